What follows belongs to an exercise in optimizing a design on an open flow for small area, a short achievable clock period and few clock cycles; a production flow would make more cautious choices.
In this exercise RTL edits were held to simulation tests only and were not proved equivalent to the original.
The runs stand in the order in which they began. Some may have run side by side, so a run need not build on the results above it, and the first need not be the original design.
Some runs may be left out. An edit can pass the tests and still lose a function that they never use.

===== flow/design.v =====
module elliott900 (
    input  wire        clk,
    input  wire        rst,           
    input  wire [17:0] start_addr,    
    input  wire [31:0] limit,         
    output wire        mem_req,
    output wire        mem_we,
    output wire [13:0] mem_addr,
    output wire [17:0] mem_wdata,
    input  wire        mem_ack,
    input  wire [17:0] mem_rdata,
    output wire        io_req,
    output wire [2:0]  io_dev,
    output wire [7:0]  io_out,
    input  wire        io_ack,
    input  wire [7:0]  io_in,
    input  wire [1:0]  io_status,
    output wire        halted,
    output wire [4:0]  exit_code,
    output wire [2:0]  fatal_cause,
    output wire [13:0] stop_addr,
    output wire [17:0] acc_a,
    output wire [17:0] acc_q
);
    localparam [3:0] S_INIT  = 4'd0,    
                     S_RSCR  = 4'd1,    
                     S_WSCR  = 4'd2,    
                     S_FETCH = 4'd3,    
                     S_RB    = 4'd4,    
                     S_EXEC  = 4'd5,    
                     S_ROP   = 4'd6,    
                     S_OP    = 4'd7,    
                     S_WOP   = 4'd8,    
                     S_MUL   = 4'd9,
                     S_DIV   = 4'd10,
                     S_IO    = 4'd11,
                     S_DONE  = 4'd12,   
                     S_HALT  = 4'd13;
    localparam [2:0] C_SCR_OVERFLOW  = 3'd1,
                     C_ADDRESS_RANGE = 3'd2,
                     C_SHIFT_RANGE   = 3'd3,
                     C_UNSUPPORTED   = 3'd4,
                     C_DIVIDE_ZERO   = 3'd5,
                     C_DEVICE_ERROR  = 3'd6;
    localparam [2:0] D_READER = 3'd0, D_TTYIN = 3'd1, D_PLOT = 3'd2,
                     D_PUNCH  = 3'd3, D_TTYOUT = 3'd4;
    function [17:0] io_word;
        input [3:0] i;
        case (i)
            4'd0:    io_word = 18'o777775;
            4'd1:    io_word = 18'o017764;
            4'd2:    io_word = 18'o117775;
            4'd3:    io_word = 18'o364000;
            4'd4:    io_word = 18'o237772;
            4'd5:    io_word = 18'o217767;
            4'd6:    io_word = 18'o364000;
            4'd7:    io_word = 18'o537764;
            4'd8:    io_word = 18'o240001;
            4'd9:    io_word = 18'o100001;
            4'd10:   io_word = 18'o237766;
            default: io_word = 18'o217761;
        endcase
    endfunction
    reg [3:0]  state;
    reg [3:0]  init_cnt;
    reg        level4;         
    reg        first;          
    reg [17:0] A, Q;
    reg [13:0] last_scr;
    reg [3:0]  fn;
    reg [15:0] m;
    reg [17:0] opv;
    reg [13:0] wa;
    reg [17:0] wd;
    reg [31:0] icount;
    reg [35:0] mul_acc, mul_cand;
    reg [17:0] mul_plier;
    reg        mul_neg;
    reg [35:0] div_nq;
    reg [17:0] div_rem;
    reg [17:0] div_d;
    reg        div_neg;
    reg [5:0]  seq_cnt;
    reg [4:0]  h_code;
    reg [2:0]  h_cause;
    reg [13:0] h_stop;
    wire [13:0] scr_idx = level4 ? 14'd6 : 14'd0;
    wire [13:0] b_idx   = level4 ? 14'd7 : 14'd1;
    reg        mreq, mwe;
    reg [13:0] maddr;
    reg [17:0] mwdata;
    always @(*) begin
        mreq = 1'b0; mwe = 1'b0; maddr = 14'd0; mwdata = 18'd0;
        case (state)
            S_INIT: begin
                mreq = 1'b1; mwe = 1'b1;
                if (init_cnt == 4'd12) begin
                    maddr = 14'd0; mwdata = start_addr;
                end else begin
                    maddr = 14'd8180 + {10'd0, init_cnt}; mwdata = io_word(init_cnt);
                end
            end
            S_RSCR:  begin mreq = 1'b1; maddr = scr_idx; end
            S_WSCR:  begin mreq = 1'b1; mwe = 1'b1; maddr = scr_idx; mwdata = {4'd0, last_scr} + 18'd1; end
            S_FETCH: begin mreq = 1'b1; maddr = last_scr; end
            S_RB:    begin mreq = 1'b1; maddr = b_idx; end
            S_ROP:   begin mreq = 1'b1; maddr = m[13:0]; end
            S_WOP:   begin mreq = 1'b1; mwe = 1'b1; maddr = wa; mwdata = wd; end
            default: ;
        endcase
    end
    assign mem_req   = mreq;
    assign mem_we    = mwe;
    assign mem_addr  = maddr;
    assign mem_wdata = mwdata;
    wire        m_bad   = m[15:14] != 2'b00;                        
    wire        m_prot  = !level4 && m[13:0] >= 14'd8180 && m[13:0] <= 14'd8191;
    wire [12:0] key     = m[12:0];
    wire [14:0] scr_p1  = {1'b0, last_scr} + 15'd1;                 
    wire [35:0] aq       = {A, Q};
    wire        sh_left  = key <= 13'd2047;
    wire        sh_right = key >= 13'd6144;
    wire [13:0] sh_rn    = 14'd8192 - {1'b0, key};
    wire [5:0]  sh_k     = sh_left  ? ((key > 13'd36) ? 6'd36 : key[5:0])
                                    : ((sh_rn > 14'd36) ? 6'd36 : sh_rn[5:0]);
    wire [35:0] sh_l     = aq << sh_k;
    wire [35:0] sh_r     = $signed(aq) >>> sh_k;
    wire [35:0] sh_res   = sh_left ? sh_l : sh_r;
    wire [17:0] mag_a   = A[17] ? (18'd0 - A) : A;
    wire [17:0] mag_v   = opv[17] ? (18'd0 - opv) : opv;
    wire [35:0] mag_aq  = A[17] ? (36'd0 - aq) : aq;
    wire [35:0] mul_p   = mul_neg ? (36'd0 - mul_acc) : mul_acc;
    wire [18:0] div_sh  = {div_rem, div_nq[35]};
    wire        div_ge  = div_sh >= {1'b0, div_d};
    wire [36:0] div_t   = div_neg ? (37'd0 - {1'b0, div_nq}) : {1'b0, div_nq};
    wire [17:0] div_quo = div_t[18:1];
    wire [17:0] rd_a    = {A[10:0], 7'd0} | {10'd0, io_in};
    reg [2:0] dev;
    always @(*) begin
        case (key)
            13'd2048: dev = D_READER;
            13'd2052: dev = D_TTYIN;
            13'd4864: dev = D_PLOT;
            13'd6144: dev = D_PUNCH;
            default:  dev = D_TTYOUT;
        endcase
    end
    wire key_ok = key == 13'd2048 || key == 13'd2052 || key == 13'd4864 ||
                  key == 13'd6144 || key == 13'd6148;
    assign io_req = state == S_IO;
    assign io_dev = (state == S_IO) ? dev : 3'd0;
    assign io_out = (state != S_IO)    ? 8'd0 :
                    (dev == D_PLOT)    ? {2'd0, A[5:0]} :
                    (dev == D_PUNCH)   ? A[7:0] :
                    (dev == D_TTYOUT)  ? {1'b0, A[6:0]} : 8'd0;
    assign halted      = state == S_HALT;
    assign exit_code   = h_code;
    assign fatal_cause = h_cause;
    assign stop_addr   = h_stop;
    assign acc_a       = A;
    assign acc_q       = Q;
    task fatal;
        input [2:0] cause;
        begin
            h_code  <= 5'd1;
            h_cause <= cause;
            state   <= S_HALT;
        end
    endtask
    task halt;
        input [4:0] code;
        begin
            h_code <= code;
            state  <= S_HALT;
        end
    endtask
    task store;    
        input [17:0] data;
        begin
            if (m_prot) begin
                state <= S_DONE;
            end else begin
                wa    <= m[13:0];
                wd    <= data;
                state <= S_WOP;
            end
        end
    endtask
    always @(posedge clk) begin
        if (rst) begin
            state    <= S_INIT;
            init_cnt <= 4'd0;
            level4   <= 1'b0;
            first    <= 1'b1;
            A        <= 18'd0;
            Q        <= 18'd0;
            icount   <= 32'd0;
            h_code   <= 5'd0;
            h_cause  <= 3'd0;
            h_stop   <= 14'd0;
        end else begin
            case (state)
                S_INIT: if (mem_ack) begin
                    if (init_cnt == 4'd12) state <= S_RSCR;
                    init_cnt <= init_cnt + 4'd1;
                end
                S_RSCR: if (mem_ack) begin
                    if (!first && mem_rdata == {4'd0, last_scr}) begin
                        h_stop <= last_scr;
                        halt(5'd0);                                  
                    end else if (mem_rdata[17:14] != 4'd0) begin
                        fatal(C_SCR_OVERFLOW);
                    end else begin
                        last_scr <= mem_rdata[13:0];
                        state    <= S_WSCR;
                    end
                end
                S_WSCR: if (mem_ack) state <= S_FETCH;
                S_FETCH: if (mem_ack) begin
                    fn    <= mem_rdata[16:13];
                    m     <= {2'b00, last_scr[13], mem_rdata[12:0]};
                    first <= 1'b0;
                    state <= mem_rdata[17] ? S_RB : S_EXEC;
                end
                S_RB: if (mem_ack) begin
                    m     <= m + mem_rdata[15:0];
                    state <= S_EXEC;
                end
                S_EXEC: begin
                    icount <= icount + 32'd1;
                    case (fn)
                        4'd0, 4'd1, 4'd2, 4'd4, 4'd6, 4'd10, 4'd12, 4'd13:
                            if (m_bad) fatal(C_ADDRESS_RANGE);
                            else       state <= S_ROP;
                        4'd3:
                            if (m_bad) fatal(C_ADDRESS_RANGE);
                            else       store({1'b0, Q[17:1]});
                        4'd5:
                            if (m_bad) fatal(C_ADDRESS_RANGE);
                            else       store(A);
                        4'd11: begin
                            Q <= {3'd0, scr_p1 & 15'h6000};
                            if (m_bad) fatal(C_ADDRESS_RANGE);
                            else       store({5'd0, scr_p1[12:0]});
                        end
                        4'd7, 4'd8, 4'd9: begin
                            if (fn == 4'd8 || (fn == 4'd7 && A == 18'd0) ||
                                (fn == 4'd9 && A[17])) begin
                                wa    <= scr_idx;
                                wd    <= {2'd0, m};
                                state <= S_WOP;
                            end else begin
                                state <= S_DONE;
                            end
                        end
                        4'd14: begin
                            if (sh_left || sh_right) begin
                                A     <= sh_res[35:18];
                                Q     <= sh_res[17:0];
                                state <= S_DONE;
                            end else begin
                                fatal(C_SHIFT_RANGE);
                            end
                        end
                        default: begin    
                            if (key == 13'd7168) begin
                                level4 <= 1'b1;
                                state  <= S_DONE;
                            end else if (key_ok) begin
                                state  <= S_IO;
                            end else begin
                                fatal(C_UNSUPPORTED);
                            end
                        end
                    endcase
                end
                S_ROP: if (mem_ack) begin
                    opv   <= mem_rdata;
                    state <= S_OP;
                end
                S_OP: begin
                    case (fn)
                        4'd0: begin
                            Q     <= opv;
                            wa    <= b_idx;
                            wd    <= opv;
                            state <= S_WOP;
                        end
                        4'd1: begin A <= A + opv;  state <= S_DONE; end
                        4'd2: begin A <= opv - A;  state <= S_DONE; end
                        4'd4: begin A <= opv;      state <= S_DONE; end
                        4'd6: begin A <= A & opv;  state <= S_DONE; end
                        4'd10: store(opv + 18'd1);
                        4'd12: begin
                            mul_acc   <= 36'd0;
                            mul_cand  <= {18'd0, mag_a};
                            mul_plier <= mag_v;
                            mul_neg   <= A[17] ^ opv[17];
                            seq_cnt   <= 6'd0;
                            state     <= S_MUL;
                        end
                        default: begin    
                            if (opv == 18'd0) begin
                                fatal(C_DIVIDE_ZERO);
                            end else begin
                                div_nq  <= mag_aq;
                                div_rem <= 18'd0;
                                div_d   <= mag_v;
                                div_neg <= A[17] ^ opv[17];
                                seq_cnt <= 6'd0;
                                state   <= S_DIV;
                            end
                        end
                    endcase
                end
                S_WOP: if (mem_ack) state <= S_DONE;
                S_MUL: begin
                    if (seq_cnt == 6'd18) begin
                        Q     <= {mul_p[16:0], A[17]};
                        A     <= mul_p[34:17];
                        state <= S_DONE;
                    end else begin
                        if (mul_plier[0]) mul_acc <= mul_acc + mul_cand;
                        mul_cand  <= mul_cand << 1;
                        mul_plier <= mul_plier >> 1;
                        seq_cnt   <= seq_cnt + 6'd1;
                    end
                end
                S_DIV: begin
                    if (seq_cnt == 6'd36) begin
                        A     <= div_quo | 18'd1;
                        Q     <= div_quo & 18'o777776;
                        state <= S_DONE;
                    end else begin
                        div_rem <= div_ge ? (div_sh[17:0] - div_d) : div_sh[17:0];
                        div_nq  <= {div_nq[34:0], div_ge};
                        seq_cnt <= seq_cnt + 6'd1;
                    end
                end
                S_IO: if (io_ack) begin
                    case (io_status)
                        2'd0: begin
                            if (dev == D_READER || dev == D_TTYIN) A <= rd_a;
                            state <= S_DONE;
                        end
                        2'd1: halt((dev == D_READER) ? 5'd2 : 5'd4);    
                        2'd2: halt(5'd16);                              
                        default: fatal(C_DEVICE_ERROR);
                    endcase
                end
                S_DONE: begin
                    if (limit != 32'd0 && icount >= limit) halt(5'd8);
                    else                                   state <= S_RSCR;
                end
                default: ;    
            endcase
        end
    end
endmodule

===== flow/run.sh =====
#!/bin/bash
# synth_recipe.tcl (not shown) runs the flow's synth.tcl, then flattens the netlist and writes it again
# the make line also repeats each setting of config.mk as NAME=value (left out here)
make -C /OpenROAD-flow-scripts/flow DESIGN_CONFIG=/design/flow/config.mk WORK_HOME=/design/flow/orfs CLKGATE_MAP_FILE= SYNTH_SCRIPT=/design/flow/synth_recipe.tcl finish

===== flow/config.mk =====
export PLATFORM = sky130hd
export DESIGN_NAME = elliott900
export DESIGN_NICKNAME = elliott900
export VERILOG_FILES = /design/flow/design.v
export SDC_FILE = /design/flow/constraint.sdc
export NUM_CORES = 4
export LEC_CHECK = 0
export CAP_MARGIN = 20
export CORE_MARGIN = 2
export CORE_UTILIZATION = 40
export PLACE_DENSITY = 0.6
export SLEW_MARGIN = 20

===== flow/constraint.sdc =====
create_clock -name core_clock -period 7.0 [get_ports {clk}]
set_input_delay 1.4000 -clock core_clock [delete_from_list [all_inputs] [get_ports {clk}]]
set_output_delay 1.4000 -clock core_clock [all_outputs]
set_load 0.01 [all_outputs]

==> impl_metrics.env, run 1 <==
export IMPL_path_class="flip-flop to flip-flop"
export IMPL_r2r_slack_ns=1.62
export IMPL_synth_compound_area_share_pct=24.8
export IMPL_rows=101
export IMPL_wl_mm=140
export IMPL_synth_flop_cell="edfxtp_1"
export IMPL_slowest_stage="o21ai_2"
export IMPL_clk_path_buf_depth=3
export IMPL_finalHoldViolCount=0
export IMPL_fin_tns_setup_ns=0
export IMPL_grt_pass1_wl_mm=202
export IMPL_first_global_vias=29273
export IMPL_synth_fa_ha_area_share_pct=6.22
export IMPL_met3_length_mm=13.8
export IMPL_cts_tree="built"
export IMPL_yosys_area_share_simple_pct=21.2
export IMPL_crit_chain="inv_1 > buf_4 > ha_1 > nand2b_1 > nor4b_4 > xnor2_1 > a21o_4 > o21ai_2 > nand3_1 > buf_4 > o22ai_1 > nor2_1 > a21oi_1 > o21ai_0 > a211oi_1"
export IMPL_fmax_ghz=0.186
export IMPL_syn_area_per_cell_sq_um=8.09
export IMPL_rsz0062_at_grt="false"
export IMPL_layout_min_cycle_time_ns=5.38
export IMPL_synth_xor_xnor_area_share_pct=8.00
export IMPL_final_antenna_net_count=0
export IMPL_die_area_sq_um=78800
export IMPL_finalSetupViolCount=0
export IMPL_yosysUniqueCellTypes=100
export IMPL_synth_area_sq_um=30600
export IMPL_synth_edf_count=252
export IMPL_cp_max_fo=42
export IMPL_wl_met2_mm=59.6
export IMPL_max_slew_margin_pct=21.5
export IMPL_stdcell_count=4931
export IMPL_holdWs_ns=0.473
export IMPL_synth_seq_cells=363
export IMPL_holdPathStages=1
export IMPL_final_max_slew_viol_count=0
export IMPL_r2r_start="m[0]"
export IMPL_utilization_pct=46.3
export IMPL_cts_setup_buffers=0
export IMPL_ctsHoldBuffers=0
export IMPL_ctsHtreeMaxLevel=2
export IMPL_io_buffer_count=186
export IMPL_fin_nets=4093
export IMPL_max_stage_delay_ns=0.67
export IMPL_clk_latency_ns=0.61
export IMPL_core_sq_um=75900
export IMPL_synth_comb_area_leader="compound AO/OA/AOI/OAI gates"
export IMPL_cp_data_required_time_ns=7.50
export IMPL_wire_per_inst_um=28.4
export IMPL_start_util_pct=40.4
export IMPL_reg2reg_to="A[2]"
export IMPL_maxCapViolations=0
export IMPL_finalCritPeriodShare_pct=76.8
export IMPL_cp_end_kind="flip-flop"
export IMPL_hold_path_class="flip-flop to flip-flop"
export IMPL_drive_above_1_share_pct=7.64
export IMPL_ios=187
export IMPL_dp_hpwl_mm=105
export IMPL_grt_ovfl_total=0
export IMPL_die_width_um=281
export IMPL_cts_clk_slew_worst_paths_ns=0.06
export IMPL_ctsResizeCount=0
export IMPL_crit_path_frequent_cell="buf_4"
export IMPL_async_flop_share_pct=0
export IMPL_firstDrtPassIters=8
export IMPL_hold_path_end="h_code[3]"
export IMPL_wl_met1_mm=57.7
export IMPL_fin_skew_ns=0.0360
export IMPL_worstRegToRegCells=15
export IMPL_yosys_warnings=1
export IMPL_num_vias=31456
export IMPL_drtIter0Drc=4737
export IMPL_cts_buffers=46
export IMPL_yosys_mux_area_fraction_pct=2.63
export IMPL_antenna_found_initial=5
export IMPL_drc=0
export IMPL_cp_start_kind="flip-flop"
export IMPL_gp_congestion=1.10
export IMPL_grt_max_degree=77
export IMPL_status="finished clean"
export IMPL_cts_sinks=363
export IMPL_syn2layout_area_growth_pct=14.6
export IMPL_tightest_slew_ns=1.17
export IMPL_min_from="h_code[3]"
export IMPL_die_h_um=281
export IMPL_worstPathArrival_ns=5.87
export IMPL_grt_use_total_pct=34.6
export IMPL_dp_cells=4842
export IMPL_synth_fp_nets=4020
export IMPL_clock_root_buffer="clkbuf_16"
export IMPL_ys_seq_area_share_pct=31.9
export IMPL_via_per_inst=6.38
export IMPL_syn_inst=3788
export IMPL_routed_top_layer="met5"
==> cells in the mapped netlist (39+ instances only) <==
library cell	n	area share [%]
o31ai_1	39	0.96
clkbuf_1	213	2.6
nand3_1	115	1.9
nor4_1	39	0.80
nand2_1	394	4.8
mux2i_1	61	2.0
o211ai_1	74	1.8
o21ai_0	290	4.7
nand2b_1	53	1.1
edfxtp_1	252	25
or2_2	48	0.98
xor2_1	160	4.6
and2_1	40	0.82
nor2_1	443	5.4
ha_1	146	6.0
nand4_1	40	0.82
a211oi_1	63	1.5
xnor2_1	120	3.4
nor3_1	91	1.5
a21oi_1	174	2.8
a21o_1	52	1.3
inv_1	114	1.4
or3_1	39	0.80
o22ai_1	69	1.4
dfxtp_1	111	7.3
==> worst max path at each step <==
stage / startpoint / to / cells past startpoint
5_1_grt: fn[0] / A[16] / 16
4_1_cts: state[1] / io_out[7] / 7
2_1_floorplan: rst / mul_cand[0] / 5
3_5_place_dp: m[0] / Q[16] / 15
6_report: m[0] / A[2] / 15
3_3_place_gp: m[0] / A[2] / 15
==> stage by stage <==
step                      setup slack (ns)  cell area [sq um]
after floorplan                       1.74              30600
after global placement                1.89              33600
after detailed placement              1.88              33600
after CTS                             1.73              35100
after global routing                  1.40              35100
final                                 1.62              35100
==> critical path, delay by kind of cell, from the launching register on <==
kind            cells  cell delay, ns
compound gates      6            2.29
xor+xnor            1            0.17
fa+ha+maj           1            0.39
buf+inv             3            0.78
flops               1            0.38
simple gates        4            1.23
==> area by class of cell <==
class,count,area (sq um)
well taps,1030,1290
inverters,119,447
repair buffers,301,2730
clock inverters,30,275
clock buffers,56,1200
multi-input cells,3030,19400
flip-flops and latches,363,9790
diodes,2,5.00
fillers,7555,40800
==> cells by family after synthesis <==
logic type               after synthesis
multiplexers                          75
buffers and inverters                395
XOR/XNOR                             280
AND/OR/NAND/NOR                     1398
adder cells (fa/ha/maj)              150
flip-flops                           363
AO/OA/AOI/OAI                       1127
==> state kept, by name, indices dropped and copies added (netlist names), 3 cells and up, named ones only <==
name,count
last_scr,14
wd,18
wa,14
h_stop,14
seq_cnt,6
div_nq,36
mul_cand,35
icount,32
div_rem,18
fn,4
mul_plier,18
state,4
A,17
opv,18
mul_acc,35
init_cnt,4
Q,17
div_d,18
m,16
h_cause,3
h_code,5
==> cell usage in the layout, fill, tap and decap left out, types with 17 or more instances in the layout <==
master,instances
nor2_1,439
nand2_1,394
o21ai_0,289
edfxtp_1,252
clkdlybuf4s50_1,185
a21oi_1,171
xor2_1,160
ha_1,146
xnor2_1,120
buf_4,115
inv_1,114
nand3_1,114
dfxtp_1,110
nor3_1,85
o211ai_1,74
o22ai_1,68
a211oi_1,63
mux2i_1,61
nand2b_1,53
a21o_1,52
or2_2,48
clkbuf_16,46
and2_1,40
nand4_1,40
or3_1,39
o31ai_1,39
nor4_1,38
a221oi_1,32
a31oi_1,30
and3_1,27
nor2b_1,26
a22oi_1,26
o221ai_1,22
o21a_1,20
o211a_1,17
o21ai_1,17
==> routing by layer <==
| layer | GRT usage [%] | up-vias |
|---|---|---|
| met3 | 7.10 | 456 |
| met1 | 46.4 | 15030 |
| met4 | 18.3 | 2 |
| li1 | - | 14120 |
| met5 | 0 | - |
| met2 | 52.3 | 1848 |
Testbench counts, summed over its fixed seeds: cycles 364,449.
Power of run 1 is not shown: the default activity estimate is doubtful for this run.
==> run 2, diff against run 1 <==
==> flow/design.v (replaced) <==
module elliott900 (
    input  wire        clk,
    input  wire        rst,           
    input  wire [17:0] start_addr,    
    input  wire [31:0] limit,         
    output wire        mem_req,
    output wire        mem_we,
    output wire [13:0] mem_addr,
    output wire [17:0] mem_wdata,
    input  wire        mem_ack,
    input  wire [17:0] mem_rdata,
    output wire        io_req,
    output wire [2:0]  io_dev,
    output wire [7:0]  io_out,
    input  wire        io_ack,
    input  wire [7:0]  io_in,
    input  wire [1:0]  io_status,
    output wire        halted,
    output wire [4:0]  exit_code,
    output wire [2:0]  fatal_cause,
    output wire [13:0] stop_addr,
    output wire [17:0] acc_a,
    output wire [17:0] acc_q
);
    localparam [4:0] S_INIT  = 5'd0,    
                     S_INITB = 5'd1,    
                     S_FE    = 5'd2,    
                     S_RD    = 5'd3,    
                     S_WR    = 5'd4,    
                     S_DW    = 5'd5,    
                     S_SH0   = 5'd6,    
                     S_SH    = 5'd7,    
                     S_MUL   = 5'd8,
                     S_DIV0  = 5'd9,
                     S_DIV   = 5'd10,
                     S_DP1   = 5'd11,   
                     S_DP2   = 5'd12,   
                     S_IOD   = 5'd13,   
                     S_IOW   = 5'd14,   
                     S_RF    = 5'd15,   
                     S_HW    = 5'd16,   
                     S_FS    = 5'd17,   
                     S_FB    = 5'd18,   
                     S_L6    = 5'd19,   
                     S_L7    = 5'd20,   
                     S_HALT  = 5'd21;
    localparam [1:0] R_HALT = 2'd0, R_FETCH = 2'd1, R_LEVEL = 2'd3;
    localparam [2:0] C_SCR_OVERFLOW  = 3'd1,
                     C_ADDRESS_RANGE = 3'd2,
                     C_SHIFT_RANGE   = 3'd3,
                     C_UNSUPPORTED   = 3'd4,
                     C_DIVIDE_ZERO   = 3'd5,
                     C_DEVICE_ERROR  = 3'd6;
    function [17:0] io_word;
        input [3:0] i;    
        case (i)
            4'd4:    io_word = 18'o777775;
            4'd5:    io_word = 18'o017764;
            4'd6:    io_word = 18'o117775;
            4'd7:    io_word = 18'o364000;
            4'd8:    io_word = 18'o237772;
            4'd9:    io_word = 18'o217767;
            4'd10:   io_word = 18'o364000;
            4'd11:   io_word = 18'o537764;
            4'd12:   io_word = 18'o240001;
            4'd13:   io_word = 18'o100001;
            4'd14:   io_word = 18'o237766;
            default: io_word = 18'o217761;
        endcase
    endfunction
    reg [4:0]  st;
    reg        mreq, mwe;
    reg [13:0] maddr;
    reg [17:0] wdata;
    reg        ireq;
    reg [2:0]  idev;
    reg [7:0]  iout;
    reg [17:0] A, Q;
    reg [17:0] pc;           
    reg [17:0] B;            
    reg        bdirty;       
    reg [13:0] ls;           
    reg [3:0]  fn;
    reg [1:0]  mhi;          
    reg        oh_s, oh_b;   
    reg [17:0] R;            
    reg [5:0]  cnt;
    reg [31:0] rem;          
    reg        level4, first, ffl, iop, alu_p;
    reg        nneg, qhi0, cfix, shl;
    reg [1:0]  ret;
    reg        hp_lim, hp_ds, hp_ov, fhit;
    reg [4:0]  h_code;
    reg [2:0]  h_cause;
    wire [13:0] scr_idx = {11'd0, level4, level4, 1'b0};
    wire [13:0] b_idx   = {11'd0, level4, level4, 1'b1};
    wire        lim_en  = |limit;
    assign mem_req     = mreq;
    assign mem_we      = mwe;
    assign mem_addr    = maddr;
    assign mem_wdata   = wdata;
    assign io_req      = ireq;
    assign io_dev      = idev;
    assign io_out      = iout;
    assign halted      = st == S_HALT;
    assign exit_code   = h_code;
    assign fatal_cause = h_cause;
    assign stop_addr   = ls;
    assign acc_a       = A;
    assign acc_q       = Q;
    wire [14:0] pc_inc  = {1'b0, pc[13:0]} + 15'd1;        
    wire        d_b     = mem_rdata[17];
    wire [3:0]  d_f     = mem_rdata[16:13];
    wire [13:0] d_a     = {pc[13], mem_rdata[12:0]};
    wire [15:0] d_m     = d_b ? ({2'b00, d_a} + B[15:0]) : {2'b00, d_a};
    wire        d_rd    = d_f == 4'd0 || d_f == 4'd1 || d_f == 4'd2 || d_f == 4'd4 ||
                          d_f == 4'd6 || d_f == 4'd10 || d_f == 4'd12 || d_f == 4'd13;
    wire        d_stf   = d_f == 4'd3 || d_f == 4'd5 || d_f == 4'd11;
    wire        d_jmp   = d_f == 4'd7 || d_f == 4'd8 || d_f == 4'd9;
    wire        d_take  = d_f == 4'd8 || (d_f == 4'd7 && A == 18'd0) || (d_f == 4'd9 && A[17]);
    wire [17:0] d_sval  = (d_f == 4'd5) ? A :
                          (d_f == 4'd3) ? {1'b0, Q[17:1]} : {5'd0, pc_inc[12:0]};
    function prot;
        input [13:0] ad;
        input        l4;
        prot = !l4 && ad[13:4] == 10'h1FF && (ad[3] | ad[2]);
    endfunction
    wire        m_hit   = maddr[13:3] == 11'd0 && maddr[2:1] == {level4, level4};
    wire        m_bad   = mhi != 2'b00;
    wire [17:0] v       = oh_s ? pc : oh_b ? B : mem_rdata;    
    wire        at_iod  = st == S_IOD;
    wire [12:0] key     = at_iod ? maddr[12:0] : mem_rdata[12:0];
    wire        k_rd    = key == 13'd2048;
    wire        k_ti    = key == 13'd2052;
    wire        k_pl    = key == 13'd4864;
    wire        k_pu    = key == 13'd6144;
    wire        k_to    = key == 13'd6148;
    wire        k_lt    = key == 13'd7168;
    wire [2:0]  k_dev   = k_ti ? 3'd1 : k_pl ? 3'd2 : k_pu ? 3'd3 : k_to ? 3'd4 : 3'd0;
    wire [7:0]  k_out   = k_pl ? {2'd0, A[5:0]} : k_pu ? A[7:0] : {1'b0, A[6:0]};
    wire        k_outd  = k_pl | k_pu | k_to;
    wire        k_ind   = k_rd | k_ti;
    wire        in_mul  = st == S_MUL;
    wire        in_div  = st == S_DIV;
    wire        in_sh   = st == S_SH;
    wire        in_dp1  = st == S_DP1;
    wire        in_dp2  = st == S_DP2;
    wire        dneg    = wdata[17];
    wire        pre     = in_div && (cnt > 6'd18);
    wire        msb     = (pre ? R[17] : Q[17]) ^ nneg;
    wire        xsh     = in_div | (in_sh & shl);             
    wire        x_zero  = in_dp2;
    wire        y_q     = in_dp2;
    wire        y_zero  = in_sh | (in_mul & !Q[0]);
    wire        last    = cnt == 6'd1;
    wire        nga     = alu_p && fn == 4'd2;
    wire        invx    = nga;
    reg         invy, cin;
    always @(*) begin
        if (in_mul)              begin invy = last & Q[0]; cin = last & Q[0]; end
        else if (in_div | in_dp1) begin invy = !dneg;       cin = !dneg;       end
        else if (in_dp2)         begin invy = nneg ^ dneg;  cin = (nneg ^ dneg) ^ cfix; end
        else                     begin invy = 1'b0;         cin = nga;         end
    end
    wire [18:0] xa   = x_zero ? 19'd0 : xsh ? {A, msb} : {A[17], A};
    wire [18:0] xv   = xa ^ {19{invx}};
    wire [18:0] ya   = y_zero ? 19'd0 : y_q ? {qhi0, Q} : {wdata[17], wdata};
    wire [18:0] yv   = ya ^ {19{invy}};
    wire [18:0] sum  = xv + yv + {18'd0, cin};
    wire        ge   = in_div & !sum[18];
    wire [12:0] pl      = maddr[12:0];
    wire        sh_left = pl[12:11] == 2'b00;
    wire        sh_rght = pl[12:11] == 2'b11;
    wire [5:0]  pl_neg  = 6'd0 - pl[5:0];
    wire [5:0]  sh_k    = sh_left ? ((pl > 13'd36) ? 6'd36 : pl[5:0])
                                  : ((pl < 13'd8156) ? 6'd36 : pl_neg);
    wire        sh_big  = cnt >= 6'd18;                  
    wire [5:0]  sh_nx   = sh_big ? cnt - 6'd18 : cnt - 6'd1;
    function sh_end;      
        input [5:0] c;
        sh_end = c == 6'd1 || c == 6'd18;
    endfunction
    task fetch;       
        input [13:0] ad;
        begin
            mreq  <= 1'b1;
            mwe   <= 1'b0;
            maddr <= ad;
            st    <= S_FE;
        end
    endtask
    task flush;       
        input [17:0] v;
        input [1:0]  r;
        begin
            mreq  <= 1'b1;
            mwe   <= 1'b1;
            maddr <= scr_idx;
            wdata <= v;
            ret   <= r;
            st    <= S_FS;
        end
    endtask
    task io_halt;     
        begin
            ireq <= 1'b0;
            iop  <= 1'b0;
            case (io_status)
                2'd1:    begin h_code <= (idev == 3'd0) ? 5'd2 : 5'd4; end
                2'd2:    begin h_code <= 5'd16; end
                default: begin h_code <= 5'd1; h_cause <= C_DEVICE_ERROR; end
            endcase
        end
    endtask
    wire io_ok = io_ack && io_status == 2'd0;
    always @(posedge clk) begin
        hp_lim <= lim_en && rem == 32'd0;
        hp_ds  <= !first && pc == {4'd0, ls};
        hp_ov  <= pc[17:14] != 4'd0;
        fhit   <= pc[13:3] == 11'd0 && pc[2:1] == {level4, level4};
        oh_s   <= m_hit && !maddr[0];
        oh_b   <= m_hit && maddr[0];
        if (alu_p) begin
            alu_p <= 1'b0;
            if (fn == 4'd6) A <= A & wdata;
            else            A <= sum[17:0];
        end
        if (rst) begin
            st      <= S_INIT;
            mreq    <= 1'b1;
            mwe     <= 1'b1;
            maddr   <= 14'd8180;
            wdata   <= io_word(4'd4);
            cnt     <= 6'd4;
            ireq    <= 1'b0;
            iop     <= 1'b0;
            alu_p   <= 1'b0;
            level4  <= 1'b0;
            first   <= 1'b1;
            bdirty  <= 1'b0;
            ffl     <= 1'b0;
            A       <= 18'd0;
            Q       <= 18'd0;
            pc      <= start_addr;
            rem     <= limit;
            h_code  <= 5'd0;
            h_cause <= 3'd0;
        end else begin
            case (st)
                S_INIT: if (mem_ack) begin
                    cnt <= cnt + 6'd1;
                    if (cnt[3:0] == 4'd15) begin
                        mwe   <= 1'b0;
                        maddr <= 14'd1;
                        st    <= S_INITB;
                    end else begin
                        maddr <= {10'h1FF, cnt[3:0] + 4'd1};
                        wdata <= io_word(cnt[3:0] + 4'd1);
                    end
                end
                S_INITB: if (mem_ack) begin
                    B <= mem_rdata;
                    fetch(pc[13:0]);
                end
                S_FE: begin
                    if (mem_ack) begin
                        if (iop && io_ack && io_status != 2'd0) begin
                            io_halt;
                            flush(pc, R_HALT);
                        end else if (iop && !io_ack) begin
                            mreq <= 1'b0;                    
                            st   <= S_RF;
                        end else if (hp_lim | hp_ds | hp_ov) begin
                            iop  <= 1'b0;
                            ireq <= 1'b0;
                            if (hp_lim)     h_code <= 5'd8;
                            else if (hp_ds) h_code <= 5'd0;
                            else begin      h_code <= 5'd1; h_cause <= C_SCR_OVERFLOW; end
                            flush(pc, R_HALT);
                        end else if (fhit && !ffl) begin
                            iop  <= 1'b0;
                            ireq <= 1'b0;
                            flush({3'd0, pc_inc}, R_FETCH);
                        end else begin
                            iop   <= 1'b0;
                            ireq  <= 1'b0;
                            ls    <= pc[13:0];
                            pc    <= {3'd0, pc_inc};
                            first <= 1'b0;
                            ffl   <= 1'b0;
                            rem   <= rem - 32'd1;
                            fn    <= d_f;
                            mhi   <= d_m[15:14];
                            maddr <= d_m[13:0];
                            wdata <= d_sval;
                            if (d_f == 4'd11) Q <= {3'd0, pc_inc[14:13], 13'd0};
                            if (d_rd) begin
                                st    <= S_RD;
                            end else if (d_stf) begin
                                if (d_b) begin
                                    mreq <= 1'b0;
                                    st   <= S_DW;
                                end else if (prot(d_a, level4)) begin
                                    fetch(pc_inc[13:0]);
                                end else begin
                                    mwe   <= 1'b1;
                                    st    <= S_WR;
                                end
                            end else if (d_jmp) begin
                                if (d_take) begin
                                    pc <= {2'd0, d_m};
                                    fetch(d_m[13:0]);
                                end else begin
                                    fetch(pc_inc[13:0]);
                                end
                            end else if (d_f == 4'd14) begin
                                mreq <= 1'b0;
                                st   <= S_SH0;
                            end else if (d_b) begin           
                                mreq <= 1'b0;
                                st   <= S_IOD;
                            end else if (k_outd) begin
                                ireq <= 1'b1; idev <= k_dev; iout <= k_out; iop <= 1'b1;
                                fetch(pc_inc[13:0]);
                            end else if (k_ind) begin
                                ireq <= 1'b1; idev <= k_dev;
                                mreq <= 1'b0;
                                st   <= S_IOW;
                            end else if (k_lt) begin
                                if (level4) fetch(pc_inc[13:0]);
                                else        flush({3'd0, pc_inc}, R_LEVEL);
                            end else begin
                                h_code <= 5'd1; h_cause <= C_UNSUPPORTED;
                                flush({3'd0, pc_inc}, R_HALT);
                            end
                        end
                    end else if (iop && io_ack) begin
                        if (io_status != 2'd0) begin
                            io_halt;
                            st <= S_HW;
                        end else begin
                            iop  <= 1'b0;
                            ireq <= 1'b0;
                        end
                    end
                end
                S_RF: if (io_ack) begin
                    if (io_status != 2'd0) begin
                        io_halt;
                        flush(pc, R_HALT);
                    end else begin
                        iop  <= 1'b0;
                        ireq <= 1'b0;
                        fetch(pc[13:0]);
                    end
                end
                S_HW: if (mem_ack) flush(pc, R_HALT);
                S_RD: if (mem_ack) begin
                    if (m_bad) begin
                        h_code <= 5'd1; h_cause <= C_ADDRESS_RANGE;
                        flush(pc, R_HALT);
                    end else begin
                        case (fn)
                            4'd0: begin
                                Q <= v; B <= v; bdirty <= 1'b1;
                                fetch(pc[13:0]);
                            end
                            4'd4: begin
                                A <= v;
                                fetch(pc[13:0]);
                            end
                            4'd10: begin
                                if (prot(maddr, level4)) begin
                                    fetch(pc[13:0]);
                                end else begin
                                    mwe   <= 1'b1;
                                    wdata <= v + 18'd1;
                                    st    <= S_WR;
                                end
                            end
                            4'd12: begin
                                wdata <= v;
                                Q    <= A;
                                A    <= 18'd0;
                                cnt  <= 6'd18;
                                mreq <= 1'b0;
                                st   <= S_MUL;
                            end
                            4'd13: begin
                                wdata <= v;
                                mreq <= 1'b0;
                                st   <= S_DIV0;
                            end
                            default: begin       
                                wdata <= v;
                                alu_p <= 1'b1;
                                fetch(pc[13:0]);
                            end
                        endcase
                    end
                end
                S_WR: if (mem_ack) begin
                    if (m_hit && !maddr[0]) begin
                        pc <= wdata;
                        fetch(wdata[13:0]);
                    end else begin
                        if (m_hit) B <= wdata;
                        fetch(pc[13:0]);
                    end
                end
                S_DW: begin
                    if (m_bad) begin
                        h_code <= 5'd1; h_cause <= C_ADDRESS_RANGE;
                        flush(pc, R_HALT);
                    end else if (prot(maddr, level4)) begin
                        fetch(pc[13:0]);
                    end else begin
                        mreq  <= 1'b1;
                        mwe   <= 1'b1;
                        st    <= S_WR;
                    end
                end
                S_IOD: begin
                    if (k_outd) begin
                        ireq <= 1'b1; idev <= k_dev; iout <= k_out; iop <= 1'b1;
                        fetch(pc[13:0]);
                    end else if (k_ind) begin
                        ireq <= 1'b1; idev <= k_dev;
                        st   <= S_IOW;
                    end else if (k_lt) begin
                        if (level4) fetch(pc[13:0]);
                        else        flush(pc, R_LEVEL);
                    end else begin
                        h_code <= 5'd1; h_cause <= C_UNSUPPORTED;
                        flush(pc, R_HALT);
                    end
                end
                S_IOW: if (io_ack) begin
                    if (io_status != 2'd0) begin
                        io_halt;
                        flush(pc, R_HALT);
                    end else begin
                        ireq <= 1'b0;
                        A    <= {A[10:0], 7'd0} | {10'd0, io_in};
                        fetch(pc[13:0]);
                    end
                end
                S_SH0: begin
                    if (!sh_left && !sh_rght) begin
                        h_code <= 5'd1; h_cause <= C_SHIFT_RANGE;
                        flush(pc, R_HALT);
                    end else begin
                        shl  <= sh_left;
                        nneg <= 1'b0;
                        cnt  <= sh_k;
                        if (sh_k == 6'd0)      fetch(pc[13:0]);
                        else begin
                            if (sh_end(sh_k))  begin mreq <= 1'b1; mwe <= 1'b0; maddr <= pc[13:0]; end
                            st <= S_SH;
                        end
                    end
                end
                S_SH: begin
                    if (sh_big) begin
                        cnt <= cnt - 6'd18;
                        if (shl) begin A <= Q;          Q <= 18'd0; end
                        else     begin A <= {18{A[17]}}; Q <= A;    end
                    end else begin
                        cnt <= cnt - 6'd1;
                        if (shl) begin
                            A <= xa[17:0];
                            Q <= {Q[16:0], 1'b0};
                        end else begin
                            A <= sum[18:1];
                            Q <= {sum[0], Q[17:1]};
                        end
                    end
                    if (sh_end(sh_nx)) begin mreq <= 1'b1; mwe <= 1'b0; maddr <= pc[13:0]; end
                    if (sh_end(cnt)) st <= S_FE;
                end
                S_MUL: begin
                    cnt <= cnt - 6'd1;
                    if (last) begin
                        A  <= sum[17:0];
                        st <= S_FE;
                    end else begin
                        A <= sum[18:1];
                        Q <= {sum[0], Q[17:1]};
                    end
                    if (cnt == 6'd2) begin mreq <= 1'b1; mwe <= 1'b0; maddr <= pc[13:0]; end
                end
                S_DIV0: begin
                    if (wdata == 18'd0) begin
                        h_code <= 5'd1; h_cause <= C_DIVIDE_ZERO;
                        flush(pc, R_HALT);
                    end else begin
                        nneg <= A[17];
                        R    <= A;
                        A    <= 18'd0;
                        qhi0 <= 1'b0;
                        cnt  <= (A == {18{A[17]}}) ? 6'd18 : 6'd36;
                        st   <= S_DIV;
                    end
                end
                S_DIV: begin
                    cnt <= cnt - 6'd1;
                    A   <= ge ? sum[17:0] : xa[17:0];
                    if (pre) begin
                        R <= {R[16:0], 1'b0};
                        if (cnt == 6'd19) qhi0 <= ge;
                    end else begin
                        Q <= {Q[16:0], ge};
                    end
                    cfix <= 1'b0;
                    if (last) begin
                        if (nneg) st <= S_DP1;
                        else begin
                            mreq <= 1'b1; mwe <= 1'b0; maddr <= pc[13:0];
                            st <= S_DP2;
                        end
                    end
                end
                S_DP1: begin
                    cfix <= &sum;
                    mreq <= 1'b1; mwe <= 1'b0; maddr <= pc[13:0];
                    st   <= S_DP2;
                end
                S_DP2: begin
                    A  <= {sum[18:2], 1'b1};
                    Q  <= {sum[18:2], 1'b0};
                    st <= S_FE;
                end
                S_FS: if (mem_ack) begin
                    if (bdirty) begin
                        bdirty <= 1'b0;
                        maddr  <= b_idx;
                        wdata  <= B;
                        st     <= S_FB;
                    end else begin
                        mwe <= 1'b0;
                        case (ret)
                            R_HALT:  begin mreq <= 1'b0; st <= S_HALT; end
                            R_FETCH: begin ffl <= 1'b1; maddr <= pc[13:0]; st <= S_FE; end
                            default: begin maddr <= 14'd6; st <= S_L6; end
                        endcase
                    end
                end
                S_FB: if (mem_ack) begin
                    mwe <= 1'b0;
                    case (ret)
                        R_HALT:  begin mreq <= 1'b0; st <= S_HALT; end
                        R_FETCH: begin ffl <= 1'b1; maddr <= pc[13:0]; st <= S_FE; end
                        default: begin maddr <= 14'd6; st <= S_L6; end
                    endcase
                end
                S_L6: if (mem_ack) begin
                    pc    <= mem_rdata;
                    maddr <= 14'd7;
                    st    <= S_L7;
                end
                S_L7: if (mem_ack) begin
                    B      <= mem_rdata;
                    level4 <= 1'b1;
                    fetch(pc[13:0]);
                end
                default: ;    
            endcase
        end
    end
endmodule
==> run 2 against run 1 <==
  * Via count is 9.6% lower
  * Worst hold slack improved by 0.017 ns
  * Wire length fell by 2.6%
  * Clock skew down 0.013 ns
  * Die area is 25% lower
  * Area after synthesis down 25%
  * Sequential share of layout area decreased by 6.6 points
  * Maximum frequency shrank 19%
  * First-iteration DRC count shrank 3.5%
  * Utilization is 1.6 points higher
  * Non-clock buffer count grew 42
  * Register-to-register slack worse by 1.3 ns
==> impl_metrics.env, run 2 <==
export IMPL_async_flop_share_pct=0
export IMPL_setup_slack_ns=0.345
export IMPL_cts_sinks=225
export IMPL_fin_nets=3358
export IMPL_finalHoldViolCount=0
export IMPL_finalSetupViolCount=0
export IMPL_synth_flop_cell="edfxtp_1"
export IMPL_wire_per_inst_um=34.1
export IMPL_wl_mm=136
export IMPL_drc=0
export IMPL_crit_chain="inv_1 > ha_1 > nor2b_1 > o31ai_1 > a21oi_1 > mux2i_1 > xnor2_1 > a21oi_1 > xnor2_1 > fa_1 > fa_1 > nand2b_1 > a211oi_1 > o31ai_1 > o22ai_1 > xnor3_1 > buf_4 > mux2_4 > a221oi_2 > o22ai_1"
export IMPL_synth_commonest_cells="nand2_1, o21ai_0, nor2_1"
export IMPL_via_per_inst=7.11
export IMPL_cts_tree="built"
export IMPL_fin_skew_ns=0.0232
export IMPL_yosysTopAreaCellShare_pct=16.2
export IMPL_cts_setup_buffers=0
export IMPL_hold_path_class="flip-flop to flip-flop"
export IMPL_dp_hpwl_mm=99.3
export IMPL_ctsHtreeMaxLevel=1
export IMPL_die_h_um=243
export IMPL_die_width_um=243
export IMPL_clock_root_buffer="clkbuf_16"
export IMPL_final_antenna_net_count=0
export IMPL_regMostFlops="rem"
export IMPL_finalCritPeriodShare_pct=95.1
export IMPL_dp_slack_ns=0.642
export IMPL_slowest_stage="xnor3_1"
export IMPL_fmax_ghz=0.150
export IMPL_yosysTopAreaCell="edfxtp_1"
export IMPL_syn_inst=3114
export IMPL_fin_tns_setup_ns=0
export IMPL_rows=87
export IMPL_first_global_vias=26512
export IMPL_ys_seq_area_share_pct=25.1
export IMPL_cp_data_required_time_ns=7.49
export IMPL_syn2layout_area_growth_pct=18.2
export IMPL_syn_area_per_cell_sq_um=7.33
export IMPL_most_common_layout_cells="nand2_1, o21ai_0, nor2_1"
export IMPL_grt_pass1_wl_mm=193
export IMPL_gp_congestion=1.09
export IMPL_io_buffer_count=186
export IMPL_yosys_warnings=1
export IMPL_clk_latency_ns=0.64
export IMPL_core_sq_um=56400
export IMPL_drive_above_1_share_pct=9.10
export IMPL_antenna_found_initial=5
export IMPL_drtIter0Drc=4572
export IMPL_start_util_pct=40.5
export IMPL_cts_clk_slew_worst_paths_ns=0.06
export IMPL_largest_reg_flops=32
export IMPL_final_max_slew_viol_count=0
export IMPL_die_area_sq_um=59000
export IMPL_layout_cells_most_common="nand2_1"
export IMPL_firstDrtPassIters=9
export IMPL_cts_buffers=31
export IMPL_design_area_sq_um=27000
export IMPL_yosysUniqueCellTypes=101
export IMPL_grt_ovfl_total=0
export IMPL_placedInstanceArea_sq_um=25800
export IMPL_yosysMostFrequentCell="nand2_1"
export IMPL_grt_max_degree=136
export IMPL_layout_min_cycle_time_ns=6.66
export IMPL_cp_end_kind="flip-flop"
export IMPL_grt_use_total_pct=44.3
export IMPL_status="finished clean"
export IMPL_ctsResizeCount=0
export IMPL_path_class="flip-flop to flip-flop"
export IMPL_synth_edf_count=123
export IMPL_worstPathArrival_ns=7.14
export IMPL_ctsHoldBuffers=0
export IMPL_synth_area_sq_um=22800
export IMPL_rsz0062_at_grt="false"
export IMPL_tightest_slew_ns=1.21
export IMPL_clk_path_buf_depth=3
export IMPL_maxCapViolations=0
export IMPL_ios=187
export IMPL_synth_seq_cells=225
export IMPL_num_vias=28427
export IMPL_max_slew_margin_pct=18.9
export IMPL_max_stage_delay_ns=0.75
export IMPL_cp_max_fo=16
export IMPL_synthTopCellsByArea="edfxtp_1, dfxtp_1, nand2_1, o21ai_0, a21oi_1"
export IMPL_synth_fp_nets=3254
export IMPL_cp_start_kind="flip-flop"
-- run 2: changes by cell type after synthesis, sizes merged, moves of 52 or more --
cell    previous run  this run
edfxtp           252       123
ha               146        55
xor2             160        46
a21oi            179       254
nand2            395       456
nand3            115        63
nor2             445       263
-- run 2: critical path, delay by kind of cell (launching register included) --
family          cells  cell delay, ns
compound gates      8            1.94
xor+xnor            3            0.97
fa+ha+maj           3            1.43
buf+inv             2            0.58
flops               1            0.64
mux                 2            0.59
simple gates        2            0.36
-- run 2: cells by family (layout without fill, tap and decap cells) --
family / count (synthesis) / count (layout) / share of synthesized area, %
other cells: 0 / 1 / 0
mux: 90 / 90 / 4.23
fa+ha+maj: 58 / 58 / 3.28
buf+inv: 339 / 468 / 6.08
compound gates: 1090 / 1090 / 31.6
simple gates: 1167 / 1167 / 24.0
flops: 225 / 225 / 25.1
xor+xnor: 145 / 145 / 5.62
-- run 2: worst paths after layout --
path | startpoint | endpoint | slack (ns) | cells after the start
setup / recovery | cnt[0] | A[10] | 0.34 | 20
hold / removal | ireq | ireq | 0.49 | 2
setup reg to reg | cnt[0] | A[10] | 0.34 | 20
hold reg to reg | ireq | ireq | 0.49 | 2
-- run 2: final cells by class --
class / instances / area, sq um
diodes: 1 / 2.50
clock buffers: 35 / 865
clock inverters: 23 / 305
fillers: 5765 / 29400
inverters: 67 / 251
multi-input cells: 2550 / 15800
flip-flops and latches: 225 / 5740
well taps: 756 / 946
repair buffers: 343 / 3050
-- run 2: stage by stage --
stage | util, % | instances | hold WS [ns]
2_1_floorplan | - | 3114 | 0.423
3_3_place_gp | 45.8 | 3941 | 0.469
3_5_place_dp | 45.8 | 3941 | 0.476
4_1_cts | 47.8 | 3999 | 0.488
5_1_grt | 47.8 | 3999 | 0.514
6_report | 47.9 | 4000 | 0.490
-- run 2: routing by layer --
layer | part of all wire (%) | track usage [%]
met2 | 42 | 65.2
met3 | 13 | 13.3
met4 | 8.2 | 29.9
met1 | 37 | 55.7
met5 | 0.031 | 0
Testbench counts for the RTL of run 2, summed over its fixed seeds: cycles 124,464.
Power of run 2 is not shown: the default activity estimate is doubtful for this run.
==> run 3, diff against run 2 <==
==> flow/design.v (replaced) <==
module elliott900 (
    input  wire        clk,
    input  wire        rst,           
    input  wire [17:0] start_addr,    
    input  wire [31:0] limit,         
    output wire        mem_req,
    output wire        mem_we,
    output wire [13:0] mem_addr,
    output wire [17:0] mem_wdata,
    input  wire        mem_ack,
    input  wire [17:0] mem_rdata,
    output wire        io_req,
    output wire [2:0]  io_dev,
    output wire [7:0]  io_out,
    input  wire        io_ack,
    input  wire [7:0]  io_in,
    input  wire [1:0]  io_status,
    output wire        halted,
    output wire [4:0]  exit_code,
    output wire [2:0]  fatal_cause,
    output wire [13:0] stop_addr,
    output wire [17:0] acc_a,
    output wire [17:0] acc_q
);
    localparam [4:0] S_INIT  = 5'd0,    
                     S_INITB = 5'd1,    
                     S_FE    = 5'd2,    
                     S_RD    = 5'd3,    
                     S_WR    = 5'd4,    
                     S_DW    = 5'd5,    
                     S_SH0   = 5'd6,    
                     S_SH    = 5'd7,    
                     S_MUL   = 5'd8,
                     S_DIV0  = 5'd9,
                     S_DIV   = 5'd10,
                     S_DP1   = 5'd11,   
                     S_DP2   = 5'd12,   
                     S_IOD   = 5'd13,   
                     S_IOW   = 5'd14,   
                     S_RF    = 5'd15,   
                     S_HW    = 5'd16,   
                     S_HX    = 5'd17,   
                     S_FS    = 5'd18,   
                     S_FB    = 5'd19,   
                     S_L6    = 5'd20,   
                     S_L7    = 5'd21,   
                     S_FX    = 5'd22,   
                     S_HALT  = 5'd23;
    localparam [1:0] R_HALT = 2'd0, R_FETCH = 2'd1, R_LEVEL = 2'd2;
    localparam [2:0] C_SCR_OVERFLOW  = 3'd1,
                     C_ADDRESS_RANGE = 3'd2,
                     C_SHIFT_RANGE   = 3'd3,
                     C_UNSUPPORTED   = 3'd4,
                     C_DIVIDE_ZERO   = 3'd5,
                     C_DEVICE_ERROR  = 3'd6;
    function [17:0] io_word;
        input [3:0] i;    
        case (i)
            4'd4:    io_word = 18'o777775;
            4'd5:    io_word = 18'o017764;
            4'd6:    io_word = 18'o117775;
            4'd7:    io_word = 18'o364000;
            4'd8:    io_word = 18'o237772;
            4'd9:    io_word = 18'o217767;
            4'd10:   io_word = 18'o364000;
            4'd11:   io_word = 18'o537764;
            4'd12:   io_word = 18'o240001;
            4'd13:   io_word = 18'o100001;
            4'd14:   io_word = 18'o237766;
            default: io_word = 18'o217761;
        endcase
    endfunction
    function prot;
        input [13:0] ad;
        input        l4;
        prot = !l4 && ad[13:4] == 10'h1FF && (ad[3] | ad[2]);
    endfunction
    reg [4:0]  st;
    reg        mreq, mwe;
    reg [13:0] maddr;        
    reg [1:0]  mhi;          
    reg [17:0] wdata;        
    reg        ireq;
    reg [2:0]  idev;
    reg [7:0]  iout;
    reg [17:0] A, Q;
    reg [17:0] pc;           
    reg [17:0] B;            
    reg        bdirty;       
    reg [13:0] ls;           
    reg [3:0]  fn;
    reg [17:0] R;            
    reg [5:0]  cnt;
    reg [31:0] rem;          
    reg        level4, first, ffl, iop, alu_p;
    reg        nneg, qhi0, cfix, shl;
    reg [1:0]  ret;
    reg        hp_lim, hp_ds, hp_ov, fhit, oh_s, oh_b;
    reg [4:0]  h_code;
    reg [2:0]  h_cause;
    assign mem_req     = mreq;
    assign mem_we      = mwe;
    assign mem_addr    = maddr;
    assign mem_wdata   = wdata;
    assign io_req      = ireq;
    assign io_dev      = idev;
    assign io_out      = iout;
    assign halted      = st == S_HALT;
    assign exit_code   = h_code;
    assign fatal_cause = h_cause;
    assign stop_addr   = ls;
    assign acc_a       = A;
    assign acc_q       = Q;
    wire        hp      = hp_lim | hp_ds | hp_ov;
    wire        in_fe   = st == S_FE;
    wire [14:0] pc_i    = {1'b0, pc[13:0]} + {14'd0, in_fe};
    wire [17:0] pc_p    = {pc[17:15], pc[14] | pc_i[14], pc_i[13:0]};
    wire        d_b     = mem_rdata[17];
    wire [3:0]  d_f     = mem_rdata[16:13];
    wire [13:0] d_a     = {pc[13], mem_rdata[12:0]};
    wire [15:0] d_m     = d_b ? ({2'b00, d_a} + B[15:0]) : {2'b00, d_a};
    wire        d_rd    = d_f == 4'd0 || d_f == 4'd1 || d_f == 4'd2 || d_f == 4'd4 ||
                          d_f == 4'd6 || d_f == 4'd10 || d_f == 4'd12 || d_f == 4'd13;
    wire        d_stf   = d_f == 4'd3 || d_f == 4'd5 || d_f == 4'd11;
    wire        d_jmp   = d_f == 4'd7 || d_f == 4'd8 || d_f == 4'd9;
    wire        d_take  = d_f == 4'd8 || (d_f == 4'd7 && A == 18'd0) || (d_f == 4'd9 && A[17]);
    wire        m_hit   = maddr[13:3] == 11'd0 && maddr[2:1] == {level4, level4};
    wire        m_bad   = mhi != 2'b00;
    wire [17:0] v       = oh_s ? pc : oh_b ? B : mem_rdata;    
    wire        at_iod  = st == S_IOD;
    wire [12:0] key     = at_iod ? maddr[12:0] : mem_rdata[12:0];
    wire        k_rd    = key == 13'd2048;
    wire        k_ti    = key == 13'd2052;
    wire        k_pl    = key == 13'd4864;
    wire        k_pu    = key == 13'd6144;
    wire        k_to    = key == 13'd6148;
    wire        k_lt    = key == 13'd7168;
    wire [2:0]  k_dev   = k_ti ? 3'd1 : k_pl ? 3'd2 : k_pu ? 3'd3 : k_to ? 3'd4 : 3'd0;
    wire [7:0]  k_out   = k_pl ? {2'd0, A[5:0]} : k_pu ? A[7:0] : {1'b0, A[6:0]};
    wire        k_outd  = k_pl | k_pu | k_to;
    wire        k_ind   = k_rd | k_ti;
    wire        in_mul  = st == S_MUL;
    wire        in_div  = st == S_DIV;
    wire        in_sh   = st == S_SH;
    wire        in_dp1  = st == S_DP1;
    wire        in_dp2  = st == S_DP2;
    wire        dneg    = wdata[17];
    wire        pre     = in_div && (cnt > 6'd18);
    wire        msb     = (pre ? R[17] : Q[17]) ^ nneg;
    wire        xsh     = in_div | (in_sh & shl);             
    wire        lda     = alu_p && fn == 4'd4;
    wire        nga     = alu_p && fn == 4'd2;
    wire        x_zero  = in_dp2 | lda;
    wire        y_q     = in_dp2;
    wire        y_zero  = in_sh | (in_mul & !Q[0]);
    wire        last    = cnt == 6'd1;
    reg         invy, cin;
    always @(*) begin
        if (in_mul)               begin invy = last & Q[0]; cin = last & Q[0]; end
        else if (in_div | in_dp1) begin invy = !dneg;       cin = !dneg;       end
        else if (in_dp2)          begin invy = nneg ^ dneg;  cin = (nneg ^ dneg) ^ cfix; end
        else                      begin invy = 1'b0;         cin = nga;         end
    end
    wire [18:0] xa   = x_zero ? 19'd0 : xsh ? {A, msb} : {A[17], A};
    wire [18:0] xv   = xa ^ {19{nga}};
    wire [18:0] ya   = y_zero ? 19'd0 : y_q ? {qhi0, Q} : {wdata[17], wdata};
    wire [18:0] yv   = ya ^ {19{invy}};
    wire [18:0] sum  = xv + yv + {18'd0, cin};
    wire        ge   = !sum[18];
    wire [12:0] pl      = maddr[12:0];
    wire        sh_left = pl[12:11] == 2'b00;
    wire        sh_rght = pl[12:11] == 2'b11;
    wire [5:0]  pl_neg  = 6'd0 - pl[5:0];
    wire [5:0]  sh_k    = sh_left ? ((pl > 13'd36) ? 6'd36 : pl[5:0])
                                  : ((pl < 13'd8156) ? 6'd36 : pl_neg);
    wire        sh_big  = cnt >= 6'd18;                  
    wire [5:0]  sh_nx   = sh_big ? cnt - 6'd18 : cnt - 6'd1;
    function sh_end;      
        input [5:0] c;
        sh_end = c == 6'd1 || c == 6'd18;
    endfunction
    reg [4:0]  st_n;
    reg        req_n, we_n;
    reg        ma_dm, ma_pc, ma_c;        
    reg [13:0] ma_k;
    reg        w_a, w_q1, w_sts, w_pc, w_v, w_b, w_init;
    reg        pc_ld_p, pc_ld_m, pc_ld_w;
    reg        b_ld_v, b_ld_w;
    reg        a_sum, a_sumh, a_xa, a_and, a_io, a_q, a_sgn, a_zero;
    reg        q_v, q_sts, q_a, q_mul, q_div, q_dp2, q_zero;
    reg        dec, alu_n, io_go, io_clr, io_go_out, set_bd, clr_bd, set_ffl, set_l4;
    reg        c_k, c_18, c_36, c_d1, c_d18, mul_go, div_go, sh_go, dp1_go, cfix_clr;
    reg        h_set;
    reg [4:0]  h_code_n;
    reg [2:0]  h_cause_n;
    reg [1:0]  ret_n;
    reg        ret_ld, w_inc;
    task do_fetch;
        begin req_n = 1'b1; we_n = 1'b0; ma_pc = 1'b1; st_n = S_FE; end
    endtask
    task do_flush;        
        input [1:0] r;
        begin
            req_n = 1'b1; we_n = 1'b1; ma_c = 1'b1; ma_k = {11'd0, level4, level4, 1'b0};
            w_pc = 1'b1; ret_ld = 1'b1; ret_n = r; st_n = S_FS;
        end
    endtask
    task do_fatal;
        input [2:0] c;
        begin h_set = 1'b1; h_code_n = 5'd1; h_cause_n = c; end
    endtask
    task do_iohalt;
        begin
            io_clr = 1'b1; h_set = 1'b1;
            case (io_status)
                2'd1:    h_code_n = (idev == 3'd0) ? 5'd2 : 5'd4;
                2'd2:    h_code_n = 5'd16;
                default: begin h_code_n = 5'd1; h_cause_n = C_DEVICE_ERROR; end
            endcase
        end
    endtask
    task do_after_flush;
        begin
            we_n = 1'b0;
            case (ret)
                R_HALT:  begin req_n = 1'b0; st_n = S_HALT; end
                R_FETCH: begin set_ffl = 1'b1; ma_pc = 1'b1; st_n = S_FE; end
                default: begin ma_c = 1'b1; ma_k = 14'd6; st_n = S_L6; end
            endcase
        end
    endtask
    task do_io;           
        begin
            if (k_outd) begin
                io_go = 1'b1; io_go_out = 1'b1;
                do_fetch;
            end else if (k_ind) begin
                io_go = 1'b1;
                req_n = 1'b0;
                st_n  = S_IOW;
            end else if (k_lt) begin
                if (level4) do_fetch;
                else        do_flush(R_LEVEL);
            end else begin
                do_fatal(C_UNSUPPORTED);
                do_flush(R_HALT);
            end
        end
    endtask
    always @(*) begin
        st_n = st; req_n = mreq; we_n = mwe;
        ma_dm = 1'b0; ma_pc = 1'b0; ma_c = 1'b0; ma_k = 14'd0;
        w_a = 1'b0; w_q1 = 1'b0; w_sts = 1'b0; w_pc = 1'b0; w_v = 1'b0; w_b = 1'b0; w_init = 1'b0;
        w_inc = 1'b0;
        pc_ld_p = 1'b0; pc_ld_m = 1'b0; pc_ld_w = 1'b0;
        b_ld_v = 1'b0; b_ld_w = 1'b0;
        a_sum = 1'b0; a_sumh = 1'b0; a_xa = 1'b0; a_and = 1'b0; a_io = 1'b0;
        a_q = 1'b0; a_sgn = 1'b0; a_zero = 1'b0;
        q_v = 1'b0; q_sts = 1'b0; q_a = 1'b0; q_mul = 1'b0; q_div = 1'b0; q_dp2 = 1'b0; q_zero = 1'b0;
        dec = 1'b0; alu_n = 1'b0; io_go = 1'b0; io_clr = 1'b0; io_go_out = 1'b0;
        set_bd = 1'b0; clr_bd = 1'b0; set_ffl = 1'b0; set_l4 = 1'b0;
        c_k = 1'b0; c_18 = 1'b0; c_36 = 1'b0; c_d1 = 1'b0; c_d18 = 1'b0;
        mul_go = 1'b0; div_go = 1'b0; sh_go = 1'b0; dp1_go = 1'b0; cfix_clr = 1'b0;
        h_set = 1'b0; h_code_n = h_code; h_cause_n = h_cause;
        ret_ld = 1'b0; ret_n = ret;
        if (alu_p) begin
            if (fn == 4'd6) a_and = 1'b1;
            else            a_sum = 1'b1;
        end
        case (st)
            S_INIT: if (mem_ack) begin
                c_d1 = 1'b1;
                if (cnt[3:0] == 4'd4) begin
                    we_n = 1'b0; ma_c = 1'b1; ma_k = 14'd1; st_n = S_INITB;
                end else begin
                    ma_c = 1'b1; ma_k = {10'h1FF, cnt[3:0] - 4'd1}; w_init = 1'b1;
                end
            end
            S_INITB: if (mem_ack) begin
                b_ld_v = 1'b1;
                do_fetch;
            end
            S_FE: begin
                if (mem_ack) begin
                    if (iop && io_ack && io_status != 2'd0) begin
                        do_iohalt;
                        req_n = 1'b0; st_n = S_HX;
                    end else if (iop && !io_ack) begin
                        req_n = 1'b0; st_n = S_RF;
                    end else if (hp) begin
                        io_clr = 1'b1; h_set = 1'b1;
                        if (hp_lim)     h_code_n = 5'd8;
                        else if (hp_ds) h_code_n = 5'd0;
                        else begin      h_code_n = 5'd1; h_cause_n = C_SCR_OVERFLOW; end
                        req_n = 1'b0; st_n = S_HX;
                    end else if (fhit && !ffl) begin
                        io_clr = 1'b1;
                        do_flush(R_FETCH);
                    end else begin
                        dec = 1'b1; io_clr = 1'b1; pc_ld_p = 1'b1; ma_dm = 1'b1;
                        if (d_f == 4'd5) w_a = 1'b1;
                        if (d_f == 4'd3) w_q1 = 1'b1;
                        if (d_f == 4'd11) begin w_sts = 1'b1; q_sts = 1'b1; end
                        if (d_rd) begin
                            st_n = S_RD;
                        end else if (d_stf) begin
                            if (d_b) begin
                                req_n = 1'b0; st_n = S_DW;
                            end else if (prot(d_a, level4)) begin
                                ma_dm = 1'b0; do_fetch;
                            end else begin
                                we_n = 1'b1; st_n = S_WR;
                            end
                        end else if (d_jmp) begin
                            if (d_take) begin
                                pc_ld_p = 1'b0; pc_ld_m = 1'b1; st_n = S_FE;
                            end else begin
                                ma_dm = 1'b0; do_fetch;
                            end
                        end else if (d_f == 4'd14) begin
                            req_n = 1'b0; st_n = S_SH0;
                        end else if (d_b) begin           
                            req_n = 1'b0; st_n = S_IOD;
                        end else begin
                            ma_dm = 1'b0;
                            do_io;
                        end
                    end
                end else if (iop && io_ack) begin
                    if (io_status != 2'd0) begin
                        do_iohalt;
                        st_n = S_HW;
                    end else begin
                        io_clr = 1'b1;
                    end
                end
            end
            S_RF: if (io_ack) begin
                if (io_status != 2'd0) begin
                    do_iohalt;
                    do_flush(R_HALT);
                end else begin
                    io_clr = 1'b1;
                    do_fetch;
                end
            end
            S_HW: if (mem_ack) do_flush(R_HALT);
            S_HX: do_flush(R_HALT);
            S_FX: do_fetch;
            S_RD: if (mem_ack) begin
                if (m_bad) begin
                    do_fatal(C_ADDRESS_RANGE);
                    do_flush(R_HALT);
                end else begin
                    case (fn)
                        4'd0: begin
                            q_v = 1'b1; b_ld_v = 1'b1; set_bd = 1'b1;
                            do_fetch;
                        end
                        4'd10: begin
                            if (prot(maddr, level4)) begin
                                do_fetch;
                            end else begin
                                we_n = 1'b1; w_v = 1'b1; w_inc = 1'b1; st_n = S_WR;
                            end
                        end
                        4'd12: begin
                            w_v = 1'b1; q_a = 1'b1; a_zero = 1'b1; c_18 = 1'b1; mul_go = 1'b1;
                            req_n = 1'b0; st_n = S_MUL;
                        end
                        4'd13: begin
                            w_v = 1'b1; req_n = 1'b0; st_n = S_DIV0;
                        end
                        default: begin       
                            w_v = 1'b1; alu_n = 1'b1;
                            do_fetch;
                        end
                    endcase
                end
            end
            S_WR: if (mem_ack) begin
                if (m_hit && !maddr[0]) begin
                    pc_ld_w = 1'b1; req_n = 1'b0; st_n = S_FX;
                end else begin
                    if (m_hit) b_ld_w = 1'b1;
                    do_fetch;
                end
            end
            S_DW: begin
                if (m_bad) begin
                    do_fatal(C_ADDRESS_RANGE);
                    do_flush(R_HALT);
                end else if (prot(maddr, level4)) begin
                    do_fetch;
                end else begin
                    req_n = 1'b1; we_n = 1'b1; st_n = S_WR;
                end
            end
            S_IOD: do_io;
            S_IOW: if (io_ack) begin
                if (io_status != 2'd0) begin
                    do_iohalt;
                    do_flush(R_HALT);
                end else begin
                    io_clr = 1'b1; a_io = 1'b1;
                    do_fetch;
                end
            end
            S_SH0: begin
                if (!sh_left && !sh_rght) begin
                    do_fatal(C_SHIFT_RANGE);
                    do_flush(R_HALT);
                end else begin
                    sh_go = 1'b1; c_k = 1'b1;
                    if (sh_k == 6'd0) do_fetch;
                    else begin
                        if (sh_end(sh_k)) begin req_n = 1'b1; we_n = 1'b0; ma_pc = 1'b1; end
                        st_n = S_SH;
                    end
                end
            end
            S_SH: begin
                if (sh_big) begin
                    c_d18 = 1'b1;
                    if (shl) begin a_q = 1'b1; q_zero = 1'b1; end
                    else     begin a_sgn = 1'b1; q_a = 1'b1; end
                end else begin
                    c_d1 = 1'b1;
                    if (shl) begin a_xa = 1'b1; q_div = 1'b1; end
                    else     begin a_sumh = 1'b1; q_mul = 1'b1; end
                end
                if (sh_end(sh_nx)) begin req_n = 1'b1; we_n = 1'b0; ma_pc = 1'b1; end
                if (sh_end(cnt)) st_n = S_FE;
            end
            S_MUL: begin
                c_d1 = 1'b1;
                if (last) begin a_sum = 1'b1; st_n = S_FE; end
                else      begin a_sumh = 1'b1; q_mul = 1'b1; end
                if (cnt == 6'd2) begin req_n = 1'b1; we_n = 1'b0; ma_pc = 1'b1; end
            end
            S_DIV0: begin
                if (wdata == 18'd0) begin
                    do_fatal(C_DIVIDE_ZERO);
                    do_flush(R_HALT);
                end else begin
                    div_go = 1'b1; a_zero = 1'b1;
                    if (A == {18{A[17]}}) c_18 = 1'b1; else c_36 = 1'b1;
                    st_n = S_DIV;
                end
            end
            S_DIV: begin
                c_d1 = 1'b1; cfix_clr = 1'b1;
                if (ge) a_sum = 1'b1; else a_xa = 1'b1;
                if (!pre) q_div = 1'b1;
                if (last) begin
                    if (nneg) st_n = S_DP1;
                    else begin req_n = 1'b1; we_n = 1'b0; ma_pc = 1'b1; st_n = S_DP2; end
                end
            end
            S_DP1: begin
                dp1_go = 1'b1;
                req_n = 1'b1; we_n = 1'b0; ma_pc = 1'b1; st_n = S_DP2;
            end
            S_DP2: begin
                a_sumh = 1'b1; q_dp2 = 1'b1; st_n = S_FE;
            end
            S_FS: if (mem_ack) begin
                if (bdirty) begin
                    clr_bd = 1'b1; ma_c = 1'b1; ma_k = {11'd0, level4, level4, 1'b1};
                    w_b = 1'b1; st_n = S_FB;
                end else begin
                    do_after_flush;
                end
            end
            S_FB: if (mem_ack) do_after_flush;
            S_L6: if (mem_ack) begin
                w_v = 1'b1; ma_c = 1'b1; ma_k = 14'd7; st_n = S_L7;
            end
            S_L7: if (mem_ack) begin
                b_ld_v = 1'b1; pc_ld_w = 1'b1; set_l4 = 1'b1;
                req_n = 1'b0; st_n = S_FX;
            end
            default: ;    
        endcase
    end
    wire [17:0] v_inc = v + {17'd0, w_inc};
    wire [13:0] ma_nx = ({14{ma_dm}} & d_m[13:0]) | ({14{ma_pc}} & pc_p[13:0]) |
                        ({14{ma_c}} & ma_k);
    wire [17:0] w_nx  = ({18{w_a}} & A) | ({18{w_q1}} & {1'b0, Q[17:1]}) |
                        ({18{w_sts | w_pc}} & {5'd0, pc_p[12:0]}) |
                        ({18{w_pc}} & {pc_p[17:13], 13'd0}) |
                        ({18{w_v}} & v_inc) | ({18{w_b}} & B) |
                        ({18{w_init}} & io_word(cnt[3:0] - 4'd1));
    wire [17:0] pc_nx = ({18{pc_ld_p}} & pc_p) | ({18{pc_ld_m}} & {2'd0, d_m}) |
                        ({18{pc_ld_w}} & wdata);
    wire [17:0] b_nx  = ({18{b_ld_v}} & v) | ({18{b_ld_w}} & wdata);
    wire [17:0] a_nx  = ({18{a_sum}} & sum[17:0]) |
                        ({18{a_sumh}} & {sum[18:2], sum[1] | in_dp2}) |
                        ({18{a_xa}} & xa[17:0]) | ({18{a_and}} & (A & wdata)) |
                        ({18{a_io}} & ({A[10:0], 7'd0} | {10'd0, io_in})) |
                        ({18{a_q}} & Q) | ({18{a_sgn}} & {18{A[17]}});
    wire [17:0] q_nx  = ({18{q_v}} & v) | ({18{q_sts}} & {3'd0, pc_p[14:13], 13'd0}) |
                        ({18{q_a}} & A) | ({18{q_mul}} & {sum[0], Q[17:1]}) |
                        ({18{q_div}} & {Q[16:0], ge & in_div}) |
                        ({18{q_dp2}} & {sum[18:2], 1'b0});
    wire [5:0]  c_nx  = ({6{c_k}} & sh_k) | ({6{c_18}} & 6'd18) | ({6{c_36}} & 6'd36) |
                        ({6{c_d1}} & (cnt - 6'd1)) | ({6{c_d18}} & (cnt - 6'd18));
    wire a_ld = a_sum | a_sumh | a_xa | a_and | a_io | a_q | a_sgn | a_zero;
    wire q_ld = q_v | q_sts | q_a | q_mul | q_div | q_dp2 | q_zero;
    always @(posedge clk) begin
        hp_lim <= (|limit) && rem == 32'd0;
        hp_ds  <= !first && pc == {4'd0, ls};
        hp_ov  <= pc[17:14] != 4'd0;
        fhit   <= pc[13:3] == 11'd0 && pc[2:1] == {level4, level4};
        oh_s   <= st == S_RD && m_hit && !maddr[0];
        oh_b   <= st == S_RD && m_hit && maddr[0];
        if (rst) begin
            st      <= S_INIT;
            mreq    <= 1'b1;
            mwe     <= 1'b1;
            maddr   <= 14'd8191;
            wdata   <= io_word(4'd15);
            cnt     <= 6'd15;
            ireq    <= 1'b0;
            iop     <= 1'b0;
            alu_p   <= 1'b0;
            level4  <= 1'b0;
            first   <= 1'b1;
            bdirty  <= 1'b0;
            ffl     <= 1'b0;
            A       <= 18'd0;
            Q       <= 18'd0;
            pc      <= start_addr;
            rem     <= limit;
            h_code  <= 5'd0;
            h_cause <= 3'd0;
        end else begin
            st    <= st_n;
            mreq  <= req_n;
            mwe   <= we_n;
            alu_p <= alu_n;
            if (ma_dm | ma_pc | ma_c)             maddr <= ma_nx;
            if (w_a | w_q1 | w_sts | w_pc | w_v | w_b | w_init) wdata <= w_nx;
            if (pc_ld_p | pc_ld_m | pc_ld_w)      pc    <= pc_nx;
            if (b_ld_v | b_ld_w)                  B     <= b_nx;
            if (a_ld)                             A     <= a_nx;
            if (q_ld)                             Q     <= q_nx;
            if (c_k | c_18 | c_36 | c_d1 | c_d18) cnt   <= c_nx;
            if (dec) begin
                ls    <= pc[13:0];
                first <= 1'b0;
                ffl   <= 1'b0;
                rem   <= rem - 32'd1;
                fn    <= d_f;
                mhi   <= d_m[15:14];
            end
            if (set_ffl) ffl <= 1'b1;
            if (set_bd)  bdirty <= 1'b1;
            if (clr_bd)  bdirty <= 1'b0;
            if (set_l4)  level4 <= 1'b1;
            if (io_clr)  begin ireq <= 1'b0; iop <= 1'b0; end
            if (io_go)   begin ireq <= 1'b1; iop <= io_go_out; idev <= k_dev; iout <= k_out; end
            if (h_set)   begin h_code <= h_code_n; h_cause <= h_cause_n; end
            if (ret_ld)  ret <= ret_n;
            if (sh_go)   begin shl <= sh_left; nneg <= 1'b0; end
            if (div_go)  begin nneg <= A[17]; R <= A; qhi0 <= 1'b0; end
            if (in_div && pre) begin
                R <= {R[16:0], 1'b0};
                if (cnt == 6'd19) qhi0 <= ge;
            end
            if (cfix_clr) cfix <= 1'b0;
            if (dp1_go)   cfix <= &sum;
        end
    end
endmodule
==> run 3 against run 2 <==
  * Still clean on timing, DRC and antenna
  * Worst hold slack got worse by 0.039 ns
  * Die area is 16% lower
  * Register-to-register slack improved by 0.46 ns
  * Cell count is 22% lower
  * Maximum frequency is 7.4% higher
  * Non-clock buffer count decreased by 101
  * Critical path type unchanged
  * Critical endpoint is now A[14]
  * Highest routed layer is now met4
==> impl_metrics.env, run 3 <==
export IMPL_dp_hpwl_mm=64.9
export IMPL_cts_sinks=225
export IMPL_layout_cells_most_common="nand2_1"
export IMPL_synthTopCellsByArea="edfxtp_1, dfxtp_1, nand2_1, a21oi_1, o21ai_0"
export IMPL_synth_edf_count=123
export IMPL_finalSetupViolCount=0
export IMPL_ctsResizeCount=0
export IMPL_drive_above_1_share_pct=6.92
export IMPL_cp_start_kind="flip-flop"
export IMPL_drtIter0Drc=2812
export IMPL_cp_end_kind="flip-flop"
export IMPL_syn2layout_area_growth_pct=17.6
export IMPL_final_antenna_net_count=0
export IMPL_regMostFlops="rem"
export IMPL_worstPathArrival_ns=6.70
export IMPL_final_max_slew_viol_count=0
export IMPL_grt_ovfl_total=0
export IMPL_firstDrtPassIters=8
export IMPL_gp_congestion=0.974
export IMPL_largest_reg_flops=32
export IMPL_fillCellCount=4726
export IMPL_yosysMostFrequentCell="nand2_1"
export IMPL_via_per_inst=6.67
export IMPL_hold_path_end="first"
export IMPL_grt_max_degree=89
export IMPL_synth_fp_nets=2541
export IMPL_first_global_vias=19819
export IMPL_cp_max_fo=28
export IMPL_drc=0
export IMPL_synth_seq_cells=225
export IMPL_fin_skew_ns=0.0309
export IMPL_clk_latency_ns=0.61
export IMPL_layout_min_cycle_time_ns=6.19
export IMPL_wire_per_inst_um=27.7
export IMPL_yosys_warnings=1
export IMPL_cts_buffers=29
export IMPL_stdcell_count=3129
export IMPL_max_slew_margin_pct=22.0
export IMPL_r2r_start="st[2]"
export IMPL_wl_mm=86.8
export IMPL_ys_seq_area_share_pct=30.1
export IMPL_dp_cells=3074
export IMPL_worstRegToRegCells=18
export IMPL_cts_clk_slew_worst_paths_ns=0.07
export IMPL_reg2reg_to="A[14]"
export IMPL_cts_setup_buffers=0
export IMPL_die_area_sq_um=49400
export IMPL_clock_root_buffer="clkbuf_16"
export IMPL_most_common_layout_cells="nand2_1, clkdlybuf4s50_1, a21oi_1"
export IMPL_synth_area_sq_um=19100
export IMPL_cp_data_required_time_ns=7.51
export IMPL_yosysUniqueCellTypes=96
export IMPL_fin_nets=2630
export IMPL_start_util_pct=40.3
export IMPL_grt_use_total_pct=33.9
export IMPL_rows=80
export IMPL_core_sq_um=47300
export IMPL_yosysTopAreaCellShare_pct=19.4
export IMPL_maxCapViolations=0
export IMPL_worstSetupStartpoint="st[2]"
export IMPL_num_vias=20859
export IMPL_die_h_um=222
export IMPL_finalCritPeriodShare_pct=88.5
export IMPL_min_from="first"
export IMPL_ctsHoldBuffers=0
export IMPL_path_class="flip-flop to flip-flop"
export IMPL_r2r_slack_ns=0.81
export IMPL_antenna_found_initial=1
export IMPL_hold_path_class="flip-flop to flip-flop"
export IMPL_syn_inst=2401
export IMPL_finalHoldViolCount=0
export IMPL_yosysTopAreaCell="edfxtp_1"
export IMPL_synth_commonest_cells="nand2_1, a21oi_1, nor2_1"
export IMPL_syn_area_per_cell_sq_um=7.94
export IMPL_grt_pass1_wl_mm=129
export IMPL_cts_tree="built"
export IMPL_rsz0062_at_grt="false"
export IMPL_clk_path_buf_depth=3
export IMPL_ios=187
export IMPL_fmax_ghz=0.161
export IMPL_holdPathStages=2
export IMPL_io_buffer_count=186
export IMPL_async_flop_share_pct=0
export IMPL_fin_tns_setup_ns=0
export IMPL_synth_flop_cell="edfxtp_1"
export IMPL_status="finished clean"
export IMPL_ctsHtreeMaxLevel=1
export IMPL_tightest_slew_ns=1.16
export IMPL_die_width_um=222
-- run 3: kinds of logic after synthesis --
logic type	after synthesis	share of synthesized area [%]
muxes	72	4.07
buffers and inverters	246	5.18
xor gates and xnor gates	144	6.69
DFF	225	30.1
and+or+nand+nor	909	23.4
adders and majority gates	60	4.03
AOI/OAI and AO/OA	745	26.5
-- run 3: how the worst max path moves through the flow --
stage                        to  slack (ns)  cells after the start
after CTS                 A[14]        0.98                     18
after global routing       cfix        0.42                     18
after detailed placement   A[4]        1.04                     18
after floorplan            A[9]        1.89                     21
after global placement    A[14]        1.18                     18
final                     A[14]        0.81                     18
-- run 3: metal layers --
layer / track usage, % / vias to the layer above / part of all wire [%]
li1: - / 9203 / -
met1: 44.5 / 10093 / 41
met2: 52.9 / 1288 / 44
met3: 6.41 / 275 / 9.1
met4: 18.3 / 0 / 5.9
met5: 0 / - / 0
-- run 3: critical path, stage by stage (launching register included) --
cell and delay, ns:
dfxtp_1 0.94, nand2_1 0.49, nor2_1 0.49, a21o_1 0.18, buf_4 0.23, nand2_1 0.08
a21oi_1 0.21, xor2_1 0.12, fa_1 0.49, fa_1 0.42, nor2b_1 0.22, o21ai_0 0.18
o211ai_1 0.27, o211a_1 0.24, a21oi_1 0.14, o21a_1 0.30, o21ai_1 0.61, o32ai_1 0.19
a211oi_1 0.29
-- run 3: layout make-up --
class	count	area (sq um)	area share [%]
Sequential cell	225	5740	25.6
Inverter	62	233	1.04
Antenna cell	1	2.50	0.0112
Timing Repair Buffer	242	2280	10.2
Clock inverter	13	241	1.08
Multi-Input combinational cell	1930	12400	55.2
Tap cell	615	769	3.43
Clock buffer	41	781	3.48
-- run 3: through the flow --
| stage | utilization, % | hold slack [ns] | instance area [sq um] | worst slack, ns |
|---|---|---|---|---|
| detailed placement | 45.2 | 0.438 | 21400 | 1.04 |
| finish | 47.4 | 0.451 | 22400 | 0.806 |
| CTS | 47.3 | 0.452 | 22400 | 0.977 |
| global route | 47.4 | 0.478 | 22400 | 0.417 |
| floorplan | - | 0.423 | 19100 | 1.89 |
| global placement | 45.2 | 0.437 | 21400 | 1.18 |
Testbench counts for the RTL of run 3, summed over its fixed seeds: cycles 124,768.
Power of run 3 is not shown: the default activity estimate is doubtful for this run.
==> run 4, diff against run 3 <==
--- a/flow/design.v
+++ b/flow/design.v
@@ -70,6 +70,25 @@
             default: io_word = 18'o217761;
         endcase
     endfunction
+    function [31:0] kadd;
+        input [31:0] x, y;
+        input        c0;
+        reg   [31:0] g, p, cg, cp;
+        integer      i, k;
+        begin
+            g = x & y;
+            p = x ^ y;
+            cg = g;
+            cp = p;
+            cg[0] = g[0] | (p[0] & c0);
+            for (k = 1; k < 32; k = k * 2)
+                for (i = 31; i >= k; i = i - 1) begin
+                    cg[i] = cg[i] | (cp[i] & cg[i-k]);
+                    cp[i] = cp[i] & cp[i-k];
+                end
+            kadd = p ^ {cg[30:0], c0};
+        end
+    endfunction
     function prot;
         input [13:0] ad;
         input        l4;
@@ -113,16 +132,20 @@
     assign acc_q       = Q;
     wire        hp      = hp_lim | hp_ds | hp_ov;
     wire        in_fe   = st == S_FE;
-    wire [14:0] pc_i    = {1'b0, pc[13:0]} + {14'd0, in_fe};
+    wire [31:0] pc_k    = kadd({18'd0, pc[13:0]}, 32'd0, in_fe);
+    wire [14:0] pc_i    = pc_k[14:0];
     wire [17:0] pc_p    = {pc[17:15], pc[14] | pc_i[14], pc_i[13:0]};
     wire        d_b     = mem_rdata[17];
     wire [3:0]  d_f     = mem_rdata[16:13];
     wire [13:0] d_a     = {pc[13], mem_rdata[12:0]};
-    wire [15:0] d_m     = d_b ? ({2'b00, d_a} + B[15:0]) : {2'b00, d_a};
+    wire [31:0] d_mb    = kadd({18'd0, d_a}, {16'd0, B[15:0]}, 1'b0);
+    wire [15:0] d_m     = d_b ? d_mb[15:0] : {2'b00, d_a};
     wire        d_rd    = d_f == 4'd0 || d_f == 4'd1 || d_f == 4'd2 || d_f == 4'd4 ||
                           d_f == 4'd6 || d_f == 4'd10 || d_f == 4'd12 || d_f == 4'd13;
     wire        d_stf   = d_f == 4'd3 || d_f == 4'd5 || d_f == 4'd11;
     wire        d_jmp   = d_f == 4'd7 || d_f == 4'd8 || d_f == 4'd9;
+    wire        d_hb    = !d_b && !pc[13] && mem_rdata[12:0] == {10'd0, level4, level4, 1'b1} &&
+                          (d_f == 4'd1 || d_f == 4'd2 || d_f == 4'd4 || d_f == 4'd6 || d_f == 4'd10);
     wire        d_take  = d_f == 4'd8 || (d_f == 4'd7 && A == 18'd0) || (d_f == 4'd9 && A[17]);
     wire        m_hit   = maddr[13:3] == 11'd0 && maddr[2:1] == {level4, level4};
     wire        m_bad   = mhi != 2'b00;
@@ -139,33 +162,31 @@
     wire [7:0]  k_out   = k_pl ? {2'd0, A[5:0]} : k_pu ? A[7:0] : {1'b0, A[6:0]};
     wire        k_outd  = k_pl | k_pu | k_to;
     wire        k_ind   = k_rd | k_ti;
-    wire        in_mul  = st == S_MUL;
-    wire        in_div  = st == S_DIV;
-    wire        in_sh   = st == S_SH;
-    wire        in_dp1  = st == S_DP1;
-    wire        in_dp2  = st == S_DP2;
+    reg         in_mul, in_div, in_sh, in_dp1, in_dp2;    
     wire        dneg    = wdata[17];
-    wire        pre     = in_div && (cnt > 6'd18);
+    reg         pre_r, last;               
+    wire        pre     = in_div && pre_r;
     wire        msb     = (pre ? R[17] : Q[17]) ^ nneg;
     wire        xsh     = in_div | (in_sh & shl);             
     wire        lda     = alu_p && fn == 4'd4;
+    wire        incb    = alu_p && fn == 4'd10;      
     wire        nga     = alu_p && fn == 4'd2;
-    wire        x_zero  = in_dp2 | lda;
+    wire        x_zero  = in_dp2 | lda | incb;
     wire        y_q     = in_dp2;
-    wire        y_zero  = in_sh | (in_mul & !Q[0]);
-    wire        last    = cnt == 6'd1;
+    wire        y_zero  = in_sh | (in_mul & !Q[0]) | (in_dp1 & A[17]);
     reg         invy, cin;
     always @(*) begin
-        if (in_mul)               begin invy = last & Q[0]; cin = last & Q[0]; end
-        else if (in_div | in_dp1) begin invy = !dneg;       cin = !dneg;       end
-        else if (in_dp2)          begin invy = nneg ^ dneg;  cin = (nneg ^ dneg) ^ cfix; end
-        else                      begin invy = 1'b0;         cin = nga;         end
+        if (in_mul)               begin invy = last & Q[0];     cin = last & Q[0];     end
+        else if (in_div | in_dp1) begin invy = !A[17] ^ dneg;   cin = !A[17] ^ dneg;   end
+        else if (in_dp2)          begin invy = nneg ^ dneg;     cin = (nneg ^ dneg) ^ cfix; end
+        else                      begin invy = 1'b0;            cin = nga | incb;      end
     end
     wire [18:0] xa   = x_zero ? 19'd0 : xsh ? {A, msb} : {A[17], A};
     wire [18:0] xv   = xa ^ {19{nga}};
     wire [18:0] ya   = y_zero ? 19'd0 : y_q ? {qhi0, Q} : {wdata[17], wdata};
     wire [18:0] yv   = ya ^ {19{invy}};
-    wire [18:0] sum  = xv + yv + {18'd0, cin};
+    wire [31:0] sum_k = kadd({13'd0, xv}, {13'd0, yv}, cin);
+    wire [18:0] sum  = sum_k[18:0];
     wire        ge   = !sum[18];
     wire [12:0] pl      = maddr[12:0];
     wire        sh_left = pl[12:11] == 2'b00;
@@ -185,7 +206,7 @@
     reg [13:0] ma_k;
     reg        w_a, w_q1, w_sts, w_pc, w_v, w_b, w_init;
     reg        pc_ld_p, pc_ld_m, pc_ld_w;
-    reg        b_ld_v, b_ld_w;
+    reg        b_ld_v, b_ld_w, b_ld_s;
     reg        a_sum, a_sumh, a_xa, a_and, a_io, a_q, a_sgn, a_zero;
     reg        q_v, q_sts, q_a, q_mul, q_div, q_dp2, q_zero;
     reg        dec, alu_n, io_go, io_clr, io_go_out, set_bd, clr_bd, set_ffl, set_l4;
@@ -253,7 +274,7 @@
         w_a = 1'b0; w_q1 = 1'b0; w_sts = 1'b0; w_pc = 1'b0; w_v = 1'b0; w_b = 1'b0; w_init = 1'b0;
         w_inc = 1'b0;
         pc_ld_p = 1'b0; pc_ld_m = 1'b0; pc_ld_w = 1'b0;
-        b_ld_v = 1'b0; b_ld_w = 1'b0;
+        b_ld_v = 1'b0; b_ld_w = 1'b0; b_ld_s = 1'b0;
         a_sum = 1'b0; a_sumh = 1'b0; a_xa = 1'b0; a_and = 1'b0; a_io = 1'b0;
         a_q = 1'b0; a_sgn = 1'b0; a_zero = 1'b0;
         q_v = 1'b0; q_sts = 1'b0; q_a = 1'b0; q_mul = 1'b0; q_div = 1'b0; q_dp2 = 1'b0; q_zero = 1'b0;
@@ -264,8 +285,9 @@
         h_set = 1'b0; h_code_n = h_code; h_cause_n = h_cause;
         ret_ld = 1'b0; ret_n = ret;
         if (alu_p) begin
-            if (fn == 4'd6) a_and = 1'b1;
-            else            a_sum = 1'b1;
+            if (fn == 4'd6)       a_and = 1'b1;
+            else if (fn == 4'd10) begin b_ld_s = 1'b1; set_bd = 1'b1; end
+            else                  a_sum = 1'b1;
         end
         case (st)
             S_INIT: if (mem_ack) begin
@@ -301,7 +323,10 @@
                         if (d_f == 4'd5) w_a = 1'b1;
                         if (d_f == 4'd3) w_q1 = 1'b1;
                         if (d_f == 4'd11) begin w_sts = 1'b1; q_sts = 1'b1; end
-                        if (d_rd) begin
+                        if (d_hb) begin
+                            w_b = 1'b1; alu_n = 1'b1;
+                            ma_dm = 1'b0; do_fetch;
+                        end else if (d_rd) begin
                             st_n = S_RD;
                         end else if (d_stf) begin
                             if (d_b) begin
@@ -449,8 +474,7 @@
                 end
             end
             S_DIV: begin
-                c_d1 = 1'b1; cfix_clr = 1'b1;
-                if (ge) a_sum = 1'b1; else a_xa = 1'b1;
+                c_d1 = 1'b1; cfix_clr = 1'b1; a_sum = 1'b1;
                 if (!pre) q_div = 1'b1;
                 if (last) begin
                     if (nneg) st_n = S_DP1;
@@ -483,7 +507,8 @@
             default: ;    
         endcase
     end
-    wire [17:0] v_inc = v + {17'd0, w_inc};
+    wire [31:0] v_k   = kadd({14'd0, v}, 32'd0, w_inc);
+    wire [17:0] v_inc = v_k[17:0];
     wire [13:0] ma_nx = ({14{ma_dm}} & d_m[13:0]) | ({14{ma_pc}} & pc_p[13:0]) |
                         ({14{ma_c}} & ma_k);
     wire [17:0] w_nx  = ({18{w_a}} & A) | ({18{w_q1}} & {1'b0, Q[17:1]}) |
@@ -493,7 +518,7 @@
                         ({18{w_init}} & io_word(cnt[3:0] - 4'd1));
     wire [17:0] pc_nx = ({18{pc_ld_p}} & pc_p) | ({18{pc_ld_m}} & {2'd0, d_m}) |
                         ({18{pc_ld_w}} & wdata);
-    wire [17:0] b_nx  = ({18{b_ld_v}} & v) | ({18{b_ld_w}} & wdata);
+    wire [17:0] b_nx  = ({18{b_ld_v}} & v) | ({18{b_ld_w}} & wdata) | ({18{b_ld_s}} & sum[17:0]);
     wire [17:0] a_nx  = ({18{a_sum}} & sum[17:0]) |
                         ({18{a_sumh}} & {sum[18:2], sum[1] | in_dp2}) |
                         ({18{a_xa}} & xa[17:0]) | ({18{a_and}} & (A & wdata)) |
@@ -505,6 +530,7 @@
                         ({18{q_dp2}} & {sum[18:2], 1'b0});
     wire [5:0]  c_nx  = ({6{c_k}} & sh_k) | ({6{c_18}} & 6'd18) | ({6{c_36}} & 6'd36) |
                         ({6{c_d1}} & (cnt - 6'd1)) | ({6{c_d18}} & (cnt - 6'd18));
+    wire [31:0] rem_d = kadd(rem, 32'hFFFFFFFF, 1'b0);
     wire a_ld = a_sum | a_sumh | a_xa | a_and | a_io | a_q | a_sgn | a_zero;
     wire q_ld = q_v | q_sts | q_a | q_mul | q_div | q_dp2 | q_zero;
     always @(posedge clk) begin
@@ -516,6 +542,11 @@
         oh_b   <= st == S_RD && m_hit && maddr[0];
         if (rst) begin
             st      <= S_INIT;
+            in_mul  <= 1'b0;
+            in_div  <= 1'b0;
+            in_sh   <= 1'b0;
+            in_dp1  <= 1'b0;
+            in_dp2  <= 1'b0;
             mreq    <= 1'b1;
             mwe     <= 1'b1;
             maddr   <= 14'd8191;
@@ -535,22 +566,31 @@
             h_code  <= 5'd0;
             h_cause <= 3'd0;
         end else begin
-            st    <= st_n;
+            st     <= st_n;
+            in_mul <= st_n == S_MUL;
+            in_div <= st_n == S_DIV;
+            in_sh  <= st_n == S_SH;
+            in_dp1 <= st_n == S_DP1;
+            in_dp2 <= st_n == S_DP2;
             mreq  <= req_n;
             mwe   <= we_n;
             alu_p <= alu_n;
             if (ma_dm | ma_pc | ma_c)             maddr <= ma_nx;
             if (w_a | w_q1 | w_sts | w_pc | w_v | w_b | w_init) wdata <= w_nx;
             if (pc_ld_p | pc_ld_m | pc_ld_w)      pc    <= pc_nx;
-            if (b_ld_v | b_ld_w)                  B     <= b_nx;
+            if (b_ld_v | b_ld_w | b_ld_s)         B     <= b_nx;
             if (a_ld)                             A     <= a_nx;
             if (q_ld)                             Q     <= q_nx;
-            if (c_k | c_18 | c_36 | c_d1 | c_d18) cnt   <= c_nx;
+            if (c_k | c_18 | c_36 | c_d1 | c_d18) begin
+                cnt   <= c_nx;
+                pre_r <= c_nx > 6'd18;
+                last  <= c_nx == 6'd1;
+            end
             if (dec) begin
                 ls    <= pc[13:0];
                 first <= 1'b0;
                 ffl   <= 1'b0;
-                rem   <= rem - 32'd1;
+                rem   <= rem_d;
                 fn    <= d_f;
                 mhi   <= d_m[15:14];
             end
--- a/flow/config.mk
+++ b/flow/config.mk
@@ -9,4 +9,5 @@
 export CORE_MARGIN = 2
 export CORE_UTILIZATION = 40
 export PLACE_DENSITY = 0.6
+export SETUP_SLACK_MARGIN = 2.5
 export SLEW_MARGIN = 20
==> run 4 against run 3 <==
  * Non-clock buffer count is 28 higher
  * Global-route usage is 0.32 points higher
  * Still clean on timing, DRC and antenna
  * Sequential share of layout area is 0.30 points lower
  * Count of clock-buffer cells in the layout is 3 lower
  * Maximum frequency is 39% higher
  * Utilization is 1.4 points higher
  * Clock skew is 0.010 ns lower
  * Largest cell class unchanged
  * Final area is 4.2% higher
==> impl_metrics.env, run 4 <==
export IMPL_status="finished clean"
export IMPL_yosys_warnings=1
export IMPL_fin_nets=2679
export IMPL_grt_ovfl_total=0
export IMPL_cts_tree="built"
export IMPL_rows=80
export IMPL_drc=0
export IMPL_cp_data_required_time_ns=7.44
export IMPL_cp_end_kind="flip-flop"
export IMPL_yosys_area_share_simple_pct=23.4
export IMPL_final_max_slew_viol_count=0
export IMPL_cp_max_fo=19
export IMPL_synth_area_sq_um=19500
export IMPL_core_sq_um=47900
export IMPL_final_antenna_net_count=0
export IMPL_max_stage_delay_ns=0.49
export IMPL_grt_use_total_pct=34.2
export IMPL_num_vias=21357
export IMPL_wire_per_inst_um=28.2
export IMPL_grt_max_degree=107
export IMPL_first_global_vias=19911
export IMPL_cts_buffers=29
export IMPL_antenna_found_initial=2
export IMPL_yosysMostFrequentCell="nand2_1"
export IMPL_cp_start_kind="flip-flop"
export IMPL_finalCritPeriodShare_pct=63.9
export IMPL_synth_commonest_cells="nand2_1, nor2_1, a21oi_1"
export IMPL_grt_use_met3_pct=5.16
export IMPL_crit_chain="nand2b_1 > nor2_1 > nand2_1 > buf_4 > xor2_1 > fa_1 > fa_2 > nand2b_1 > a21o_1 > a31oi_4 > buf_12 > nand4_1 > nand4b_1 > xor2_2 > and2_1 > and4_1 > and4_1"
export IMPL_rsz0062_at_grt="true"
export IMPL_yosysUniqueCellTypes=96
export IMPL_die_h_um=225
export IMPL_layout_min_cycle_time_ns=4.47
export IMPL_firstDrtPassIters=6
export IMPL_multi_input_area_sq_um=12900
export IMPL_dp_hpwl_mm=66.4
export IMPL_synthTopCellsByArea="edfxtp_1, dfxtp_1, nand2_1, a21oi_1, nor2_1"
export IMPL_grt_use_met1_pct=45.7
export IMPL_clock_root_buffer="clkbuf_16"
export IMPL_via_per_inst=6.73
export IMPL_most_common_layout_cells="nand2_1, nor2_1, clkdlybuf4s50_1"
export IMPL_maxCapViolations=0
export IMPL_start_util_pct=40.7
export IMPL_wl_mm=89.5
export IMPL_synth_edf_count=125
export IMPL_cts_clk_slew_worst_paths_ns=0.07
export IMPL_clk_latency_ns=0.59
export IMPL_synth_comb_area_leader="compound AO/OA/AOI/OAI gates"
export IMPL_synth_xor_xnor_area_share_pct=6.92
export IMPL_die_area_sq_um=50500
export IMPL_max_slew_margin_pct=20.7
export IMPL_finalSetupViolCount=0
export IMPL_regMostFlops="rem"
export IMPL_die_width_um=225
export IMPL_gp_congestion=0.993
export IMPL_diodes=0
export IMPL_fillCellCount=4722
export IMPL_cts_sinks=232
export IMPL_async_flop_share_pct=0
export IMPL_worstPathArrival_ns=4.91
export IMPL_yosysTopAreaCell="edfxtp_1"
export IMPL_syn2layout_area_growth_pct=19.8
export IMPL_synth_fp_nets=2558
export IMPL_synth_compound_area_share_pct=26.0
export IMPL_ios=187
export IMPL_path_class="flip-flop to flip-flop"
export IMPL_layout_cells_most_common="nand2_1"
export IMPL_drive_above_1_share_pct=9.42
export IMPL_syn_inst=2416
export IMPL_ff_latch_area_sq_um=5910
export IMPL_drtIter0Drc=2524
export IMPL_fmax_ghz=0.224
export IMPL_fin_tns_setup_ns=0
export IMPL_synth_seq_cells=232
export IMPL_hold_path_class="flip-flop to flip-flop"
export IMPL_busiest_layer="met2"
export IMPL_largest_reg_flops=32
export IMPL_yosysTopAreaCellShare_pct=19.2
export IMPL_ys_seq_area_share_pct=30.2
export IMPL_synth_flop_cell="edfxtp_1"
export IMPL_slowest_stage="fa_1"
export IMPL_syn_area_per_cell_sq_um=8.07
export IMPL_finalHoldViolCount=0
export IMPL_fin_skew_ns=0.0205
export IMPL_yosys_mux_area_fraction_pct=4.25
export IMPL_use_met2_pct=54.0
export IMPL_synth_fa_ha_area_share_pct=4.02
export IMPL_grt_pass1_wl_mm=131
export IMPL_io_buffer_count=186
export IMPL_clk_path_buf_depth=3
export IMPL_ctsHtreeMaxLevel=1
export IMPL_tightest_slew_ns=1.18
==> run 4: layout make-up <==
type	count	area share (%)
multi-input combinational	1935	55.3
sequential	232	25.3
clock buffer	38	3.51
clock inverter	14	0.514
timing repair buffer	270	11.0
tap	615	3.29
inverter	69	1.12
==> run 4: metrics by stage <==
step                worst slack [ns]  cells  util [%]  hold slack, ns  instance area, sq um
global placement                1.45   3091      45.5           0.435                 21800
finish                          2.53   3173      48.7           0.456                 23400
global route                    2.40   3173      48.7           0.509                 23400
CTS                             2.46   3150      47.9           0.447                 22900
detailed placement              1.39   3091      45.5           0.438                 21800
floorplan                       2.50   2416         -           0.423                 19500
==> run 4: path summary, 6_finish.rpt <==
| kind | from | to | slack (ns) | cells past startpoint |
|---|---|---|---|---|
| max reg2reg | fn[0] | cfix | 2.53 | 17 |
| max | fn[0] | cfix | 2.53 | 17 |
| min | first | first | 0.46 | 2 |
| min reg2reg | first | first | 0.46 | 2 |
==> run 4: logic make-up (layout without fill, tap and decap cells) <==
kind of cell | after synthesis | count (layout)
AO/OA/AOI/OAI | 726 | 726
XOR/XNOR | 154 | 154
AND/OR/NAND/NOR | 913 | 914
flip-flops | 232 | 232
multiplexers | 80 | 80
buffers and inverters | 250 | 391
adder cells (fa/ha/maj) | 61 | 61
==> run 4: critical path: cells and delay by family, from the launching register on <==
kind / cells / cell delay [ns]
flops: 1 / 0.38
xor+xnor: 2 / 0.59
simple gates: 9 / 1.59
compound gates: 2 / 0.47
fa+ha+maj: 2 / 0.89
buf+inv: 2 / 0.41
==> run 4: timing repair <==
item,4_1_cts,5_1_grt
cloned,1,0
resized for setup,31,42
setup endpoints to repair,69,97
hold buffers,0,0
setup buffers,6,23
pin swaps,5,7
==> run 4: routing by layer <==
metal / vias up / share of wire, % / wire [um]
li1: 9356 / - / -
met1: 10418 / 41 / 36700
met2: 1311 / 45 / 40100
met3: 272 / 8.6 / 7700
met4: 0 / 5.6 / 5030
met5: - / 0 / 0
Testbench counts for the RTL of run 4, summed over its fixed seeds: cycles 108,064.
Power of run 4 is not shown: the default activity estimate is doubtful for this run.
==> run 5, diff against run 4 <==
--- a/flow/config.mk
+++ b/flow/config.mk
@@ -9,5 +9,5 @@
 export CORE_MARGIN = 2
 export CORE_UTILIZATION = 40
 export PLACE_DENSITY = 0.6
-export SETUP_SLACK_MARGIN = 2.5
+export SETUP_SLACK_MARGIN = 4.0
 export SLEW_MARGIN = 20
==> run 5 against run 4 <==
  * Critical path depth down 1
  * Cell count grew 7.9%
  * Largest cell class unchanged
  * Sequential share of layout area fell by 3.8 points
  * Wire length rose by 8.8%
  * Global-route usage is 2.5 points higher
  * Critical path type unchanged
  * Non-clock buffer count grew 246
==> impl_metrics.env, run 5 <==
export IMPL_status="finished clean"
export IMPL_yosysTopAreaCellShare_pct=19.2
export IMPL_cts_sinks=232
export IMPL_rsz0062_at_grt="true"
export IMPL_finalSetupViolCount=0
export IMPL_yosysMostFrequentCell="nand2_1"
export IMPL_utilization_pct=59.4
export IMPL_ctsHtreeMaxLevel=1
export IMPL_grt_ovfl_total=0
export IMPL_min_from="first"
export IMPL_setup_slack_ns=2.86
export IMPL_fillCellCount=4181
export IMPL_ios=187
export IMPL_clk_path_buf_depth=3
export IMPL_fin_tns_setup_ns=0
export IMPL_antenna_found_initial=1
export IMPL_cts_tree="built"
export IMPL_r2r_start="fn[1]"
export IMPL_synthTopCellsByArea="edfxtp_1, dfxtp_1, nand2_1, a21oi_1, nor2_1"
export IMPL_dp_hpwl_mm=67.8
export IMPL_die_h_um=225
export IMPL_finalCritPeriodShare_pct=59.2
export IMPL_final_max_slew_viol_count=0
export IMPL_start_util_pct=40.7
export IMPL_largest_reg_flops=32
export IMPL_max_slew_margin_pct=15.4
export IMPL_grt_max_degree=79
export IMPL_grt_use_total_pct=36.8
export IMPL_fin_nets=2927
export IMPL_rows=80
export IMPL_ys_seq_area_share_pct=30.2
export IMPL_cp_start_kind="flip-flop"
export IMPL_wire_per_inst_um=28.4
export IMPL_yosys_warnings=1
export IMPL_clk_latency_ns=0.60
export IMPL_num_vias=22950
export IMPL_clock_root_buffer="clkbuf_16"
export IMPL_hold_path_end="first"
export IMPL_syn2layout_area_growth_pct=46.0
export IMPL_synth_seq_cells=232
export IMPL_drive_above_1_share_pct=32.2
export IMPL_dp_cells=3088
export IMPL_synth_flop_cell="edfxtp_1"
export IMPL_reg2reg_to="B[17]"
export IMPL_layout_min_cycle_time_ns=4.14
export IMPL_syn_area_per_cell_sq_um=8.07
export IMPL_cp_end_kind="flip-flop"
export IMPL_yosysUniqueCellTypes=96
export IMPL_stdcell_count=3423
export IMPL_diodes=0
export IMPL_finalHoldViolCount=0
export IMPL_yosysTopAreaCell="edfxtp_1"
export IMPL_r2r_slack_ns=2.86
export IMPL_synth_commonest_cells="nand2_1, nor2_1, a21oi_1"
export IMPL_fin_skew_ns=0.0314
export IMPL_regMostFlops="rem"
export IMPL_path_class="flip-flop to flip-flop"
export IMPL_drtIter0Drc=3450
export IMPL_syn_inst=2416
export IMPL_grt_pass1_wl_mm=140
export IMPL_gp_congestion=1.00
export IMPL_holdPathStages=2
export IMPL_ff_latch_area_sq_um=6110
export IMPL_most_common_layout_cells="buf_4, nand2_1, nor2_1"
export IMPL_layout_cells_most_common="buf_4"
export IMPL_cts_buffers=29
export IMPL_synth_edf_count=125
export IMPL_io_buffer_count=186
export IMPL_tightest_slew_ns=1.24
export IMPL_synth_area_sq_um=19500
export IMPL_synth_fp_nets=2558
export IMPL_worstRegToRegCells=16
export IMPL_via_per_inst=6.70
export IMPL_first_global_vias=21278
export IMPL_cp_max_fo=6
export IMPL_async_flop_share_pct=0
export IMPL_die_width_um=225
export IMPL_fmax_ghz=0.241
export IMPL_hold_path_class="flip-flop to flip-flop"
export IMPL_multi_input_area_sq_um=15300
export IMPL_wl_mm=97.4
export IMPL_die_area_sq_um=50500
export IMPL_ctsHoldBuffers=0
export IMPL_maxCapViolations=0
export IMPL_cp_data_required_time_ns=7.34
export IMPL_dp_slack_ns=1.82
export IMPL_firstDrtPassIters=8
export IMPL_cts_clk_slew_worst_paths_ns=0.06
export IMPL_worstPathArrival_ns=4.48
export IMPL_core_sq_um=47900
export IMPL_drc=0
export IMPL_final_antenna_net_count=0
run 5: cell counts after synthesis:
Identical to the previous run, type by type.
run 5: critical path, cell delays in order (launching register included):
cell and delay (ns):
edfxtp_1 0.52, nand3b_1 0.19, o21ai_4 0.09, a31o_4 0.26, buf_12 0.14, buf_4 0.13
a21oi_2 0.14, xnor2_1 0.15, ha_2 0.35, a21o_1 0.19, a21o_1 0.20, or3_1 0.34
nor3_2 0.25, o41ai_2 0.13, a21oi_2 0.28, xnor2_4 0.17, a221o_1 0.35
run 5: what timing repair did:
item / 4_1_cts / 5_1_grt
pin swaps: 129 / 100
gates resized for setup: 583 / 186
gates cloned: 13 / 0
setup endpoints to repair: 343 / 233
setup buffers: 169 / 99
run 5: cell type report:
type / instances / area share [%]
Inverter: 69 / 1.05
Sequential cell: 232 / 21.5
Clock inverter: 9 / 0.413
Tap cell: 615 / 2.70
Timing Repair Buffer: 516 / 17.6
Multi-Input combinational cell: 1937 / 53.8
Clock buffer: 45 / 2.94
run 5: routing by layer:
metal | vias to the layer above | track usage [%] | part of all wire [%]
li1 | 9888 | - | -
met4 | 2 | 18.1 | 5.9
met3 | 342 | 9.55 | 12
met5 | - | 0 | 0.013
met1 | 11089 | 50.0 | 40
met2 | 1629 | 54.0 | 42
run 5: cells by family after synthesis:
logic type	count (synthesis)	synth area share (%)
and+or+nand+nor	913	23.4
xor gates and xnor gates	154	6.92
adders and majority gates	61	4.02
buffers and inverters	250	5.16
muxes	80	4.25
DFF	232	30.2
AOI/OAI and AO/OA	726	26.0
run 5: through the flow:
step / cell area, sq um / hold slack (ns)
after global placement: 22600 / 0.459
final: 28500 / 0.471
after CTS: 26900 / 0.464
after floorplan: 20600 / 0.423
after detailed placement: 22600 / 0.453
after global routing: 28500 / 0.510
run 5: worst max path at each step:
stage | to | slack (ns) | from
6_report | B[17] | 2.86 | fn[1]
2_1_floorplan | cfix | 2.99 | wdata[17]
5_1_grt | B[17] | 2.72 | fn[1]
3_3_place_gp | wdata[14] | 1.90 | mem_rdata[3]
3_5_place_dp | wdata[14] | 1.82 | mem_rdata[3]
4_1_cts | cfix | 2.90 | nneg
Power of run 5 is not shown: the default activity estimate is doubtful for this run.
==> run 6, diff against run 5 <==
--- a/flow/design.v
+++ b/flow/design.v
@@ -45,7 +45,8 @@
                      S_L6    = 5'd20,   
                      S_L7    = 5'd21,   
                      S_FX    = 5'd22,   
-                     S_HALT  = 5'd23;
+                     S_HALT  = 5'd23,
+                     S_DPC   = 5'd24;   
     localparam [1:0] R_HALT = 2'd0, R_FETCH = 2'd1, R_LEVEL = 2'd2;
     localparam [2:0] C_SCR_OVERFLOW  = 3'd1,
                      C_ADDRESS_RANGE = 3'd2,
@@ -108,7 +109,6 @@
     reg        bdirty;       
     reg [13:0] ls;           
     reg [3:0]  fn;
-    reg [17:0] R;            
     reg [5:0]  cnt;
     reg [31:0] rem;          
     reg        level4, first, ffl, iop, alu_p;
@@ -117,6 +117,7 @@
     reg        hp_lim, hp_ds, hp_ov, fhit, oh_s, oh_b;
     reg [4:0]  h_code;
     reg [2:0]  h_cause;
+    wire [17:0] R = {iout, idev, h_code, h_cause[2:1]};
     assign mem_req     = mreq;
     assign mem_we      = mwe;
     assign mem_addr    = maddr;
@@ -210,7 +211,7 @@
     reg        a_sum, a_sumh, a_xa, a_and, a_io, a_q, a_sgn, a_zero;
     reg        q_v, q_sts, q_a, q_mul, q_div, q_dp2, q_zero;
     reg        dec, alu_n, io_go, io_clr, io_go_out, set_bd, clr_bd, set_ffl, set_l4;
-    reg        c_k, c_18, c_36, c_d1, c_d18, mul_go, div_go, sh_go, dp1_go, cfix_clr;
+    reg        c_k, c_18, c_36, c_d1, c_d18, mul_go, div_go, sh_go, dp1_go, dpc_go, cfix_clr;
     reg        h_set;
     reg [4:0]  h_code_n;
     reg [2:0]  h_cause_n;
@@ -281,7 +282,7 @@
         dec = 1'b0; alu_n = 1'b0; io_go = 1'b0; io_clr = 1'b0; io_go_out = 1'b0;
         set_bd = 1'b0; clr_bd = 1'b0; set_ffl = 1'b0; set_l4 = 1'b0;
         c_k = 1'b0; c_18 = 1'b0; c_36 = 1'b0; c_d1 = 1'b0; c_d18 = 1'b0;
-        mul_go = 1'b0; div_go = 1'b0; sh_go = 1'b0; dp1_go = 1'b0; cfix_clr = 1'b0;
+        mul_go = 1'b0; div_go = 1'b0; sh_go = 1'b0; dp1_go = 1'b0; dpc_go = 1'b0; cfix_clr = 1'b0;
         h_set = 1'b0; h_code_n = h_code; h_cause_n = h_cause;
         ret_ld = 1'b0; ret_n = ret;
         if (alu_p) begin
@@ -482,7 +483,10 @@
                 end
             end
             S_DP1: begin
-                dp1_go = 1'b1;
+                dp1_go = 1'b1; a_sum = 1'b1; st_n = S_DPC;
+            end
+            S_DPC: begin
+                dpc_go = 1'b1;
                 req_n = 1'b1; we_n = 1'b0; ma_pc = 1'b1; st_n = S_DP2;
             end
             S_DP2: begin
@@ -530,7 +534,24 @@
                         ({18{q_dp2}} & {sum[18:2], 1'b0});
     wire [5:0]  c_nx  = ({6{c_k}} & sh_k) | ({6{c_18}} & 6'd18) | ({6{c_36}} & 6'd36) |
                         ({6{c_d1}} & (cnt - 6'd1)) | ({6{c_d18}} & (cnt - 6'd18));
-    wire [31:0] rem_d = kadd(rem, 32'hFFFFFFFF, 1'b0);
+    wire [7:0]  rem_gz;
+    wire [8:0]  rem_bi;
+    wire [31:0] rem_d;
+    assign rem_bi[0] = 1'b1;
+    genvar gj, gk;
+    generate
+        for (gj = 0; gj < 8; gj = gj + 1) begin : g_rem
+            assign rem_gz[gj]   = rem[4*gj+3:4*gj] == 4'd0;
+            assign rem_bi[gj+1] = rem_bi[gj] & rem_gz[gj];
+            for (gk = 0; gk < 4; gk = gk + 1) begin : g_bit
+                if (gk == 0) begin : g_b0
+                    assign rem_d[4*gj] = rem[4*gj] ^ rem_bi[gj];
+                end else begin : g_bn
+                    assign rem_d[4*gj+gk] = rem[4*gj+gk] ^ (rem_bi[gj] & (rem[4*gj+gk-1:4*gj] == {gk{1'b0}}));
+                end
+            end
+        end
+    endgenerate
     wire a_ld = a_sum | a_sumh | a_xa | a_and | a_io | a_q | a_sgn | a_zero;
     wire q_ld = q_v | q_sts | q_a | q_mul | q_div | q_dp2 | q_zero;
     always @(posedge clk) begin
@@ -603,13 +624,17 @@
             if (h_set)   begin h_code <= h_code_n; h_cause <= h_cause_n; end
             if (ret_ld)  ret <= ret_n;
             if (sh_go)   begin shl <= sh_left; nneg <= 1'b0; end
-            if (div_go)  begin nneg <= A[17]; R <= A; qhi0 <= 1'b0; end
+            if (div_go)  begin
+                nneg <= A[17]; qhi0 <= 1'b0;
+                {iout, idev, h_code, h_cause[2:1]} <= A;
+            end
             if (in_div && pre) begin
-                R <= {R[16:0], 1'b0};
+                {iout, idev, h_code, h_cause[2:1]} <= {R[16:0], 1'b0};
                 if (cnt == 6'd19) qhi0 <= ge;
             end
             if (cfix_clr) cfix <= 1'b0;
-            if (dp1_go)   cfix <= &sum;
+            if (dp1_go)   cfix <= sum[18];
+            if (dpc_go)   cfix <= cfix & (&A);
         end
     end
 endmodule
--- a/flow/config.mk
+++ b/flow/config.mk
@@ -9,5 +9,5 @@
 export CORE_MARGIN = 2
 export CORE_UTILIZATION = 40
 export PLACE_DENSITY = 0.6
-export SETUP_SLACK_MARGIN = 4.0
+export SETUP_SLACK_MARGIN = 3.0
 export SLEW_MARGIN = 20
==> run 6 against run 5 <==
  * Still clean on timing, DRC and antenna
  * Maximum frequency shrank 0.76%
  * Final area shrank 15%
  * Synthesized cell count grew 3.4%
  * Worst hold slack gained 0.0090 ns
  * Wire length shrank 0.36%
  * Register-to-register slack lost 0.03 ns
  * Area after synthesis grew 0.34%
  * Critical path type unchanged
==> impl_metrics.env, run 6 <==
export IMPL_status="finished clean"
export IMPL_antenna_found_initial=3
export IMPL_syn_area_per_cell_sq_um=7.83
export IMPL_ctsHoldBuffers=0
export IMPL_first_global_vias=21068
export IMPL_cp_data_required_time_ns=7.33
export IMPL_cp_end_kind="flip-flop"
export IMPL_io_buffer_count=186
export IMPL_cts_clk_slew_worst_paths_ns=0.06
export IMPL_die_width_um=225
export IMPL_num_vias=22496
export IMPL_synth_area_sq_um=19600
export IMPL_maxCapViolations=0
export IMPL_synth_commonest_cells="nand2_1, nor2_1, a21oi_1"
export IMPL_start_util_pct=40.2
export IMPL_layout_min_cycle_time_ns=4.18
export IMPL_grt_ovfl_total=0
export IMPL_clk_path_buf_depth=3
export IMPL_ys_seq_area_share_pct=27.4
export IMPL_tightest_slew_ns=1.11
export IMPL_cts_tree="built"
export IMPL_async_flop_share_pct=0
export IMPL_synth_flop_cell="edfxtp_1"
export IMPL_cp_start_kind="flip-flop"
export IMPL_rows=81
export IMPL_drtIter0Drc=2850
export IMPL_wl_mm=97.0
export IMPL_grt_pass1_wl_mm=140
export IMPL_r2r_slack_ns=2.82
export IMPL_clock_root_buffer="clkbuf_16"
export IMPL_r2r_start="fn[0]"
export IMPL_gp_congestion=1.05
export IMPL_setup_slack_ns=2.82
export IMPL_fin_tns_setup_ns=0
export IMPL_synthTopCellsByArea="edfxtp_1, dfxtp_1, nand2_1, a21oi_1, nor2_1"
export IMPL_finalSetupViolCount=0
export IMPL_worstSetupStartpoint="fn[0]"
export IMPL_layout_cells_most_common="nand2_1"
export IMPL_cts_sinks=214
export IMPL_yosysTopAreaCell="edfxtp_1"
export IMPL_yosysMostFrequentCell="nand2_1"
export IMPL_reg2reg_to="cfix"
export IMPL_cp_max_fo=3
export IMPL_ctsHtreeMaxLevel=1
export IMPL_synth_seq_cells=214
export IMPL_synth_fp_nets=2648
export IMPL_dp_hpwl_mm=71.3
export IMPL_wire_per_inst_um=29.6
export IMPL_core_sq_um=48600
export IMPL_yosysUniqueCellTypes=99
export IMPL_yosysTopAreaCellShare_pct=16.4
export IMPL_drive_above_1_share_pct=13.5
export IMPL_clk_latency_ns=0.59
export IMPL_worstPathArrival_ns=4.51
export IMPL_die_area_sq_um=50700
export IMPL_synth_edf_count=107
export IMPL_fin_nets=2780
export IMPL_worstRegToRegCells=15
export IMPL_path_class="flip-flop to flip-flop"
export IMPL_final_antenna_net_count=0
export IMPL_dp_slack_ns=1.67
export IMPL_die_h_um=225
export IMPL_firstDrtPassIters=6
export IMPL_grt_use_total_pct=36.8
export IMPL_cts_buffers=27
export IMPL_finalHoldViolCount=0
export IMPL_grt_max_degree=71
export IMPL_fmax_ghz=0.239
export IMPL_final_max_slew_viol_count=0
export IMPL_drc=0
export IMPL_hold_path_class="flip-flop to flip-flop"
export IMPL_fin_skew_ns=0.0198
export IMPL_max_slew_margin_pct=25.7
export IMPL_finalCritPeriodShare_pct=59.7
export IMPL_largest_reg_flops=32
export IMPL_yosys_warnings=1
export IMPL_syn_inst=2498
export IMPL_most_common_layout_cells="nand2_1, nor2_1, clkdlybuf4s50_1"
export IMPL_ios=187
export IMPL_rsz0062_at_grt="true"
export IMPL_crit_end="cfix"
export IMPL_syn2layout_area_growth_pct=24.0
export IMPL_regMostFlops="rem"
export IMPL_via_per_inst=6.87
==> run 6: cell count changes after synthesis, sizes merged, moves of 9 or more <==
| cell | previous run | this run |
|---|---|---|
| o21ai | 134 | 150 |
| a31oi | 28 | 46 |
| xor2 | 63 | 49 |
| a22oi | 43 | 27 |
| nand2 | 239 | 263 |
| clkbuf | 129 | 145 |
| o31ai | 11 | 20 |
| nor4 | 43 | 53 |
| edfxtp | 125 | 107 |
==> run 6: cells by family after synthesis <==
| kind of cell | Yosys count | share of synthesized area (%) |
|---|---|---|
| DFF | 214 | 27.4 |
| adders and majority gates | 69 | 4.51 |
| AOI/OAI and AO/OA | 796 | 28.6 |
| and+or+nand+nor | 946 | 24.4 |
| buffers and inverters | 266 | 5.27 |
| xor gates and xnor gates | 134 | 6.07 |
| muxes | 73 | 3.83 |
==> run 6: worst min path at each step <==
stage               startpoint     end  slack, ns  depth (start not counted)
floorplan                first   first       0.42                          2
global placement       rem[31]  hp_lim       0.47                          1
detailed placement     rem[31]  hp_lim       0.49                          1
CTS                    rem[31]  hp_lim       0.49                          1
global route           rem[31]  hp_lim       0.52                          1
finish                 rem[31]  hp_lim       0.48                          1
==> run 6: through the flow <==
| stage | util [%] | cells | hold slack (ns) | cell area (sq um) |
|---|---|---|---|---|
| 6_report | 49.9 | 3275 | 0.480 | 24300 |
| 3_3_place_gp | 45.1 | 3171 | 0.472 | 21900 |
| 5_1_grt | 49.9 | 3275 | 0.520 | 24300 |
| 3_5_place_dp | 45.1 | 3171 | 0.486 | 21900 |
| 2_1_floorplan | - | 2498 | 0.423 | 19600 |
| 4_1_cts | 48.5 | 3254 | 0.494 | 23600 |
==> run 6: what timing repair did <==
item                       4_1_cts  5_1_grt
gates cloned                     1        1
setup buffers                   32       18
setup endpoints to repair      184      138
pin swaps                       29       28
gates resized for setup        111      105
==> run 6: layout make-up <==
class | instances | area (sq um)
timing repair buffer | 290 | 2760
antenna | 2 | 5.00
inverter | 77 | 300
tap | 622 | 778
multi-input combinational | 2020 | 14100
sequential | 214 | 5380
clock inverter | 13 | 85.1
fill | 4738 | 24400
clock buffer | 37 | 837
==> run 6: critical path, cell delays in order (launching register included) <==
cell and delay, ns:
edfxtp_1 0.48, nand2b_4 0.20, or4b_4 0.58, nand3b_1 0.11, a31oi_1 0.09, a21o_1 0.18
fa_2 0.39, fa_2 0.42, nor2b_4 0.17, o31ai_4 0.08, a21oi_4 0.23, o41ai_4 0.10
and2_4 0.17, o31ai_4 0.29, xor2_2 0.15, a32o_1 0.27
==> run 6: metal layers <==
metal,global-route usage (%),wire length (um)
met5,0,11
met4,21.6,6840
met1,47.6,38100
met2,58.0,42700
met3,6.18,9340
Testbench counts for the RTL of run 6, summed over its fixed seeds: cycles 108,172.
Power of run 6 is not shown: the default activity estimate is doubtful for this run.
==> run 7, diff against run 6 <==
--- a/flow/design.v
+++ b/flow/design.v
@@ -46,7 +46,8 @@
                      S_L7    = 5'd21,   
                      S_FX    = 5'd22,   
                      S_HALT  = 5'd23,
-                     S_DPC   = 5'd24;   
+                     S_DPC   = 5'd24,   
+                     S_HF    = 5'd25;   
     localparam [1:0] R_HALT = 2'd0, R_FETCH = 2'd1, R_LEVEL = 2'd2;
     localparam [2:0] C_SCR_OVERFLOW  = 3'd1,
                      C_ADDRESS_RANGE = 3'd2,
@@ -132,7 +133,7 @@
     assign acc_a       = A;
     assign acc_q       = Q;
     wire        hp      = hp_lim | hp_ds | hp_ov;
-    wire        in_fe   = st == S_FE;
+    reg         in_fe;       
     wire [31:0] pc_k    = kadd({18'd0, pc[13:0]}, 32'd0, in_fe);
     wire [14:0] pc_i    = pc_k[14:0];
     wire [17:0] pc_p    = {pc[17:15], pc[14] | pc_i[14], pc_i[13:0]};
@@ -147,6 +148,9 @@
     wire        d_jmp   = d_f == 4'd7 || d_f == 4'd8 || d_f == 4'd9;
     wire        d_hb    = !d_b && !pc[13] && mem_rdata[12:0] == {10'd0, level4, level4, 1'b1} &&
                           (d_f == 4'd1 || d_f == 4'd2 || d_f == 4'd4 || d_f == 4'd6 || d_f == 4'd10);
+    wire        d_prot  = prot(d_a, level4);
+    wire        fe_pc   = d_hb || (d_jmp && !d_take) || (d_stf && !d_b && d_prot) ||
+                          (d_f == 4'd15 && !d_b && k_outd);
     wire        d_take  = d_f == 4'd8 || (d_f == 4'd7 && A == 18'd0) || (d_f == 4'd9 && A[17]);
     wire        m_hit   = maddr[13:3] == 11'd0 && maddr[2:1] == {level4, level4};
     wire        m_bad   = mhi != 2'b00;
@@ -169,10 +173,9 @@
     wire        pre     = in_div && pre_r;
     wire        msb     = (pre ? R[17] : Q[17]) ^ nneg;
     wire        xsh     = in_div | (in_sh & shl);             
-    wire        lda     = alu_p && fn == 4'd4;
-    wire        incb    = alu_p && fn == 4'd10;      
-    wire        nga     = alu_p && fn == 4'd2;
-    wire        x_zero  = in_dp2 | lda | incb;
+    reg         alu_and, alu_nga, alu_xz, incb;      
+    wire        nga     = alu_nga;
+    wire        x_zero  = in_dp2 | alu_xz;
     wire        y_q     = in_dp2;
     wire        y_zero  = in_sh | (in_mul & !Q[0]) | (in_dp1 & A[17]);
     reg         invy, cin;
@@ -205,7 +208,7 @@
     reg        req_n, we_n;
     reg        ma_dm, ma_pc, ma_c;        
     reg [13:0] ma_k;
-    reg        w_a, w_q1, w_sts, w_pc, w_v, w_b, w_init;
+    reg        w_dec, w_pc, w_v, w_b, w_init;
     reg        pc_ld_p, pc_ld_m, pc_ld_w;
     reg        b_ld_v, b_ld_w, b_ld_s;
     reg        a_sum, a_sumh, a_xa, a_and, a_io, a_q, a_sgn, a_zero;
@@ -272,7 +275,7 @@
     always @(*) begin
         st_n = st; req_n = mreq; we_n = mwe;
         ma_dm = 1'b0; ma_pc = 1'b0; ma_c = 1'b0; ma_k = 14'd0;
-        w_a = 1'b0; w_q1 = 1'b0; w_sts = 1'b0; w_pc = 1'b0; w_v = 1'b0; w_b = 1'b0; w_init = 1'b0;
+        w_dec = 1'b0; w_pc = 1'b0; w_v = 1'b0; w_b = 1'b0; w_init = 1'b0;
         w_inc = 1'b0;
         pc_ld_p = 1'b0; pc_ld_m = 1'b0; pc_ld_w = 1'b0;
         b_ld_v = 1'b0; b_ld_w = 1'b0; b_ld_s = 1'b0;
@@ -286,9 +289,9 @@
         h_set = 1'b0; h_code_n = h_code; h_cause_n = h_cause;
         ret_ld = 1'b0; ret_n = ret;
         if (alu_p) begin
-            if (fn == 4'd6)       a_and = 1'b1;
-            else if (fn == 4'd10) begin b_ld_s = 1'b1; set_bd = 1'b1; end
-            else                  a_sum = 1'b1;
+            if (alu_and)   a_and = 1'b1;
+            else if (incb) begin b_ld_s = 1'b1; set_bd = 1'b1; end
+            else           a_sum = 1'b1;
         end
         case (st)
             S_INIT: if (mem_ack) begin
@@ -305,6 +308,8 @@
             end
             S_FE: begin
                 if (mem_ack) begin
+                    w_dec = 1'b1;
+                    if (fe_pc) ma_pc = 1'b1; else ma_dm = 1'b1;
                     if (iop && io_ack && io_status != 2'd0) begin
                         do_iohalt;
                         req_n = 1'b0; st_n = S_HX;
@@ -318,38 +323,33 @@
                         req_n = 1'b0; st_n = S_HX;
                     end else if (fhit && !ffl) begin
                         io_clr = 1'b1;
-                        do_flush(R_FETCH);
+                        req_n = 1'b0; st_n = S_HF;
                     end else begin
-                        dec = 1'b1; io_clr = 1'b1; pc_ld_p = 1'b1; ma_dm = 1'b1;
-                        if (d_f == 4'd5) w_a = 1'b1;
-                        if (d_f == 4'd3) w_q1 = 1'b1;
-                        if (d_f == 4'd11) begin w_sts = 1'b1; q_sts = 1'b1; end
+                        dec = 1'b1; io_clr = 1'b1; pc_ld_p = 1'b1;
+                        if (d_f == 4'd11) q_sts = 1'b1;
                         if (d_hb) begin
-                            w_b = 1'b1; alu_n = 1'b1;
-                            ma_dm = 1'b0; do_fetch;
+                            alu_n = 1'b1;                     
                         end else if (d_rd) begin
                             st_n = S_RD;
                         end else if (d_stf) begin
                             if (d_b) begin
                                 req_n = 1'b0; st_n = S_DW;
-                            end else if (prot(d_a, level4)) begin
-                                ma_dm = 1'b0; do_fetch;
-                            end else begin
+                            end else if (!d_prot) begin
                                 we_n = 1'b1; st_n = S_WR;
                             end
                         end else if (d_jmp) begin
                             if (d_take) begin
-                                pc_ld_p = 1'b0; pc_ld_m = 1'b1; st_n = S_FE;
-                            end else begin
-                                ma_dm = 1'b0; do_fetch;
+                                pc_ld_p = 1'b0; pc_ld_m = 1'b1;
                             end
                         end else if (d_f == 4'd14) begin
                             req_n = 1'b0; st_n = S_SH0;
-                        end else if (d_b) begin           
+                        end else if (!d_b && k_outd) begin
+                            io_go = 1'b1; io_go_out = 1'b1;
+                        end else if (!d_b && k_ind) begin
+                            io_go = 1'b1;
+                            req_n = 1'b0; st_n = S_IOW;
+                        end else begin                        
                             req_n = 1'b0; st_n = S_IOD;
-                        end else begin
-                            ma_dm = 1'b0;
-                            do_io;
                         end
                     end
                 end else if (iop && io_ack) begin
@@ -372,6 +372,7 @@
             end
             S_HW: if (mem_ack) do_flush(R_HALT);
             S_HX: do_flush(R_HALT);
+            S_HF: do_flush(R_FETCH);
             S_FX: do_fetch;
             S_RD: if (mem_ack) begin
                 if (m_bad) begin
@@ -405,10 +406,10 @@
                 end
             end
             S_WR: if (mem_ack) begin
-                if (m_hit && !maddr[0]) begin
+                if (oh_s) begin
                     pc_ld_w = 1'b1; req_n = 1'b0; st_n = S_FX;
                 end else begin
-                    if (m_hit) b_ld_w = 1'b1;
+                    if (oh_b) b_ld_w = 1'b1;
                     do_fetch;
                 end
             end
@@ -515,8 +516,10 @@
     wire [17:0] v_inc = v_k[17:0];
     wire [13:0] ma_nx = ({14{ma_dm}} & d_m[13:0]) | ({14{ma_pc}} & pc_p[13:0]) |
                         ({14{ma_c}} & ma_k);
-    wire [17:0] w_nx  = ({18{w_a}} & A) | ({18{w_q1}} & {1'b0, Q[17:1]}) |
-                        ({18{w_sts | w_pc}} & {5'd0, pc_p[12:0]}) |
+    wire [17:0] d_sval = (d_f == 4'd5) ? A : (d_f == 4'd3) ? {1'b0, Q[17:1]} :
+                         (d_f == 4'd11) ? {5'd0, pc_p[12:0]} : B;
+    wire [17:0] w_nx  = ({18{w_dec}} & d_sval) |
+                        ({18{w_pc}} & {5'd0, pc_p[12:0]}) |
                         ({18{w_pc}} & {pc_p[17:13], 13'd0}) |
                         ({18{w_v}} & v_inc) | ({18{w_b}} & B) |
                         ({18{w_init}} & io_word(cnt[3:0] - 4'd1));
@@ -552,6 +555,7 @@
             end
         end
     endgenerate
+    wire [3:0]  alu_fn = (st == S_FE) ? d_f : fn;
     wire a_ld = a_sum | a_sumh | a_xa | a_and | a_io | a_q | a_sgn | a_zero;
     wire q_ld = q_v | q_sts | q_a | q_mul | q_div | q_dp2 | q_zero;
     always @(posedge clk) begin
@@ -559,10 +563,11 @@
         hp_ds  <= !first && pc == {4'd0, ls};
         hp_ov  <= pc[17:14] != 4'd0;
         fhit   <= pc[13:3] == 11'd0 && pc[2:1] == {level4, level4};
-        oh_s   <= st == S_RD && m_hit && !maddr[0];
-        oh_b   <= st == S_RD && m_hit && maddr[0];
+        oh_s   <= (st == S_RD || st == S_WR) && m_hit && !maddr[0];
+        oh_b   <= (st == S_RD || st == S_WR) && m_hit && maddr[0];
         if (rst) begin
             st      <= S_INIT;
+            in_fe   <= 1'b0;
             in_mul  <= 1'b0;
             in_div  <= 1'b0;
             in_sh   <= 1'b0;
@@ -576,6 +581,10 @@
             ireq    <= 1'b0;
             iop     <= 1'b0;
             alu_p   <= 1'b0;
+            alu_and <= 1'b0;
+            alu_nga <= 1'b0;
+            alu_xz  <= 1'b0;
+            incb    <= 1'b0;
             level4  <= 1'b0;
             first   <= 1'b1;
             bdirty  <= 1'b0;
@@ -588,6 +597,7 @@
             h_cause <= 3'd0;
         end else begin
             st     <= st_n;
+            in_fe  <= st_n == S_FE || st_n == S_HF;
             in_mul <= st_n == S_MUL;
             in_div <= st_n == S_DIV;
             in_sh  <= st_n == S_SH;
@@ -595,9 +605,13 @@
             in_dp2 <= st_n == S_DP2;
             mreq  <= req_n;
             mwe   <= we_n;
-            alu_p <= alu_n;
+            alu_p   <= alu_n;
+            alu_and <= alu_n && alu_fn == 4'd6;
+            alu_nga <= alu_n && alu_fn == 4'd2;
+            alu_xz  <= alu_n && (alu_fn == 4'd4 || alu_fn == 4'd10);
+            incb    <= alu_n && alu_fn == 4'd10;
             if (ma_dm | ma_pc | ma_c)             maddr <= ma_nx;
-            if (w_a | w_q1 | w_sts | w_pc | w_v | w_b | w_init) wdata <= w_nx;
+            if (w_dec | w_pc | w_v | w_b | w_init) wdata <= w_nx;
             if (pc_ld_p | pc_ld_m | pc_ld_w)      pc    <= pc_nx;
             if (b_ld_v | b_ld_w | b_ld_s)         B     <= b_nx;
             if (a_ld)                             A     <= a_nx;
--- a/flow/config.mk
+++ b/flow/config.mk
@@ -7,7 +7,7 @@
 export LEC_CHECK = 0
 export CAP_MARGIN = 20
 export CORE_MARGIN = 2
-export CORE_UTILIZATION = 40
-export PLACE_DENSITY = 0.6
+export CORE_UTILIZATION = 55
+export PLACE_DENSITY = 0.7
 export SETUP_SLACK_MARGIN = 3.0
 export SLEW_MARGIN = 20
==> run 7 against run 6 <==
  * Critical path type unchanged
  * Global-route usage grew 10 points
  * Largest cell class unchanged
  * Wire length shrank 7.1%
  * Flip-flop and latch count grew 5
==> impl_metrics.env, run 7 <==
export IMPL_wl_mm=90.1
export IMPL_syn_inst=2485
export IMPL_gp_congestion=1.08
export IMPL_clock_root_buffer="clkbuf_16"
export IMPL_drc=0
export IMPL_fin_skew_ns=0.0293
export IMPL_final_antenna_net_count=0
export IMPL_clk_path_buf_depth=3
export IMPL_finalHoldViolCount=0
export IMPL_async_flop_share_pct=0
export IMPL_via_per_inst=7.48
export IMPL_wire_per_inst_um=29.2
export IMPL_layout_cells_most_common="nand2_1"
export IMPL_worstPathArrival_ns=4.46
export IMPL_yosysTopAreaCellShare_pct=16.6
export IMPL_yosys_mux_area_fraction_pct=3.78
export IMPL_yosysUniqueCellTypes=104
export IMPL_layout_min_cycle_time_ns=4.15
export IMPL_num_vias=23103
export IMPL_maxCapViolations=0
export IMPL_hold_path_end="hp_lim"
export IMPL_cts_clk_slew_worst_paths_ns=0.06
export IMPL_synthTopCellsByArea="edfxtp_1, dfxtp_1, nand2_1, nor2_1, a21oi_1"
export IMPL_die_h_um=192
export IMPL_dp_cells=2991
export IMPL_regMostFlops="rem"
export IMPL_status="finished clean"
export IMPL_yosys_warnings=1
export IMPL_largest_reg_flops=32
export IMPL_dp_slack_ns=1.53
export IMPL_io_buffer_count=186
export IMPL_most_common_layout_cells="nand2_1, nor2_1, clkdlybuf4s50_1"
export IMPL_synth_area_sq_um=19400
export IMPL_yosysTopAreaCell="edfxtp_1"
export IMPL_r2r_start="pre_r"
export IMPL_drive_above_1_share_pct=12.6
export IMPL_syn2layout_area_growth_pct=21.9
export IMPL_synth_flop_cell="dfxtp_1"
export IMPL_grt_ovfl_total=0
export IMPL_cts_sinks=219
export IMPL_antenna_found_initial=4
export IMPL_fmax_ghz=0.241
export IMPL_setup_slack_ns=2.85
export IMPL_utilization_pct=68.2
export IMPL_rsz0062_at_grt="true"
export IMPL_synth_comb_area_leader="compound AO/OA/AOI/OAI gates"
export IMPL_grt_pass1_wl_mm=131
export IMPL_synth_compound_area_share_pct=28.3
export IMPL_cts_buffers=27
export IMPL_finalCritPeriodShare_pct=59.2
export IMPL_fillCellCount=2834
export IMPL_min_from="rem[31]"
export IMPL_reg2reg_to="B[16]"
export IMPL_max_slew_margin_pct=27.5
export IMPL_dp_hpwl_mm=65.0
export IMPL_path_class="flip-flop to flip-flop"
export IMPL_worstRegToRegCells=16
export IMPL_ys_seq_area_share_pct=28.1
export IMPL_die_width_um=192
export IMPL_synth_xor_xnor_area_share_pct=5.96
export IMPL_cp_start_kind="flip-flop"
export IMPL_stdcell_count=3090
export IMPL_r2r_slack_ns=2.85
export IMPL_grt_use_total_pct=47.2
export IMPL_synth_seq_cells=219
export IMPL_syn_area_per_cell_sq_um=7.80
export IMPL_synth_commonest_cells="nand2_1, nor2_1, a21oi_1"
export IMPL_firstDrtPassIters=11
export IMPL_clk_latency_ns=0.57
export IMPL_die_area_sq_um=36800
export IMPL_hold_path_class="flip-flop to flip-flop"
export IMPL_finalSetupViolCount=0
export IMPL_final_max_slew_viol_count=0
export IMPL_fin_nets=2762
export IMPL_synth_fa_ha_area_share_pct=4.51
export IMPL_tightest_slew_ns=1.08
export IMPL_ios=187
export IMPL_cp_end_kind="flip-flop"
export IMPL_holdPathStages=1
export IMPL_synth_fp_nets=2635
export IMPL_cp_data_required_time_ns=7.32
export IMPL_ctsHtreeMaxLevel=1
export IMPL_grt_max_degree=72
export IMPL_synth_edf_count=107
export IMPL_drtIter0Drc=3915
export IMPL_rows=68
export IMPL_first_global_vias=21525
export IMPL_cp_max_fo=4
export IMPL_core_sq_um=34600
export IMPL_start_util_pct=56.0
export IMPL_yosys_area_share_simple_pct=24.3
export IMPL_cts_tree="built"
export IMPL_fin_tns_setup_ns=0
[run 7: worst max-delay path: stages, from the launching register on]
cell      delay (ns)
edfxtp_1        0.47
and2_4          0.19
mux2i_1         0.13
xnor2_1         0.25
nand2_1         0.11
a21oi_2         0.24
xnor2_2         0.12
fa_2            0.44
fa_2            0.40
nor2b_2         0.16
o31a_1          0.20
o22ai_4         0.11
o21ai_4         0.21
and3_4          0.24
nor3_2          0.06
xnor2_2         0.23
a221o_1         0.35
[run 7: layout make-up]
type / count / area (sq um) / area share, %
well taps: 455 / 569 / 2.41
multi-input cells: 2021 / 13700 / 58.1
flip-flops and latches: 219 / 5470 / 23.1
repair buffers: 281 / 2640 / 11.2
clock buffers: 30 / 687 / 2.91
clock inverters: 19 / 308 / 1.30
diodes: 3 / 7.51 / 0.0318
inverters: 62 / 233 / 0.985
[run 7: timing repair]
action	4_1_cts	5_1_grt
setup buffers	18	26
setup endpoints to repair	155	129
resized for setup	95	101
pin swaps	21	47
gates cloned	0	3
hold buffers	0	0
[run 7: per-layer routing]
layer | global-route usage, % | wire, um | vias up
met5 | 0 | 8 | -
met4 | 30.6 | 7910 | 2
met3 | 13.1 | 13500 | 615
met2 | 71.5 | 37700 | 2117
met1 | 59.0 | 31000 | 10667
li1 | - | - | 9702
[run 7: kinds of logic (layout without fill, tap and decap cells)]
family | Yosys count | after routing
buffers and inverters | 247 | 392
xor gates and xnor gates | 132 | 132
and+or+nand+nor | 944 | 946
other | 0 | 3
AOI/OAI and AO/OA | 804 | 804
adders and majority gates | 68 | 68
DFF | 219 | 219
muxes | 71 | 71
[run 7: metrics by stage]
step / hold slack [ns] / area (sq um)
2_1_floorplan: 0.423 / 19400
3_3_place_gp: 0.455 / 21500
3_5_place_dp: 0.474 / 21500
4_1_cts: 0.483 / 23000
5_1_grt: 0.510 / 23600
6_report: 0.477 / 23600
[run 7: how the worst max path moves through the flow]
| stage | start | endpoint | slack (ns) |
|---|---|---|---|
| 6_report | pre_r | B[16] | 2.85 |
| 4_1_cts | mem_rdata[6] | h_code[1] | 2.99 |
| 3_3_place_gp | mem_rdata[14] | maddr[3] | 1.57 |
| 3_5_place_dp | mem_rdata[14] | maddr[3] | 1.53 |
| 5_1_grt | pre_r | B[16] | 2.78 |
| 2_1_floorplan | wdata[17] | B[16] | 2.98 |
Testbench counts for the RTL of run 7, summed over its fixed seeds: cycles 108,188.
Power of run 7 is not shown: the default activity estimate is doubtful for this run.
==> run 8, diff against run 7 <==
--- a/flow/design.v
+++ b/flow/design.v
@@ -177,14 +177,10 @@
     wire        nga     = alu_nga;
     wire        x_zero  = in_dp2 | alu_xz;
     wire        y_q     = in_dp2;
-    wire        y_zero  = in_sh | (in_mul & !Q[0]) | (in_dp1 & A[17]);
-    reg         invy, cin;
-    always @(*) begin
-        if (in_mul)               begin invy = last & Q[0];     cin = last & Q[0];     end
-        else if (in_div | in_dp1) begin invy = !A[17] ^ dneg;   cin = !A[17] ^ dneg;   end
-        else if (in_dp2)          begin invy = nneg ^ dneg;     cin = (nneg ^ dneg) ^ cfix; end
-        else                      begin invy = 1'b0;            cin = nga | incb;      end
-    end
+    reg         invy_r, cin_r, yz_r;       
+    wire        y_zero  = yz_r;
+    wire        invy    = invy_r;
+    wire        cin     = in_dp2 ? invy_r ^ cfix : cin_r;
     wire [18:0] xa   = x_zero ? 19'd0 : xsh ? {A, msb} : {A[17], A};
     wire [18:0] xv   = xa ^ {19{nga}};
     wire [18:0] ya   = y_zero ? 19'd0 : y_q ? {qhi0, Q} : {wdata[17], wdata};
@@ -605,6 +601,23 @@
             in_dp2 <= st_n == S_DP2;
             mreq  <= req_n;
             mwe   <= we_n;
+            if (st_n == S_MUL) begin
+                invy_r <= in_mul && cnt == 6'd2 && Q[1];
+                cin_r  <= in_mul && cnt == 6'd2 && Q[1];
+                yz_r   <= in_mul ? !Q[1] : !A[0];
+            end else if (st_n == S_DIV || st_n == S_DP1) begin
+                invy_r <= in_div ? !sum[17] ^ dneg : !dneg;
+                cin_r  <= in_div ? !sum[17] ^ dneg : !dneg;
+                yz_r   <= st_n == S_DP1 && sum[17];
+            end else if (st_n == S_DP2) begin
+                invy_r <= nneg ^ dneg;
+                cin_r  <= 1'b0;
+                yz_r   <= 1'b0;
+            end else begin
+                invy_r <= 1'b0;
+                cin_r  <= alu_n && (alu_fn == 4'd2 || alu_fn == 4'd10);
+                yz_r   <= st_n == S_SH;
+            end
             alu_p   <= alu_n;
             alu_and <= alu_n && alu_fn == 4'd6;
             alu_nga <= alu_n && alu_fn == 4'd2;
--- a/flow/config.mk
+++ b/flow/config.mk
@@ -7,7 +7,7 @@
 export LEC_CHECK = 0
 export CAP_MARGIN = 20
 export CORE_MARGIN = 2
-export CORE_UTILIZATION = 55
-export PLACE_DENSITY = 0.7
-export SETUP_SLACK_MARGIN = 3.0
+export CORE_UTILIZATION = 40
+export PLACE_DENSITY = 0.6
+export SETUP_SLACK_MARGIN = 3.25
 export SLEW_MARGIN = 20
==> run 8 against run 7 <==
  * Still clean on timing, DRC and antenna
  * Sequential share of layout area is 0.56 points lower
  * Clock skew is 0.017 ns lower
  * Area after synthesis is 0.23% lower
  * First-iteration DRC count is 24% lower
  * Global-route usage decreased by 9.9 points
  * Critical path type unchanged
  * Via count fell by 2.0%
  * Synthesized cell count grew 0.44%
  * Cell count rose by 7.3%
  * Critical path depth is 2 higher
  * Register-to-register slack worse by 0.23 ns
  * Maximum frequency fell by 5.3%
==> impl_metrics.env, run 8 <==
export IMPL_status="finished clean"
export IMPL_synth_fp_nets=2646
export IMPL_synth_compound_area_share_pct=27.9
export IMPL_grt_ovfl_total=0
export IMPL_syn_inst=2496
export IMPL_yosys_warnings=1
export IMPL_hold_path_class="flip-flop to flip-flop"
export IMPL_maxCapViolations=0
export IMPL_reg2reg_to="cfix"
export IMPL_yosys_area_share_simple_pct=24.0
export IMPL_cp_max_fo=3
export IMPL_fin_skew_ns=0.0125
export IMPL_rows=80
export IMPL_syn_area_per_cell_sq_um=7.75
export IMPL_clk_latency_ns=0.57
export IMPL_die_h_um=224
export IMPL_yosysTopAreaCellShare_pct=17.1
export IMPL_regMostFlops="rem"
export IMPL_layout_cells_most_common="nand2_1"
export IMPL_yosysUniqueCellTypes=94
export IMPL_synth_flop_cell="dfxtp_1"
export IMPL_finalCritPeriodShare_pct=62.6
export IMPL_max_stage_delay_ns=0.43
export IMPL_rsz0062_at_grt="true"
export IMPL_synthTopCellsByArea="edfxtp_1, dfxtp_1, nand2_1, nor2_1, a21oi_1"
export IMPL_clock_root_buffer="clkbuf_16"
export IMPL_cp_data_required_time_ns=7.33
export IMPL_drc=0
export IMPL_layout_min_cycle_time_ns=4.38
export IMPL_synth_seq_cells=221
export IMPL_r2r_start="pre_r"
export IMPL_synth_area_sq_um=19300
export IMPL_firstDrtPassIters=6
export IMPL_cp_start_kind="flip-flop"
export IMPL_finalHoldViolCount=0
export IMPL_start_util_pct=40.5
export IMPL_final_max_slew_viol_count=0
export IMPL_grt_pass1_wl_mm=142
export IMPL_synth_edf_count=110
export IMPL_grt_max_degree=102
export IMPL_final_antenna_net_count=0
export IMPL_finalSetupViolCount=0
export IMPL_most_common_layout_cells="nand2_1, nor2_1, clkdlybuf4s50_1"
export IMPL_r2r_slack_ns=2.62
export IMPL_slowest_stage="fa_2"
export IMPL_hold_path_end="hp_lim"
export IMPL_async_flop_share_pct=0
export IMPL_holdPathStages=1
export IMPL_dp_hpwl_mm=71.1
export IMPL_ctsHtreeMaxLevel=1
export IMPL_worstRegToRegCells=18
export IMPL_die_area_sq_um=50100
export IMPL_via_per_inst=6.83
export IMPL_wl_mm=97.1
export IMPL_fin_tns_setup_ns=0
export IMPL_grt_use_total_pct=37.3
export IMPL_core_sq_um=47700
export IMPL_yosysMostFrequentCell="nand2_1"
export IMPL_io_buffer_count=186
export IMPL_largest_reg_flops=32
export IMPL_synth_commonest_cells="nand2_1, nor2_1, a21oi_1"
export IMPL_fin_nets=2824
export IMPL_wire_per_inst_um=29.3
export IMPL_fmax_ghz=0.228
export IMPL_tightest_slew_ns=1.07
export IMPL_syn2layout_area_growth_pct=27.0
export IMPL_synth_fa_ha_area_share_pct=4.52
export IMPL_yosysTopAreaCell="edfxtp_1"
export IMPL_cts_buffers=27
export IMPL_path_class="flip-flop to flip-flop"
export IMPL_min_from="rem[31]"
export IMPL_first_global_vias=21216
export IMPL_ys_seq_area_share_pct=28.6
export IMPL_cts_tree="built"
export IMPL_worstPathArrival_ns=4.71
export IMPL_ios=187
export IMPL_synth_xor_xnor_area_share_pct=6.16
export IMPL_num_vias=22646
export IMPL_yosys_mux_area_fraction_pct=3.64
export IMPL_drive_above_1_share_pct=15.4
export IMPL_cts_sinks=221
export IMPL_die_width_um=224
export IMPL_crit_chain="buf_12 > and2_4 > mux2i_1 > xnor2_1 > nand2_1 > a21oi_2 > xnor2_2 > fa_2 > fa_2 > nor2b_4 > o2111ai_2 > a41oi_2 > o31ai_4 > a21oi_2 > a21o_1 > a311oi_2 > buf_4 > a32o_1"
export IMPL_clk_path_buf_depth=3
export IMPL_gp_congestion=1.04
export IMPL_antenna_found_initial=5
export IMPL_drtIter0Drc=2979
export IMPL_synth_comb_area_leader="compound AO/OA/AOI/OAI gates"
export IMPL_cts_clk_slew_worst_paths_ns=0.06
export IMPL_cp_end_kind="flip-flop"
export IMPL_max_slew_margin_pct=26.9
==> run 8: layer usage <==
layer	vias to the layer above	GRT usage, %	share of wire [%]
li1	9777	-	-
met1	10865	47.4	38
met2	1610	59.8	45
met3	394	6.48	10
met4	0	21.7	7.2
met5	-	0	0
==> run 8: cell type report <==
cell class	count	area (sq um)
clock buffer	31	691
inverter	68	263
sequential	221	5540
clock inverter	19	253
fill	4583	23200
tap	615	769
timing repair buffer	339	3150
multi-input combinational	2017	13900
antenna	5	12.5
==> run 8: metrics by stage <==
stage	utilization, %	setup slack [ns]	cells	hold slack (ns)	instance area [sq um]
after CTS	50.2	2.75	3281	0.477	24000
after global placement	45.7	1.56	3166	0.471	21800
final	51.4	2.62	3315	0.477	24600
after floorplan	-	3.01	2496	0.423	19500
after detailed placement	45.7	1.63	3166	0.467	21800
after global routing	51.4	2.53	3314	0.514	24600
==> run 8: repair_timing <==
| item | in CTS | in global routing |
|---|---|---|
| pin swaps | 51 | 39 |
| gates resized for setup | 175 | 103 |
| setup buffers | 62 | 28 |
| cloned | 3 | 1 |
| setup endpoints to repair | 189 | 160 |
| hold buffers | 0 | 0 |
==> run 8: worst max path at each step <==
| stage | start | to | slack (ns) | cells after the start |
|---|---|---|---|---|
| global route | pre_r | cfix | 2.53 | 18 |
| finish | pre_r | cfix | 2.62 | 18 |
| CTS | pre_r | Q[0] | 2.75 | 18 |
| floorplan | mem_rdata[8] | yz_r | 3.01 | 9 |
| global placement | mem_rdata[15] | yz_r | 1.56 | 10 |
| detailed placement | mem_rdata[8] | maddr[13] | 1.63 | 11 |
==> run 8: kinds of logic after synthesis <==
| group | Yosys count |
|---|---|
| buf+inv | 260 |
| mux | 69 |
| compound gates | 798 |
| xor+xnor | 136 |
| fa+ha+maj | 68 |
| flops | 221 |
| simple gates | 944 |
==> run 8: worst max-delay path: cells and delay by family, from the launching register on <==
kind                       cells  cell delay [ns]
AOI/OAI and AO/OA              8             1.62
xor gates and xnor gates       2             0.39
adders and majority gates      2             0.83
buffers and inverters          2             0.36
DFF                            1             0.41
muxes                          1             0.12
and+or+nand+nor                3             0.39
Testbench counts for the RTL of run 8, summed over its fixed seeds: cycles 108,188.
Power of run 8 is not shown: the default activity estimate is doubtful for this run.
==> run 9, diff against run 8 <==
==> flow/flow/run.sh (new file) <==
#!/bin/bash
# The standard layout, with the port buffers that buffer_ports inserts made
# plain buffers (buf_2) instead of the delay cell it picks by default.
set -euo pipefail
export BUFFER_PORTS_ARGS="-buffer_cell sky130_fd_sc_hd__buf_2"
bash standard.sh > standard.log 2>&1
==> flow/standard.sh (new file) <==
#!/bin/bash
# synth_recipe.tcl (not shown) runs the flow's synth.tcl, then flattens the netlist and writes it again
# the make line also repeats each setting of config.mk as NAME=value (left out here)
make -C /OpenROAD-flow-scripts/flow DESIGN_CONFIG=/design/flow/config.mk WORK_HOME=/design/flow/orfs CLKGATE_MAP_FILE= SYNTH_SCRIPT=/design/flow/synth_recipe.tcl "${@:-finish}"
removed: flow/run.sh
==> run 9 against run 8 <==
  * First-iteration DRC count grew 2.5%
  * Register-to-register slack gained 0.18 ns
  * Global-route usage shrank 0.39 points
  * Via count shrank 1.3%
  * Clock skew shrank 0.0014 ns
  * Maximum frequency grew 4.3%
  * Critical path depth is the same
==> impl_metrics.env, run 9 <==
export IMPL_min_from="rem[31]"
export IMPL_finalSetupViolCount=0
export IMPL_io_buffer_count=186
export IMPL_num_vias=22362
export IMPL_synth_seq_cells=221
export IMPL_layout_min_cycle_time_ns=4.20
export IMPL_layout_cells_most_common="nand2_1"
export IMPL_fmax_ghz=0.238
export IMPL_worstSetupStartpoint="pre_r"
export IMPL_fillCellCount=4662
export IMPL_clk_path_buf_depth=3
export IMPL_fin_skew_ns=0.0111
export IMPL_final_max_slew_viol_count=0
export IMPL_cts_tree="built"
export IMPL_status="finished clean"
export IMPL_cp_end_kind="flip-flop"
export IMPL_final_antenna_net_count=0
export IMPL_firstDrtPassIters=6
export IMPL_r2r_slack_ns=2.80
export IMPL_core_sq_um=47700
export IMPL_regMostFlops="rem"
export IMPL_r2r_start="pre_r"
export IMPL_most_common_layout_cells="nand2_1, nor2_1, buf_2"
export IMPL_die_width_um=224
export IMPL_synth_fa_ha_area_share_pct=4.52
export IMPL_wl_mm=97.2
export IMPL_max_slew_margin_pct=22.8
export IMPL_first_global_vias=20558
export IMPL_yosys_mux_area_fraction_pct=3.64
export IMPL_worstPathArrival_ns=4.53
export IMPL_wire_per_inst_um=29.6
export IMPL_worstRegToRegCells=18
export IMPL_die_h_um=224
export IMPL_drc=0
export IMPL_maxCapViolations=0
export IMPL_synth_xor_xnor_area_share_pct=6.16
export IMPL_synthTopCellsByArea="edfxtp_1, dfxtp_1, nand2_1, nor2_1, a21oi_1"
export IMPL_yosysMostFrequentCell="nand2_1"
export IMPL_syn_area_per_cell_sq_um=7.75
export IMPL_ctsHtreeMaxLevel=1
export IMPL_finalCritPeriodShare_pct=60.0
export IMPL_grt_ovfl_total=0
export IMPL_wl_met1_mm=37.1
export IMPL_utilization_pct=48.4
export IMPL_gp_congestion=1.02
export IMPL_hold_path_end="hp_lim"
export IMPL_rows=80
export IMPL_routed_top_layer="met5"
export IMPL_grt_max_degree=72
export IMPL_syn_inst=2496
export IMPL_multi_input_area_sq_um=13600
export IMPL_synth_edf_count=110
export IMPL_clock_root_buffer="clkbuf_16"
export IMPL_yosys_warnings=1
export IMPL_yosys_area_share_simple_pct=24.0
export IMPL_clk_latency_ns=0.58
export IMPL_ios=187
export IMPL_finalHoldViolCount=0
export IMPL_cp_max_fo=3
export IMPL_rsz0062_at_grt="true"
export IMPL_synth_flop_cell="dfxtp_1"
export IMPL_tightest_slew_ns=1.13
export IMPL_cp_start_kind="flip-flop"
export IMPL_yosysTopAreaCell="edfxtp_1"
export IMPL_hold_path_class="flip-flop to flip-flop"
export IMPL_synth_fp_nets=2646
export IMPL_yosysTopAreaCellShare_pct=17.1
export IMPL_ff_latch_area_sq_um=5540
export IMPL_yosysUniqueCellTypes=94
export IMPL_path_class="flip-flop to flip-flop"
export IMPL_synth_area_sq_um=19300
export IMPL_reg2reg_to="cfix"
export IMPL_cts_clk_slew_worst_paths_ns=0.07
export IMPL_cts_buffers=28
export IMPL_fin_tns_setup_ns=0
export IMPL_met3_length_mm=9.39
export IMPL_grt_use_total_pct=36.9
export IMPL_fin_nets=2796
export IMPL_wl_met2_mm=44.0
export IMPL_synth_compound_area_share_pct=27.9
export IMPL_dp_hpwl_mm=71.4
export IMPL_synth_commonest_cells="nand2_1, nor2_1, a21oi_1"
export IMPL_start_util_pct=40.5
export IMPL_async_flop_share_pct=0
export IMPL_via_per_inst=6.80
export IMPL_cp_data_required_time_ns=7.33
export IMPL_antenna_found_initial=5
export IMPL_synth_comb_area_leader="compound AO/OA/AOI/OAI gates"
export IMPL_drtIter0Drc=3053
export IMPL_ys_seq_area_share_pct=28.6
export IMPL_holdPathStages=1
export IMPL_die_area_sq_um=50100
export IMPL_syn2layout_area_growth_pct=19.4
export IMPL_drive_above_1_share_pct=19.9
export IMPL_cts_sinks=221
export IMPL_grt_pass1_wl_mm=139
export IMPL_largest_reg_flops=32
## run 9: critical path, stage by stage (launching register included)
cell and delay [ns]:
edfxtp_1 0.39, and2_4 0.18, mux2i_2 0.15, xnor2_1 0.24
nand2_1 0.10, a21oi_2 0.23, xnor2_2 0.12, fa_2 0.45
fa_2 0.37, nor2b_2 0.15, o2111ai_2 0.14, a41oi_2 0.32
o31ai_4 0.12, a21oi_2 0.22, a21o_1 0.18, a311oi_2 0.09
buf_4 0.18, buf_6 0.12, a32o_1 0.19
## run 9: what timing repair did
item                       in CTS  in global routing
pin swaps                      29                 27
gates resized for setup        78                 74
setup endpoints to repair     128                139
hold buffers                    0                  0
setup buffers                  37                 26
gates cloned                    0                  2
## run 9: final cells by class
| cell class | count | share of cell area, % |
|---|---|---|
| multi-input cells | 2017 | 59.0 |
| flip-flops and latches | 221 | 24.0 |
| repair buffers | 310 | 8.32 |
| well taps | 615 | 3.33 |
| clock buffers | 29 | 3.05 |
| clock inverters | 23 | 1.18 |
| inverters | 68 | 1.12 |
| diodes | 4 | 0.0433 |
## run 9: through the flow
| stage | cells | instance area [sq um] | hold slack, ns | setup slack [ns] |
|---|---|---|---|---|
| after floorplan | 2496 | 19500 | 0.423 | 3.01 |
| after global placement | 3166 | 20900 | 0.462 | 2.02 |
| after detailed placement | 3166 | 20900 | 0.462 | 1.92 |
| after CTS | 3255 | 22500 | 0.473 | 2.92 |
| after global routing | 3286 | 23100 | 0.497 | 2.70 |
| final | 3287 | 23100 | 0.471 | 2.80 |
## run 9: worst max-delay path by stage
stage,to,slack [ns]
after floorplan,yz_r,3.01
after global placement,maddr[13],2.02
after detailed placement,maddr[13],1.92
after CTS,cfix,2.92
after global routing,cfix,2.70
final,cfix,2.80
## run 9: metal layers
metal | vias to the layer above | global-route usage, %
li1 | 9719 | -
met1 | 10821 | 46.5
met2 | 1481 | 58.8
met3 | 337 | 6.70
met4 | 4 | 22.7
met5 | - | 0
## run 9: kinds of logic after synthesis
kind of cell | count (synthesis)
xor gates and xnor gates | 136
and+or+nand+nor | 944
DFF | 221
muxes | 69
adders and majority gates | 68
buffers and inverters | 260
AOI/OAI and AO/OA | 798
Power of run 9 is not shown: the default activity estimate is doubtful for this run.
==> run 10, diff against run 9 <==
--- a/flow/design.v
+++ b/flow/design.v
@@ -27,7 +27,7 @@
                      S_FE    = 5'd2,    
                      S_RD    = 5'd3,    
                      S_WR    = 5'd4,    
-                     S_DW    = 5'd5,    
+                     S_NU5   = 5'd5,    
                      S_SH0   = 5'd6,    
                      S_SH    = 5'd7,    
                      S_MUL   = 5'd8,
@@ -91,6 +91,25 @@
             kadd = p ^ {cg[30:0], c0};
         end
     endfunction
+    function [18:0] kadd19;
+        input [18:0] x, y;
+        input        c0;
+        reg   [18:0] g, p, cg, cp, c;
+        integer      i, k;
+        begin
+            g = x & y;
+            p = x ^ y;
+            cg = g;
+            cp = p;
+            for (k = 1; k < 19; k = k * 2)
+                for (i = 18; i >= k; i = i - 1) begin
+                    cg[i] = cg[i] | (cp[i] & cg[i-k]);
+                    cp[i] = cp[i] & cp[i-k];
+                end
+            c = {cg[17:0] | (cp[17:0] & {18{c0}}), c0};
+            kadd19 = p ^ c;
+        end
+    endfunction
     function prot;
         input [13:0] ad;
         input        l4;
@@ -185,8 +204,7 @@
     wire [18:0] xv   = xa ^ {19{nga}};
     wire [18:0] ya   = y_zero ? 19'd0 : y_q ? {qhi0, Q} : {wdata[17], wdata};
     wire [18:0] yv   = ya ^ {19{invy}};
-    wire [31:0] sum_k = kadd({13'd0, xv}, {13'd0, yv}, cin);
-    wire [18:0] sum  = sum_k[18:0];
+    wire [18:0] sum  = kadd19(xv, yv, cin);
     wire        ge   = !sum[18];
     wire [12:0] pl      = maddr[12:0];
     wire        sh_left = pl[12:11] == 2'b00;
@@ -216,6 +234,12 @@
     reg [2:0]  h_cause_n;
     reg [1:0]  ret_n;
     reg        ret_ld, w_inc;
+    reg        bst;                   
+    wire       bst_bad  = bst && d_mb[15:14] != 2'b00;
+    wire       bst_prot = bst && prot(d_mb[13:0], level4);
+    wire [4:0] st_f     = bst_bad ? S_HX : bst_prot ? S_FX : st_n;
+    wire       req_f    = req_n && !bst_bad && !bst_prot;
+    wire       we_f     = we_n && !bst_bad && !bst_prot;
     task do_fetch;
         begin req_n = 1'b1; we_n = 1'b0; ma_pc = 1'b1; st_n = S_FE; end
     endtask
@@ -284,6 +308,7 @@
         mul_go = 1'b0; div_go = 1'b0; sh_go = 1'b0; dp1_go = 1'b0; dpc_go = 1'b0; cfix_clr = 1'b0;
         h_set = 1'b0; h_code_n = h_code; h_cause_n = h_cause;
         ret_ld = 1'b0; ret_n = ret;
+        bst = 1'b0;
         if (alu_p) begin
             if (alu_and)   a_and = 1'b1;
             else if (incb) begin b_ld_s = 1'b1; set_bd = 1'b1; end
@@ -328,9 +353,8 @@
                         end else if (d_rd) begin
                             st_n = S_RD;
                         end else if (d_stf) begin
-                            if (d_b) begin
-                                req_n = 1'b0; st_n = S_DW;
-                            end else if (!d_prot) begin
+                            if (d_b) bst = 1'b1;
+                            if (d_b || !d_prot) begin
                                 we_n = 1'b1; st_n = S_WR;
                             end
                         end else if (d_jmp) begin
@@ -409,16 +433,6 @@
                     do_fetch;
                 end
             end
-            S_DW: begin
-                if (m_bad) begin
-                    do_fatal(C_ADDRESS_RANGE);
-                    do_flush(R_HALT);
-                end else if (prot(maddr, level4)) begin
-                    do_fetch;
-                end else begin
-                    req_n = 1'b1; we_n = 1'b1; st_n = S_WR;
-                end
-            end
             S_IOD: do_io;
             S_IOW: if (io_ack) begin
                 if (io_status != 2'd0) begin
@@ -592,15 +606,15 @@
             h_code  <= 5'd0;
             h_cause <= 3'd0;
         end else begin
-            st     <= st_n;
+            st     <= st_f;
             in_fe  <= st_n == S_FE || st_n == S_HF;
             in_mul <= st_n == S_MUL;
             in_div <= st_n == S_DIV;
             in_sh  <= st_n == S_SH;
             in_dp1 <= st_n == S_DP1;
             in_dp2 <= st_n == S_DP2;
-            mreq  <= req_n;
-            mwe   <= we_n;
+            mreq  <= req_f;
+            mwe   <= we_f;
             if (st_n == S_MUL) begin
                 invy_r <= in_mul && cnt == 6'd2 && Q[1];
                 cin_r  <= in_mul && cnt == 6'd2 && Q[1];
@@ -649,6 +663,7 @@
             if (io_clr)  begin ireq <= 1'b0; iop <= 1'b0; end
             if (io_go)   begin ireq <= 1'b1; iop <= io_go_out; idev <= k_dev; iout <= k_out; end
             if (h_set)   begin h_code <= h_code_n; h_cause <= h_cause_n; end
+            if (bst_bad) begin h_code <= 5'd1; h_cause <= C_ADDRESS_RANGE; end
             if (ret_ld)  ret <= ret_n;
             if (sh_go)   begin shl <= sh_left; nneg <= 1'b0; end
             if (div_go)  begin
--- a/flow/config.mk
+++ b/flow/config.mk
@@ -7,7 +7,7 @@
 export LEC_CHECK = 0
 export CAP_MARGIN = 20
 export CORE_MARGIN = 2
-export CORE_UTILIZATION = 40
-export PLACE_DENSITY = 0.6
-export SETUP_SLACK_MARGIN = 3.25
+export CORE_UTILIZATION = 45
+export PLACE_DENSITY = 0.65
+export SETUP_SLACK_MARGIN = 3.0
 export SLEW_MARGIN = 20
==> run 10 against run 9 <==
  * Clock skew rose by 0.0063 ns
  * Utilization increased by 4.2 points
  * Wire length decreased by 0.88%
  * Register-to-register slack better by 0.02 ns
  * Critical path depth fell by 1
  * Cell count is 1.9% lower
  * Critical path type unchanged
  * Critical endpoint is now B[15]
  * Maximum frequency rose by 0.54%
  * Still clean on timing, DRC and antenna
  * Sequential share of layout area up 0.40 points
  * Worst hold slack got worse by 0.013 ns
  * Global-route usage up 4.0 points
  * Highest routed layer unchanged
==> impl_metrics.env, run 10 <==
export IMPL_tightest_slew_ns=1.12
export IMPL_yosysTopAreaCellShare_pct=16.7
export IMPL_ios=187
export IMPL_cts_sinks=221
export IMPL_grt_use_total_pct=40.9
export IMPL_worstPathArrival_ns=4.50
export IMPL_maxCapViolations=0
export IMPL_hold_path_class="flip-flop to flip-flop"
export IMPL_drtIter0Drc=3163
export IMPL_finalSetupViolCount=0
export IMPL_synth_commonest_cells="nand2_1, nor2_1, a21oi_1"
export IMPL_fin_skew_ns=0.0174
export IMPL_layout_cells_most_common="nand2_1"
export IMPL_antenna_found_initial=5
export IMPL_num_vias=22525
export IMPL_fmax_ghz=0.239
export IMPL_synth_fp_nets=2660
export IMPL_path_class="flip-flop to flip-flop"
export IMPL_max_slew_margin_pct=24.2
export IMPL_cp_max_fo=6
export IMPL_fin_tns_setup_ns=0
export IMPL_most_common_layout_cells="nand2_1, nor2_1, buf_2"
export IMPL_syn2layout_area_growth_pct=15.1
export IMPL_clk_path_buf_depth=3
export IMPL_async_flop_share_pct=0
export IMPL_final_max_slew_viol_count=0
export IMPL_start_util_pct=45.7
export IMPL_die_area_sq_um=45500
export IMPL_wire_per_inst_um=29.9
export IMPL_rows=76
export IMPL_via_per_inst=6.98
export IMPL_io_buffer_count=186
export IMPL_synth_seq_cells=221
export IMPL_largest_reg_flops=32
export IMPL_finalCritPeriodShare_pct=59.7
export IMPL_ys_seq_area_share_pct=28.0
export IMPL_final_antenna_net_count=0
export IMPL_clk_latency_ns=0.58
export IMPL_firstDrtPassIters=7
export IMPL_cp_start_kind="flip-flop"
export IMPL_fillCellCount=4244
export IMPL_ctsHtreeMaxLevel=1
export IMPL_synth_area_sq_um=19700
export IMPL_finalHoldViolCount=0
export IMPL_cts_tree="built"
export IMPL_gp_congestion=1.06
export IMPL_drive_above_1_share_pct=16.9
export IMPL_yosysTopAreaCell="edfxtp_1"
export IMPL_cts_buffers=27
export IMPL_synthTopCellsByArea="edfxtp_1, dfxtp_1, nand2_1, nor2_1, a21oi_1"
export IMPL_first_global_vias=20746
export IMPL_grt_max_degree=67
export IMPL_wl_mm=96.3
export IMPL_rsz0062_at_grt="true"
export IMPL_fin_nets=2765
export IMPL_synth_flop_cell="dfxtp_1"
export IMPL_regMostFlops="rem"
export IMPL_yosys_warnings=1
export IMPL_grt_ovfl_total=0
export IMPL_cts_clk_slew_worst_paths_ns=0.07
export IMPL_yosysUniqueCellTypes=106
export IMPL_core_sq_um=43200
export IMPL_layout_min_cycle_time_ns=4.18
export IMPL_die_h_um=213
export IMPL_synth_edf_count=110
export IMPL_syn_area_per_cell_sq_um=7.86
export IMPL_cp_data_required_time_ns=7.32
export IMPL_grt_pass1_wl_mm=138
export IMPL_cp_end_kind="flip-flop"
export IMPL_dp_hpwl_mm=71.4
export IMPL_status="finished clean"
export IMPL_syn_inst=2511
export IMPL_drc=0
export IMPL_die_width_um=213
export IMPL_yosysMostFrequentCell="nand2_1"
export IMPL_clock_root_buffer="clkbuf_16"
export IMPL_holdWs_ns=0.459
[run 10: kinds of logic (layout without fill, tap and decap cells)]
kind of cell / Yosys count / after routing / share of synthesized area [%]
AND/OR/NAND/NOR: 941 / 941 / 24.1
AO/OA/AOI/OAI: 809 / 810 / 28.5
buffers and inverters: 263 / 388 / 5.24
flip-flops: 221 / 221 / 28.0
XOR/XNOR: 138 / 138 / 6.13
multiplexers: 71 / 71 / 3.66
adder cells (fa/ha/maj): 68 / 68 / 4.38
other: 0 / 4 / 0
[run 10: final timing paths]
path | startpoint | end | slack, ns | depth (start not counted)
setup reg to reg | shl | B[15] | 2.82 | 17
hold reg to reg | ffl | ffl | 0.46 | 2
hold / removal | ffl | ffl | 0.46 | 2
setup / recovery | shl | B[15] | 2.82 | 17
[run 10: metrics by stage]
stage | area, sq um | utilization (%) | std cells | setup WS [ns]
final | 22700 | 52.6 | 3226 | 2.82
after global routing | 22700 | 52.6 | 3224 | 2.72
after CTS | 22200 | 51.5 | 3199 | 3.01
after detailed placement | 21000 | 48.7 | 3137 | 1.98
after global placement | 21000 | 48.7 | 3137 | 2.09
after floorplan | 19800 | - | 2511 | 3.00
[run 10: timing repair]
action,CTS,global route
hold buffers,0,0
gates resized for setup,35,51
pin swaps,5,14
cloned,1,1
endpoints found under the setup margin,128,99
setup buffers,11,22
hold endpoints to repair,0,0
[run 10: layer usage]
layer / GRT usage [%] / up-vias / wire length [um]
met4: 20.7 / 2 / 5680
met2: 61.8 / 1596 / 41400
met3: 10.2 / 323 / 11100
li1: - / 9756 / -
met5: 0 / - / 9
met1: 54.4 / 10848 / 38100
[run 10: area by class of cell]
| cell class | count | area, sq um | share of cell area, % |
|---|---|---|---|
| clock buffer | 35 | 726 | 3.20 |
| sequential | 221 | 5540 | 24.4 |
| antenna | 4 | 10.0 | 0.0441 |
| clock inverter | 15 | 219 | 0.964 |
| tap | 585 | 732 | 3.22 |
| inverter | 67 | 254 | 1.12 |
| multi-input combinational | 2028 | 13600 | 59.8 |
| timing repair buffer | 271 | 1650 | 7.25 |
[run 10: critical path, stage by stage (launching register included)]
cell	delay, ns
edfxtp_1	0.55
a21oi_2	0.27
buf_6	0.18
nand2_1	0.09
o21ai_2	0.09
nand2_1	0.11
xnor2_2	0.23
ha_4	0.24
and3b_1	0.20
o21ai_4	0.23
nand3_2	0.12
a21oi_4	0.23
o211ai_1	0.11
buf_4	0.18
a21o_4	0.23
a311o_1	0.45
a222oi_1	0.32
inv_1	0.07
Testbench counts for the RTL of run 10, summed over its fixed seeds: cycles 106,646.
Power of run 10 is not shown: the default activity estimate is doubtful for this run.
==> run 11, diff against run 10 <==
--- a/flow/design.v
+++ b/flow/design.v
@@ -36,7 +36,7 @@
                      S_DP1   = 5'd11,   
                      S_DP2   = 5'd12,   
                      S_IOD   = 5'd13,   
-                     S_IOW   = 5'd14,   
+                     S_NU14  = 5'd14,   
                      S_RF    = 5'd15,   
                      S_HW    = 5'd16,   
                      S_HX    = 5'd17,   
@@ -47,7 +47,8 @@
                      S_FX    = 5'd22,   
                      S_HALT  = 5'd23,
                      S_DPC   = 5'd24,   
-                     S_HF    = 5'd25;   
+                     S_HF    = 5'd25,
+                     S_IOF   = 5'd26;   
     localparam [1:0] R_HALT = 2'd0, R_FETCH = 2'd1, R_LEVEL = 2'd2;
     localparam [2:0] C_SCR_OVERFLOW  = 3'd1,
                      C_ADDRESS_RANGE = 3'd2,
@@ -132,6 +133,7 @@
     reg [5:0]  cnt;
     reg [31:0] rem;          
     reg        level4, first, ffl, iop, alu_p;
+    reg        iopi;         
     reg        nneg, qhi0, cfix, shl;
     reg [1:0]  ret;
     reg        hp_lim, hp_ds, hp_ov, fhit, oh_s, oh_b;
@@ -227,7 +229,7 @@
     reg        b_ld_v, b_ld_w, b_ld_s;
     reg        a_sum, a_sumh, a_xa, a_and, a_io, a_q, a_sgn, a_zero;
     reg        q_v, q_sts, q_a, q_mul, q_div, q_dp2, q_zero;
-    reg        dec, alu_n, io_go, io_clr, io_go_out, set_bd, clr_bd, set_ffl, set_l4;
+    reg        dec, alu_n, io_go, io_clr, io_go_out, io_go_in, set_bd, clr_bd, set_ffl, set_l4;
     reg        c_k, c_18, c_36, c_d1, c_d18, mul_go, div_go, sh_go, dp1_go, dpc_go, cfix_clr;
     reg        h_set;
     reg [4:0]  h_code_n;
@@ -280,9 +282,9 @@
                 io_go = 1'b1; io_go_out = 1'b1;
                 do_fetch;
             end else if (k_ind) begin
-                io_go = 1'b1;
+                io_go = 1'b1; io_go_in = 1'b1;
                 req_n = 1'b0;
-                st_n  = S_IOW;
+                st_n  = S_IOF;
             end else if (k_lt) begin
                 if (level4) do_fetch;
                 else        do_flush(R_LEVEL);
@@ -302,7 +304,7 @@
         a_sum = 1'b0; a_sumh = 1'b0; a_xa = 1'b0; a_and = 1'b0; a_io = 1'b0;
         a_q = 1'b0; a_sgn = 1'b0; a_zero = 1'b0;
         q_v = 1'b0; q_sts = 1'b0; q_a = 1'b0; q_mul = 1'b0; q_div = 1'b0; q_dp2 = 1'b0; q_zero = 1'b0;
-        dec = 1'b0; alu_n = 1'b0; io_go = 1'b0; io_clr = 1'b0; io_go_out = 1'b0;
+        dec = 1'b0; alu_n = 1'b0; io_go = 1'b0; io_clr = 1'b0; io_go_out = 1'b0; io_go_in = 1'b0;
         set_bd = 1'b0; clr_bd = 1'b0; set_ffl = 1'b0; set_l4 = 1'b0;
         c_k = 1'b0; c_18 = 1'b0; c_36 = 1'b0; c_d1 = 1'b0; c_d18 = 1'b0;
         mul_go = 1'b0; div_go = 1'b0; sh_go = 1'b0; dp1_go = 1'b0; dpc_go = 1'b0; cfix_clr = 1'b0;
@@ -331,11 +333,14 @@
                 if (mem_ack) begin
                     w_dec = 1'b1;
                     if (fe_pc) ma_pc = 1'b1; else ma_dm = 1'b1;
-                    if (iop && io_ack && io_status != 2'd0) begin
+                    if ((iop || iopi) && io_ack && io_status != 2'd0) begin
                         do_iohalt;
                         req_n = 1'b0; st_n = S_HX;
-                    end else if (iop && !io_ack) begin
+                    end else if ((iop || iopi) && !io_ack) begin
                         req_n = 1'b0; st_n = S_RF;
+                    end else if (iopi) begin
+                        io_clr = 1'b1; a_io = 1'b1;
+                        req_n = 1'b0; st_n = S_FX;
                     end else if (hp) begin
                         io_clr = 1'b1; h_set = 1'b1;
                         if (hp_lim)     h_code_n = 5'd8;
@@ -366,18 +371,19 @@
                         end else if (!d_b && k_outd) begin
                             io_go = 1'b1; io_go_out = 1'b1;
                         end else if (!d_b && k_ind) begin
-                            io_go = 1'b1;
-                            req_n = 1'b0; st_n = S_IOW;
+                            io_go = 1'b1; io_go_in = 1'b1;
+                            req_n = 1'b0; st_n = S_IOF;
                         end else begin                        
                             req_n = 1'b0; st_n = S_IOD;
                         end
                     end
-                end else if (iop && io_ack) begin
+                end else if ((iop || iopi) && io_ack) begin
                     if (io_status != 2'd0) begin
                         do_iohalt;
                         st_n = S_HW;
                     end else begin
                         io_clr = 1'b1;
+                        if (iopi) a_io = 1'b1;
                     end
                 end
             end
@@ -387,9 +393,11 @@
                     do_flush(R_HALT);
                 end else begin
                     io_clr = 1'b1;
+                    if (iopi) a_io = 1'b1;
                     do_fetch;
                 end
             end
+            S_IOF: do_fetch;      
             S_HW: if (mem_ack) do_flush(R_HALT);
             S_HX: do_flush(R_HALT);
             S_HF: do_flush(R_FETCH);
@@ -434,15 +442,6 @@
                 end
             end
             S_IOD: do_io;
-            S_IOW: if (io_ack) begin
-                if (io_status != 2'd0) begin
-                    do_iohalt;
-                    do_flush(R_HALT);
-                end else begin
-                    io_clr = 1'b1; a_io = 1'b1;
-                    do_fetch;
-                end
-            end
             S_SH0: begin
                 if (!sh_left && !sh_rght) begin
                     do_fatal(C_SHIFT_RANGE);
@@ -590,6 +589,7 @@
             cnt     <= 6'd15;
             ireq    <= 1'b0;
             iop     <= 1'b0;
+            iopi    <= 1'b0;
             alu_p   <= 1'b0;
             alu_and <= 1'b0;
             alu_nga <= 1'b0;
@@ -660,8 +660,10 @@
             if (set_bd)  bdirty <= 1'b1;
             if (clr_bd)  bdirty <= 1'b0;
             if (set_l4)  level4 <= 1'b1;
-            if (io_clr)  begin ireq <= 1'b0; iop <= 1'b0; end
-            if (io_go)   begin ireq <= 1'b1; iop <= io_go_out; idev <= k_dev; iout <= k_out; end
+            if (io_clr)  begin ireq <= 1'b0; iop <= 1'b0; iopi <= 1'b0; end
+            if (io_go)   begin
+                ireq <= 1'b1; iop <= io_go_out; iopi <= io_go_in; idev <= k_dev; iout <= k_out;
+            end
             if (h_set)   begin h_code <= h_code_n; h_cause <= h_cause_n; end
             if (bst_bad) begin h_code <= 5'd1; h_cause <= C_ADDRESS_RANGE; end
             if (ret_ld)  ret <= ret_n;
--- a/flow/config.mk
+++ b/flow/config.mk
@@ -7,7 +7,7 @@
 export LEC_CHECK = 0
 export CAP_MARGIN = 20
 export CORE_MARGIN = 2
-export CORE_UTILIZATION = 45
+export CORE_UTILIZATION = 50
 export PLACE_DENSITY = 0.65
-export SETUP_SLACK_MARGIN = 3.0
+export SETUP_SLACK_MARGIN = 3.25
 export SLEW_MARGIN = 20
==> run 11 against run 10 <==
  * Still clean
  * Non-clock buffer count rose by 12
  * Cell count fell by 0.68%
  * Utilization rose by 6.5 points
  * Global-route usage grew 4.6 points
  * Worst hold slack improved by 0.025 ns
  * First-iteration DRC count increased by 13%
  * Register-to-register slack improved by 0.03 ns
  * Die area down 11%
  * Synthesized cell count up 1.0%
  * Maximum frequency is 0.83% higher
  * Largest cell class unchanged
==> impl_metrics.env, run 11 <==
export IMPL_cp_data_required_time_ns=7.47
export IMPL_holdPathStages=1
export IMPL_setup_slack_ns=2.86
export IMPL_slowest_stage="edfxtp_1"
export IMPL_hold_path_end="hp_lim"
export IMPL_num_vias=23243
export IMPL_syn_inst=2537
export IMPL_antenna_found_initial=3
export IMPL_synth_fp_nets=2686
export IMPL_start_util_pct=50.5
export IMPL_min_from="rem[31]"
export IMPL_max_slew_margin_pct=19.5
export IMPL_yosysTopAreaCell="edfxtp_1"
export IMPL_worstSetupStartpoint="pre_r"
export IMPL_ys_seq_area_share_pct=28.4
export IMPL_final_antenna_net_count=0
export IMPL_syn_area_per_cell_sq_um=7.70
export IMPL_stdcell_count=3204
export IMPL_cp_end_kind="flip-flop"
export IMPL_worstPathArrival_ns=4.61
export IMPL_cts_tree="built"
export IMPL_gp_congestion=1.06
export IMPL_drtIter0Drc=3563
export IMPL_max_stage_delay_ns=0.50
export IMPL_yosysMostFrequentCell="nand2_1"
export IMPL_first_global_vias=21337
export IMPL_firstDrtPassIters=8
export IMPL_cts_clk_slew_worst_paths_ns=0.07
export IMPL_synth_seq_cells=222
export IMPL_reg2reg_to="cin_r"
export IMPL_grt_ovfl_total=0
export IMPL_maxCapViolations=0
export IMPL_layout_cells_most_common="nand2_1"
export IMPL_synth_commonest_cells="nand2_1, nor2_1, a21oi_1"
export IMPL_yosys_warnings=1
export IMPL_most_common_layout_cells="nand2_1, nor2_1, buf_2"
export IMPL_synthTopCellsByArea="edfxtp_1, dfxtp_1, nand2_1, nor2_1, a21oi_1"
export IMPL_synth_edf_count=110
export IMPL_r2r_start="pre_r"
export IMPL_die_width_um=202
export IMPL_fin_tns_setup_ns=0
export IMPL_cp_max_fo=6
export IMPL_synth_area_sq_um=19500
export IMPL_wl_met2_mm=41.0
export IMPL_fin_skew_ns=0.0195
export IMPL_io_buffer_count=186
export IMPL_core_sq_um=38600
export IMPL_finalHoldViolCount=0
export IMPL_rows=72
export IMPL_wl_met1_mm=35.3
export IMPL_dp_slack_ns=2.07
export IMPL_worstRegToRegCells=16
export IMPL_cts_sinks=222
export IMPL_crit_chain="and2_4 > mux2i_1 > xor2_1 > o21ai_1 > nand2_1 > xnor2_2 > ha_1 > nand3b_1 > o211ai_1 > a221o_1 > a221oi_4 > o211ai_1 > a21o_1 > and2_4 > a2111oi_4 > a211o_1"
export IMPL_die_area_sq_um=40700
export IMPL_ff_latch_area_sq_um=5570
export IMPL_syn2layout_area_growth_pct=16.9
export IMPL_grt_max_degree=147
export IMPL_layout_min_cycle_time_ns=4.14
export IMPL_rsz0062_at_grt="true"
export IMPL_finalCritPeriodShare_pct=59.2
export IMPL_via_per_inst=7.25
export IMPL_hold_path_class="flip-flop to flip-flop"
export IMPL_finalSetupViolCount=0
export IMPL_regMostFlops="rem"
export IMPL_wl_mm=97.2
export IMPL_grt_use_total_pct=45.6
export IMPL_final_max_slew_viol_count=0
export IMPL_clk_latency_ns=0.61
export IMPL_status="finished clean"
export IMPL_multi_input_area_sq_um=13600
export IMPL_cts_buffers=28
export IMPL_fmax_ghz=0.241
export IMPL_clock_root_buffer="clkbuf_16"
export IMPL_fin_nets=2811
export IMPL_met3_length_mm=13.4
export IMPL_async_flop_share_pct=0
export IMPL_synth_flop_cell="dfxtp_1"
export IMPL_tightest_slew_ns=1.20
export IMPL_wire_per_inst_um=30.4
export IMPL_yosysTopAreaCellShare_pct=16.9
export IMPL_path_class="flip-flop to flip-flop"
export IMPL_ctsHtreeMaxLevel=1
export IMPL_routed_top_layer="met5"
export IMPL_ios=187
export IMPL_cp_start_kind="flip-flop"
export IMPL_drive_above_1_share_pct=18.1
export IMPL_clk_path_buf_depth=3
export IMPL_drc=0
export IMPL_dp_cells=3106
export IMPL_dp_hpwl_mm=70.5
export IMPL_r2r_slack_ns=2.86
export IMPL_grt_pass1_wl_mm=140
export IMPL_yosysUniqueCellTypes=97
export IMPL_largest_reg_flops=32
export IMPL_fillCellCount=3559
export IMPL_die_h_um=202
==> run 11: how the worst max path moves through the flow <==
stage                end  slack, ns  cells after the start
3_3_place_gp   wdata[10]       2.03                     12
5_1_grt             cfix       2.70                     16
6_report           cin_r       2.86                     16
4_1_cts            cin_r       3.09                     16
2_1_floorplan      cin_r       3.25                     16
3_5_place_dp   wdata[10]       2.07                     12
==> run 11: layer usage <==
metal | vias to the layer above | track usage, %
li1 | 9817 | -
met1 | 10928 | 58.0
met2 | 1983 | 69.2
met3 | 513 | 12.3
met4 | 2 | 27.2
met5 | - | 0
==> run 11: what timing repair did <==
action                                  in CTS  in global routing
gates resized for setup                     56                 91
hold buffers                                 0                  0
endpoints found under the setup margin     132                108
setup buffers                               14                 27
hold endpoints to repair                     0                  0
cloned                                       0                  3
pin swaps                                   20                 29
==> run 11: per-stage QoR <==
step,hold slack (ns),util [%],cell area [sq um]
final,0.483,59.1,22800
after global routing,0.497,59.1,22800
after CTS,0.494,57.4,22200
after detailed placement,0.484,54.0,20900
after global placement,0.450,54.0,20900
after floorplan,0.421,-,19600
==> run 11: cell families after synthesis <==
family                     Yosys count  synth area share (%)
AOI/OAI and AO/OA                  777                  26.9
xor gates and xnor gates           141                  6.32
adders and majority gates           67                  4.37
buffers and inverters              266                  5.35
DFF                                222                  28.4
muxes                               74                  3.97
and+or+nand+nor                    990                  24.7
==> run 11: area by class of cell <==
class	count	share of cell area, %
Multi-Input combinational cell	2052	59.5
Sequential cell	222	24.4
Timing Repair Buffer	283	7.82
Clock buffer	31	3.16
Tap cell	518	2.84
Inverter	75	1.25
Clock inverter	21	0.976
Antenna cell	2	0.0219
==> run 11: worst max-delay path: cells and delay by family (launching register included) <==
family,cells,cell delay [ns]
AOI/OAI and AO/OA,8,2.01
and+or+nand+nor,4,0.69
DFF,1,0.50
xor gates and xnor gates,2,0.33
adders and majority gates,1,0.32
muxes,1,0.13
Testbench counts for the RTL of run 11, summed over its fixed seeds: cycles 105,734.
Power of run 11 is not shown: the default activity estimate is doubtful for this run.
==> run 12, diff against run 11 <==
--- a/flow/design.v
+++ b/flow/design.v
@@ -214,12 +214,11 @@
     wire [5:0]  pl_neg  = 6'd0 - pl[5:0];
     wire [5:0]  sh_k    = sh_left ? ((pl > 13'd36) ? 6'd36 : pl[5:0])
                                   : ((pl < 13'd8156) ? 6'd36 : pl_neg);
-    wire        sh_big  = cnt >= 6'd18;                  
-    wire [5:0]  sh_nx   = sh_big ? cnt - 6'd18 : cnt - 6'd1;
     function sh_end;      
         input [5:0] c;
         sh_end = c == 6'd1 || c == 6'd18;
     endfunction
+    reg         sh_big, sh_last, sh_next, cnt2;
     reg [4:0]  st_n;
     reg        req_n, we_n;
     reg        ma_dm, ma_pc, ma_c;        
@@ -237,6 +236,7 @@
     reg [1:0]  ret_n;
     reg        ret_ld, w_inc;
     reg        bst;                   
+    reg        bst_f;
     wire       bst_bad  = bst && d_mb[15:14] != 2'b00;
     wire       bst_prot = bst && prot(d_mb[13:0], level4);
     wire [4:0] st_f     = bst_bad ? S_HX : bst_prot ? S_FX : st_n;
@@ -450,7 +450,9 @@
                     sh_go = 1'b1; c_k = 1'b1;
                     if (sh_k == 6'd0) do_fetch;
                     else begin
-                        if (sh_end(sh_k)) begin req_n = 1'b1; we_n = 1'b0; ma_pc = 1'b1; end
+                        if (pl == 13'd1 || pl == 13'd18 || pl == 13'd8191 || pl == 13'd8174) begin
+                            req_n = 1'b1; we_n = 1'b0; ma_pc = 1'b1;
+                        end
                         st_n = S_SH;
                     end
                 end
@@ -465,14 +467,14 @@
                     if (shl) begin a_xa = 1'b1; q_div = 1'b1; end
                     else     begin a_sumh = 1'b1; q_mul = 1'b1; end
                 end
-                if (sh_end(sh_nx)) begin req_n = 1'b1; we_n = 1'b0; ma_pc = 1'b1; end
-                if (sh_end(cnt)) st_n = S_FE;
+                if (sh_next) begin req_n = 1'b1; we_n = 1'b0; ma_pc = 1'b1; end
+                if (sh_last) st_n = S_FE;
             end
             S_MUL: begin
                 c_d1 = 1'b1;
                 if (last) begin a_sum = 1'b1; st_n = S_FE; end
                 else      begin a_sumh = 1'b1; q_mul = 1'b1; end
-                if (cnt == 6'd2) begin req_n = 1'b1; we_n = 1'b0; ma_pc = 1'b1; end
+                if (cnt2) begin req_n = 1'b1; we_n = 1'b0; ma_pc = 1'b1; end
             end
             S_DIV0: begin
                 if (wdata == 18'd0) begin
@@ -616,8 +618,8 @@
             mreq  <= req_f;
             mwe   <= we_f;
             if (st_n == S_MUL) begin
-                invy_r <= in_mul && cnt == 6'd2 && Q[1];
-                cin_r  <= in_mul && cnt == 6'd2 && Q[1];
+                invy_r <= in_mul && cnt2 && Q[1];
+                cin_r  <= in_mul && cnt2 && Q[1];
                 yz_r   <= in_mul ? !Q[1] : !A[0];
             end else if (st_n == S_DIV || st_n == S_DP1) begin
                 invy_r <= in_div ? !sum[17] ^ dneg : !dneg;
@@ -645,8 +647,12 @@
             if (q_ld)                             Q     <= q_nx;
             if (c_k | c_18 | c_36 | c_d1 | c_d18) begin
                 cnt   <= c_nx;
-                pre_r <= c_nx > 6'd18;
-                last  <= c_nx == 6'd1;
+                pre_r   <= c_nx > 6'd18;
+                last    <= c_nx == 6'd1;
+                cnt2    <= c_nx == 6'd2;
+                sh_big  <= c_nx >= 6'd18;
+                sh_last <= sh_end(c_nx);
+                sh_next <= sh_end(c_nx >= 6'd18 ? c_nx - 6'd18 : c_nx - 6'd1);
             end
             if (dec) begin
                 ls    <= pc[13:0];
@@ -665,7 +671,8 @@
                 ireq <= 1'b1; iop <= io_go_out; iopi <= io_go_in; idev <= k_dev; iout <= k_out;
             end
             if (h_set)   begin h_code <= h_code_n; h_cause <= h_cause_n; end
-            if (bst_bad) begin h_code <= 5'd1; h_cause <= C_ADDRESS_RANGE; end
+            bst_f <= bst_bad;     
+            if (bst_f)   begin h_code <= 5'd1; h_cause <= C_ADDRESS_RANGE; end
             if (ret_ld)  ret <= ret_n;
             if (sh_go)   begin shl <= sh_left; nneg <= 1'b0; end
             if (div_go)  begin
--- a/flow/config.mk
+++ b/flow/config.mk
@@ -7,7 +7,7 @@
 export LEC_CHECK = 0
 export CAP_MARGIN = 20
 export CORE_MARGIN = 2
-export CORE_UTILIZATION = 50
+export CORE_UTILIZATION = 45
 export PLACE_DENSITY = 0.65
-export SETUP_SLACK_MARGIN = 3.25
+export SETUP_SLACK_MARGIN = 2.75
 export SLEW_MARGIN = 20
==> run 12 against run 11 <==
  * Wire length shrank 3.8%
  * Worst setup slack got worse by 0.076 ns
  * Final area fell by 1.9%
  * Maximum frequency shrank 1.8%
  * Synthesized cell count barely moved
  * Worst hold slack worse by 0.043 ns
  * Die area up 11%
  * Count of clock-buffer cells in the layout grew 9
==> impl_metrics.env, run 12 <==
export IMPL_cp_depth=13
export IMPL_crit_buf_inv=1
export IMPL_final_max_slew_viol_count=0
export IMPL_wl_mm=93.6
export IMPL_grt_max_degree=74
export IMPL_utilization_pct=52.0
export IMPL_cp_top_family="simple AND/OR/NAND/NOR gates"
export IMPL_synthTopCellsByArea="edfxtp_1, dfxtp_1, a21oi_1, nor2_1, nand2_1"
export IMPL_synth_seq_cells=227
export IMPL_finalCritPeriodShare_pct=60.3
export IMPL_yosysTopAreaCellShare_pct=17.6
export IMPL_max_slew_margin_pct=31.4
export IMPL_gp_congestion=0.995
export IMPL_crit_path_frequent_cell="nand2_1"
export IMPL_async_flop_share_pct=0
export IMPL_yosysTopAreaCell="edfxtp_1"
export IMPL_regMostFlops="rem"
export IMPL_clock_root_buffer="clkbuf_16"
export IMPL_fin_skew_ns=0.0265
export IMPL_worstRegToRegCells=13
export IMPL_crit_end="wdata[14]"
export IMPL_drive_above_1_share_pct=15.0
export IMPL_firstDrtPassIters=8
export IMPL_finalSetupViolCount=0
export IMPL_clk_latency_ns=0.59
export IMPL_tightest_slew_ns=1.02
export IMPL_fmax_ghz=0.237
export IMPL_final_antenna_net_count=0
export IMPL_cts_clk_slew_worst_paths_ns=0.07
export IMPL_grt_pass1_wl_mm=136
export IMPL_fin_tns_setup_ns=0
export IMPL_num_vias=22131
export IMPL_cp_end_kind="flip-flop"
export IMPL_yosysMostFrequentCell="nor2_1"
export IMPL_dp_hpwl_mm=69.3
export IMPL_syn2layout_area_growth_pct=13.9
export IMPL_slowest_stage="and2_0"
export IMPL_cp_start_kind="flip-flop"
export IMPL_layout_cells_most_common="nor2_1"
export IMPL_wire_per_inst_um=28.8
export IMPL_grt_use_total_pct=40.2
export IMPL_r2r_start="st[1]"
export IMPL_status="finished clean"
export IMPL_synth_fp_nets=2695
export IMPL_cp_max_fo=42
export IMPL_syn_area_per_cell_sq_um=7.74
export IMPL_drc=0
export IMPL_worstSetupStartpoint="st[1]"
export IMPL_largest_reg_flops=32
export IMPL_cts_tree="built"
export IMPL_cts_buffers=28
export IMPL_crit_chain="buf_6 > and2_0 > nand2_1 > nor2_1 > and2_1 > ha_1 > ha_1 > nand2_1 > or3_1 > nor4_1 > xnor2_1 > nand2_1 > a21oi_1"
export IMPL_layout_min_cycle_time_ns=4.22
export IMPL_synth_area_sq_um=19600
export IMPL_die_width_um=213
export IMPL_synth_commonest_cells="nor2_1, nand2_1, a21oi_1"
export IMPL_reg2reg_to="wdata[14]"
export IMPL_yosysUniqueCellTypes=96
export IMPL_fin_nets=2799
export IMPL_path_class="flip-flop to flip-flop"
export IMPL_synth_flop_cell="edfxtp_1"
export IMPL_first_global_vias=20567
export IMPL_ctsHtreeMaxLevel=1
export IMPL_via_per_inst=6.80
export IMPL_die_h_um=213
export IMPL_worstPathArrival_ns=4.73
export IMPL_clk_path_buf_depth=3
export IMPL_most_common_layout_cells="nor2_1, nand2_1, a21oi_1"
export IMPL_synth_edf_count=115
export IMPL_cts_sinks=227
export IMPL_io_buffer_count=186
export IMPL_dp_cells=3185
export IMPL_ios=187
export IMPL_die_area_sq_um=45300
export IMPL_antenna_found_initial=4
export IMPL_grt_ovfl_total=0
export IMPL_yosys_warnings=1
export IMPL_start_util_pct=45.6
export IMPL_syn_inst=2538
export IMPL_cp_data_required_time_ns=7.51
export IMPL_core_sq_um=43100
export IMPL_finalHoldViolCount=0
export IMPL_ys_seq_area_share_pct=29.0
export IMPL_max_stage_delay_ns=0.60
export IMPL_hold_path_class="flip-flop to flip-flop"
export IMPL_rows=76
export IMPL_r2r_slack_ns=2.78
export IMPL_rsz0062_at_grt="false"
export IMPL_stdcell_count=3253
export IMPL_maxCapViolations=0
export IMPL_drtIter0Drc=3061
-- run 12: cell count changes in the layout (fill, tap and decap cells not counted), moves of 13 or more --
cell / delta
o21ai_0: +28
nand2_1: -29
nor2_1: +26
a31oi_1: -14
o211ai_1: -21
a21oi_1: +48
a221oi_1: +13
-- run 12: cells by family after synthesis --
family	synth area share, %
compound gates	27.0
xor+xnor	6.15
fa+ha+maj	4.90
buf+inv	5.04
flops	29.0
mux	3.46
simple gates	24.5
-- run 12: area by class of cell --
class,count,area (sq um)
Fill cell,4255,20700
Multi-Input combinational cell,2056,13300
Sequential cell,227,5700
Timing Repair Buffer,261,1510
Clock buffer,40,787
Tap cell,585,732
Inverter,68,255
Clock inverter,12,120
Antenna cell,4,10.0
-- run 12: worst min-delay path by stage --
stage                     startpoint     to  slack (ns)  depth (start not counted)
after floorplan                first  first        0.42                          2
after global placement         first  first        0.43                          2
after detailed placement       first  first        0.43                          2
after CTS                      first  first        0.44                          2
after global routing           first  first        0.46                          2
final                          first  first        0.44                          2
-- run 12: stage by stage --
stage	area [sq um]	setup WS, ns	hold WS [ns]
after floorplan	19700	2.76	0.423
after global placement	21100	1.58	0.435
after detailed placement	21100	1.59	0.434
after CTS	22200	2.69	0.444
after global routing	22400	2.70	0.464
final	22400	2.78	0.441
-- run 12: timing repair --
item,in CTS,in global routing
gates cloned,0,2
hold buffers,0,0
endpoints found under the setup margin,133,68
pin swaps,1,11
setup buffers,2,8
resized for setup,27,34
-- run 12: per-layer routing --
metal | global-route usage, % | vias to the layer above | share of wire (%)
met2 | 64.5 | 1390 | 45
met3 | 6.80 | 356 | 9.4
met4 | 23.2 | 2 | 7.0
met5 | 0 | - | 0.014
met1 | 50.9 | 10656 | 39
li1 | - | 9727 | -
-- run 12: tightest hold or removal path: stages (launching register included) --
cell     delay [ns]
dfxtp_1        0.31
nand2_1        0.05
nand2_1        0.04
Testbench counts for the RTL of run 12, summed over its fixed seeds: cycles 105,734.
Power of run 12 is not shown: the default activity estimate is doubtful for this run.
==> run 13, diff against run 12 <==
--- a/flow/design.v
+++ b/flow/design.v
@@ -458,22 +458,14 @@
                 end
             end
             S_SH: begin
-                if (sh_big) begin
-                    c_d18 = 1'b1;
-                    if (shl) begin a_q = 1'b1; q_zero = 1'b1; end
-                    else     begin a_sgn = 1'b1; q_a = 1'b1; end
-                end else begin
-                    c_d1 = 1'b1;
-                    if (shl) begin a_xa = 1'b1; q_div = 1'b1; end
-                    else     begin a_sumh = 1'b1; q_mul = 1'b1; end
-                end
+                if (sh_big) c_d18 = 1'b1;
+                else        c_d1 = 1'b1;
                 if (sh_next) begin req_n = 1'b1; we_n = 1'b0; ma_pc = 1'b1; end
                 if (sh_last) st_n = S_FE;
             end
             S_MUL: begin
                 c_d1 = 1'b1;
-                if (last) begin a_sum = 1'b1; st_n = S_FE; end
-                else      begin a_sumh = 1'b1; q_mul = 1'b1; end
+                if (last) st_n = S_FE;
                 if (cnt2) begin req_n = 1'b1; we_n = 1'b0; ma_pc = 1'b1; end
             end
             S_DIV0: begin
@@ -487,23 +479,20 @@
                 end
             end
             S_DIV: begin
-                c_d1 = 1'b1; cfix_clr = 1'b1; a_sum = 1'b1;
-                if (!pre) q_div = 1'b1;
+                c_d1 = 1'b1; cfix_clr = 1'b1;
                 if (last) begin
                     if (nneg) st_n = S_DP1;
                     else begin req_n = 1'b1; we_n = 1'b0; ma_pc = 1'b1; st_n = S_DP2; end
                 end
             end
             S_DP1: begin
-                dp1_go = 1'b1; a_sum = 1'b1; st_n = S_DPC;
+                dp1_go = 1'b1; st_n = S_DPC;
             end
             S_DPC: begin
                 dpc_go = 1'b1;
                 req_n = 1'b1; we_n = 1'b0; ma_pc = 1'b1; st_n = S_DP2;
             end
-            S_DP2: begin
-                a_sumh = 1'b1; q_dp2 = 1'b1; st_n = S_FE;
-            end
+            S_DP2: st_n = S_FE;
             S_FS: if (mem_ack) begin
                 if (bdirty) begin
                     clr_bd = 1'b1; ma_c = 1'b1; ma_k = {11'd0, level4, level4, 1'b1};
@@ -522,6 +511,25 @@
             end
             default: ;    
         endcase
+        if (in_sh) begin
+            if (sh_big) begin
+                if (shl) begin a_q = 1'b1; q_zero = 1'b1; end
+                else     begin a_sgn = 1'b1; q_a = 1'b1; end
+            end else begin
+                if (shl) begin a_xa = 1'b1; q_div = 1'b1; end
+                else     begin a_sumh = 1'b1; q_mul = 1'b1; end
+            end
+        end
+        if (in_mul) begin
+            if (last) a_sum = 1'b1;
+            else      begin a_sumh = 1'b1; q_mul = 1'b1; end
+        end
+        if (in_div) begin
+            a_sum = 1'b1;
+            if (!pre_r) q_div = 1'b1;
+        end
+        if (in_dp1) a_sum = 1'b1;
+        if (in_dp2) begin a_sumh = 1'b1; q_dp2 = 1'b1; end
     end
     wire [31:0] v_k   = kadd({14'd0, v}, 32'd0, w_inc);
     wire [17:0] v_inc = v_k[17:0];
@@ -668,7 +676,10 @@
             if (set_l4)  level4 <= 1'b1;
             if (io_clr)  begin ireq <= 1'b0; iop <= 1'b0; iopi <= 1'b0; end
             if (io_go)   begin
-                ireq <= 1'b1; iop <= io_go_out; iopi <= io_go_in; idev <= k_dev; iout <= k_out;
+                ireq <= 1'b1; iop <= io_go_out; iopi <= io_go_in;
+            end
+            if ((st == S_FE && mem_ack && (!ireq || io_ack)) || at_iod) begin
+                idev <= k_dev; iout <= k_out;
             end
             if (h_set)   begin h_code <= h_code_n; h_cause <= h_cause_n; end
             bst_f <= bst_bad;     
--- a/flow/config.mk
+++ b/flow/config.mk
@@ -9,5 +9,5 @@
 export CORE_MARGIN = 2
 export CORE_UTILIZATION = 45
 export PLACE_DENSITY = 0.65
-export SETUP_SLACK_MARGIN = 2.75
+export SETUP_SLACK_MARGIN = 3.0
 export SLEW_MARGIN = 20
==> run 13 against run 12 <==
  * Die area grew 1.1%
  * Synthesized cell count down 0.71%
  * Count of clock-buffer cells in the layout is 1 lower
  * Non-clock buffer count rose by 6
  * Cell count decreased by 0.40%
  * Clock skew shrank 0.0088 ns
  * Maximum frequency increased by 3.7%
  * Flip-flop and latch count up 1
  * Global-route usage down 2.5 points
  * Critical endpoint is now invy_r
==> impl_metrics.env, run 13 <==
export IMPL_grt_ovfl_total=0
export IMPL_via_per_inst=6.84
export IMPL_cts_buffers=29
export IMPL_worstPathArrival_ns=4.43
export IMPL_ctsHtreeMaxLevel=1
export IMPL_dp_hpwl_mm=67.3
export IMPL_grt_use_total_pct=37.7
export IMPL_grt_use_met3_pct=6.40
export IMPL_die_width_um=214
export IMPL_synth_compound_area_share_pct=27.1
export IMPL_use_met2_pct=61.4
export IMPL_tightest_slew_ns=1.05
export IMPL_yosys_area_share_simple_pct=23.3
export IMPL_cp_top_family="compound AO/OA/AOI/OAI gates"
export IMPL_grt_pass1_wl_mm=133
export IMPL_finalSetupViolCount=0
export IMPL_fillCellCount=4197
export IMPL_max_stage_delay_ns=0.57
export IMPL_synth_fp_nets=2678
export IMPL_path_class="input port to flip-flop"
export IMPL_rsz0062_at_grt="true"
export IMPL_syn_area_per_cell_sq_um=7.88
export IMPL_synth_flop_cell="edfxtp_1"
export IMPL_yosysUniqueCellTypes=104
export IMPL_die_area_sq_um=45800
export IMPL_max_slew_margin_pct=29.8
export IMPL_synth_commonest_cells="nor2_1, nand2_1, a21oi_1"
export IMPL_synth_area_sq_um=19900
export IMPL_synth_edf_count=115
export IMPL_clock_root_buffer="clkbuf_16"
export IMPL_yosysTopAreaCellShare_pct=17.4
export IMPL_status="finished clean"
export IMPL_io_buffer_count=186
export IMPL_layout_min_cycle_time_ns=4.07
export IMPL_yosys_warnings=1
export IMPL_finalHoldViolCount=0
export IMPL_cp_start_kind="input port"
export IMPL_cp_max_fo=7
export IMPL_gp_congestion=1.00
export IMPL_clk_latency_ns=0.60
export IMPL_clk_path_buf_depth=3
export IMPL_grt_max_degree=66
export IMPL_hold_path_class="flip-flop to flip-flop"
export IMPL_most_common_layout_cells="nor2_1, nand2_1, buf_2"
export IMPL_fin_skew_ns=0.0177
export IMPL_crit_chain="buf_12 > or4_4 > nor4_4 > nand4b_1 > a221oi_2 > o221ai_2 > a32oi_2 > a21oi_2 > o2bb2ai_4 > mux2_4 > a21o_1"
export IMPL_synth_comb_area_leader="compound AO/OA/AOI/OAI gates"
export IMPL_first_global_vias=20909
export IMPL_yosysMostFrequentCell="nor2_1"
export IMPL_ys_seq_area_share_pct=28.8
export IMPL_cp_end_kind="flip-flop"
export IMPL_start_util_pct=45.8
export IMPL_fmax_ghz=0.246
export IMPL_synthTopCellsByArea="edfxtp_1, dfxtp_1, nor2_1, nand2_1, ha_1"
export IMPL_fin_tns_setup_ns=0
export IMPL_final_max_slew_viol_count=0
export IMPL_syn2layout_area_growth_pct=16.5
export IMPL_yosys_mux_area_fraction_pct=4.55
export IMPL_antenna_found_initial=2
export IMPL_num_vias=22152
export IMPL_largest_reg_flops=32
export IMPL_yosysTopAreaCell="edfxtp_1"
export IMPL_drive_above_1_share_pct=17.9
export IMPL_wl_mm=91.2
export IMPL_core_sq_um=43400
export IMPL_async_flop_share_pct=0
export IMPL_synth_xor_xnor_area_share_pct=6.13
export IMPL_finalCritPeriodShare_pct=58.1
export IMPL_rows=76
export IMPL_drtIter0Drc=2848
export IMPL_grt_use_met1_pct=47.6
export IMPL_synth_seq_cells=228
export IMPL_fin_nets=2790
export IMPL_synth_fa_ha_area_share_pct=4.86
export IMPL_layout_cells_most_common="nor2_1"
export IMPL_cts_tree="built"
export IMPL_final_antenna_net_count=0
export IMPL_slowest_stage="or4_4"
export IMPL_crit_buf_inv=1
export IMPL_syn_inst=2520
export IMPL_cts_sinks=228
export IMPL_maxCapViolations=0
export IMPL_busiest_layer="met2"
export IMPL_regMostFlops="rem"
export IMPL_firstDrtPassIters=9
export IMPL_die_h_um=214
export IMPL_wire_per_inst_um=28.1
export IMPL_drc=0
export IMPL_cp_data_required_time_ns=7.36
export IMPL_cts_clk_slew_worst_paths_ns=0.07
export IMPL_ios=187
export IMPL_diodes=0
[run 13: cell count changes after synthesis, sizes merged, moves of 15 or more]
cell     delta
a22oi      -15
a21oi      -39
nor4       +15
nand2      -18
mux2i      +20
clkbuf     -23
o2111ai    +19
buf        +23
nand3      -21
[run 13: area by class of cell]
class / instances / area, sq um / area share, %
Multi-Input combinational cell: 2030 / 13700 / 59.4
Clock buffer: 39 / 826 / 3.57
Timing Repair inverter: 1 / 5.00 / 0.0216
Sequential cell: 228 / 5740 / 24.8
Tap cell: 585 / 732 / 3.16
Timing Repair Buffer: 267 / 1620 / 6.99
Inverter: 75 / 285 / 1.23
Clock inverter: 15 / 203 / 0.876
[run 13: tightest hold or removal path, delay by kind of cell, from the launching register on]
| kind | cells | cell delay (ns) |
|---|---|---|
| and+or+nand+nor | 1 | 0.05 |
| DFF | 1 | 0.31 |
| AOI/OAI and AO/OA | 1 | 0.06 |
[run 13: kinds of logic after synthesis]
family          after synthesis
simple gates                950
compound gates              774
mux                          89
fa+ha+maj                    76
xor+xnor                    139
flops                       228
buf+inv                     264
[run 13: path summary, 6_finish.rpt]
path         slack [ns]  cells after the start         start  endpoint
max                2.93                     11  mem_rdata[5]    invy_r
min                0.46                      2           ffl       ffl
max reg2reg        2.96                     16         pre_r     cin_r
min reg2reg        0.46                      2           ffl       ffl
[run 13: metal layers]
metal	routed length (um)	up-vias	part of all wire, %
met5	9	-	0.0099
met4	5920	2	6.5
met3	9030	339	9.9
met2	41300	1476	45
met1	34900	10610	38
li1	-	9725	-
[run 13: timing repair]
item / in CTS / in global routing
setup endpoints to repair: 153 / 87
hold buffers: 0 / 0
setup buffers: 17 / 22
pin swaps: 16 / 26
gates resized for setup: 53 / 98
cloned: 3 / 0
[run 13: through the flow]
stage	cells	setup WS [ns]	hold WS (ns)	cell area, sq um	util [%]
5_1_grt	3240	2.87	0.486	23100	53.4
4_1_cts	3218	2.94	0.452	22500	52.0
3_3_place_gp	3143	1.73	0.442	21100	48.7
6_report	3240	2.93	0.464	23100	53.4
3_5_place_dp	3144	1.71	0.443	21100	48.7
2_1_floorplan	2520	3.00	0.423	19900	-
Testbench counts for the RTL of run 13, summed over its fixed seeds: cycles 105,734.
Power of run 13 is not shown: the default activity estimate is doubtful for this run.
==> run 14, diff against run 13 <==
--- a/flow/config.mk
+++ b/flow/config.mk
@@ -9,5 +9,5 @@
 export CORE_MARGIN = 2
 export CORE_UTILIZATION = 45
 export PLACE_DENSITY = 0.65
-export SETUP_SLACK_MARGIN = 3.0
+export SETUP_SLACK_MARGIN = 3.25
 export SLEW_MARGIN = 20
==> run 14 against run 13 <==
  * Still clean
  * Utilization rose by 1.1 points
  * Sequential share of layout area fell by 0.47 points
  * Final area rose by 2.1%
  * Area after synthesis did not move
  * Critical path depth rose by 1
  * Clock skew fell by 0.0076 ns
  * Cell count rose by 0.80%
  * Register-to-register slack improved by 0.15 ns
  * Via count rose by 1.3%
  * Critical endpoint unchanged
  * Largest cell class unchanged
==> impl_metrics.env, run 14 <==
export IMPL_grt_use_total_pct=38.3
export IMPL_grt_pass1_wl_mm=136
export IMPL_synth_seq_cells=228
export IMPL_drc=0
export IMPL_regMostFlops="rem"
export IMPL_core_sq_um=43400
export IMPL_largest_reg_flops=32
export IMPL_min_from="first"
export IMPL_finalSetupViolCount=0
export IMPL_wl_mm=93.0
export IMPL_dp_slack_ns=2.09
export IMPL_worstPathArrival_ns=4.23
export IMPL_grt_max_degree=73
export IMPL_syn_inst=2520
export IMPL_final_antenna_net_count=0
export IMPL_die_width_um=214
export IMPL_reg2reg_to="A[17]"
export IMPL_via_per_inst=6.87
export IMPL_synthTopCellsByArea="edfxtp_1, dfxtp_1, nor2_1, nand2_1, ha_1"
export IMPL_cts_sinks=228
export IMPL_layout_cells_most_common="nor2_1"
export IMPL_ys_seq_area_share_pct=28.8
export IMPL_hold_path_end="first"
export IMPL_antenna_found_initial=3
export IMPL_grt_ovfl_total=0
export IMPL_syn_area_per_cell_sq_um=7.88
export IMPL_cts_tree="built"
export IMPL_dp_hpwl_mm=67.6
export IMPL_clock_root_buffer="clkbuf_16"
export IMPL_fin_tns_setup_ns=0
export IMPL_hold_path_class="flip-flop to flip-flop"
export IMPL_rows=76
export IMPL_layout_min_cycle_time_ns=3.90
export IMPL_rsz0062_at_grt="true"
export IMPL_yosysMostFrequentCell="nor2_1"
export IMPL_holdPathStages=2
export IMPL_first_global_vias=21053
export IMPL_ios=187
export IMPL_clk_path_buf_depth=3
export IMPL_final_max_slew_viol_count=0
export IMPL_maxCapViolations=0
export IMPL_fin_nets=2816
export IMPL_wire_per_inst_um=28.5
export IMPL_finalCritPeriodShare_pct=55.7
export IMPL_gp_congestion=1.04
export IMPL_ctsHtreeMaxLevel=1
export IMPL_synth_edf_count=115
export IMPL_clk_latency_ns=0.58
export IMPL_synth_area_sq_um=19900
export IMPL_fmax_ghz=0.256
export IMPL_num_vias=22432
export IMPL_yosysTopAreaCell="edfxtp_1"
export IMPL_synth_commonest_cells="nor2_1, nand2_1, a21oi_1"
export IMPL_die_area_sq_um=45800
export IMPL_synth_fp_nets=2678
export IMPL_yosys_warnings=1
export IMPL_cp_max_fo=5
export IMPL_status="finished clean"
export IMPL_cp_end_kind="flip-flop"
export IMPL_syn2layout_area_growth_pct=19.0
export IMPL_cts_clk_slew_worst_paths_ns=0.06
export IMPL_firstDrtPassIters=6
export IMPL_worstRegToRegCells=14
export IMPL_drive_above_1_share_pct=20.4
export IMPL_cts_buffers=29
export IMPL_r2r_slack_ns=3.11
export IMPL_cp_data_required_time_ns=7.33
export IMPL_synth_flop_cell="edfxtp_1"
export IMPL_yosysUniqueCellTypes=104
export IMPL_path_class="input port to flip-flop"
export IMPL_start_util_pct=45.8
export IMPL_r2r_start="A[1]"
export IMPL_fin_skew_ns=0.0102
export IMPL_setup_slack_ns=3.10
export IMPL_ctsHoldBuffers=0
export IMPL_tightest_slew_ns=1.16
export IMPL_finalHoldViolCount=0
export IMPL_async_flop_share_pct=0
export IMPL_most_common_layout_cells="nor2_1, nand2_1, buf_2"
export IMPL_fillCellCount=4226
export IMPL_yosysTopAreaCellShare_pct=17.4
export IMPL_drtIter0Drc=2909
export IMPL_max_slew_margin_pct=22.8
export IMPL_die_h_um=214
export IMPL_io_buffer_count=186
export IMPL_cp_start_kind="input port"
run 14: timing repair:
action / in CTS / in global routing
endpoints found under the setup margin: 145 / 138
gates resized for setup: 110 / 94
setup buffers: 37 / 33
cloned: 3 / 1
pin swaps: 46 / 42
run 14: worst max-delay path, cell delays in order:
cell,delay (ns)
buf_6,0.11
or4_4,0.59
nor4_4,0.21
nand4b_1,0.21
buf_4,0.20
a21oi_4,0.21
o211ai_1,0.17
a32oi_2,0.29
a21oi_2,0.10
o2bb2ai_4,0.25
mux2_4,0.32
a21o_1,0.15
run 14: through the flow:
stage          instances  utilization, %  hold WS, ns  cell area, sq um
3_5_place_dp        3138            48.9        0.456             21200
2_1_floorplan       2520               -        0.423             20000
5_1_grt             3266            54.5        0.485             23600
6_report            3266            54.5        0.463             23600
4_1_cts             3231            52.9        0.466             22900
3_3_place_gp        3138            48.9        0.438             21200
run 14: final cells by class:
cell class                      instances  area [sq um]  share of cell area, %
Antenna cell                            1          2.50                 0.0106
Clock buffer                           37           766                   3.24
Clock inverter                         16           140                  0.593
Tap cell                              585           732                   3.10
Multi-Input combinational cell       2031         14100                   59.5
Inverter                               75           289                   1.22
Sequential cell                       228          5750                   24.3
Timing Repair Buffer                  293          1890                   7.98
run 14: kinds of logic (layout without fill, tap and decap cells):
logic type	Yosys count	after routing	share of synthesized area, %
AND/OR/NAND/NOR	950	950	23.3
AO/OA/AOI/OAI	774	777	27.1
buffers and inverters	264	421	5.33
flip-flops	228	228	28.8
XOR/XNOR	139	139	6.13
multiplexers	89	89	4.55
adder cells (fa/ha/maj)	76	76	4.86
other	0	1	0
run 14: worst max-delay path by stage:
stage / start / endpoint / slack [ns]
6_report: mem_rdata[5] / invy_r / 3.10
5_1_grt: in_div / A[17] / 2.99
4_1_cts: mem_rdata[7] / invy_r / 3.08
3_5_place_dp: in_div / yz_r / 2.09
3_3_place_gp: in_div / yz_r / 2.12
2_1_floorplan: mem_rdata[4] / invy_r / 3.02
run 14: layer usage:
| layer | wire length, um | track usage, % | up-vias |
|---|---|---|---|
| li1 | - | - | 9760 |
| met1 | 36500 | 50.1 | 10854 |
| met2 | 41000 | 60.2 | 1475 |
| met3 | 9700 | 7.08 | 339 |
| met4 | 5740 | 20.0 | 4 |
| met5 | 28 | 0 | - |
Power of run 14 is not shown: the default activity estimate is doubtful for this run.
==> run 15, diff against run 14 <==
--- a/flow/config.mk
+++ b/flow/config.mk
@@ -9,5 +9,5 @@
 export CORE_MARGIN = 2
 export CORE_UTILIZATION = 45
 export PLACE_DENSITY = 0.65
-export SETUP_SLACK_MARGIN = 3.25
+export SETUP_SLACK_MARGIN = 3.5
 export SLEW_MARGIN = 20
==> run 15 against run 14 <==
  * First-iteration DRC count increased by 25%
  * Non-clock buffer count increased by 86
  * Area after synthesis unchanged
  * Still clean on timing, DRC and antenna
  * Critical path depth increased by 4
  * Count of clock-buffer cells in the layout increased by 1
  * Via count increased by 3.9%
  * Maximum frequency decreased by 2.7%
  * Synthesized cell count unchanged
  * Critical endpoint is now cin_r
==> impl_metrics.env, run 15 <==
export IMPL_rows=76
export IMPL_cp_start_kind="flip-flop"
export IMPL_core_sq_um=43400
export IMPL_cts_sinks=228
export IMPL_first_global_vias=21624
export IMPL_maxCapViolations=0
export IMPL_die_h_um=214
export IMPL_clk_path_buf_depth=3
export IMPL_yosys_warnings=1
export IMPL_max_slew_margin_pct=11.2
export IMPL_yosysMostFrequentCell="nor2_1"
export IMPL_drc=0
export IMPL_start_util_pct=45.8
export IMPL_synthTopCellsByArea="edfxtp_1, dfxtp_1, nor2_1, nand2_1, ha_1"
export IMPL_ios=187
export IMPL_syn_inst=2520
export IMPL_worstPathArrival_ns=4.34
export IMPL_wl_met2_mm=42.8
export IMPL_tightest_slew_ns=1.32
export IMPL_die_area_sq_um=45800
export IMPL_cp_data_required_time_ns=7.33
export IMPL_cp_end_kind="flip-flop"
export IMPL_async_flop_share_pct=0
export IMPL_syn2layout_area_growth_pct=29.5
export IMPL_cts_clk_slew_worst_paths_ns=0.07
export IMPL_clk_latency_ns=0.60
export IMPL_die_width_um=214
export IMPL_drtIter0Drc=3624
export IMPL_synth_seq_cells=228
export IMPL_firstDrtPassIters=6
export IMPL_yosysTopAreaCell="edfxtp_1"
export IMPL_antenna_found_initial=2
export IMPL_synth_area_sq_um=19900
export IMPL_grt_pass1_wl_mm=140
export IMPL_final_max_slew_viol_count=0
export IMPL_clock_root_buffer="clkbuf_16"
export IMPL_layout_cells_most_common="nor2_1"
export IMPL_synth_edf_count=115
export IMPL_status="finished clean"
export IMPL_synth_commonest_cells="nor2_1, nand2_1, a21oi_1"
export IMPL_fin_skew_ns=0.0236
export IMPL_fin_tns_setup_ns=0
export IMPL_hold_path_class="flip-flop to flip-flop"
export IMPL_path_class="flip-flop to flip-flop"
export IMPL_gp_congestion=1.06
export IMPL_cp_top_family="compound AO/OA/AOI/OAI gates"
export IMPL_synth_fp_nets=2678
export IMPL_finalCritPeriodShare_pct=57.3
export IMPL_final_antenna_net_count=0
export IMPL_yosysUniqueCellTypes=104
export IMPL_crit_buf_inv=0
export IMPL_syn_area_per_cell_sq_um=7.88
export IMPL_cp_max_fo=3
export IMPL_fillCellCount=3919
export IMPL_holdWs_ns=0.455
export IMPL_wire_per_inst_um=28.8
export IMPL_fmax_ghz=0.249
export IMPL_grt_use_total_pct=39.4
export IMPL_regMostFlops="rem"
export IMPL_finalSetupViolCount=0
export IMPL_synth_flop_cell="edfxtp_1"
export IMPL_drive_above_1_share_pct=28.1
export IMPL_yosysTopAreaCellShare_pct=17.4
export IMPL_cts_tree="built"
export IMPL_num_vias=23312
export IMPL_wl_mm=96.8
export IMPL_met3_length_mm=10.6
export IMPL_fin_nets=2902
export IMPL_via_per_inst=6.95
export IMPL_crit_chain="and2_4 > mux2i_1 > xor2_1 > o21ai_1 > nand2_1 > xnor2_2 > ha_1 > and3b_2 > o21ai_4 > a31oi_4 > a41oi_4 > o21ba_4 > a211o_1 > o22ai_2 > and4b_1 > a311o_1"
export IMPL_layout_min_cycle_time_ns=4.01
export IMPL_routed_top_layer="met4"
export IMPL_io_buffer_count=186
export IMPL_ctsHtreeMaxLevel=1
export IMPL_cts_buffers=28
export IMPL_grt_max_degree=81
export IMPL_most_common_layout_cells="nor2_1, nand2_1, buf_2"
export IMPL_rsz0062_at_grt="true"
export IMPL_finalHoldViolCount=0
export IMPL_dp_hpwl_mm=67.9
export IMPL_ys_seq_area_share_pct=28.8
export IMPL_max_stage_delay_ns=0.50
export IMPL_slowest_stage="edfxtp_1"
export IMPL_wl_met1_mm=37.2
export IMPL_grt_ovfl_total=0
export IMPL_largest_reg_flops=32
==> run 15: cell counts after synthesis <==
No cell type changed its count.
==> run 15: area by class of cell <==
cell class              instances  area (sq um)  share of cell area [%]
clock buffers                  38           822                    3.19
clock inverters                14           183                   0.710
flip-flops and latches        228          5780                    22.5
multi-input cells            2032         15000                    58.5
inverters                      75           284                    1.10
well taps                     585           732                    2.84
diodes                          5          12.5                  0.0486
repair buffers                379          2870                    11.2
==> run 15: timing repair <==
| item | CTS | global route |
|---|---|---|
| setup buffers | 83 | 64 |
| gates cloned | 3 | 8 |
| endpoints found under the setup margin | 220 | 139 |
| resized for setup | 221 | 208 |
| pin swaps | 71 | 96 |
| hold buffers | 0 | 0 |
==> run 15: worst paths after layout <==
kind	from	endpoint	slack (ns)	depth (start not counted)
min	ffl	ffl	0.46	2
max	pre_r	cin_r	2.99	16
min reg2reg	ffl	ffl	0.46	2
max reg2reg	pre_r	cin_r	2.99	16
==> run 15: stage by stage <==
| step | worst slack [ns] | instance area, sq um | instances | utilization (%) |
|---|---|---|---|---|
| after floorplan | 3.02 | 20400 | 2520 | - |
| after global placement | 1.98 | 21500 | 3140 | 49.5 |
| after detailed placement | 2.19 | 21500 | 3141 | 49.5 |
| after CTS | 3.06 | 24200 | 3279 | 55.8 |
| after global routing | 2.93 | 25700 | 3353 | 59.3 |
| final | 2.99 | 25700 | 3356 | 59.3 |
==> run 15: worst reg2reg max path: cells and delay by family (launching register included) <==
family,cells,cell delay [ns]
xor gates and xnor gates,2,0.28
and+or+nand+nor,4,0.77
AOI/OAI and AO/OA,8,1.69
adders and majority gates,1,0.31
DFF,1,0.50
muxes,1,0.21
==> run 15: cell families after synthesis <==
kind of cell | share of synthesized area (%)
adders and majority gates | 4.86
DFF | 28.8
buffers and inverters | 5.33
xor gates and xnor gates | 6.13
and+or+nand+nor | 23.3
AOI/OAI and AO/OA | 27.1
muxes | 4.55
==> run 15: routing by layer <==
metal,up-vias,track usage [%]
met3,403,8.23
li1,9949,-
met2,1712,62.0
met1,11248,51.0
met4,0,20.4
met5,-,0
Power of run 15 is not shown: the default activity estimate is doubtful for this run.
==> run 16, diff against run 15 <==
--- a/flow/config.mk
+++ b/flow/config.mk
@@ -7,7 +7,7 @@
 export LEC_CHECK = 0
 export CAP_MARGIN = 20
 export CORE_MARGIN = 2
-export CORE_UTILIZATION = 45
-export PLACE_DENSITY = 0.65
-export SETUP_SLACK_MARGIN = 3.5
+export CORE_UTILIZATION = 40
+export PLACE_DENSITY = 0.6
+export SETUP_SLACK_MARGIN = 3.25
 export SLEW_MARGIN = 20
==> run 16 against run 15 <==
  * Wire length fell by 2.7%
  * Via count fell by 4.0%
  * Worst hold slack better by 0.0032 ns
  * Critical path depth shrank 2
  * Maximum frequency rose by 1.7%
  * Flip-flop and latch count did not move
  * Clock skew decreased by 0.0020 ns
  * Critical path type unchanged
  * Largest cell class unchanged
==> impl_metrics.env, run 16 <==
export IMPL_holdPathStages=2
export IMPL_tightest_slew_ns=1.04
export IMPL_via_per_inst=6.70
export IMPL_final_antenna_net_count=0
export IMPL_wl_mm=94.2
export IMPL_ff_latch_area_sq_um=5750
export IMPL_yosysMostFrequentCell="nor2_1"
export IMPL_yosysUniqueCellTypes=104
export IMPL_layout_min_cycle_time_ns=3.94
export IMPL_syn_inst=2520
export IMPL_drtIter0Drc=2713
export IMPL_clock_root_buffer="clkbuf_16"
export IMPL_synth_area_sq_um=19900
export IMPL_start_util_pct=40.6
export IMPL_cp_top_family="compound AO/OA/AOI/OAI gates"
export IMPL_path_class="flip-flop to flip-flop"
export IMPL_rows=81
export IMPL_die_area_sq_um=51500
export IMPL_worstRegToRegCells=14
export IMPL_fmax_ghz=0.254
export IMPL_die_h_um=227
export IMPL_synth_commonest_cells="nor2_1, nand2_1, a21oi_1"
export IMPL_synth_edf_count=115
export IMPL_cp_max_fo=10
export IMPL_async_flop_share_pct=0
export IMPL_rsz0062_at_grt="true"
export IMPL_most_common_layout_cells="nor2_1, nand2_1, buf_2"
export IMPL_core_sq_um=49000
export IMPL_largest_reg_flops=32
export IMPL_dp_hpwl_mm=69.0
export IMPL_antenna_found_initial=3
export IMPL_slowest_stage="edfxtp_1"
export IMPL_finalSetupViolCount=0
export IMPL_yosysTopAreaCellShare_pct=17.4
export IMPL_r2r_start="shl"
export IMPL_die_width_um=227
export IMPL_hold_path_end="ffl"
export IMPL_grt_ovfl_total=0
export IMPL_drc=0
export IMPL_ctsHtreeMaxLevel=1
export IMPL_grt_pass1_wl_mm=137
export IMPL_maxCapViolations=0
export IMPL_reg2reg_to="cin_r"
export IMPL_clk_path_buf_depth=3
export IMPL_synth_seq_cells=228
export IMPL_yosys_warnings=1
export IMPL_cts_tree="built"
export IMPL_grt_use_total_pct=35.4
export IMPL_multi_input_area_sq_um=14200
export IMPL_worstPathArrival_ns=4.27
export IMPL_regMostFlops="rem"
export IMPL_layout_cells_most_common="nor2_1"
export IMPL_finalHoldViolCount=0
export IMPL_hold_path_class="flip-flop to flip-flop"
export IMPL_min_from="ffl"
export IMPL_syn2layout_area_growth_pct=20.8
export IMPL_ios=187
export IMPL_synthTopCellsByArea="edfxtp_1, dfxtp_1, nor2_1, nand2_1, ha_1"
export IMPL_wire_per_inst_um=28.2
export IMPL_r2r_slack_ns=3.06
export IMPL_fin_skew_ns=0.0217
export IMPL_firstDrtPassIters=7
export IMPL_cp_end_kind="flip-flop"
export IMPL_status="finished clean"
export IMPL_synth_fp_nets=2678
export IMPL_crit_buf_inv=2
export IMPL_clk_latency_ns=0.59
export IMPL_cts_sinks=228
export IMPL_crit_chain="a21oi_4 > buf_4 > bufbuf_16 > mux2i_1 > nor2_1 > xor2_1 > ha_1 > nand3_1 > or2_2 > o21ba_4 > a211o_1 > o22ai_2 > and4b_1 > a311o_1"
export IMPL_cts_clk_slew_worst_paths_ns=0.06
export IMPL_cp_data_required_time_ns=7.33
export IMPL_yosysTopAreaCell="edfxtp_1"
export IMPL_finalCritPeriodShare_pct=56.3
export IMPL_grt_max_degree=69
export IMPL_fin_nets=2813
export IMPL_synth_flop_cell="edfxtp_1"
export IMPL_ys_seq_area_share_pct=28.8
export IMPL_io_buffer_count=186
export IMPL_final_max_slew_viol_count=0
export IMPL_placedInstanceArea_sq_um=21400
export IMPL_design_area_sq_um=24000
export IMPL_gp_congestion=1.02
export IMPL_drive_above_1_share_pct=21.0
export IMPL_syn_area_per_cell_sq_um=7.88
export IMPL_max_slew_margin_pct=30.9
export IMPL_cp_start_kind="flip-flop"
export IMPL_fillCellCount=4823
export IMPL_fin_tns_setup_ns=0
export IMPL_first_global_vias=20821
export IMPL_max_stage_delay_ns=0.44
export IMPL_num_vias=22391
export IMPL_cts_buffers=29
run 16: logic make-up (layout without fill, tap and decap cells):
logic type,count (synthesis),in the layout,share of synthesized area [%]
AO/OA/AOI/OAI,774,775,27.1
XOR/XNOR,139,139,6.13
adder cells (fa/ha/maj),76,76,4.86
buffers and inverters,264,420,5.33
flip-flops,228,228,28.8
multiplexers,89,89,4.55
other,0,2,0
AND/OR/NAND/NOR,950,950,23.3
run 16: cell type report:
type	instances	share of cell area, %
Antenna cell	2	0.0208
Multi-Input combinational cell	2029	59.2
Tap cell	664	3.46
Sequential cell	228	24.0
Inverter	75	1.17
Timing Repair Buffer	292	8.02
Clock buffer	37	3.31
Clock inverter	16	0.834
run 16: what timing repair did:
action                                  CTS  global route
hold buffers                              0             0
endpoints found under the setup margin  155           124
pin swaps                                19            41
setup buffers                            36            26
gates cloned                              2             0
gates resized for setup                 115           126
run 16: routing by layer:
layer | track usage, % | routed length (um) | up-vias
met5 | 0 | 23 | -
met4 | 17.4 | 5090 | 4
met3 | 5.65 | 9380 | 311
met2 | 55.3 | 41700 | 1435
met1 | 47.6 | 38000 | 10896
li1 | - | - | 9745
run 16: how the worst max path moves through the flow:
stage | start | end | slack, ns | cells after the start
5_1_grt | shl | cin_r | 2.90 | 14
4_1_cts | pre_r | cin_r | 3.13 | 16
3_5_place_dp | in_div | yz_r | 1.80 | 17
6_report | shl | cin_r | 3.06 | 14
2_1_floorplan | mem_rdata[4] | invy_r | 3.02 | 10
3_3_place_gp | in_div | yz_r | 1.82 | 17
run 16: worst register-to-register path: cells and delay by family, from the launching register on:
family	cells	cell delay, ns
multiplexers	1	0.23
flip-flops	1	0.44
AND/OR/NAND/NOR	4	0.81
adder cells (fa/ha/maj)	1	0.36
buffers and inverters	2	0.43
XOR/XNOR	1	0.15
AO/OA/AOI/OAI	5	1.28
run 16: per-stage QoR:
step	cells	hold WS, ns	utilization [%]	worst slack [ns]
floorplan	2520	0.423	-	3.02
global placement	3224	0.440	43.6	1.82
detailed placement	3224	0.452	43.6	1.80
CTS	3315	0.461	47.4	3.13
global route	3342	0.499	49.0	2.90
finish	3343	0.459	49.0	3.06
Power of run 16 is not shown: the default activity estimate is doubtful for this run.
==> run 17, diff against run 16 <==
--- a/flow/config.mk
+++ b/flow/config.mk
@@ -7,7 +7,7 @@
 export LEC_CHECK = 0
 export CAP_MARGIN = 20
 export CORE_MARGIN = 2
-export CORE_UTILIZATION = 40
-export PLACE_DENSITY = 0.6
-export SETUP_SLACK_MARGIN = 3.25
+export CORE_UTILIZATION = 50
+export PLACE_DENSITY = 0.7
+export SETUP_SLACK_MARGIN = 3.0
 export SLEW_MARGIN = 20
==> run 17 against run 16 <==
  * Still clean
  * Non-clock buffer count shrank 14
  * First-iteration DRC count grew 18%
  * Worst hold slack gained 0.013 ns
  * Critical endpoint is now yz_r
==> impl_metrics.env, run 17 <==
export IMPL_status="finished clean"
export IMPL_fin_skew_ns=0.0258
export IMPL_most_common_layout_cells="nor2_1, nand2_1, buf_2"
export IMPL_largest_reg_flops=32
export IMPL_fmax_ghz=0.248
export IMPL_layout_cells_most_common="nor2_1"
export IMPL_yosysTopAreaCell="edfxtp_1"
export IMPL_ios=187
export IMPL_ys_seq_area_share_pct=28.8
export IMPL_wire_per_inst_um=28.7
export IMPL_ff_latch_area_sq_um=5730
export IMPL_utilization_pct=58.5
export IMPL_syn_area_per_cell_sq_um=7.88
export IMPL_max_slew_margin_pct=33.2
export IMPL_layout_min_cycle_time_ns=4.03
export IMPL_die_h_um=203
export IMPL_grt_pass1_wl_mm=134
export IMPL_cts_tree="built"
export IMPL_final_antenna_net_count=0
export IMPL_fin_tns_setup_ns=0
export IMPL_multi_input_area_sq_um=13800
export IMPL_final_max_slew_viol_count=0
export IMPL_async_flop_share_pct=0
export IMPL_clock_root_buffer="clkbuf_16"
export IMPL_die_area_sq_um=41300
export IMPL_syn2layout_area_growth_pct=16.3
export IMPL_tightest_slew_ns=0.991
export IMPL_cp_end_kind="flip-flop"
export IMPL_grt_use_total_pct=42.7
export IMPL_maxCapViolations=0
export IMPL_r2r_slack_ns=2.97
export IMPL_clk_latency_ns=0.59
export IMPL_start_util_pct=50.4
export IMPL_fillCellCount=3682
export IMPL_dp_hpwl_mm=67.0
export IMPL_drive_above_1_share_pct=18.2
export IMPL_cp_start_kind="flip-flop"
export IMPL_synth_edf_count=115
export IMPL_via_per_inst=7.08
export IMPL_synth_area_sq_um=19900
export IMPL_synthTopCellsByArea="edfxtp_1, dfxtp_1, nor2_1, nand2_1, ha_1"
export IMPL_regMostFlops="rem"
export IMPL_wl_mm=91.6
export IMPL_hold_path_class="flip-flop to flip-flop"
export IMPL_firstDrtPassIters=9
export IMPL_die_width_um=203
export IMPL_synth_seq_cells=228
export IMPL_yosysUniqueCellTypes=104
export IMPL_first_global_vias=21190
export IMPL_ctsHtreeMaxLevel=1
export IMPL_finalSetupViolCount=0
export IMPL_cts_buffers=27
export IMPL_fin_nets=2798
export IMPL_rsz0062_at_grt="true"
export IMPL_drc=0
export IMPL_grt_ovfl_total=0
export IMPL_ctsHoldBuffers=0
export IMPL_cts_sinks=228
export IMPL_path_class="flip-flop to flip-flop"
export IMPL_synth_commonest_cells="nor2_1, nand2_1, a21oi_1"
export IMPL_grt_max_degree=64
export IMPL_synth_flop_cell="edfxtp_1"
export IMPL_core_sq_um=39500
export IMPL_rows=73
export IMPL_num_vias=22567
export IMPL_gp_congestion=1.04
export IMPL_clk_path_buf_depth=3
export IMPL_yosysMostFrequentCell="nor2_1"
export IMPL_antenna_found_initial=4
export IMPL_yosys_warnings=1
export IMPL_cts_clk_slew_worst_paths_ns=0.07
export IMPL_io_buffer_count=186
export IMPL_finalHoldViolCount=0
export IMPL_worstPathArrival_ns=4.36
export IMPL_synth_fp_nets=2678
export IMPL_drtIter0Drc=3196
export IMPL_yosysTopAreaCellShare_pct=17.4
export IMPL_finalCritPeriodShare_pct=57.5
export IMPL_cp_data_required_time_ns=7.34
export IMPL_cp_max_fo=3
export IMPL_syn_inst=2520
## run 17: changes by cell type in the layout (fill, tap and decap cells not counted), moves of 7 or more
| cell | previous run | this run |
|---|---|---|
| nor4_1 | 44 | 52 |
| dfxtp_1 | 93 | 103 |
| a21oi_1 | 157 | 165 |
| buf_2 | 175 | 182 |
| buf_6 | 13 | 3 |
## run 17: stage by stage
stage          hold slack, ns  cells  instance area [sq um]  setup slack (ns)
2_1_floorplan           0.423   2520                  19900              3.00
3_3_place_gp            0.444   3083                  21000              1.73
3_5_place_dp            0.455   3083                  21100              1.63
4_1_cts                 0.465   3154                  22500              3.00
5_1_grt                 0.484   3186                  23100              2.81
6_report                0.472   3187                  23100              2.97
## run 17: final cells by class
class | instances | share of cell area, %
Clock inverter | 15 | 0.948
Sequential cell | 228 | 24.8
Timing Repair Buffer | 278 | 7.39
Antenna cell | 1 | 0.0108
Clock buffer | 35 | 3.18
Tap cell | 525 | 2.84
Inverter | 75 | 1.22
Multi-Input combinational cell | 2030 | 59.6
## run 17: what timing repair did
action | CTS | global route
setup buffers | 20 | 31
pin swaps | 18 | 40
endpoints found under the setup margin | 143 | 87
gates resized for setup | 65 | 82
gates cloned | 1 | 1
## run 17: layer usage
metal | wire length, um | vias to the layer above | track usage, %
met2 | 39800 | 1680 | 66.4
met1 | 34200 | 10700 | 53.8
met3 | 9790 | 466 | 7.65
met4 | 7780 | 4 | 29.6
li1 | - | 9717 | -
met5 | 21 | - | 0
## run 17: cell families after synthesis
group,synth area share [%]
adders and majority gates,4.86
xor gates and xnor gates,6.13
buffers and inverters,5.33
and+or+nand+nor,23.3
muxes,4.55
DFF,28.8
AOI/OAI and AO/OA,27.1
## run 17: path summary, 6_finish.rpt
kind               from  endpoint  cells after the start
setup / recovery  pre_r      yz_r                     17
hold / removal      ffl       ffl                      2
setup reg to reg  pre_r      yz_r                     17
hold reg to reg     ffl       ffl                      2
## run 17: worst max-delay path: stages (launching register included)
cell and delay [ns]:
edfxtp_1 0.42, and2_4 0.18, mux2i_2 0.16, xor2_1 0.19, o21ai_1 0.19, nand2_2 0.11
xnor2_2 0.21, ha_1 0.27, and3b_2 0.25, o21ai_4 0.24, a31oi_4 0.14, a41oi_4 0.30
o21ba_4 0.24, a21oi_4 0.08, a21oi_2 0.22, xor2_2 0.25, nor2_1 0.06, a311o_1 0.27
Power of run 17 is not shown: the default activity estimate is doubtful for this run.
==> run 18, diff against run 17 <==
--- a/flow/config.mk
+++ b/flow/config.mk
@@ -9,5 +9,5 @@
 export CORE_MARGIN = 2
 export CORE_UTILIZATION = 50
 export PLACE_DENSITY = 0.7
-export SETUP_SLACK_MARGIN = 3.0
+export SETUP_SLACK_MARGIN = 3.25
 export SLEW_MARGIN = 20
==> run 18 against run 17 <==
  * Still clean
  * Wire length rose by 0.74%
  * Synthesized cell count stayed put
  * Utilization is 1.6 points higher
  * Critical path depth fell by 3
  * First-iteration DRC count is 3.3% lower
  * Sequential share of layout area is 0.60 points lower
  * Via count grew 0.70%
  * Non-clock buffer count rose by 12
  * Area after synthesis did not move
  * Worst setup slack gained 0.092 ns
  * Flip-flop and latch count is the same
  * Critical path type unchanged
  * Critical endpoint is now cin_r
  * Largest cell class unchanged
==> impl_metrics.env, run 18 <==
export IMPL_largest_reg_flops=32
export IMPL_path_class="flip-flop to flip-flop"
export IMPL_ys_seq_area_share_pct=28.8
export IMPL_firstDrtPassIters=7
export IMPL_synthTopCellsByArea="edfxtp_1, dfxtp_1, nor2_1, nand2_1, ha_1"
export IMPL_final_max_slew_viol_count=0
export IMPL_synth_commonest_cells="nor2_1, nand2_1, a21oi_1"
export IMPL_tightest_slew_ns=1.21
export IMPL_cp_start_kind="flip-flop"
export IMPL_wire_per_inst_um=28.8
export IMPL_utilization_pct=60.1
export IMPL_cp_end_kind="flip-flop"
export IMPL_fin_skew_ns=0.0251
export IMPL_regMostFlops="rem"
export IMPL_drive_above_1_share_pct=20.9
export IMPL_layout_min_cycle_time_ns=3.93
export IMPL_fin_nets=2810
export IMPL_core_sq_um=39500
export IMPL_grt_pass1_wl_mm=136
export IMPL_maxCapViolations=0
export IMPL_most_common_layout_cells="nor2_1, nand2_1, buf_2"
export IMPL_wl_mm=92.3
export IMPL_die_h_um=203
export IMPL_max_stage_delay_ns=0.44
export IMPL_clock_root_buffer="clkbuf_16"
export IMPL_finalSetupViolCount=0
export IMPL_synth_flop_cell="edfxtp_1"
export IMPL_setup_slack_ns=3.07
export IMPL_clk_latency_ns=0.59
export IMPL_layout_cells_most_common="nor2_1"
export IMPL_crit_buf_inv=2
export IMPL_cts_clk_slew_worst_paths_ns=0.07
export IMPL_rows=73
export IMPL_cts_buffers=28
export IMPL_max_slew_margin_pct=19.4
export IMPL_syn_inst=2520
export IMPL_fmax_ghz=0.254
export IMPL_ios=187
export IMPL_status="finished clean"
export IMPL_fillCellCount=3631
export IMPL_cts_tree="built"
export IMPL_syn_area_per_cell_sq_um=7.88
export IMPL_dp_cells=3081
export IMPL_dp_hpwl_mm=66.5
export IMPL_ff_latch_area_sq_um=5740
export IMPL_fin_tns_setup_ns=0
export IMPL_yosysTopAreaCellShare_pct=17.4
export IMPL_crit_chain="a21oi_4 > buf_4 > bufbuf_16 > mux2i_1 > nor2_1 > xor2_1 > ha_1 > o21ai_0 > or2_2 > o21ba_4 > a211o_1 > o22ai_1 > and4b_1 > a311o_1"
export IMPL_yosysUniqueCellTypes=104
export IMPL_ctsHoldBuffers=0
export IMPL_multi_input_area_sq_um=14200
export IMPL_cp_data_required_time_ns=7.34
export IMPL_yosys_warnings=1
export IMPL_die_width_um=203
export IMPL_finalHoldViolCount=0
export IMPL_via_per_inst=7.10
export IMPL_antenna_found_initial=3
export IMPL_stdcell_count=3201
export IMPL_grt_ovfl_total=0
export IMPL_async_flop_share_pct=0
export IMPL_rsz0062_at_grt="true"
export IMPL_drc=0
export IMPL_first_global_vias=21269
export IMPL_grt_max_degree=66
export IMPL_syn2layout_area_growth_pct=19.4
export IMPL_yosysTopAreaCell="edfxtp_1"
export IMPL_finalCritPeriodShare_pct=56.2
export IMPL_drtIter0Drc=3089
export IMPL_clk_path_buf_depth=3
export IMPL_start_util_pct=50.4
export IMPL_final_antenna_net_count=0
export IMPL_ctsHtreeMaxLevel=1
export IMPL_cts_sinks=228
export IMPL_worstPathArrival_ns=4.27
export IMPL_dp_slack_ns=2.03
export IMPL_hold_path_class="flip-flop to flip-flop"
export IMPL_io_buffer_count=186
export IMPL_synth_edf_count=115
export IMPL_cp_max_fo=10
export IMPL_grt_use_total_pct=43.0
export IMPL_yosysMostFrequentCell="nor2_1"
export IMPL_cp_top_family="compound AO/OA/AOI/OAI gates"
export IMPL_num_vias=22726
export IMPL_gp_congestion=1.08
export IMPL_synth_seq_cells=228
export IMPL_die_area_sq_um=41300
export IMPL_synth_area_sq_um=19900
export IMPL_slowest_stage="edfxtp_1"
export IMPL_synth_fp_nets=2678
## run 18: cell counts after synthesis
No cell type changed its count.
## run 18: final timing paths
path | from | endpoint | slack (ns) | cells after the start
max | shl | cin_r | 3.07 | 14
min | ffl | ffl | 0.47 | 2
max reg2reg | shl | cin_r | 3.07 | 14
min reg2reg | ffl | ffl | 0.47 | 2
## run 18: metrics by stage
stage / hold slack [ns] / instance area [sq um]
after floorplan: 0.423 / 20000
after global placement: 0.459 / 21200
after detailed placement: 0.441 / 21200
after CTS: 0.450 / 22700
after global routing: 0.502 / 23700
final: 0.466 / 23700
## run 18: worst reg2reg max path: stages, from the launching register on
cell       delay, ns
edfxtp_1        0.44
a21oi_4         0.19
buf_4           0.16
bufbuf_16       0.29
mux2i_1         0.26
nor2_1          0.08
xor2_1          0.16
ha_1            0.36
o21ai_0         0.12
or2_2           0.33
o21ba_4         0.27
a211o_1         0.32
o22ai_1         0.20
and4b_1         0.23
a311o_1         0.27
## run 18: cell type report
| cell class | count | area share (%) |
|---|---|---|
| multi-input combinational | 2029 | 59.7 |
| antenna | 2 | 0.0211 |
| timing repair buffer | 290 | 8.08 |
| tap | 525 | 2.77 |
| clock inverter | 20 | 0.902 |
| inverter | 75 | 1.23 |
| sequential | 228 | 24.2 |
| clock buffer | 32 | 3.06 |
## run 18: per-layer routing
layer / wire length [um] / global-route usage, %
met2: 40400 / 66.3
met5: 20 / 0
met4: 6370 / 24.5
met3: 10400 / 7.93
met1: 35200 / 56.6
## run 18: logic make-up (layout without fill, tap and decap cells)
kind of cell             Yosys count  count (layout)  synth area share, %
adder cells (fa/ha/maj)           76              76                 4.86
XOR/XNOR                         139             139                 6.13
other                              0               2                    0
multiplexers                      89              89                 4.55
buffers and inverters            264             417                 5.33
flip-flops                       228             228                 28.8
AND/OR/NAND/NOR                  950             950                 23.3
AO/OA/AOI/OAI                    774             775                 27.1
## run 18: timing repair
item,in CTS,in global routing
setup buffers,28,35
setup endpoints to repair,146,125
pin swaps,26,45
cloned,1,2
gates resized for setup,96,137
Power of run 18 is not shown: the default activity estimate is doubtful for this run.

[static timing again, ports no longer ideal]
In the flow no input, the clock included, has a driving cell. The finished layouts below were timed again as built, in two steps. Step 1, drivers: a clkbuf_16 drives clk and a buf_2 each remaining input, both assumed. Step 2 times the ports against the registers' clock, not the clock port: input delays grow and output delays shrink by t, the midpoint of the rising clock arrivals with the driver on. Three values: ideal, step 1, step 2; two values: the first two.
run	t (ns)	slack for setup (ns)	clock arrival spread, ns	worst slew at a driven data input, ns
run 1	0.653	1.625 / 1.573 / 1.625	0.036 / 0.036	0.05
run 2	0.695	0.345 / 0.345 / 0.345	0.023 / 0.023	0.06
run 3	0.649	0.806 / 0.806 / 0.806	0.031 / 0.031	0.08
run 4	0.635	2.528 / 2.528 / 1.982	0.021 / 0.021	0.06
run 5	0.647	2.856 / 2.856 / 2.856	0.031 / 0.031	0.07
run 6	0.632	2.824 / 2.824 / 2.386	0.020 / 0.020	0.08
run 7	0.612	2.853 / 2.853 / 2.421	0.030 / 0.030	0.09
run 8	0.627	2.619 / 2.619 / 2.428	0.012 / 0.012	0.09
run 9	0.637	2.800 / 2.800 / 2.411	0.011 / 0.011	0.09
run 10	0.635	2.823 / 2.823 / 2.438	0.018 / 0.018	0.09
run 11	0.659	2.857 / 2.857 / 2.409	0.019 / 0.019	0.15
run 12	0.639	2.781 / 2.781 / 2.188	0.027 / 0.027	0.11
run 13	0.660	2.930 / 2.946 / 2.286	0.018 / 0.018	0.06
run 14	0.635	3.098 / 3.108 / 2.488	0.010 / 0.011	0.10
run 15	0.646	2.992 / 2.992 / 2.535	0.024 / 0.024	0.10
run 16	0.632	3.059 / 3.059 / 2.481	0.022 / 0.022	0.10
run 17	0.635	2.973 / 2.973 / 2.388	0.026 / 0.025	0.05
run 18	0.636	3.065 / 3.065 / 2.465	0.025 / 0.026	0.10
After both steps every run listed still meets setup and hold. The setup slack of run 13, which loses most, moves by +0.016 ns with the drivers and by -0.644 ns with both steps.
